This design comes from an exercise in tuning for small area, a short achievable clock period and few clock cycles per item on the open sky130 flow, not from production work. At most, simulation tests tie the RTL to the original design; equivalence was not proved. The runs stand in the order in which they began. Some may have run side by side, so a run need not build on the results above it, and the first need not be the original design. The series may have gaps, and a smaller design here may also do less where the tests do not look. The RTL of runs 10 and 17 was laid out without a check of its function. Power is estimated from default activity; no workload was simulated.

[flow/design.v]
module ptcb_decode565 (
    input  wire [15:0] w,
    output wire [7:0]  r,
    output wire [7:0]  g,
    output wire [7:0]  b
);
    assign r = {w[15:11], 3'b000};
    assign g = {w[10:5], 2'b00};
    assign b = {w[4:0], 3'b000};
endmodule
module ptcb_avg_grey (
    input  wire [7:0] r,
    input  wire [7:0] g,
    input  wire [7:0] b,
    output wire [7:0] y
);
    wire [9:0] sum = {2'b00, r} + {2'b00, g} + {2'b00, b};
    wire [9:0] q   = sum / 10'd3;
    assign y = q[7:0];
endmodule
module ptcb_lum_grey (
    input  wire [7:0] r,
    input  wire [7:0] g,
    input  wire [7:0] b,
    output wire [7:0] y
);
    wire [21:0] acc = 22'd2126 * r + 22'd7152 * g + 22'd722 * b + 22'd5000;
    wire [21:0] q   = acc / 22'd10000;
    assign y = q[7:0];
endmodule
module ptcb_mix (
    input  wire [7:0] x,
    input  wire [7:0] y,
    input  wire [7:0] m,
    output wire [7:0] z
);
    wire [7:0]  mi  = 8'd255 - m;
    wire [15:0] num = x * mi + y * m;
    wire [15:0] q   = num / 16'd255;
    assign z = q[7:0];
endmodule
module ptcb_pixel_func (
    input  wire [15:0] cmd,
    input  wire [63:0] data,
    output reg  [31:0] result,
    output reg  [1:0]  err
);
    localparam OP_NOP = 4'd0, OP_DEC565 = 4'd1, OP_ENC565 = 4'd2,
               OP_GREYAVG = 4'd3, OP_GREYLUM = 4'd4, OP_BOFF = 4'd5,
               OP_EXTRACT = 4'd6, OP_BLEND = 4'd7, OP_ENCODE = 4'd8;
    wire [3:0] op     = cmd[3:0];
    wire [2:0] strat  = cmd[6:4];
    wire [1:0] chan   = cmd[8:7];
    wire [1:0] mkind  = cmd[10:9];
    wire [1:0] mreq   = cmd[12:11];
    wire       gsel   = cmd[13];
    reg legal;
    always @(*) begin
        case (op)
            OP_NOP, OP_DEC565, OP_ENC565, OP_GREYAVG, OP_GREYLUM:
                legal = (cmd[15:4] == 12'd0);
            OP_BOFF:    legal = (cmd[15:9] == 7'd0) && (cmd[6:4] == 3'd0);
            OP_EXTRACT: legal = (cmd[15:14] == 2'd0) && (cmd[6:4] == 3'd0) &&
                                (mkind != 2'd3) && (mreq != 2'd3);
            OP_BLEND:   legal = (cmd[15:7] == 9'd0) && (strat != 3'd7);
            OP_ENCODE:  legal = (cmd[15] == 1'b0) && (cmd[13:4] == 10'd0);
            default:    legal = 1'b0;
        endcase
    end
    wire [15:0] w_l  = data[15:0];
    wire [15:0] w_d  = data[31:16];
    wire [15:0] w_lm = data[47:32];
    wire [15:0] w_dm = data[63:48];
    wire [7:0] l_r, l_g, l_b, d_r, d_g, d_b, lm_r, lm_g, lm_b, dm_r, dm_g, dm_b;
    ptcb_decode565 u_dec_l  (.w(w_l),  .r(l_r),  .g(l_g),  .b(l_b));
    ptcb_decode565 u_dec_d  (.w(w_d),  .r(d_r),  .g(d_g),  .b(d_b));
    ptcb_decode565 u_dec_lm (.w(w_lm), .r(lm_r), .g(lm_g), .b(lm_b));
    ptcb_decode565 u_dec_dm (.w(w_dm), .r(dm_r), .g(dm_g), .b(dm_b));
    wire [7:0] s_r = data[23:16];
    wire [7:0] s_g = data[15:8];
    wire [7:0] s_b = data[7:0];
    wire [7:0] s_avg, s_lum;
    ptcb_avg_grey u_s_avg (.r(s_r), .g(s_g), .b(s_b), .y(s_avg));
    ptcb_lum_grey u_s_lum (.r(s_r), .g(s_g), .b(s_b), .y(s_lum));
    wire [15:0] s_enc = {s_r[7:3], s_g[7:2], s_b[7:3]};
    reg [15:0] prim_w, mask_w;
    always @(*) begin
        case (chan)
            2'd0: prim_w = w_l;
            2'd1: prim_w = w_d;
            2'd2: prim_w = w_lm;
            default: prim_w = w_dm;
        endcase
        if (chan == 2'd0 && mreq == 2'd2)      mask_w = w_dm;
        else if (chan == 2'd1 && mreq == 2'd1) mask_w = w_d;
        else                                   mask_w = w_lm;
    end
    wire [7:0] p_r, p_g, p_b, m_r, m_g, m_b;
    ptcb_decode565 u_dec_p (.w(prim_w), .r(p_r), .g(p_g), .b(p_b));
    ptcb_decode565 u_dec_m (.w(mask_w), .r(m_r), .g(m_g), .b(m_b));
    wire [7:0] m_avg, m_lum;
    ptcb_avg_grey u_m_avg (.r(m_r), .g(m_g), .b(m_b), .y(m_avg));
    ptcb_lum_grey u_m_lum (.r(m_r), .g(m_g), .b(m_b), .y(m_lum));
    wire [7:0] m_grey = gsel ? m_lum : m_avg;
    reg  [7:0] x_alpha;
    always @(*) begin
        case (mkind)
            2'd1:    x_alpha = m_grey;
            2'd2:    x_alpha = 8'd255 - m_grey;
            default: x_alpha = 8'd255;
        endcase
    end
    wire [7:0] dm_avg;
    ptcb_avg_grey u_dm_avg (.r(dm_r), .g(dm_g), .b(dm_b), .y(dm_avg));
    wire [7:0] mc_r, mc_g, mc_b;
    ptcb_mix u_mc_r (.x(l_r), .y(d_r), .m(dm_avg), .z(mc_r));
    ptcb_mix u_mc_g (.x(l_g), .y(d_g), .m(dm_avg), .z(mc_g));
    ptcb_mix u_mc_b (.x(l_b), .y(d_b), .m(dm_avg), .z(mc_b));
    wire [8:0] ca_r = l_r + d_r;
    wire [8:0] ca_g = l_g + d_g;
    wire [8:0] ca_b = l_b + d_b;
    wire [7:0] lm_lum, dm_lum;
    ptcb_lum_grey u_lm_lum (.r(lm_r), .g(lm_g), .b(lm_b), .y(lm_lum));
    ptcb_lum_grey u_dm_lum (.r(dm_r), .g(dm_g), .b(dm_b), .y(dm_lum));
    wire [7:0] dw = lm_lum | dm_lum;
    wire [7:0] db_r, db_g, db_b;
    ptcb_mix u_db_r (.x(l_r), .y(d_r), .m(dw), .z(db_r));
    ptcb_mix u_db_g (.x(l_g), .y(d_g), .m(dw), .z(db_g));
    ptcb_mix u_db_b (.x(l_b), .y(d_b), .m(dw), .z(db_b));
    always @(*) begin
        result = 32'd0;
        err    = 2'd0;
        if (!legal) begin
            err = 2'd1;
        end else begin
            case (op)
                OP_NOP:     result = 32'd0;
                OP_DEC565: begin
                    result = {8'h00, data[15:11], 3'b000, data[10:5], 2'b00,
                              data[4:0], 3'b000};
                end
                OP_ENC565:  result = {16'd0, s_enc};
                OP_GREYAVG: result = {24'd0, s_avg};
                OP_GREYLUM: result = {24'd0, s_lum};
                OP_EXTRACT: begin
                    if (mkind != 2'd0 && chan[1])
                        err = 2'd2;
                    else
                        result = {x_alpha, p_r, p_g, p_b};
                end
                OP_BLEND: begin
                    case (strat)
                        3'd0: result = {8'hFF, l_r, l_g, l_b};
                        3'd1: result = {8'hFF, lm_r, lm_g, lm_b};
                        3'd2: result = {8'hFF, d_r, d_g, d_b};
                        3'd3: result = {8'hFF, dm_r, dm_g, dm_b};
                        3'd4: result = {8'hFF, mc_r, mc_g, mc_b};
                        3'd5: result = {8'hFF, ca_r[8:1], ca_g[8:1], ca_b[8:1]};
                        default: result = {8'hFF, db_r, db_g, db_b};
                    endcase
                end
                default: err = 2'd3;    
            endcase
        end
    end
endmodule
module ptcb_pixel_engine (
    input  wire        clk,
    input  wire        rst,
    input  wire        in_valid,
    output wire        in_ready,
    input  wire [15:0] in_cmd,
    input  wire [63:0] in_data,
    output wire        out_valid,
    input  wire        out_ready,
    output wire [31:0] out_result,
    output wire [1:0]  out_err
);
    reg        s1_valid;
    reg [15:0] s1_cmd;
    reg [63:0] s1_data;
    reg        s2_valid;
    reg [31:0] s2_result;
    reg [1:0]  s2_err;
    wire s2_ready = !s2_valid || out_ready;
    wire s1_ready = !s1_valid || s2_ready;
    wire [31:0] f_result;
    wire [1:0]  f_err;
    ptcb_pixel_func u_func (
        .cmd(s1_cmd), .data(s1_data), .result(f_result), .err(f_err)
    );
    always @(posedge clk) begin
        if (rst) begin
            s1_valid <= 1'b0;
            s2_valid <= 1'b0;
        end else begin
            if (s1_ready) s1_valid <= in_valid;
            if (s2_ready) s2_valid <= s1_valid;
        end
    end
    always @(posedge clk) begin
        if (s1_ready && in_valid) begin
            s1_cmd  <= in_cmd;
            s1_data <= in_data;
        end
        if (s2_ready && s1_valid) begin
            s2_result <= f_result;
            s2_err    <= f_err;
        end
    end
    assign in_ready   = s1_ready;
    assign out_valid  = s2_valid;
    assign out_result = s2_result;
    assign out_err    = s2_err;
endmodule
[flow/run.sh]
#!/bin/bash
# synth_recipe.tcl (not shown) runs the flow's synth.tcl, then flattens the netlist and writes it again
# the make line also repeats each setting of config.mk as NAME=value (left out here)
make -C /OpenROAD-flow-scripts/flow DESIGN_CONFIG=/design/flow/config.mk WORK_HOME=/design/flow/orfs CLKGATE_MAP_FILE= SYNTH_SCRIPT=/design/flow/synth_recipe.tcl finish
[flow/config.mk]
export PLATFORM = sky130hd
export DESIGN_NAME = ptcb_pixel_engine
export DESIGN_NICKNAME = ptcb_pixel_engine
export VERILOG_FILES = /design/flow/design.v
export SDC_FILE = /design/flow/constraint.sdc
export NUM_CORES = 4
export LEC_CHECK = 0
export CAP_MARGIN = 20
export CORE_MARGIN = 2
export CORE_UTILIZATION = 40
export SLEW_MARGIN = 20
[flow/constraint.sdc]
create_clock -name core_clock -period 26.0 [get_ports {clk}]
set_input_delay 5.2000 -clock core_clock [delete_from_list [all_inputs] [get_ports {clk}]]
set_output_delay 5.2000 -clock core_clock [all_outputs]
set_load 0.01 [all_outputs]
==> results of run 1 <==
cells by family (layout without fill, tap and decap cells):
kind of cell | Yosys count | in the layout | share of synthesized area (%)
buf+inv | 1176 | 1307 | 8.04
fa+ha+maj | 1328 | 1328 | 34.6
simple gates | 1973 | 1973 | 16.8
compound gates | 1857 | 1857 | 22.5
flops | 116 | 116 | 6.05
other cells | 2 | 11 | 0.0131
xor+xnor | 557 | 557 | 8.75
mux | 146 | 146 | 3.19
repair_timing:
| action | CTS | global route |
|---|---|---|
| gates cloned | 0 | 0 |
| setup buffers | 1 | 40 |
| pin swaps | 1 | 30 |
| gates resized for setup | 3 | 154 |
| setup endpoints to repair | 1 | 11 |
path summary, 6_finish.rpt:
| kind | from | end | slack (ps) | depth (start not counted) |
|---|---|---|---|---|
| setup / recovery | s1_data[40] | s2_result[8] | 1360 | 96 |
| hold / removal | s1_valid | s2_valid | 530 | 2 |
| setup reg to reg | s1_data[40] | s2_result[8] | 1360 | 96 |
| hold reg to reg | s1_valid | s2_valid | 530 | 2 |
registers in the layout, summed over array words and instances, names as in the netlist:
name       count
s2_valid       1
s2_err         2
s2_result     32
s1_valid       1
s1_data       64
s1_cmd        16
placed cells by master, fill, tap and decap left out, drive strengths merged, types with 141 or more instances in the layout:
master  synthesis  final
a21oi         525    525
and2          147    147
buf            60    209
fa            431    431
ha            883    883
inv           944    949
nand2         634    634
nor2          500    500
o21ai         327    327
o21bai        141    141
xnor2         418    418
area by class of cell:
| type | instances | area (sq um) |
|---|---|---|
| Fill cell | 14100 | 78900 |
| Multi-Input combinational cell | 5870 | 50100 |
| Inverter | 947 | 3550 |
| Sequential cell | 116 | 3460 |
| Timing Repair Buffer | 328 | 2760 |
| Tap cell | 1890 | 2360 |
| Clock buffer | 17 | 425 |
| Clock inverter | 15 | 200 |
| Antenna cell | 2 | 5.00 |
per-layer routing:
metal	track usage, %	vias up	routed length [um]
met5	0	-	13
met4	7.51	2	6380
met3	3.79	285	12900
met2	40.3	1642	82500
met1	33.4	25500	81900
li1	-	25400	-
synth_stat cells, types with 37 or more instances:
library cell	count	area (sq um)
edfxtp_1	114	3420
o21a_1	53	398
a21oi_1	512	2560
clkbuf_1	160	601
xor2_1	131	1150
fa_1	431	8630
nor2b_1	63	394
a21o_1	111	833
o22ai_1	45	282
or2_2	37	231
o21ai_1	42	210
xnor2_1	412	3610
nand2_1	633	2380
nor3_1	103	515
o21ai_0	274	1370
nor2_1	497	1870
mux2i_1	87	871
and3_1	64	400
or3_1	49	307
a211oi_1	62	465
a31oi_1	59	369
nand2b_1	64	400
ha_1	883	11000
o21bai_1	140	1050
nand3_1	114	571
and2_1	142	888
inv_1	942	3540
o211ai_1	68	510
nor4_1	40	250
metrics by stage:
| step | setup slack, ps | std cells |
|---|---|---|
| 2_1_floorplan | 2190 | 7162 |
| 3_3_place_gp | 505 | 9109 |
| 3_5_place_dp | -136 | 9110 |
| 4_1_cts | 0.743 | 9143 |
| 5_1_grt | -294 | 9183 |
| 6_report | 1360 | 9185 |
worst max-delay path, delay by kind of cell (launching register included):
kind	cells	cell delay, ps
AO/OA/AOI/OAI	38	9000
XOR/XNOR	10	1800
adder cells (fa/ha/maj)	13	5630
buffers and inverters	12	1460
flip-flops	1	430
multiplexers	4	1120
AND/OR/NAND/NOR	19	4880
==> impl_metrics.toml, run 1 <==
[die]
start_util_pct = 40.4
fp.dieW_um = 382
row_count = 138
dieHeight_um = 382
dieArea_sq_um = 146000
core-area_sq_um = 142000
io_pins = 120

[cells_and_area]
fin_area_sq_um = 62900
final_util_pct = 44.3
layout-drive-gt1-share_pct = 8.82
syn_to_final_growth_pct = 9.82
final_net_count = 8678

[detailed_routing]
ant_nets = 0
drc = 0
wl_um = 184000
viasPerCell = 5.74
drtIter0Drc = 4346
vias = 52800
avgRoutedWirePerCell_um = 20.0
first_pass_iters = 8

[worst_hold_path]
hold_class = "flip-flop to flip-flop"

[clock_network]
holdBufCountCts = 0
clk_latency_ps = 500
cts_made_buffers = 17
cts_buffer_depth = 2
cts_tree = "built"
clkSlewWorstSetupHoldPaths_ps = 60
cts_root_buf = "clkbuf_16"
clock-sinks = 116
h-tree-depth = 4

[logic_synthesis]
synth-async-reset-ratio_pct = 0
ys_types = 156
synth_edf_count = 114
synthCells = 7155
synth_seq_cells = 116
syn-cell-area_sq_um = 57200
avgSynthCellArea_sq_um = 8.00
synth-seq-area-share_pct = 6.05
ys.flop_type = "edfxtp_1"
synth_warnings = 2

[placement]
place_area_sq_um = 61100
hpwl_um = 147000
gp_congestion = 0.934
numPortBuffers = 119

[sta]
finalHoldWorstSlack_ps = 532
min_period_over_period_pct = 94.8
hold_viol = 0
fin_tns_setup_ps = 0
drv_slew = 0
max_freq_mhz = 40.6
slew_headroom_pct = 29.7
period_needed_ps = 24640
fin_skew_ps = 30.1
finalSetupViolCount = 0
tightest_slew_ps = 1050

[grt]
grt_max_degree = 68
grt_pass1_wl_um = 288000
antenna_found_initial = 6
track_usage_pct = 24.7
grt-ovfl-total = 0
grt_pass1_vias = 51000

[setup_path]
slowest_stage = "fa_2"
path_common_cell = "a21oi_1"
crit_arrival_ps = 24840
end_kind = "flip-flop"
cp_max_fo = 12
worst-endpoint-required_ps = 26200
worstSetupStartpointType = "flip-flop"
critPathKind = "flip-flop to flip-flop"
cp_slowest_stage_delay_ps = 640

[job]
drv_cap = 0

[outcome]
status = "no timing/DRC/antenna violations"
Testbench counts, summed over its fixed seeds: cycles 32,016, items 32,000.
Power of run 1 is not shown: default switching activity piles up to over one toggle a cycle in this logic, so the estimate is an artifact.
==> run 2, diff against run 1 <==
==> flow/design.v (replaced) <==
module ptcb_pixel_engine (
    input  wire        clk,
    input  wire        rst,
    input  wire        in_valid,
    output wire        in_ready,
    input  wire [15:0] in_cmd,
    input  wire [63:0] in_data,
    output wire        out_valid,
    input  wire        out_ready,
    output wire [31:0] out_result,
    output wire [1:0]  out_err
);
    reg        v1;
    reg [15:0] c1;
    reg [63:0] d1;
    wire [3:0] op    = c1[3:0];
    wire [2:0] strat = c1[6:4];
    wire [1:0] chan  = c1[8:7];
    wire [1:0] mkind = c1[10:9];
    wire [1:0] mreq  = c1[12:11];
    wire       gsel  = c1[13];
    reg legal;
    always @(*) begin
        case (op)
            4'd0, 4'd1, 4'd2, 4'd3, 4'd4: legal = (c1[15:4] == 12'd0);
            4'd5: legal = (c1[15:9] == 7'd0) && (c1[6:4] == 3'd0);
            4'd6: legal = (c1[15:14] == 2'd0) && (c1[6:4] == 3'd0) &&
                          (mkind != 2'd3) && (mreq != 2'd3);
            4'd7: legal = (c1[15:7] == 9'd0) && (strat != 3'd7);
            4'd8: legal = (c1[15] == 1'b0) && (c1[13:4] == 10'd0);
            default: legal = 1'b0;
        endcase
    end
    wire [15:0] w_l  = d1[15:0];
    wire [15:0] w_d  = d1[31:16];
    wire [15:0] w_lm = d1[47:32];
    wire [15:0] w_dm = d1[63:48];
    wire is_blend = (op == 4'd7);
    wire is_ext   = (op == 4'd6);
    wire cfgerr   = (mkind != 2'd0) && chan[1];
    wire [15:0] w_m = (chan == 2'd0 && mreq == 2'd2) ? w_dm :
                      (chan == 2'd1 && mreq == 2'd1) ? w_d  : w_lm;
    wire [7:0] s_r = d1[23:16];
    wire [7:0] s_g = d1[15:8];
    wire [7:0] s_b = d1[7:0];
    wire scalar = (op == 4'd3) || (op == 4'd4);
    wire [15:0] wa = is_blend ? w_lm : w_m;
    wire [7:0] ga_r = scalar ? s_r : {wa[15:11], 3'b000};
    wire [7:0] ga_g = scalar ? s_g : {wa[10:5], 2'b00};
    wire [7:0] ga_b = scalar ? s_b : {wa[4:0], 3'b000};
    wire [27:0] lum_a_t = 28'd182133370 + ({20'd0,~ga_r}<<0) + ({20'd0,ga_r}<<4) + ({20'd0,~ga_r}<<6) + ({20'd0,~ga_r}<<8) + ({20'd0,ga_r}<<11) + ({20'd0,~ga_r}<<13) + ({20'd0,~ga_r}<<15) + ({20'd0,ga_r}<<18) + ({20'd0,~ga_g}<<1) + ({20'd0,~ga_g}<<3) + ({20'd0,~ga_g}<<7) + ({20'd0,ga_g}<<9) + ({20'd0,~ga_g}<<12) + ({20'd0,~ga_g}<<15) + ({20'd0,~ga_g}<<18) + ({20'd0,ga_g}<<20) + ({20'd0,~ga_b}<<0) + ({20'd0,~ga_b}<<2) + ({20'd0,~ga_b}<<6) + ({20'd0,ga_b}<<11) + ({20'd0,ga_b}<<13) + ({20'd0,ga_b}<<16);
    wire [7:0] lum_a = lum_a_t[27:20];
    wire [21:0] lum_b_t = 22'd2864376 + ({17'd0,w_dm[15:11]}<<1) + ({17'd0,~w_dm[15:11]}<<3) + ({17'd0,~w_dm[15:11]}<<5) + ({17'd0,w_dm[15:11]}<<8) + ({17'd0,~w_dm[15:11]}<<10) + ({17'd0,~w_dm[15:11]}<<12) + ({17'd0,w_dm[15:11]}<<15) + ({16'd0,~w_dm[10:5]}<<0) + ({16'd0,~w_dm[10:5]}<<3) + ({16'd0,w_dm[10:5]}<<5) + ({16'd0,~w_dm[10:5]}<<8) + ({16'd0,~w_dm[10:5]}<<11) + ({16'd0,~w_dm[10:5]}<<14) + ({16'd0,w_dm[10:5]}<<16) + ({17'd0,~w_dm[4:0]}<<3) + ({17'd0,w_dm[4:0]}<<8) + ({17'd0,w_dm[4:0]}<<10) + ({17'd0,w_dm[4:0]}<<13);
    wire [7:0] lum_b = lum_b_t[21:14];
    wire [15:0] wv = is_blend ? w_dm : w_m;
    wire [7:0] gv_r = scalar ? s_r : {wv[15:11], 3'b000};
    wire [7:0] gv_g = scalar ? s_g : {wv[10:5], 2'b00};
    wire [7:0] gv_b = scalar ? s_b : {wv[4:0], 3'b000};
    wire [9:0]  avg_s = gv_r + gv_g + gv_b;
    wire [18:0] avg_t = avg_s * 19'd341 + 19'd256;
    wire [7:0]  avg_v = avg_t[17:10];
    wire [7:0] grey = gsel ? lum_a : avg_v;
    reg  [7:0] x_alpha;
    always @(*) begin
        case (mkind)
            2'd1:    x_alpha = grey;
            2'd2:    x_alpha = ~grey;
            default: x_alpha = 8'hFF;
        endcase
    end
    wire [1:0] blend_slot = strat[2] ? 2'd0 : {strat[0], strat[1]};
    wire [1:0] xslot = is_blend ? blend_slot : is_ext ? chan : 2'd0;
    reg  [15:0] wx;
    always @(*) begin
        case (xslot)
            2'd0: wx = w_l;
            2'd1: wx = w_d;
            2'd2: wx = w_lm;
            default: wx = w_dm;
        endcase
    end
    wire [7:0] mw = (is_blend && strat == 3'd4) ? avg_v :
                    (is_blend && strat == 3'd6) ? (lum_a | lum_b) : 8'd0;
    wire [5:0] ca_r = w_l[15:11] + w_d[15:11];
    wire [6:0] ca_g = w_l[10:5]  + w_d[10:5];
    wire [5:0] ca_b = w_l[4:0]   + w_d[4:0];
    reg        a_mix;
    reg [7:0]  a_alpha;
    reg [23:0] a_raw;
    reg [1:0]  a_err;
    always @(*) begin
        a_mix   = 1'b0;
        a_alpha = 8'h00;
        a_raw   = 24'd0;
        a_err   = 2'd0;
        if (!legal) begin
            a_err = 2'd1;
        end else begin
            case (op)
                4'd1: a_mix = 1'b1;
                4'd2: a_raw = {8'd0, s_r[7:3], s_g[7:2], s_b[7:3]};
                4'd3: a_raw = {16'd0, avg_v};
                4'd4: a_raw = {16'd0, lum_a};
                4'd6: begin
                    if (cfgerr) a_err = 2'd2;
                    else begin a_mix = 1'b1; a_alpha = x_alpha; end
                end
                4'd7: begin
                    a_alpha = 8'hFF;
                    if (strat == 3'd5) a_raw = {ca_r, 2'b00, ca_g, 1'b0, ca_b, 2'b00};
                    else a_mix = 1'b1;
                end
                4'd5, 4'd8: a_err = 2'd3;
                default: ;
            endcase
        end
    end
    reg        v2;
    reg        m2;           
    reg [7:0]  al2;          
    reg [39:0] p2;           
    wire [15:0] bx = p2[39:24];
    wire [15:0] by = p2[23:8];
    wire [7:0]  bm = p2[7:0];
    function [7:0] mix5;
        input [4:0] x, y;
        input [7:0] m;
        reg signed [6:0]  dd;
        reg signed [8:0]  ms;
        reg signed [15:0] p;
        reg signed [26:0] xs, t;
        begin
            dd = {2'b00, y} - {2'b00, x};
            ms = {1'b0, m};
            p  = dd * ms;
            xs = {3'b000, x, 19'd0};
            t  = xs + (p <<< 11) + (p <<< 3) + (p >>> 5) + 27'sd128;
            mix5 = t[23:16];
        end
    endfunction
    function [7:0] mix6;
        input [5:0] x, y;
        input [7:0] m;
        reg signed [7:0]  dd;
        reg signed [8:0]  ms;
        reg signed [16:0] p;
        reg signed [26:0] xs, t;
        begin
            dd = {2'b00, y} - {2'b00, x};
            ms = {1'b0, m};
            p  = dd * ms;
            xs = {3'b000, x, 18'd0};
            t  = xs + (p <<< 10) + (p <<< 2) + (p >>> 6) + 27'sd128;
            mix6 = t[23:16];
        end
    endfunction
    wire [7:0] mx_r = mix5(bx[15:11], by[15:11], bm);
    wire [7:0] mx_g = mix6(bx[10:5],  by[10:5],  bm);
    wire [7:0] mx_b = mix5(bx[4:0],   by[4:0],   bm);
    wire [31:0] b_result = m2 ? {al2, mx_r, mx_g, mx_b} : {al2, p2[23:0]};
    wire [1:0]  b_err    = m2 ? 2'd0 : p2[25:24];
    reg        ov, kv;
    reg [31:0] o_res, k_res;
    reg [1:0]  o_err, k_err;
    wire en    = !kv;                   
    wire ofree = !ov || out_ready;      
    always @(posedge clk) begin
        if (rst) begin
            v1 <= 1'b0;
            v2 <= 1'b0;
            ov <= 1'b0;
            kv <= 1'b0;
        end else begin
            if (en) begin
                v1 <= in_valid;
                v2 <= v1;
            end
            if (ofree) begin
                ov <= kv || v2;
                kv <= 1'b0;
            end else if (!kv && v2) begin
                kv <= 1'b1;
            end
        end
    end
    always @(posedge clk) begin
        if (en) begin
            c1  <= in_cmd;
            d1  <= in_data;
            m2  <= a_mix;
            al2 <= a_alpha;
            p2  <= a_mix ? {wx, w_d, mw} : {14'd0, a_err, a_raw};
        end
        if (ofree) begin
            o_res <= kv ? k_res : b_result;
            o_err <= kv ? k_err : b_err;
        end
        if (!kv) begin
            k_res <= b_result;
            k_err <= b_err;
        end
    end
    assign in_ready   = en;
    assign out_valid  = ov;
    assign out_result = o_res;
    assign out_err    = o_err;
endmodule
==> run 2 against run 1 <==
Against the previous run:
- still clean on timing, DRC and antenna
- register-to-register slack improved by 15000 ps
- count of clock-buffer cells in the layout grew 12
- die area fell by 54%
- critical path depth down 61
- maximum frequency increased by 140%
- synthesized cell count decreased by 65%
- global-route usage is 3.3 points lower
- sequential share of layout area is 14 points higher
- via count decreased by 65%
- hold slack worse by 76 ps
- sequential cell count up 85
- highest routed layer is now met4
==> impl_metrics.toml, run 2 <==
[setup_path]
crit_arrival_ps = 10450
cp_max_fo = 10
slowest_stage = "fa_1"
r2r-start = "p2[36]"
startpoint = "p2[36]"
end_kind = "flip-flop"
critPathKind = "flip-flop to flip-flop"
path_common_cell = "fa_1"
worstSetupStartpointType = "flip-flop"
worst-endpoint-required_ps = 26320
cp_slowest_stage_delay_ps = 610

[cells_and_area]
final_common_cell = "inv_1"
largest_register_ff_count = 64
diodes = 0
stdcell_count = 3490
mostFrequentLayoutCells = "446 x inv_1, 415 x ha_1, 319 x fa_1"
fin_area_sq_um = 29300
reg_top3 = "d1 x64, p2 x40"
syn_to_final_growth_pct = 11.8
final_net_count = 3434
layout-drive-gt1-share_pct = 5.01
top_register = "d1"

[sta]
fin_tns_setup_ps = 0
hold_viol = 0
fin_skew_ps = 20.4
period_needed_ps = 10130
drv_slew = 0
min_period_over_period_pct = 39.0
tightest_slew_ps = 1120
finalHoldWorstSlack_ps = 456
rsz0062_at_grt = "false"
slew_headroom_pct = 25.5
finalSetupViolCount = 0
max_freq_mhz = 98.7

[logic_synthesis]
avgSynthCellArea_sq_um = 10.4
yosys.area.top_type_share_pct = 24.4
ys_types = 87
synth-async-reset-ratio_pct = 0
syn-cell-area_sq_um = 26200
synth_warnings = 1
synth_edf_count = 163
synth-seq-area-share_pct = 21.6
synthCells = 2513
yosysMostFrequentCell = "inv_1"
ys.flop_type = "edfxtp_1"
synth_seq_cells = 201
synth_area_leaders = "fa_1 24%, ha_1 20%, edfxtp_1 19%, inv_1 6.4%, dfxtp_1 2.9%"
ys_top_cells_by_count = "447 x inv_1, 415 x ha_1, 319 x fa_1"
yosysTopAreaCell = "fa_1"

[clock_network]
clock-sinks = 201
clk_latency_ps = 580
clkSlewWorstSetupHoldPaths_ps = 60
h-tree-depth = 1
cts_made_buffers = 26
holdBufCountCts = 0
cts_buffer_depth = 3
cts_resized = 0
post_cts_buffers = 0
cts_tree = "built"
cts_root_buf = "clkbuf_16"

[die]
row_count = 93
start_util_pct = 40.5
core-area_sq_um = 64600
io_pins = 120
dieHeight_um = 260
fp.dieW_um = 260
dieArea_sq_um = 67500

[detailed_routing]
first_pass_iters = 7
avgRoutedWirePerCell_um = 20.3
wl_um = 70700
vias = 18400
drc = 0
viasPerCell = 5.27
drtIter0Drc = 1341
ant_nets = 0

[placement]
place_area_sq_um = 28300
placedCellCount = 3443
gp_congestion = 0.919
hpwl_um = 57700
numPortBuffers = 119

[worst_hold_path]
hold_class = "flip-flop to flip-flop"
min_from = "k_res[8]"

[job]
drv_cap = 0

[outcome]
status = "no timing/DRC/antenna violations"

[grt]
grt_pass1_wl_um = 111000
track_usage_pct = 21.4
antenna_found_initial = 5
grt_max_degree = 60
grt-ovfl-total = 0
grt_pass1_vias = 19500
## run 2: cell types whose count changed after synthesis, moves of 67 or more
| cell | change |
|---|---|
| clkbuf_1 | -104 |
| o21bai_1 | -126 |
| o21ai_0 | -191 |
| inv_1 | -495 |
| a21o_1 | -67 |
| a21oi_1 | -394 |
| ha_1 | -468 |
| nand3_1 | -99 |
| fa_1 | -112 |
| nor3_1 | -83 |
| nor2_1 | -403 |
| xor2_1 | -95 |
| nand2_1 | -492 |
| xnor2_1 | -339 |
## run 2: metal layers
metal	share of wire [%]	GRT usage, %
met2	48	36.4
met5	0	0
met3	5.1	2.50
met4	3.3	6.37
met1	43	28.5
## run 2: worst paths after layout
check / slack [ps] / endpoint / cells past startpoint
max: 15870 / o_res[23] / 35
min: 460 / k_res[8] / 2
min reg2reg: 460 / k_res[8] / 2
max reg2reg: 15870 / o_res[23] / 35
## run 2: layout make-up
cell class,count,area (sq um)
fill,6052,35300
sequential,201,5660
timing repair buffer,140,1350
multi-input combinational,1800,18600
clock inverter,18,216
inverter,447,1680
tap,855,1070
clock buffer,29,692
## run 2: worst max-delay path, delay by kind of cell (launching register included)
| kind | cells | cell delay [ps] |
|---|---|---|
| buffers and inverters | 5 | 810 |
| and+or+nand+nor | 1 | 340 |
| xor gates and xnor gates | 2 | 560 |
| adders and majority gates | 8 | 3750 |
| DFF | 1 | 360 |
| AOI/OAI and AO/OA | 19 | 4060 |
## run 2: cells by family after synthesis
| logic type | count (synthesis) | share of synthesized area, % |
|---|---|---|
| adders and majority gates | 734 | 44.3 |
| buffers and inverters | 512 | 7.39 |
| muxes | 59 | 3.07 |
| DFF | 201 | 21.6 |
| AOI/OAI and AO/OA | 404 | 10.2 |
| and+or+nand+nor | 492 | 9.63 |
| xor gates and xnor gates | 111 | 3.84 |
## run 2: through the flow
| stage | setup WS, ps | util [%] |
|---|---|---|
| finish | 15870 | 45.3 |
| global route | 15250 | 45.3 |
| CTS | 15850 | 45.3 |
| detailed placement | 15870 | 43.9 |
| global placement | 16130 | 43.9 |
| floorplan | 16610 | - |
Testbench counts for the RTL of run 2, summed over its fixed seeds: cycles 32,024, items 32,000.
Power of run 2 is not shown: the default activity estimate is doubtful for this run.
==> run 3, diff against run 2 <==
==> flow/design.v (replaced) <==
module ptcb_pixel_engine (
    input  wire        clk,
    input  wire        rst,
    input  wire        in_valid,
    output wire        in_ready,
    input  wire [15:0] in_cmd,
    input  wire [63:0] in_data,
    output wire        out_valid,
    input  wire        out_ready,
    output wire [31:0] out_result,
    output wire [1:0]  out_err
);
    reg        v1;
    reg [15:0] c1;
    reg [63:0] d1;
    reg        sa_s, sa_lm, sa_dm, sa_d;    
    reg        sv_s, sv_lm, sv_dm, sv_d;    
    wire [3:0] i_op     = in_cmd[3:0];
    wire       i_scalar = (i_op == 4'd3) || (i_op == 4'd4);
    wire       i_blend  = (i_op == 4'd7);
    wire       i_mdm    = (in_cmd[8:7] == 2'd0) && (in_cmd[12:11] == 2'd2);
    wire       i_md     = (in_cmd[8:7] == 2'd1) && (in_cmd[12:11] == 2'd1);
    wire [3:0] op    = c1[3:0];
    wire [2:0] strat = c1[6:4];
    wire [1:0] chan  = c1[8:7];
    wire [1:0] mkind = c1[10:9];
    wire       gsel  = c1[13];
    reg legal;
    always @(*) begin
        case (op)
            4'd0, 4'd1, 4'd2, 4'd3, 4'd4: legal = (c1[15:4] == 12'd0);
            4'd5: legal = (c1[15:9] == 7'd0) && (c1[6:4] == 3'd0);
            4'd6: legal = (c1[15:14] == 2'd0) && (c1[6:4] == 3'd0) &&
                          (mkind != 2'd3) && (c1[12:11] != 2'd3);
            4'd7: legal = (c1[15:7] == 9'd0) && (strat != 3'd7);
            4'd8: legal = (c1[15] == 1'b0) && (c1[13:4] == 10'd0);
            default: legal = 1'b0;
        endcase
    end
    wire [15:0] w_l  = d1[15:0];
    wire [15:0] w_d  = d1[31:16];
    wire [15:0] w_lm = d1[47:32];
    wire [15:0] w_dm = d1[63:48];
    wire [23:0] s_rgb = d1[23:0];                  
    function [23:0] dec565;
        input [15:0] w;
        dec565 = {w[15:11], 3'b000, w[10:5], 2'b00, w[4:0], 3'b000};
    endfunction
    wire [23:0] ga = ({24{sa_s}}  & s_rgb) | ({24{sa_lm}} & dec565(w_lm)) |
                     ({24{sa_dm}} & dec565(w_dm)) | ({24{sa_d}} & dec565(w_d));
    wire [7:0] ga_r = ga[23:16];
    wire [7:0] ga_g = ga[15:8];
    wire [7:0] ga_b = ga[7:0];
    wire [27:0] lum_a_t = 28'd182133370
                          + ({20'd0, ~ga_r} << 0)
                          + ({20'd0, ga_r} << 4)
                          + ({20'd0, ~ga_r} << 6)
                          + ({20'd0, ~ga_r} << 8)
                          + ({20'd0, ga_r} << 11)
                          + ({20'd0, ~ga_r} << 13)
                          + ({20'd0, ~ga_r} << 15)
                          + ({20'd0, ga_r} << 18)
                          + ({20'd0, ~ga_g} << 1)
                          + ({20'd0, ~ga_g} << 3)
                          + ({20'd0, ~ga_g} << 7)
                          + ({20'd0, ga_g} << 9)
                          + ({20'd0, ~ga_g} << 12)
                          + ({20'd0, ~ga_g} << 15)
                          + ({20'd0, ~ga_g} << 18)
                          + ({20'd0, ga_g} << 20)
                          + ({20'd0, ~ga_b} << 0)
                          + ({20'd0, ~ga_b} << 2)
                          + ({20'd0, ~ga_b} << 6)
                          + ({20'd0, ga_b} << 11)
                          + ({20'd0, ga_b} << 13)
                          + ({20'd0, ga_b} << 16);
    wire [7:0] lum_a = lum_a_t[27:20];
    wire [4:0] dm_r5 = w_dm[15:11];
    wire [5:0] dm_g6 = w_dm[10:5];
    wire [4:0] dm_b5 = w_dm[4:0];
    wire [21:0] lum_b_t = 22'd2864376
                          + ({17'd0, dm_r5} << 1)
                          + ({17'd0, ~dm_r5} << 3)
                          + ({17'd0, ~dm_r5} << 5)
                          + ({17'd0, dm_r5} << 8)
                          + ({17'd0, ~dm_r5} << 10)
                          + ({17'd0, ~dm_r5} << 12)
                          + ({17'd0, dm_r5} << 15)
                          + ({16'd0, ~dm_g6} << 0)
                          + ({16'd0, ~dm_g6} << 3)
                          + ({16'd0, dm_g6} << 5)
                          + ({16'd0, ~dm_g6} << 8)
                          + ({16'd0, ~dm_g6} << 11)
                          + ({16'd0, ~dm_g6} << 14)
                          + ({16'd0, dm_g6} << 16)
                          + ({17'd0, ~dm_b5} << 3)
                          + ({17'd0, dm_b5} << 8)
                          + ({17'd0, dm_b5} << 10)
                          + ({17'd0, dm_b5} << 13);
    wire [7:0] lum_b = lum_b_t[21:14];
    wire [23:0] gv = ({24{sv_s}}  & s_rgb) | ({24{sv_lm}} & dec565(w_lm)) |
                     ({24{sv_dm}} & dec565(w_dm)) | ({24{sv_d}} & dec565(w_d));
    wire [7:0] av_s = gv[23:16] ^ gv[15:8] ^ gv[7:0];
    wire [7:0] av_c = (gv[23:16] & gv[15:8]) | (gv[23:16] & gv[7:0]) |
                      (gv[15:8] & gv[7:0]);
    wire [9:0] av_a = {2'b00, av_s};
    wire [9:0] av_b = {1'b0, av_c, 1'b0};
    wire [18:0] avg_t = 19'd256
                      + (av_a << 0) + (av_a << 2) + (av_a << 4) + (av_a << 6) + (av_a << 8)
                      + (av_b << 0) + (av_b << 2) + (av_b << 4) + (av_b << 6) + (av_b << 8);
    wire [7:0]  avg_v = avg_t[17:10];
    wire [1:0] blend_slot = strat[2] ? 2'd0 : {strat[0], strat[1]};
    wire [1:0] xslot = (op == 4'd7) ? blend_slot : (op == 4'd6) ? chan : 2'd0;
    reg  [15:0] wx;
    always @(*) begin
        case (xslot)
            2'd0: wx = w_l;
            2'd1: wx = w_d;
            2'd2: wx = w_lm;
            default: wx = w_dm;
        endcase
    end
    wire [5:0] ca_r = w_l[15:11] + w_d[15:11];
    wire [6:0] ca_g = w_l[10:5]  + w_d[10:5];
    wire [5:0] ca_b = w_l[4:0]   + w_d[4:0];
    reg        a_mix;        
    reg  [1:0] a_mmode;      
    reg  [1:0] a_amode;      
    reg        a_gs;         
    reg        a_sg;         
    reg [23:0] a_raw;
    reg  [1:0] a_err;
    always @(*) begin
        a_mix   = 1'b0;
        a_mmode = 2'd0;
        a_amode = 2'd0;
        a_gs    = gsel;
        a_sg    = 1'b0;
        a_raw   = 24'd0;
        a_err   = 2'd0;
        if (!legal) begin
            a_err = 2'd1;
        end else begin
            case (op)
                4'd1: a_mix = 1'b1;
                4'd2: a_raw = {8'd0, s_rgb[23:19], s_rgb[15:10], s_rgb[7:3]};
                4'd3: begin a_sg = 1'b1; a_gs = 1'b0; end
                4'd4: begin a_sg = 1'b1; a_gs = 1'b1; end
                4'd6: begin
                    if (mkind != 2'd0 && chan[1]) begin
                        a_err = 2'd2;
                    end else begin
                        a_mix   = 1'b1;
                        a_amode = (mkind == 2'd1) ? 2'd2 :
                                  (mkind == 2'd2) ? 2'd3 : 2'd1;
                    end
                end
                4'd7: begin
                    a_amode = 2'd1;
                    if (strat == 3'd5) begin
                        a_raw = {ca_r, 2'b00, ca_g, 1'b0, ca_b, 2'b00};
                    end else begin
                        a_mix   = 1'b1;
                        a_mmode = (strat == 3'd4) ? 2'd1 :
                                  (strat == 3'd6) ? 2'd2 : 2'd0;
                    end
                end
                4'd5, 4'd8: a_err = 2'd3;
                default: ;
            endcase
        end
    end
    reg        v2;
    reg        k2_mix, k2_gs, k2_sg;
    reg  [1:0] k2_mmode, k2_amode;
    reg  [7:0] lum_a2, lum_b2, avg2;
    reg [31:0] p2;           
    wire [7:0] bm = (k2_mmode == 2'd1) ? avg2 :
                    (k2_mmode == 2'd2) ? (lum_a2 | lum_b2) : 8'd0;
    wire [7:0] grey = k2_gs ? lum_a2 : avg2;
    wire [7:0] alpha = (k2_amode == 2'd0) ? 8'h00 :
                       (k2_amode == 2'd1) ? 8'hFF :
                       (k2_amode == 2'd2) ? grey : ~grey;
    function [13:0] mixn;
        input [5:0] x, y;
        input [7:0] m;
        integer i;
        reg [13:0] acc;
        begin
            acc = 14'd0;
            for (i = 0; i < 6; i = i + 1)
                acc = acc + ({6'd0, ({8{y[i]}} & m) | ({8{x[i]}} & ~m)} << i);
            mixn = acc;
        end
    endfunction
    wire [15:0] bx = p2[31:16];
    wire [15:0] by = p2[15:0];
    wire [13:0] n_r = mixn({1'b0, bx[15:11]}, {1'b0, by[15:11]}, bm);
    wire [13:0] n_g = mixn(bx[10:5], by[10:5], bm);
    wire [13:0] n_b = mixn({1'b0, bx[4:0]}, {1'b0, by[4:0]}, bm);
    reg        v3;
    reg        k3_mix;
    reg  [7:0] al3;
    reg [39:0] p3;           
    wire [12:0] q_nr = p3[39:27];
    wire [13:0] q_ng = p3[26:13];
    wire [12:0] q_nb = p3[12:0];
    wire [20:0] t_r = {q_nr, 8'd0} + q_nr + 21'd32;
    wire [21:0] t_g = {q_ng, 8'd0} + q_ng + 22'd64;
    wire [20:0] t_b = {q_nb, 8'd0} + q_nb + 21'd32;
    wire [31:0] b_result = k3_mix ? {al3, t_r[20:13], t_g[21:14], t_b[20:13]}
                                  : {al3, p3[23:0]};
    wire [1:0]  b_err    = k3_mix ? 2'd0 : p3[25:24];
    reg        ov, kv, rdy;
    reg [31:0] o_res, k_res;
    reg [1:0]  o_err, k_err;
    wire en    = !kv;                   
    wire ofree = !ov || out_ready;      
    always @(posedge clk) begin
        if (rst) begin
            v1  <= 1'b0;
            v2  <= 1'b0;
            v3  <= 1'b0;
            ov  <= 1'b0;
            kv  <= 1'b0;
            rdy <= 1'b1;
        end else begin
            if (en) begin
                v1 <= in_valid;
                v2 <= v1;
                v3 <= v2;
            end
            if (ofree) begin
                ov  <= kv || v3;
                kv  <= 1'b0;
                rdy <= 1'b1;
            end else if (!kv && v3) begin
                kv  <= 1'b1;
                rdy <= 1'b0;
            end
        end
    end
    always @(posedge clk) begin
        if (en) begin
            c1    <= in_cmd;
            d1    <= in_data;
            sa_s  <= i_scalar;
            sa_lm <= !i_scalar && (i_blend || !(i_mdm || i_md));
            sa_dm <= !i_scalar && !i_blend && i_mdm;
            sa_d  <= !i_scalar && !i_blend && i_md;
            sv_s  <= i_scalar;
            sv_lm <= !i_scalar && !i_blend && !(i_mdm || i_md);
            sv_dm <= !i_scalar && (i_blend || i_mdm);
            sv_d  <= !i_scalar && !i_blend && i_md;
            k2_mix   <= a_mix;
            k2_mmode <= a_mmode;
            k2_amode <= a_amode;
            k2_gs    <= a_gs;
            k2_sg    <= a_sg;
            lum_a2   <= lum_a;
            lum_b2   <= lum_b;
            avg2     <= avg_v;
            p2       <= a_mix ? {wx, w_d} : {6'd0, a_err, a_raw};
            k3_mix <= k2_mix;
            al3    <= alpha;
            p3     <= k2_mix ? {n_r[12:0], n_g, n_b[12:0]} :
                      {14'd0, p2[25:8], (k2_sg ? grey : p2[7:0])};
        end
        if (ofree) begin
            o_res <= kv ? k_res : b_result;
            o_err <= kv ? k_err : b_err;
        end
        if (!kv) begin
            k_res <= b_result;
            k_err <= b_err;
        end
    end
    assign in_ready   = rdy;
    assign out_valid  = ov;
    assign out_result = o_res;
    assign out_err    = o_err;
endmodule
==> run 3 against run 2 <==
Against the previous run:
- clock skew up 14 ps
- die area down 4.9%
- count of clock-buffer cells in the layout rose by 13
- cell count shrank 14%
- critical path type unchanged
- highest routed layer unchanged
==> impl_metrics.toml, run 3 <==
[logic_synthesis]
synth-async-reset-ratio_pct = 0
ys_types = 87
synth_area_leaders = "edfxtp_1 28%, fa_1 24%, ha_1 12%, mux2_2 5.4%, inv_1 4.7%"
syn-cell-area_sq_um = 24900
synth-seq-area-share_pct = 31.2
yosysMostFrequentCell = "inv_1"
yosysTopAreaCell = "edfxtp_1"
ys_top_cells_by_count = "314 x inv_1, 298 x fa_1, 248 x ha_1"
synth_edf_count = 232
synth_warnings = 1
yosys.area.top_type_share_pct = 28.0
synthCells = 2038
ys.flop_type = "edfxtp_1"
synth_seq_cells = 272
avgSynthCellArea_sq_um = 12.2

[detailed_routing]
ant_nets = 0
first_pass_iters = 7
drtIter0Drc = 1011
vias = 16000
avgRoutedWirePerCell_um = 20.7
drc = 0
viasPerCell = 5.32
wl_um = 62400

[die]
io_pins = 120
dieHeight_um = 253
fp.dieW_um = 253
row_count = 91
dieArea_sq_um = 64200
core-area_sq_um = 61600
start_util_pct = 40.4

[setup_path]
worstSetupStartpointType = "flip-flop"
worst-endpoint-required_ps = 26310
cp_max_fo = 25
cp_slowest_stage_delay_ps = 970
slowest_stage = "edfxtp_1"
crit_cells = 16
critPathKind = "flip-flop to flip-flop"
crit_arrival_ps = 7110
cp_num_buf_inv = 1
rr_worst_depth = 16
r2r-end = "lum_a2[7]"
path_common_cell = "fa_1"
r2r-start = "sa_s"
end_kind = "flip-flop"
critPathTopFamily = "adder cells"
critical_path.cell_chain = "a22o_1, a221o_1, inv_1, fa_1, fa_1, fa_1, fa_1, fa_1, ha_1, nand4_1, a2111o_1, a21oi_1, nor3_1, o31ai_1, a21oi_1, xnor2_1"
r2r_slack_ps = 19200

[sta]
drv_slew = 0
setup_ws_ps = 19200
finalHoldWorstSlack_ps = 451
fin_skew_ps = 34.2
max_freq_mhz = 147
period_needed_ps = 6800
fin_tns_setup_ps = 0
finalSetupViolCount = 0
tightest_slew_ps = 1090
hold_viol = 0
min_period_over_period_pct = 26.2
slew_headroom_pct = 27.1
rsz0062_at_grt = "false"

[clock_network]
cts_resized = 0
clock-sinks = 272
clk_latency_ps = 560
holdBufCountCts = 0
h-tree-depth = 2
clkSlewWorstSetupHoldPaths_ps = 60
cts_root_buf = "clkbuf_16"
cts_tree = "built"
cts_made_buffers = 34
cts_buffer_depth = 3
post_cts_buffers = 0

[worst_hold_path]
holdPathEnd = "k_res[8]"
hold_class = "flip-flop to flip-flop"
whs_path_depth = 2
min_from = "k_res[8]"

[power_and_ir_drop]
peakVddDrop_mv = 0.0989
power_per_cell_area_nw_per_um2 = 101
p_leak_nw = 12.4
finalPower_mw = 2.85

[cells_and_area]
final_net_count = 2777
layout-drive-gt1-share_pct = 10.5
reg_top3 = "d1 x64, p3 x40"
largest_register_ff_count = 64
mostFrequentLayoutCells = "314 x inv_1, 298 x fa_1, 248 x ha_1"
top_register = "d1"
final_util_pct = 45.6
syn_to_final_growth_pct = 13.0
final_common_cell = "inv_1"
diodes = 0
stdcell_count = 3009
fin_area_sq_um = 28100

[placement]
dp_slack_ps = 19080
placedCellCount = 2948
place_area_sq_um = 27000
gp_congestion = 0.959
numPortBuffers = 119
hpwl_um = 50400

[grt]
track_usage_pct = 20.2
grt_pass1_vias = 17200
grt_max_degree = 101
grt_pass1_wl_um = 99200
antenna_found_initial = 1
grt-ovfl-total = 0

[outcome]
status = "no timing/DRC/antenna violations"

[job]
drv_cap = 0
## run 3: how the worst max path moves through the flow
stage | from | end
5_1_grt | sa_s | lum_a2[7]
3_3_place_gp | out_ready | rdy
3_5_place_dp | in_cmd[7] | sv_dm
2_1_floorplan | out_ready | rdy
4_1_cts | sa_s | lum_a2[7]
6_report | sa_s | lum_a2[7]
## run 3: area by class of cell
type	count	area, sq um
clock buffer	42	933
clock inverter	19	200
fill	5608	33500
inverter	315	1190
multi-input combinational	1390	15700
sequential	272	7770
tap	837	1050
timing repair buffer	134	1300
## run 3: per-layer routing
layer,track usage [%],routed length [um]
met1,26.8,27000
met2,32.8,29000
met3,3.36,3720
met4,8.44,2770
met5,0,0
## run 3: worst register-to-register path: stages (launching register included)
cell      delay (ps)
edfxtp_1         970
a22o_1           270
a221o_1          470
inv_1            190
fa_1             590
fa_1             450
fa_1             520
fa_1             520
fa_1             490
ha_1             380
nand4_1          130
a2111o_1         400
a21oi_1          400
nor3_1           130
o31ai_1          360
a21oi_1          140
xnor2_1          140
## run 3: cell families after synthesis
logic type	after synthesis	synth area share [%]
AOI/OAI and AO/OA	319	9.21
xor gates and xnor gates	74	2.61
adders and majority gates	546	36.5
buffers and inverters	376	5.84
DFF	272	31.2
muxes	185	8.80
and+or+nand+nor	266	5.84
## run 3: power by group
group          internal [mW]  switching [mW]  leakage (nW)  total (mW)
combinational          0.790           0.962          8.91        1.75
clock                  0.288           0.193         0.550       0.480
sequential             0.578          0.0413          2.98       0.619
Testbench counts for the RTL of run 3, summed over its fixed seeds: cycles 32,032, items 32,000.
==> run 4, diff against run 3 <==
==> flow/flow/run.sh (new file) <==
#!/bin/bash
# Standard layout, with the setup repair steps asked for extra slack margin
# so that they size and buffer the critical paths.
set -euo pipefail
bash standard.sh SETUP_SLACK_MARGIN=20.5 finish > standard_flow.log 2>&1
==> flow/standard.sh (new file) <==
#!/bin/bash
# synth_recipe.tcl (not shown) runs the flow's synth.tcl, then flattens the netlist and writes it again
# the make line also repeats each setting of config.mk as NAME=value (left out here)
make -C /OpenROAD-flow-scripts/flow DESIGN_CONFIG=/design/flow/config.mk WORK_HOME=/design/flow/orfs CLKGATE_MAP_FILE= SYNTH_SCRIPT=/design/flow/synth_recipe.tcl "${@:-finish}"
removed: flow/run.sh
==> run 4 against run 3 <==
Against the previous run:
- still clean
- core utilization increased by 1.7 points
- clock skew decreased by 3.4 ps
- sequential power decreased by 1%
- synthesized cell count unchanged
- non-clock buffer count increased by 82
- first-iteration DRC count decreased by 2.6%
==> impl_metrics.toml, run 4 <==
[worst_hold_path]
whs_path_depth = 1
holdPathEnd = "k_res[2]"
hold_class = "flip-flop to flip-flop"
min_from = "k_res[2]"

[logic_synthesis]
synth_warnings = 1
yosysMostFrequentCell = "inv_1"
ys.flop_type = "edfxtp_1"
ys_types = 87
avgSynthCellArea_sq_um = 12.2
synth_edf_count = 232
yosys.area.top_type_share_pct = 28.0
ys_top_cells_by_count = "314 x inv_1, 298 x fa_1, 248 x ha_1"
yosysTopAreaCell = "edfxtp_1"
synthCells = 2038
syn-cell-area_sq_um = 24900
synth-async-reset-ratio_pct = 0
synth_seq_cells = 272
synth_area_leaders = "edfxtp_1 28%, fa_1 24%, ha_1 12%, mux2_2 5.4%, inv_1 4.7%"
synth-seq-area-share_pct = 31.2

[detailed_routing]
viasPerCell = 5.29
vias = 16400
drtIter0Drc = 985
wl_um = 63900
ant_nets = 0
first_pass_iters = 5
avgRoutedWirePerCell_um = 20.6
drc = 0

[setup_path]
crit_arrival_ps = 1050
r2r_slack_ps = 20070
cp_num_buf_inv = 1
r2r-start = "sa_s"
critical_path.cell_chain = "buf_2"
r2r-end = "lum_a2[3]"
cp_slowest_stage_delay_ps = 370
rr_worst_depth = 19
cp_max_fo = 1
critPathTopFamily = "flip-flops"
slowest_stage = "edfxtp_1"
critPathKind = "flip-flop to primary output"
worstSetupStartpointType = "flip-flop"
end_kind = "primary output"
worst-endpoint-required_ps = 20800

[sta]
drv_slew = 0
fin_skew_ps = 30.8
tightest_slew_ps = 945
period_needed_ps = 6250
hold_viol = 0
finalSetupViolCount = 0
slew_headroom_pct = 36.7
min_period_over_period_pct = 24.0
rsz0062_at_grt = "true"
max_freq_mhz = 160
fin_tns_setup_ps = 0

[cells_and_area]
reg_top3 = "d1 x64, p3 x40"
mostFrequentLayoutCells = "291 x fa_1, 290 x inv_1, 243 x ha_1"
layout-drive-gt1-share_pct = 20.0
fin_area_sq_um = 29100
final_net_count = 2862
top_register = "d1"
final_common_cell = "fa_1"
syn_to_final_growth_pct = 17.2
largest_register_ff_count = 64

[clock_network]
cts_tree = "built"
clk_latency_ps = 550
h-tree-depth = 2
cts_made_buffers = 34
cts_root_buf = "clkbuf_16"
clkSlewWorstSetupHoldPaths_ps = 50
holdBufCountCts = 0
cts_buffer_depth = 3
clock-sinks = 272

[grt]
track_usage_pct = 20.1
grt_pass1_wl_um = 99100
antenna_found_initial = 1
grt-ovfl-total = 0
grt_pass1_vias = 17300
grt_max_degree = 100

[die]
io_pins = 120
dieHeight_um = 253
dieArea_sq_um = 64200
fp.dieW_um = 253
start_util_pct = 40.4
row_count = 91
core-area_sq_um = 61600

[power_and_ir_drop]
power_per_cell_area_nw_per_um2 = 110
peakVddDrop_mv = 0.176
p_leak_nw = 13.0

[placement]
hpwl_um = 49400
place_area_sq_um = 27000
gp_congestion = 0.964
numPortBuffers = 119

[job]
drv_cap = 0

[outcome]
status = "no timing/DRC/antenna violations"
## run 4: cell counts after synthesis
Identical to the previous run, type by type.
## run 4: cell families after synthesis
family / share of synthesized area, %
XOR/XNOR: 2.61
flip-flops: 31.2
AND/OR/NAND/NOR: 5.84
buffers and inverters: 5.84
AO/OA/AOI/OAI: 9.21
multiplexers: 8.80
adder cells (fa/ha/maj): 36.5
## run 4: metrics by stage
| stage | util (%) | setup slack (ps) | power (mW) | std cells | hold slack (ps) |
|---|---|---|---|---|---|
| final | 47.3 | 19750 | 3.20 | 3093 | 452 |
| after global routing | 47.3 | 19690 | 3.51 | 3092 | 471 |
| after CTS | 46.7 | 19710 | 3.07 | 3070 | 458 |
| after detailed placement | 43.9 | 19250 | 2.38 | 2949 | 446 |
| after global placement | 43.9 | 19270 | 2.32 | 2949 | 440 |
| after floorplan | - | 19820 | 1.94 | 2038 | 422 |
## run 4: timing repair
action / 4_1_cts / 5_1_grt
endpoints found under the setup margin: 95 / 103
cloned: 1 / 4
pin swaps: 48 / 31
setup buffers: 61 / 18
resized for setup: 250 / 55
endpoints found under the hold margin: 0 / 0
## run 4: how the worst max path moves through the flow
stage                    from             to  cells past startpoint
floorplan           in_cmd[7]          sv_dm                      3
global placement    in_cmd[7]          sv_dm                      4
detailed placement  in_cmd[7]          sv_dm                      4
CTS                  o_res[0]  out_result[0]                      1
global route         o_res[0]  out_result[0]                      1
finish               o_res[0]  out_result[0]                      1
## run 4: where the power goes
group / internal, mW / leakage, nW / total, mW / switching [mW]
sequential: 0.578 / 2.98 / 0.611 / 0.0336
clock: 0.277 / 0.542 / 0.466 / 0.189
combinational: 1.02 / 9.49 / 2.12 / 1.11
total: 1.87 / 13.0 / 3.20 / 1.33
## run 4: area by class of cell
class	instances	area (sq um)
antenna	1	2.50
timing repair buffer	216	1940
fill	5547	32500
multi-input combinational	1393	16100
sequential	272	7770
inverter	315	1220
clock buffer	43	936
tap	837	1050
clock inverter	16	160
## run 4: routing by layer
metal / GRT usage, % / share of wire, %
met1: 26.9 / 43
met2: 32.7 / 47
met3: 3.62 / 6.3
met4: 7.30 / 3.6
met5: 0 / 0
==> run 5, diff against run 4 <==
==> flow/flow/run.sh (replaced) <==
#!/bin/bash
# Standard layout, with the port buffers made of buf_2 cells.
set -euo pipefail
bash standard.sh "BUFFER_PORTS_ARGS=-buffer_cell sky130_fd_sc_hd__buf_2" finish > standard_flow.log 2>&1
==> run 5 against run 4 <==
Against the previous run:
- sequential share of layout area up 1.5 points
- cell count fell by 2.6%
- total power is 11% lower
- setup slack lost 460 ps
- critical path depth rose by 15
- synthesized area did not move
- sequential cell count stayed put
- sequential power increased by 1%
- maximum frequency shrank 6.8%
- clock skew grew 10 ps
- hold slack got worse by 3.8 ps
- via count is 2.4% lower
==> impl_metrics.toml, run 5 <==
[outcome]
status = "no timing/DRC/antenna violations"

[placement]
numPortBuffers = 119
gp_congestion = 0.955
place_area_sq_um = 26400
hpwl_um = 49900

[grt]
grt_pass1_vias = 17300
track_usage_pct = 20.1
grt-ovfl-total = 0
grt_pass1_wl_um = 98300
antenna_found_initial = 1
grt_max_degree = 86

[logic_synthesis]
ys.flop_type = "edfxtp_1"
ys_types = 87
yosys.area_share.xor_xnor_pct = 2.61
syn-cell-area_sq_um = 24900
synth_simple_gate_area_share_pct = 5.84
ys_top_cells_by_count = "314 x inv_1, 298 x fa_1, 248 x ha_1"
yosysTopAreaCell = "edfxtp_1"
synth_seq_cells = 272
synth_compound_area_share_pct = 9.21
synth_warnings = 1
synth_area_leaders = "edfxtp_1 28%, fa_1 24%, ha_1 12%, mux2_2 5.4%, inv_1 4.7%"
synth_comb_area_leader = "adder cells"
yosysMostFrequentCell = "inv_1"
yosys.area.top_type_share_pct = 28.0
avgSynthCellArea_sq_um = 12.2
synthMuxAreaShare_pct = 8.80
synth-seq-area-share_pct = 31.2
synthCells = 2038
synthAdderAreaFrac_pct = 36.5
synth_edf_count = 232
synth-async-reset-ratio_pct = 0

[cells_and_area]
final_util_pct = 44.7
largest_register_ff_count = 64
diodes = 0
fin_area_sq_um = 27600
multiInputGateArea_sq_um = 15700
syn_to_final_growth_pct = 10.8
seqCellArea_sq_um = 7770
mostFrequentLayoutCells = "314 x inv_1, 298 x fa_1, 248 x ha_1"
layout-drive-gt1-share_pct = 16.4
nFillCells = 5706
reg_top3 = "d1 x64, p3 x40"
final_net_count = 2779
top_register = "d1"
final_common_cell = "inv_1"

[sta]
fin_tns_setup_ps = 0
slew_headroom_pct = 28.6
tightest_slew_ps = 1070
period_needed_ps = 6700
min_period_over_period_pct = 25.8
max_freq_mhz = 149
finalSetupViolCount = 0
hold_viol = 0
finalHoldWorstSlack_ps = 449
drv_slew = 0
fin_skew_ps = 40.9
rsz0062_at_grt = "false"

[worst_hold_path]
hold_class = "flip-flop to flip-flop"
whs_path_depth = 1
min_from = "k_res[2]"
holdPathEnd = "k_res[2]"

[detailed_routing]
vias = 16000
avgRoutedWirePerCell_um = 20.6
drc = 0
first_pass_iters = 6
wl_um = 62200
viasPerCell = 5.30
drtIter0Drc = 1081
ant_nets = 0

[setup_path]
r2r-end = "lum_a2[7]"
r2r_slack_ps = 19300
worst-endpoint-required_ps = 26300
crit_arrival_ps = 7000
critPathKind = "flip-flop to flip-flop"
r2r-start = "sa_s"
rr_worst_depth = 16
cp_max_fo = 25
worstSetupStartpointType = "flip-flop"
end_kind = "flip-flop"

[clock_network]
cts_root_buf = "clkbuf_16"
clock-sinks = 272
clk_latency_ps = 570
clkSlewWorstSetupHoldPaths_ps = 60
cts_tree = "built"
cts_made_buffers = 35
post_cts_buffers = 0
cts_resized = 0
h-tree-depth = 2
holdBufCountCts = 0
cts_buffer_depth = 3

[power_and_ir_drop]
peakVddDrop_mv = 0.142
seqPwrFrac_pct = 21.8
finalPower_mw = 2.84
switchingPower_mw = 1.20
clkPwrFrac_pct = 17.0
power_per_cell_area_nw_per_um2 = 103
p_leak_nw = 12.5
combPwrFrac_pct = 61.2
switching_share_pct = 42.4
p_int_mw = 1.64

[die]
dieHeight_um = 253
start_util_pct = 40.4
io_pins = 120
dieArea_sq_um = 64200
row_count = 91
fp.dieW_um = 253
core-area_sq_um = 61600

[job]
drv_cap = 0
run 5: cell count changes in the layout (fill, tap and decap cells not counted), sizes merged, moves of 2 or more:
cell | previous run | this run
clkinvlp | 6 | 4
clkdlybuf4s50 | 73 | 0
nand2b | 11 | 8
inv | 313 | 321
clkbuf | 45 | 41
buf | 139 | 135
run 5: worst max-delay path, stage by stage, from the launching register on:
cell and delay [ps]:
edfxtp_1 910, a22o_1 260, a221o_1 450, inv_1 190
fa_1 590, fa_1 450, fa_1 520, fa_1 530
fa_1 560, ha_1 360, nand4_1 100, a2111o_1 400
a21oi_1 380, nor3_1 130, o31ai_1 360, a21oi_1 130
xnor2_1 130
run 5: worst max-delay path by stage:
stage	from	to	slack, ps	cells after the start
after floorplan	out_ready	rdy	19400	2
after global placement	sa_s	lum_a2[7]	19390	16
after detailed placement	sa_s	lum_a2[7]	19360	16
after CTS	sa_s	lum_a2[7]	19330	16
after global routing	sa_s	lum_a2[7]	18840	16
final	sa_s	lum_a2[7]	19300	16
run 5: per-layer routing:
layer,routed length (um),up-vias,track usage (%)
li1,-,7363,-
met3,3780,121,3.91
met5,12,-,0
met1,27000,7972,26.3
met4,2260,2,7.66
met2,29100,509,32.8
run 5: kinds of logic (layout without fill, tap and decap cells):
group / count (synthesis) / after routing
xor+xnor: 74 / 74
fa+ha+maj: 546 / 546
buf+inv: 376 / 513
mux: 185 / 185
flops: 272 / 272
compound gates: 319 / 319
simple gates: 266 / 266
run 5: metrics by stage:
stage,cells,worst slack (ps)
after floorplan,2038,19400
after CTS,3011,19330
after global placement,2948,19390
after detailed placement,2948,19360
final,3012,19300
after global routing,3012,18840
run 5: power groups by stage:
stage                     Clock, mW  Sequential (mW)  Combinational [mW]
after floorplan                   0            0.599                1.33
after global placement            0            0.628                1.70
after detailed placement          0            0.628                1.73
after CTS                     0.499            0.619                1.76
after global routing          0.515            0.621                2.01
final                         0.483            0.620                1.74
run 5: area by class of cell:
cell class                      instances  area share [%]
Timing Repair Buffer                  135            2.64
Multi-Input combinational cell       1390            56.8
Clock buffer                           41            3.49
Sequential cell                       272            28.2
Clock inverter                         22           0.745
Inverter                              315            4.32
Tap cell                              837            3.80
==> run 6, diff against run 5 <==
==> flow/flow/run.sh (replaced) <==
#!/bin/bash
# Standard layout, with the port buffers made of buf_2 cells and the setup
# repair steps asked for extra slack margin.
set -euo pipefail
bash standard.sh "BUFFER_PORTS_ARGS=-buffer_cell sky130_fd_sc_hd__buf_2" SETUP_SLACK_MARGIN=19.8 finish > standard_flow.log 2>&1
==> run 6 against run 5 <==
Against the previous run:
- still clean
- final area rose by 1.2%
- core utilization rose by 0.52 points
- count of clock-buffer cells in the layout fell by 9
- routed wire length rose by 0.94%
- critical path depth fell by 15
- synthesized cell count did not move
- clock skew fell by 25 ps
- critical path type is now flip-flop to primary output
- largest cell class unchanged
==> impl_metrics.toml, run 6 <==
[clock_network]
cts_root_buf = "clkbuf_16"
h-tree-depth = 1
clkSlewWorstSetupHoldPaths_ps = 60
cts_buffer_depth = 3
cts_made_buffers = 31
cts_tree = "built"
clock-sinks = 272
clk_latency_ps = 600

[sta]
slew_headroom_pct = 28.1
rsz0062_at_grt = "true"
min_period_over_period_pct = 24.4
fin_skew_ps = 16.4
drv_slew = 0
tightest_slew_ps = 1080
max_freq_mhz = 158
fin_tns_setup_ps = 0
finalSetupViolCount = 0
period_needed_ps = 6330
hold_viol = 0

[logic_synthesis]
synth_warnings = 1
synth_edf_count = 232
synth_area_leaders = "edfxtp_1 28%, fa_1 24%, ha_1 12%, mux2_2 5.4%, inv_1 4.7%"
ys_types = 87
yosysTopAreaCell = "edfxtp_1"
synth-seq-area-share_pct = 31.2
synthCells = 2038
synth_seq_cells = 272
syn-cell-area_sq_um = 24900
yosysMostFrequentCell = "inv_1"
yosys.area.top_type_share_pct = 28.0
avgSynthCellArea_sq_um = 12.2
ys_top_cells_by_count = "314 x inv_1, 298 x fa_1, 248 x ha_1"
synth-async-reset-ratio_pct = 0
ys.flop_type = "edfxtp_1"

[die]
row_count = 91
dieArea_sq_um = 64200
fp.dieW_um = 253
start_util_pct = 40.4
core-area_sq_um = 61600
io_pins = 120
dieHeight_um = 253

[detailed_routing]
wl_um = 62800
drc = 0
viasPerCell = 5.32
first_pass_iters = 7
avgRoutedWirePerCell_um = 20.6
vias = 16200
ant_nets = 0
drtIter0Drc = 1016

[placement]
gp_congestion = 0.953
numPortBuffers = 119
hpwl_um = 50000
place_area_sq_um = 26400
placedCellCount = 2948

[setup_path]
worst-endpoint-required_ps = 20800
critical_path.cell_chain = "buf_2"
critPathTopFamily = "flip-flops"
cp_slowest_stage_delay_ps = 380
cp_num_buf_inv = 1
cp_max_fo = 1
slowest_stage = "edfxtp_1"
crit_arrival_ps = 1130
critPathKind = "flip-flop to primary output"
worstSetupStartpointType = "flip-flop"
end_kind = "primary output"

[grt]
track_usage_pct = 19.9
grt-ovfl-total = 0
antenna_found_initial = 1
grt_max_degree = 95
grt_pass1_vias = 17100
grt_pass1_wl_um = 98500

[cells_and_area]
top_register = "d1"
layout-drive-gt1-share_pct = 18.7
final_common_cell = "inv_1"
syn_to_final_growth_pct = 12.1
nFillCells = 5706
final_net_count = 2815
reg_top3 = "d1 x64, p3 x40"
final_util_pct = 45.3
fin_area_sq_um = 27900
mostFrequentLayoutCells = "309 x inv_1, 296 x fa_1, 248 x ha_1"
stdcell_count = 3047
diodes = 0
largest_register_ff_count = 64

[power_and_ir_drop]
finalPower_mw = 2.85
power_per_cell_area_nw_per_um2 = 102
p_leak_nw = 12.7
peakVddDrop_mv = 0.136

[outcome]
status = "no timing/DRC/antenna violations"

[worst_hold_path]
hold_class = "flip-flop to flip-flop"

[job]
drv_cap = 0
## run 6: cell counts after synthesis
Identical to the previous run, type by type.
## run 6: per-stage QoR
step,hold slack (ps),setup WS (ps)
floorplan,422,19740
global placement,436,19420
detailed placement,444,19280
CTS,460,19620
global route,474,19630
finish,452,19670
## run 6: final cells by class
class	count	area, sq um	area share, %
Clock buffer	32	801	2.87
Tap cell	837	1050	3.76
Timing Repair Buffer	175	1050	3.77
Sequential cell	272	7770	27.9
Multi-Input combinational cell	1390	15700	56.5
Inverter	315	1200	4.32
Clock inverter	26	262	0.938
## run 6: path summary, 6_finish.rpt
kind / slack [ps] / depth (start not counted) / start / endpoint
max: 19670 / 1 / o_res[29] / out_result[29]
min: 450 / 1 / k_res[2] / k_res[2]
max reg2reg: 19940 / 17 / sa_s / lum_a2[7]
min reg2reg: 450 / 1 / k_res[2] / k_res[2]
## run 6: timing repair
item	4_1_cts	5_1_grt
cloned	0	1
hold buffers	0	0
resized for setup	8	20
setup buffers	9	31
pin swaps	0	1
setup endpoints to repair	49	45
## run 6: where the power goes
part	switching [mW]	internal, mW
logic	0.983	0.798
clock network	0.194	0.258
registers	0.0382	0.578
## run 6: routing by layer
layer  track usage [%]  wire length, um  vias up
met5                 0               10        -
met4              6.31             2310        2
met3              2.67             3730      134
met2              33.2            29600      545
met1              26.7            27200     8090
li1                  -                -     7449
## run 6: kinds of logic after synthesis
logic type | share of synthesized area (%)
buffers and inverters | 5.84
AOI/OAI and AO/OA | 9.21
xor gates and xnor gates | 2.61
and+or+nand+nor | 5.84
muxes | 8.80
DFF | 31.2
adders and majority gates | 36.5
## run 6: worst register-to-register path: cells and delay by family (launching register included)
| kind | cells | cell delay, ps |
|---|---|---|
| xor gates and xnor gates | 1 | 130 |
| DFF | 1 | 390 |
| adders and majority gates | 6 | 2940 |
| and+or+nand+nor | 2 | 220 |
| buffers and inverters | 2 | 340 |
| AOI/OAI and AO/OA | 6 | 1780 |
==> run 7, diff against run 6 <==
--- a/flow/design.v
+++ b/flow/design.v
@@ -15,3 +15,3 @@
     reg [63:0] d1;
-    reg        sa_s, sa_lm, sa_dm, sa_d;    
+    reg        sa_s, sa_lm, sa_d;           
     reg        sv_s, sv_lm, sv_dm, sv_d;    
@@ -49,3 +49,3 @@
     wire [23:0] ga = ({24{sa_s}}  & s_rgb) | ({24{sa_lm}} & dec565(w_lm)) |
-                     ({24{sa_dm}} & dec565(w_dm)) | ({24{sa_d}} & dec565(w_d));
+                     ({24{sa_d}} & dec565(w_d));
     wire [7:0] ga_r = ga[23:16];
@@ -129,2 +129,3 @@
     reg        a_gs;         
+    reg        a_gb;         
     reg        a_sg;         
@@ -137,2 +138,3 @@
         a_gs    = gsel;
+        a_gb    = (chan == 2'd0) && (c1[12:11] == 2'd2);
         a_sg    = 1'b0;
@@ -173,3 +175,3 @@
     reg        v2;
-    reg        k2_mix, k2_gs, k2_sg;
+    reg        k2_mix, k2_gs, k2_gb, k2_sg;
     reg  [1:0] k2_mmode, k2_amode;
@@ -179,3 +181,3 @@
                     (k2_mmode == 2'd2) ? (lum_a2 | lum_b2) : 8'd0;
-    wire [7:0] grey = k2_gs ? lum_a2 : avg2;
+    wire [7:0] grey = !k2_gs ? avg2 : k2_gb ? lum_b2 : lum_a2;
     wire [7:0] alpha = (k2_amode == 2'd0) ? 8'h00 :
@@ -207,6 +209,9 @@
     wire [12:0] q_nb = p3[12:0];
-    wire [20:0] t_r = {q_nr, 8'd0} + q_nr + 21'd32;
-    wire [21:0] t_g = {q_ng, 8'd0} + q_ng + 22'd64;
-    wire [20:0] t_b = {q_nb, 8'd0} + q_nb + 21'd32;
-    wire [31:0] b_result = k3_mix ? {al3, t_r[20:13], t_g[21:14], t_b[20:13]}
+    wire [5:0] cy_r = q_nr[4:0] + q_nr[12:8] + (q_nr[7] & q_nr[6] & q_nr[5]);
+    wire [6:0] cy_g = q_ng[5:0] + q_ng[13:8] + (q_ng[7] & q_ng[6]);
+    wire [5:0] cy_b = q_nb[4:0] + q_nb[12:8] + (q_nb[7] & q_nb[6] & q_nb[5]);
+    wire [7:0] mq_r = q_nr[12:5] + cy_r[5];
+    wire [7:0] mq_g = q_ng[13:6] + cy_g[6];
+    wire [7:0] mq_b = q_nb[12:5] + cy_b[5];
+    wire [31:0] b_result = k3_mix ? {al3, mq_r, mq_g, mq_b}
                                   : {al3, p3[23:0]};
@@ -247,4 +252,3 @@
             sa_s  <= i_scalar;
-            sa_lm <= !i_scalar && (i_blend || !(i_mdm || i_md));
-            sa_dm <= !i_scalar && !i_blend && i_mdm;
+            sa_lm <= !i_scalar && (i_blend || !i_md);
             sa_d  <= !i_scalar && !i_blend && i_md;
@@ -258,2 +262,3 @@
             k2_gs    <= a_gs;
+            k2_gb    <= a_gb;
             k2_sg    <= a_sg;
==> flow/flow/run.sh (replaced) <==
#!/bin/bash
# Standard layout, with the port buffers made of buf_2 cells and the setup
# repair steps asked for extra slack margin.
set -euo pipefail
bash standard.sh "BUFFER_PORTS_ARGS=-buffer_cell sky130_fd_sc_hd__buf_2" SETUP_SLACK_MARGIN=19.9 finish > standard_flow.log 2>&1
--- a/flow/config.mk
+++ b/flow/config.mk
@@ -10,2 +10,3 @@
 export CORE_UTILIZATION = 40
+export CTS_BUF_LIST = sky130_fd_sc_hd__clkbuf_8
 export SLEW_MARGIN = 20
==> run 7 against run 6 <==
Against the previous run:
- sequential share of layout area fell by 0.072 points
- hold slack improved by 13 ps
- largest cell class unchanged
- non-clock buffer count rose by 7
- setup slack got worse by 13 ps
- routed wire length fell by 3.4%
- synthesized area fell by 0.72%
- maximum frequency fell by 0.21%
- highest routed layer unchanged
- core utilization rose by 0.29 points
- still clean
==> impl_metrics.toml, run 7 <==
[outcome]
status = "no timing/DRC/antenna violations"

[sta]
max_freq_mhz = 158
period_needed_ps = 6350
finalSetupViolCount = 0
tightest_slew_ps = 1040
min_period_over_period_pct = 24.4
fin_tns_setup_ps = 0
rsz0062_at_grt = "true"
slew_headroom_pct = 30.1
fin_skew_ps = 36.7
hold_viol = 0
drv_slew = 0
finalHoldWorstSlack_ps = 465

[worst_hold_path]
hold_class = "flip-flop to flip-flop"
whs_path_depth = 2
min_from = "k_res[23]"
holdPathEnd = "k_res[23]"

[die]
fp.dieW_um = 252
io_pins = 120
start_util_pct = 40.2
core-area_sq_um = 61400
dieArea_sq_um = 63700
row_count = 91
dieHeight_um = 252

[power_and_ir_drop]
power_per_cell_area_nw_per_um2 = 104
p_leak_nw = 12.6
peakVddDrop_mv = 0.147
finalPower_mw = 2.90

[placement]
numPortBuffers = 119
hpwl_um = 48700
placedCellCount = 2919
gp_congestion = 0.944

[grt]
track_usage_pct = 19.6
antenna_found_initial = 3
grt_pass1_vias = 16900
grt-ovfl-total = 0
grt_pass1_wl_um = 96200
grt_max_degree = 131

[setup_path]
cp_slowest_stage_delay_ps = 370
critPathKind = "flip-flop to primary output"
critPathTopFamily = "flip-flops"
rr_worst_depth = 18
slowest_stage = "edfxtp_1"
end_kind = "primary output"
startpoint = "o_res[24]"
cp_max_fo = 1
cp_num_buf_inv = 1
worstSetupStartpointType = "flip-flop"
r2r_slack_ps = 20040
worst-endpoint-required_ps = 20800
critical_path.cell_chain = "buf_2"
r2r-end = "lum_a2[6]"
r2r-start = "sa_d"
crit_arrival_ps = 1150

[detailed_routing]
first_pass_iters = 5
vias = 16000
avgRoutedWirePerCell_um = 19.8
viasPerCell = 5.21
wl_um = 60600
ant_nets = 0
drtIter0Drc = 905
drc = 0

[logic_synthesis]
yosys.area.top_type_share_pct = 28.2
synth_warnings = 1
yosysTopAreaCell = "edfxtp_1"
synthCells = 2057
synth-async-reset-ratio_pct = 0
yosysMostFrequentCell = "inv_1"
synth_seq_cells = 272
ys.flop_type = "edfxtp_1"
synth_edf_count = 232
synth_area_leaders = "edfxtp_1 28%, fa_1 24%, ha_1 13%, mux2_2 5.0%, inv_1 4.7%"
ys_top_cells_by_count = "310 x inv_1, 298 x fa_1, 254 x ha_1"
avgSynthCellArea_sq_um = 12.0
syn-cell-area_sq_um = 24700
ys_types = 69
synth-seq-area-share_pct = 31.5

[cells_and_area]
final_net_count = 2866
final_common_cell = "inv_1"
top_register = "d1"
layout-drive-gt1-share_pct = 20.2
mostFrequentLayoutCells = "303 x inv_1, 290 x fa_1, 252 x ha_1"
stdcell_count = 3064
syn_to_final_growth_pct = 13.2
largest_register_ff_count = 64
nFillCells = 5593
reg_top3 = "d1 x64, p3 x40"

[clock_network]
cts_root_buf = "clkbuf_8"
h-tree-depth = 2
clk_latency_ps = 650
cts_made_buffers = 51
cts_buffer_depth = 3
cts_tree = "built"
clkSlewWorstSetupHoldPaths_ps = 60
clock-sinks = 272

[job]
drv_cap = 0
[run 7: changes by cell type after synthesis, moves of 8 or more]
cell     change
nand2_1     +36
a221o_1     -22
nor2_1      +21
xnor2_1     +18
mux2i_1     +15
o21ai_0     +13
xor2_1      -13
a22oi_1     -10
mux2_2      -10
a21o_1       +9
o21ai_1      +9
nand3_1      -8
[run 7: where the power goes]
group	internal [mW]	switching [mW]
Combinational	0.844	0.996
Clock	0.257	0.195
Sequential	0.573	0.0355
[run 7: worst max-delay path by stage]
stage | to | slack, ps | depth (start not counted)
finish | out_result[24] | 19650 | 1
global route | out_result[25] | 19570 | 1
CTS | out_result[25] | 19580 | 1
detailed placement | lum_a2[7] | 18950 | 20
global placement | lum_a2[7] | 19060 | 20
floorplan | rdy | 19980 | 2
[run 7: what timing repair did]
action / CTS / global route
hold buffers: 0 / 0
resized for setup: 26 / 55
setup endpoints to repair: 47 / 44
pin swaps: 2 / 19
setup buffers: 17 / 30
[run 7: area by class of cell]
class / count / area, sq um / share of cell area, %
sequential: 272 / 7770 / 27.8
clock buffer: 55 / 757 / 2.71
tap: 790 / 988 / 3.54
inverter: 310 / 1210 / 4.32
clock inverter: 40 / 348 / 1.24
antenna: 2 / 5.00 / 0.0179
timing repair buffer: 182 / 1150 / 4.11
multi-input combinational: 1413 / 15700 / 56.3
[run 7: kinds of logic (layout without fill, tap and decap cells)]
| group | Yosys count | in the layout | synth area share [%] |
|---|---|---|---|
| adder cells (fa/ha/maj) | 552 | 552 | 37.0 |
| XOR/XNOR | 79 | 79 | 2.80 |
| AO/OA/AOI/OAI | 303 | 303 | 8.11 |
| flip-flops | 272 | 272 | 31.5 |
| buffers and inverters | 372 | 587 | 5.74 |
| other | 0 | 2 | 0 |
| multiplexers | 190 | 190 | 9.02 |
| AND/OR/NAND/NOR | 289 | 289 | 5.82 |
[run 7: per-stage QoR]
stage / instance area (sq um) / setup WS (ps) / util, %
after floorplan: 24700 / 19980 / -
after global placement: 26200 / 19060 / 42.6
after detailed placement: 26200 / 18950 / 42.6
after CTS: 27500 / 19580 / 44.8
after global routing: 28000 / 19570 / 45.5
final: 28000 / 19650 / 45.5
[run 7: per-layer routing]
layer  track usage [%]  part of all wire [%]
met1              25.9                    43
met2              33.1                    49
met3              3.29                   5.5
met4              5.78                   2.7
met5                 0                 0.021
Testbench counts for the RTL of run 7, summed over its fixed seeds: cycles 32,032, items 32,000.
==> run 8, diff against run 7 <==
--- a/flow/config.mk
+++ b/flow/config.mk
@@ -10,3 +10,4 @@
 export CORE_UTILIZATION = 40
-export CTS_BUF_LIST = sky130_fd_sc_hd__clkbuf_8
+export CTS_CLUSTER_DIAMETER = 100
+export CTS_CLUSTER_SIZE = 24
 export SLEW_MARGIN = 20
==> run 8 against run 7 <==
Against the previous run:
- sequential power barely moved
- synthesized area is the same
- clock skew is 17 ps lower
- first-iteration DRC count is 7.2% higher
- sequential cell count stayed put
- setup slack better by 78 ps
- count of clock-buffer cells in the layout decreased by 33
- via count shrank 1.5%
- cell count fell by 2.3%
- global-route usage is 0.29 points lower
- combinational power is 3% lower
- final area is 2.1% lower
- largest power group unchanged
==> impl_metrics.toml, run 8 <==
[sta]
fin_skew_ps = 20.0
finalHoldWorstSlack_ps = 477
max_freq_mhz = 160
tightest_slew_ps = 1060
finalSetupViolCount = 0
period_needed_ps = 6270
fin_tns_setup_ps = 0
slew_headroom_pct = 28.7
drv_slew = 0
min_period_over_period_pct = 24.1
rsz0062_at_grt = "true"
hold_viol = 0

[setup_path]
r2r_slack_ps = 20060
critPathKind = "flip-flop to primary output"
r2r-start = "sa_d"
slowest_stage = "edfxtp_1"
worstSetupStartpointType = "flip-flop"
cp_max_fo = 1
worst-endpoint-required_ps = 20800
cp_num_buf_inv = 1
cp_slowest_stage_delay_ps = 380
rr_worst_depth = 19
r2r-end = "lum_a2[6]"
crit_arrival_ps = 1070
end_kind = "primary output"
critical_path.cell_chain = "buf_2"
critPathTopFamily = "flip-flops"

[die]
io_pins = 120
core-area_sq_um = 61400
dieHeight_um = 252
fp.dieW_um = 252
row_count = 91
start_util_pct = 40.2
dieArea_sq_um = 63700

[clock_network]
holdBufCountCts = 0
clock-sinks = 272
cts_buffer_depth = 3
cts_made_buffers = 19
clk_latency_ps = 550
clkSlewWorstSetupHoldPaths_ps = 90
h-tree-depth = 1
cts_tree = "built"
cts_root_buf = "clkbuf_16"

[logic_synthesis]
ys.flop_type = "edfxtp_1"
synth-seq-area-share_pct = 31.5
synth_area_leaders = "edfxtp_1 28%, fa_1 24%, ha_1 13%, mux2_2 5.0%, inv_1 4.7%"
synthCells = 2057
synth_warnings = 1
ys_types = 69
synth_edf_count = 232
synth-async-reset-ratio_pct = 0
avgSynthCellArea_sq_um = 12.0
syn-cell-area_sq_um = 24700
yosys.area.top_type_share_pct = 28.2
synth_seq_cells = 272
yosysTopAreaCell = "edfxtp_1"
ys_top_cells_by_count = "310 x inv_1, 298 x fa_1, 254 x ha_1"
yosysMostFrequentCell = "inv_1"

[grt]
grt-ovfl-total = 0
grt_pass1_wl_um = 95000
top_usage_layer = "met2"
grt_pass1_vias = 16600
grtUsageMet2_pct = 32.2
antenna_found_initial = 2
met3_usage_pct = 3.01
grt_max_degree = 131
track_usage_pct = 19.3
grt.met1_usage_pct = 25.4

[power_and_ir_drop]
clkPwrFrac_pct = 11.7
switching_share_pct = 43.8
seqPwrFrac_pct = 22.5
p_leak_nw = 12.3
switchingPower_mw = 1.18
peakVddDrop_mv = 0.132
p_int_mw = 1.52
combPwrFrac_pct = 65.8
power_per_cell_area_nw_per_um2 = 98.6

[cells_and_area]
nFillCells = 5625
final_net_count = 2828
top_register = "d1"
syn_to_final_growth_pct = 10.9
mostFrequentLayoutCells = "294 x inv_1, 294 x fa_1, 254 x ha_1"
largest_register_ff_count = 64
reg_top3 = "d1 x64, p3 x40"
layout-drive-gt1-share_pct = 17.9

[detailed_routing]
viasPerCell = 5.25
drtIter0Drc = 970
first_pass_iters = 5
drc = 0
wl_um = 60100
vias = 15700
ant_nets = 0
avgRoutedWirePerCell_um = 20.1

[outcome]
status = "no timing/DRC/antenna violations"

[placement]
numPortBuffers = 119
hpwl_um = 48700
gp_congestion = 0.944

[worst_hold_path]
min_from = "k_res[5]"
holdPathEnd = "k_res[5]"
hold_class = "flip-flop to flip-flop"
whs_path_depth = 2

[job]
drv_cap = 0
[run 8: cell counts after synthesis]
Identical to the previous run, type by type.
[run 8: cells by family after synthesis]
family / share of synthesized area, %
AOI/OAI and AO/OA: 8.11
xor gates and xnor gates: 2.80
adders and majority gates: 37.0
buffers and inverters: 5.74
DFF: 31.5
muxes: 9.02
and+or+nand+nor: 5.82
[run 8: power by group through the flow]
| stage | logic (mW) | registers, mW | clock network (mW) |
|---|---|---|---|
| finish | 1.78 | 0.608 | 0.316 |
| global route | 2.03 | 0.610 | 0.340 |
| CTS | 1.74 | 0.609 | 0.329 |
| detailed placement | 1.69 | 0.620 | 0 |
| global placement | 1.65 | 0.620 | 0 |
| floorplan | 1.26 | 0.595 | 0 |
[run 8: what timing repair did]
item                                    CTS  global route
resized for setup                        26            40
endpoints found under the setup margin   47            43
setup buffers                            19            22
gates cloned                              0             0
pin swaps                                 2            12
[run 8: stage by stage]
step	setup WS [ps]	total power [mW]	area, sq um	std cells	util (%)
3_5_place_dp	18950	2.31	26200	2919	42.6
2_1_floorplan	19980	1.85	24700	2057	-
5_1_grt	19680	2.98	27400	2995	44.6
4_1_cts	19680	2.67	27000	2971	44.1
3_3_place_gp	19060	2.27	26200	2919	42.6
6_report	19730	2.70	27400	2995	44.6
[run 8: how the worst max path moves through the flow]
stage	slack, ps	start	depth (start not counted)	end
2_1_floorplan	19980	out_ready	2	rdy
3_3_place_gp	19060	sa_d	20	lum_a2[7]
3_5_place_dp	18950	sa_d	20	lum_a2[7]
4_1_cts	19680	o_res[24]	1	out_result[24]
5_1_grt	19680	o_res[25]	1	out_result[25]
6_report	19730	o_res[24]	1	out_result[24]
[run 8: cell type report]
cell class              count  area, sq um  share of cell area [%]
well taps                 790          988                    3.61
inverters                 310         1210                    4.41
flip-flops and latches    272         7770                    28.4
multi-input cells        1413        15700                    57.2
clock inverters            11          134                   0.489
repair buffers            176         1110                    4.07
diodes                      1         2.50                 0.00914
clock buffers              22          487                    1.78
[run 8: routing by layer]
layer,routed length (um),part of all wire [%]
met5,13,0.022
met1,25500,42
met4,2440,4.1
met3,3360,5.6
met2,28800,48
==> run 9, diff against run 8 <==
==> flow/flow/run.sh (replaced) <==
#!/bin/bash
# Standard layout, with the port buffers made of buf_2 cells and the setup
# repair steps asked for extra slack margin.
set -euo pipefail
bash standard.sh "BUFFER_PORTS_ARGS=-buffer_cell sky130_fd_sc_hd__buf_2" SETUP_SLACK_MARGIN=19.8 finish > standard_flow.log 2>&1
--- a/flow/config.mk
+++ b/flow/config.mk
@@ -10,4 +10,2 @@
 export CORE_UTILIZATION = 40
-export CTS_CLUSTER_DIAMETER = 100
-export CTS_CLUSTER_SIZE = 24
 export SLEW_MARGIN = 20
==> run 9 against run 8 <==
Against the previous run:
- maximum frequency grew 0.15%
- combinational power is essentially flat
- setup slack gained 9.2 ps
- count of clock-buffer cells in the layout grew 20
- critical path depth is the same
- die area is the same
- non-clock buffer count shrank 17
- synthesized cell count is the same
- final area grew 1.2%
- total power grew 6.2%
- cell count grew 0.47%
- sequential cell count is the same
- critical endpoint is now out_result[13]
- largest power group unchanged
==> impl_metrics.toml, run 9 <==
[outcome]
status = "no timing/DRC/antenna violations"

[setup_path]
r2r_slack_ps = 19890
cp_slowest_stage_delay_ps = 370
crit_cells = 1
r2r-start = "sa_s"
critical_path.cell_chain = "buf_2"
worst-endpoint-required_ps = 20800
r2r-end = "lum_a2[6]"
slowest_stage = "edfxtp_1"
cp_num_buf_inv = 1
critPathTopFamily = "flip-flops"
rr_worst_depth = 20
end_kind = "primary output"
worstSetupStartpointType = "flip-flop"
critPathKind = "flip-flop to primary output"
crit_arrival_ps = 1060
cp_max_fo = 1

[detailed_routing]
drtIter0Drc = 904
viasPerCell = 5.25
avgRoutedWirePerCell_um = 19.9
first_pass_iters = 5
drc = 0
vias = 15800
wl_um = 59900
ant_nets = 0

[sta]
fin_tns_setup_ps = 0
rsz0062_at_grt = "true"
finalHoldWorstSlack_ps = 469
min_period_over_period_pct = 24.1
slew_headroom_pct = 31.5
finalSetupViolCount = 0
tightest_slew_ps = 1020
setup_ws_ps = 19740
fin_skew_ps = 24.3
drv_slew = 0
max_freq_mhz = 160
period_needed_ps = 6260
hold_viol = 0

[logic_synthesis]
avgSynthCellArea_sq_um = 12.0
yosys.area.top_type_share_pct = 28.2
synth-seq-area-share_pct = 31.5
synth-async-reset-ratio_pct = 0
synthCells = 2057
ys_types = 69
yosysMostFrequentCell = "inv_1"
ys.flop_type = "edfxtp_1"
synth_warnings = 1
synth_area_leaders = "edfxtp_1 28%, fa_1 24%, ha_1 13%, mux2_2 5.0%, inv_1 4.7%"
ys_top_cells_by_count = "310 x inv_1, 298 x fa_1, 254 x ha_1"
yosysTopAreaCell = "edfxtp_1"
synth_edf_count = 232
synth_seq_cells = 272
syn-cell-area_sq_um = 24700

[cells_and_area]
final_util_pct = 45.1
largest_register_ff_count = 64
final_net_count = 2828
reg_top3 = "d1 x64, p3 x40"
layout-drive-gt1-share_pct = 17.6
nFillCells = 5606
final_common_cell = "inv_1"
fin_area_sq_um = 27700
top_register = "d1"
mostFrequentLayoutCells = "302 x inv_1, 297 x fa_1, 253 x ha_1"
syn_to_final_growth_pct = 12.2
stdcell_count = 3009

[grt]
grt_max_degree = 129
grt_pass1_vias = 16900
antenna_found_initial = 2
track_usage_pct = 19.3
grt_pass1_wl_um = 95400
grt-ovfl-total = 0

[die]
io_pins = 120
row_count = 91
start_util_pct = 40.2
dieHeight_um = 252
dieArea_sq_um = 63700
core-area_sq_um = 61400
fp.dieW_um = 252

[worst_hold_path]
whs_path_depth = 2
holdPathEnd = "k_res[23]"
min_from = "k_res[23]"
hold_class = "flip-flop to flip-flop"

[placement]
dp_slack_ps = 18810
gp_congestion = 0.909
place_area_sq_um = 26100
placedCellCount = 2918
hpwl_um = 48200
numPortBuffers = 119

[clock_network]
clkSlewWorstSetupHoldPaths_ps = 60
cts_root_buf = "clkbuf_16"
h-tree-depth = 2
clock-sinks = 272
cts_tree = "built"
cts_buffer_depth = 3
cts_made_buffers = 36
clk_latency_ps = 540

[power_and_ir_drop]
p_leak_nw = 12.5
finalPower_mw = 2.87
power_per_cell_area_nw_per_um2 = 104
peakVddDrop_mv = 0.123

[job]
drv_cap = 0
[run 9: cell counts after synthesis]
No cell type changed its count.
[run 9: per-layer routing]
metal | routed length, um | up-vias | part of all wire [%] | GRT usage, %
li1 | - | 7370 | - | -
met1 | 26100 | 7908 | 44 | 25.6
met2 | 29200 | 428 | 49 | 32.7
met3 | 2820 | 101 | 4.7 | 2.85
met4 | 1800 | 2 | 3.0 | 6.14
met5 | 13 | - | 0.022 | 0
[run 9: what timing repair did]
action                                  4_1_cts  5_1_grt
setup buffers                                15       10
endpoints found under the setup margin       48       42
pin swaps                                     0        6
gates resized for setup                      19       21
hold buffers                                  0        0
[run 9: area by class of cell]
type	count	area, sq um	share of cell area, %
inverter	310	1190	4.29
clock buffer	42	987	3.56
tap	790	988	3.57
clock inverter	22	179	0.646
antenna	1	2.50	0.00903
timing repair buffer	159	957	3.45
multi-input combinational	1413	15600	56.4
sequential	272	7770	28.0
[run 9: where the power goes]
| part | internal (mW) | switching [mW] | total, mW |
|---|---|---|---|
| combinational | 0.795 | 0.981 | 1.78 |
| clock | 0.286 | 0.198 | 0.484 |
| sequential | 0.573 | 0.0362 | 0.609 |
| total | 1.65 | 1.22 | 2.87 |
[run 9: worst max path at each step]
stage | slack [ps] | start | to
finish | 19740 | o_res[13] | out_result[13]
global route | 19700 | o_res[24] | out_result[24]
CTS | 19700 | o_res[13] | out_result[13]
detailed placement | 18810 | sa_s | lum_a2[7]
global placement | 18940 | sa_s | lum_a2[7]
floorplan | 19870 | in_cmd[7] | sv_dm
[run 9: cells by family (layout without fill, tap and decap cells)]
family                   after synthesis  count (layout)  share of synthesized area [%]
AO/OA/AOI/OAI                        303             303                           8.11
flip-flops                           272             272                           31.5
other                                  0               1                              0
AND/OR/NAND/NOR                      289             289                           5.82
adder cells (fa/ha/maj)              552             552                           37.0
XOR/XNOR                              79              79                           2.80
multiplexers                         190             190                           9.02
buffers and inverters                372             533                           5.74
==> run 10, diff against run 9 <==
--- a/flow/design.v
+++ b/flow/design.v
@@ -176,7 +176,7 @@
     reg        k2_mix, k2_gs, k2_gb, k2_sg;
-    reg  [1:0] k2_mmode, k2_amode;
+    reg        k2_mavg, k2_mlum;    
+    reg  [1:0] k2_amode;
     reg  [7:0] lum_a2, lum_b2, avg2;
     reg [31:0] p2;           
-    wire [7:0] bm = (k2_mmode == 2'd1) ? avg2 :
-                    (k2_mmode == 2'd2) ? (lum_a2 | lum_b2) : 8'd0;
+    wire [7:0] bm = ({8{k2_mavg}} & avg2) | ({8{k2_mlum}} & (lum_a2 | lum_b2));
     wire [7:0] grey = !k2_gs ? avg2 : k2_gb ? lum_b2 : lum_a2;
@@ -202,18 +202,14 @@
     wire [13:0] n_b = mixn({1'b0, bx[4:0]}, {1'b0, by[4:0]}, bm);
-    reg        v3;
-    reg        k3_mix;
-    reg  [7:0] al3;
-    reg [39:0] p3;           
-    wire [12:0] q_nr = p3[39:27];
-    wire [13:0] q_ng = p3[26:13];
-    wire [12:0] q_nb = p3[12:0];
-    wire [5:0] cy_r = q_nr[4:0] + q_nr[12:8] + (q_nr[7] & q_nr[6] & q_nr[5]);
-    wire [6:0] cy_g = q_ng[5:0] + q_ng[13:8] + (q_ng[7] & q_ng[6]);
-    wire [5:0] cy_b = q_nb[4:0] + q_nb[12:8] + (q_nb[7] & q_nb[6] & q_nb[5]);
-    wire [7:0] mq_r = q_nr[12:5] + cy_r[5];
-    wire [7:0] mq_g = q_ng[13:6] + cy_g[6];
-    wire [7:0] mq_b = q_nb[12:5] + cy_b[5];
-    wire [31:0] b_result = k3_mix ? {al3, mq_r, mq_g, mq_b}
-                                  : {al3, p3[23:0]};
-    wire [1:0]  b_err    = k3_mix ? 2'd0 : p3[25:24];
+    wire [5:0] cy_r = n_r[4:0] + n_r[12:8] + (n_r[7] & n_r[6] & n_r[5]);
+    wire [6:0] cy_g = n_g[5:0] + n_g[13:8] + (n_g[7] & n_g[6]);
+    wire [5:0] cy_b = n_b[4:0] + n_b[12:8] + (n_b[7] & n_b[6] & n_b[5]);
+    wire [7:0] iq_r = n_r[12:5] + 8'd1;
+    wire [7:0] iq_g = n_g[13:6] + 8'd1;
+    wire [7:0] iq_b = n_b[12:5] + 8'd1;
+    wire [7:0] mq_r = cy_r[5] ? iq_r : n_r[12:5];
+    wire [7:0] mq_g = cy_g[6] ? iq_g : n_g[13:6];
+    wire [7:0] mq_b = cy_b[5] ? iq_b : n_b[12:5];
+    wire [31:0] b_result = k2_mix ? {alpha, mq_r, mq_g, mq_b}
+                                  : {alpha, p2[23:8], (k2_sg ? grey : p2[7:0])};
+    wire [1:0]  b_err    = k2_mix ? 2'd0 : p2[25:24];
     reg        ov, kv, rdy;
@@ -227,3 +223,2 @@
             v2  <= 1'b0;
-            v3  <= 1'b0;
             ov  <= 1'b0;
@@ -235,9 +230,8 @@
                 v2 <= v1;
-                v3 <= v2;
             end
             if (ofree) begin
-                ov  <= kv || v3;
+                ov  <= kv || v2;
                 kv  <= 1'b0;
                 rdy <= 1'b1;
-            end else if (!kv && v3) begin
+            end else if (!kv && v2) begin
                 kv  <= 1'b1;
@@ -259,3 +253,4 @@
             k2_mix   <= a_mix;
-            k2_mmode <= a_mmode;
+            k2_mavg  <= (a_mmode == 2'd1);
+            k2_mlum  <= (a_mmode == 2'd2);
             k2_amode <= a_amode;
@@ -268,6 +263,2 @@
             p2       <= a_mix ? {wx, w_d} : {6'd0, a_err, a_raw};
-            k3_mix <= k2_mix;
-            al3    <= alpha;
-            p3     <= k2_mix ? {n_r[12:0], n_g, n_b[12:0]} :
-                      {14'd0, p2[25:8], (k2_sg ? grey : p2[7:0])};
         end
==> flow/flow/run.sh (replaced) <==
#!/bin/bash
# Standard layout, with the port buffers made of buf_2 cells and the setup
# repair steps asked for extra slack margin.
set -euo pipefail
bash standard.sh "BUFFER_PORTS_ARGS=-buffer_cell sky130_fd_sc_hd__buf_2" SETUP_SLACK_MARGIN=19.75 finish > standard_flow.log 2>&1
--- a/flow/config.mk
+++ b/flow/config.mk
@@ -10,2 +10,4 @@
 export CORE_UTILIZATION = 40
+export CTS_CLUSTER_DIAMETER = 100
+export CTS_CLUSTER_SIZE = 24
 export SLEW_MARGIN = 20
==> run 10 against run 9 <==
Against the previous run:
- still clean
- non-clock buffer count grew 85
- clock power shrank about 40%
- hold slack lost 7.3 ps
- core utilization grew 2.0 points
- routed wire length grew 3.9%
- sequential power shrank 15%
- setup slack lost 57 ps
- clock skew grew 21 ps
- via count grew 2.0%
- count of clock-buffer cells in the layout shrank 24
- final area shrank 2.0%
- largest power group unchanged
==> impl_metrics.toml, run 10 <==
[power_and_ir_drop]
peakVddDrop_mv = 0.243
power_per_cell_area_nw_per_um2 = 102
p_leak_nw = 12.4
finalPower_mw = 2.76

[grt]
grt_pass1_wl_um = 96000
top_usage_layer = "met2"
antenna_found_initial = 0
met3_usage_pct = 3.27
grt-ovfl-total = 0
grt.met1_usage_pct = 27.4
grt_max_degree = 86
grt_pass1_vias = 16800
grtUsageMet2_pct = 34.6
track_usage_pct = 20.7

[setup_path]
critPathTopFamily = "flip-flops"
worstSetupStartpointType = "flip-flop"
critical_path.cell_chain = "buf_2"
slowest_stage = "edfxtp_1"
cp_num_buf_inv = 1
cp_slowest_stage_delay_ps = 430
end_kind = "primary output"
critPathKind = "flip-flop to primary output"
worst-endpoint-required_ps = 20800
r2r-start = "k2_mavg"
crit_arrival_ps = 1120
cp_max_fo = 1
r2r_slack_ps = 19900
rr_worst_depth = 25
r2r-end = "o_res[15]"

[placement]
gp_congestion = 0.922
numPortBuffers = 119
hpwl_um = 48700
placedCellCount = 2904

[clock_network]
holdBufCountCts = 0
cts_tree = "built"
clock-sinks = 222
cts_buffer_depth = 3
clk_latency_ps = 550
cts_made_buffers = 17
h-tree-depth = 1
clkSlewWorstSetupHoldPaths_ps = 90
cts_root_buf = "clkbuf_16"

[die]
core-area_sq_um = 57600
dieHeight_um = 245
start_util_pct = 40.4
io_pins = 120
dieArea_sq_um = 60200
row_count = 88
fp.dieW_um = 245

[worst_hold_path]
hold_class = "flip-flop to flip-flop"
min_from = "k_res[9]"
whs_path_depth = 1
holdPathEnd = "k_res[9]"

[sta]
period_needed_ps = 6320
max_freq_mhz = 158
finalSetupViolCount = 0
fin_tns_setup_ps = 0
drv_slew = 0
rsz0062_at_grt = "true"
tightest_slew_ps = 1060
min_period_over_period_pct = 24.3
hold_viol = 0
fin_skew_ps = 45.5
slew_headroom_pct = 29.2

[logic_synthesis]
synth_area_leaders = "fa_1 26%, edfxtp_1 24%, ha_1 13%, inv_1 6.4%, mux2_2 4.4%"
ys_types = 69
synth_edf_count = 183
synth_warnings = 1
yosys.area.top_type_share_pct = 25.6
synth-async-reset-ratio_pct = 0
synthCells = 2072
yosysTopAreaCell = "fa_1"
ys.flop_type = "edfxtp_1"
synth_seq_cells = 222
avgSynthCellArea_sq_um = 11.2
synth-seq-area-share_pct = 26.9
ys_top_cells_by_count = "399 x inv_1, 298 x fa_1, 251 x ha_1"
syn-cell-area_sq_um = 23300
yosysMostFrequentCell = "inv_1"

[cells_and_area]
diodes = 0
final_common_cell = "inv_1"
layout-drive-gt1-share_pct = 23.2
largest_register_ff_count = 64
syn_to_final_growth_pct = 16.5
mostFrequentLayoutCells = "379 x inv_1, 291 x fa_1, 235 x ha_1"
final_util_pct = 47.1
top_register = "d1"
final_net_count = 2907
stdcell_count = 3048

[detailed_routing]
wl_um = 62300
viasPerCell = 5.29
drtIter0Drc = 1245
first_pass_iters = 9
avgRoutedWirePerCell_um = 20.4
drc = 0
ant_nets = 0
vias = 16100

[job]
drv_cap = 0

[outcome]
status = "no timing/DRC/antenna violations"
[run 10: timing repair]
action / CTS / global route
endpoints found under the setup margin: 84 / 89
endpoints found under the hold margin: 0 / 0
gates resized for setup: 66 / 156
cloned: 1 / 0
setup buffers: 62 / 53
pin swaps: 23 / 116
[run 10: report_power, final]
part	total, mW	switching, mW	internal (mW)
Sequential	0.519	0.0361	0.483
Clock	0.290	0.149	0.141
Combinational	1.95	1.07	0.874
[run 10: how the worst max path moves through the flow]
stage | startpoint | endpoint | slack, ps | cells after the start
final | o_res[17] | out_result[17] | 19680 | 1
after global routing | o_res[17] | out_result[17] | 19640 | 1
after CTS | o_res[17] | out_result[17] | 19630 | 1
after detailed placement | k2_mlum | o_res[6] | 18860 | 24
after global placement | k2_mlum | o_res[6] | 19020 | 24
after floorplan | k2_mavg | o_res[17] | 19670 | 24
[run 10: layout make-up]
cell class / count / area [sq um]
clock inverters: 10 / 179
flip-flops and latches: 222 / 6280
fillers: 5232 / 30400
repair buffers: 244 / 1630
well taps: 765 / 957
multi-input cells: 1389 / 16100
clock buffers: 18 / 429
inverters: 400 / 1540
[run 10: logic make-up (layout without fill, tap and decap cells)]
logic type / Yosys count / in the layout / share of synthesized area, %
fa+ha+maj: 549 / 549 / 39.1
buf+inv: 462 / 672 / 7.47
compound gates: 304 / 304 / 8.95
simple gates: 285 / 286 / 5.93
flops: 222 / 222 / 26.9
mux: 171 / 171 / 8.64
xor+xnor: 79 / 79 / 2.97
[run 10: layer usage]
metal | wire (um) | vias up | share of wire [%]
met1 | 26900 | 8062 | 43
met5 | 0 | - | 0
met4 | 2180 | 0 | 3.5
met3 | 3340 | 111 | 5.4
li1 | - | 7427 | -
met2 | 29900 | 522 | 48
[run 10: through the flow]
| step | instance area [sq um] | hold WS, ps | setup slack, ps |
|---|---|---|---|
| after CTS | 26000 | 468 | 19630 |
| after global routing | 27100 | 499 | 19640 |
| after detailed placement | 24700 | 450 | 18860 |
| after floorplan | 23300 | 424 | 19670 |
| final | 27100 | 461 | 19680 |
| after global placement | 24700 | 440 | 19020 |
==> run 11, diff against run 10 <==
==> flow/design.v: back to that of run 7 <==
==> run 11 against run 10 <==
Against the previous run:
- combinational power down about 10%
- synthesized area up 6.0%
- via count down 3.0%
- core utilization down 3.0 points
- clock skew down 19 ps
- first-iteration DRC count down 22%
- maximum frequency up 0.85%
- total power down 3.4%
- cell count down 2.6%
- die area up 5.9%
- setup slack better by 53 ps
- critical endpoint is now out_result[11]
- highest routed layer is now met5
==> impl_metrics.toml, run 11 <==
[power_and_ir_drop]
p_leak_nw = 12.2
peakVddDrop_mv = 0.123
power_per_cell_area_nw_per_um2 = 98.5
finalPower_mw = 2.66

[logic_synthesis]
synth_seq_cells = 272
ys_types = 69
synth_warnings = 1
syn-cell-area_sq_um = 24700
ys_top_cells_by_count = "310 x inv_1, 298 x fa_1, 254 x ha_1"
synthMuxAreaShare_pct = 9.02
synth_compound_area_share_pct = 8.11
synth_simple_gate_area_share_pct = 5.82
yosysMostFrequentCell = "inv_1"
synth_comb_area_leader = "adder cells"
synth_area_leaders = "edfxtp_1 28%, fa_1 24%, ha_1 13%, mux2_2 5.0%, inv_1 4.7%"
synth-seq-area-share_pct = 31.5
synth_edf_count = 232
synthCells = 2057
avgSynthCellArea_sq_um = 12.0
ys.flop_type = "edfxtp_1"
synthAdderAreaFrac_pct = 37.0
yosys.area.top_type_share_pct = 28.2
yosysTopAreaCell = "edfxtp_1"
yosys.area_share.xor_xnor_pct = 2.80
synth-async-reset-ratio_pct = 0

[worst_hold_path]
hold_class = "flip-flop to flip-flop"
min_from = "k_res[18]"
whs_path_depth = 2
holdPathEnd = "k_res[18]"

[setup_path]
rr_worst_depth = 18
critPathTopFamily = "flip-flops"
end_kind = "primary output"
worstSetupStartpointType = "flip-flop"
r2r-start = "sa_s"
r2r-end = "lum_a2[6]"
cp_slowest_stage_delay_ps = 380
critical_path.cell_chain = "buf_2"
r2r_slack_ps = 19920
critPathKind = "flip-flop to primary output"
worst-endpoint-required_ps = 20800
slowest_stage = "edfxtp_1"
crit_arrival_ps = 1060
cp_max_fo = 1
cp_num_buf_inv = 1

[die]
start_util_pct = 40.2
row_count = 91
io_pins = 120
dieHeight_um = 252
dieArea_sq_um = 63700
fp.dieW_um = 252
core-area_sq_um = 61400

[sta]
fin_skew_ps = 26.8
period_needed_ps = 6260
rsz0062_at_grt = "true"
fin_tns_setup_ps = 0
drv_slew = 0
slew_headroom_pct = 30.2
min_period_over_period_pct = 24.1
tightest_slew_ps = 1040
hold_viol = 0
max_freq_mhz = 160
finalSetupViolCount = 0

[grt]
grt_pass1_wl_um = 94200
track_usage_pct = 19.0
grt_pass1_vias = 16600
grt_max_degree = 129
antenna_found_initial = 3
grt-ovfl-total = 0

[detailed_routing]
viasPerCell = 5.26
drc = 0
vias = 15600
avgRoutedWirePerCell_um = 19.9
wl_um = 59000
ant_nets = 0
first_pass_iters = 5
drtIter0Drc = 973

[clock_network]
cts_root_buf = "clkbuf_16"
h-tree-depth = 1
cts_tree = "built"
holdBufCountCts = 0
clkSlewWorstSetupHoldPaths_ps = 90
clock-sinks = 272
cts_made_buffers = 18
clk_latency_ps = 540
cts_buffer_depth = 3

[cells_and_area]
largest_register_ff_count = 64
layout-drive-gt1-share_pct = 16.0
top_register = "d1"
seqCellArea_sq_um = 7770
final_net_count = 2803
mostFrequentLayoutCells = "302 x inv_1, 297 x fa_1, 254 x ha_1"
reg_top3 = "d1 x64, p3 x40"
final_common_cell = "inv_1"
multiInputGateArea_sq_um = 15600
syn_to_final_growth_pct = 9.59
nFillCells = 5653

[job]
drv_cap = 0

[placement]
numPortBuffers = 119
gp_congestion = 0.909
hpwl_um = 48200

[outcome]
status = "no timing/DRC/antenna violations"
[run 11: changes by cell type after synthesis, sizes merged, moves of 7 or more]
cell / previous run / this run
inv: 399 / 310
edfxtp: 183 / 232
a21oi: 74 / 67
nand2: 80 / 96
nor2: 80 / 69
mux2: 90 / 109
a222oi: 12 / 4
o21ai: 60 / 91
and2: 4 / 14
a22oi: 18 / 6
[run 11: worst max path at each step]
stage,from,to,depth (start not counted)
3_5_place_dp,sa_s,lum_a2[7],20
6_report,o_res[11],out_result[11],1
3_3_place_gp,sa_s,lum_a2[7],20
4_1_cts,o_res[25],out_result[25],1
5_1_grt,d1[19],avg2[6],21
2_1_floorplan,in_cmd[7],sv_dm,2
[run 11: area by class of cell]
class / instances / area share [%]
Inverter: 310 / 4.40
Antenna cell: 1 / 0.00925
Timing Repair Buffer: 152 / 3.28
Sequential cell: 272 / 28.7
Clock buffer: 23 / 1.93
Tap cell: 790 / 3.65
Multi-Input combinational cell: 1413 / 57.6
Clock inverter: 9 / 0.370
[run 11: timing repair]
action                     in CTS  in global routing
setup endpoints to repair      40                 40
pin swaps                       0                  1
resized for setup              13                 15
setup buffers                  15                  3
[run 11: cell families after synthesis]
family                     after synthesis
DFF                                    272
buffers and inverters                  372
muxes                                  190
xor gates and xnor gates                79
adders and majority gates              552
AOI/OAI and AO/OA                      303
and+or+nand+nor                        289
[run 11: routing by layer]
| metal | global-route usage [%] | part of all wire (%) | vias to the layer above |
|---|---|---|---|
| met3 | 2.26 | 4.5 | 91 |
| met4 | 5.16 | 2.8 | 4 |
| met5 | 0 | 0.046 | - |
| met2 | 32.4 | 49 | 431 |
| met1 | 25.5 | 44 | 7810 |
| li1 | - | - | 7297 |
[run 11: report_power, final]
group	internal [mW]	switching [mW]	total [mW]
combinational	0.771	0.975	1.75
clock	0.150	0.161	0.312
sequential	0.572	0.0356	0.607
[run 11: metrics by stage]
step	hold slack [ps]	cell area (sq um)	setup WS, ps	instances	utilization [%]
3_5_place_dp	457	26100	18810	2918	42.6
2_1_floorplan	431	24700	19870	2057	-
4_1_cts	479	27000	19700	2965	43.9
5_1_grt	496	27100	19680	2970	44.1
6_report	474	27100	19740	2970	44.1
3_3_place_gp	452	26100	18940	2918	42.6
Testbench counts for the RTL of run 11, summed over its fixed seeds: cycles 32,032, items 32,000.
==> run 12, diff against run 11 <==
--- a/flow/design.v
+++ b/flow/design.v
@@ -111,2 +111,23 @@
     wire [7:0]  avg_v = avg_t[17:10];
+    reg g_avg, g_or, g_b;
+    always @(*) begin
+        g_avg = 1'b0;
+        g_or  = 1'b0;
+        g_b   = 1'b0;
+        case (op)
+            4'd3: g_avg = 1'b1;
+            4'd6: begin
+                g_avg = !gsel;
+                g_b   = gsel && (chan == 2'd0) && (c1[12:11] == 2'd2);
+            end
+            4'd7: begin
+                g_avg = (strat == 3'd4);
+                g_or  = (strat == 3'd6);
+            end
+            default: ;
+        endcase
+    end
+    wire g_a = !g_avg && !g_or && !g_b;
+    wire [7:0] a_grey = ({8{g_avg}} & avg_v) | ({8{g_or}} & (lum_a | lum_b)) |
+                        ({8{g_b}} & lum_b) | ({8{g_a}} & lum_a);
     wire [1:0] blend_slot = strat[2] ? 2'd0 : {strat[0], strat[1]};
@@ -128,4 +149,2 @@
     reg  [1:0] a_amode;      
-    reg        a_gs;         
-    reg        a_gb;         
     reg        a_sg;         
@@ -137,4 +156,2 @@
         a_amode = 2'd0;
-        a_gs    = gsel;
-        a_gb    = (chan == 2'd0) && (c1[12:11] == 2'd2);
         a_sg    = 1'b0;
@@ -148,4 +165,3 @@
                 4'd2: a_raw = {8'd0, s_rgb[23:19], s_rgb[15:10], s_rgb[7:3]};
-                4'd3: begin a_sg = 1'b1; a_gs = 1'b0; end
-                4'd4: begin a_sg = 1'b1; a_gs = 1'b1; end
+                4'd3, 4'd4: a_sg = 1'b1;
                 4'd6: begin
@@ -175,9 +191,8 @@
     reg        v2;
-    reg        k2_mix, k2_gs, k2_gb, k2_sg;
-    reg  [1:0] k2_mmode, k2_amode;
-    reg  [7:0] lum_a2, lum_b2, avg2;
+    reg        k2_mix, k2_sg;
+    reg        k2_mw;        
+    reg  [1:0] k2_amode;
+    reg  [7:0] grey;
     reg [31:0] p2;           
-    wire [7:0] bm = (k2_mmode == 2'd1) ? avg2 :
-                    (k2_mmode == 2'd2) ? (lum_a2 | lum_b2) : 8'd0;
-    wire [7:0] grey = !k2_gs ? avg2 : k2_gb ? lum_b2 : lum_a2;
+    wire [7:0] bm = {8{k2_mw}} & grey;
     wire [7:0] alpha = (k2_amode == 2'd0) ? 8'h00 :
@@ -202,18 +217,14 @@
     wire [13:0] n_b = mixn({1'b0, bx[4:0]}, {1'b0, by[4:0]}, bm);
-    reg        v3;
-    reg        k3_mix;
-    reg  [7:0] al3;
-    reg [39:0] p3;           
-    wire [12:0] q_nr = p3[39:27];
-    wire [13:0] q_ng = p3[26:13];
-    wire [12:0] q_nb = p3[12:0];
-    wire [5:0] cy_r = q_nr[4:0] + q_nr[12:8] + (q_nr[7] & q_nr[6] & q_nr[5]);
-    wire [6:0] cy_g = q_ng[5:0] + q_ng[13:8] + (q_ng[7] & q_ng[6]);
-    wire [5:0] cy_b = q_nb[4:0] + q_nb[12:8] + (q_nb[7] & q_nb[6] & q_nb[5]);
-    wire [7:0] mq_r = q_nr[12:5] + cy_r[5];
-    wire [7:0] mq_g = q_ng[13:6] + cy_g[6];
-    wire [7:0] mq_b = q_nb[12:5] + cy_b[5];
-    wire [31:0] b_result = k3_mix ? {al3, mq_r, mq_g, mq_b}
-                                  : {al3, p3[23:0]};
-    wire [1:0]  b_err    = k3_mix ? 2'd0 : p3[25:24];
+    wire [5:0] cy_r = n_r[4:0] + n_r[12:8] + (n_r[7] & n_r[6] & n_r[5]);
+    wire [6:0] cy_g = n_g[5:0] + n_g[13:8] + (n_g[7] & n_g[6]);
+    wire [5:0] cy_b = n_b[4:0] + n_b[12:8] + (n_b[7] & n_b[6] & n_b[5]);
+    wire [7:0] iq_r = n_r[12:5] + 8'd1;
+    wire [7:0] iq_g = n_g[13:6] + 8'd1;
+    wire [7:0] iq_b = n_b[12:5] + 8'd1;
+    wire [7:0] mq_r = cy_r[5] ? iq_r : n_r[12:5];
+    wire [7:0] mq_g = cy_g[6] ? iq_g : n_g[13:6];
+    wire [7:0] mq_b = cy_b[5] ? iq_b : n_b[12:5];
+    wire [31:0] b_result = k2_mix ? {alpha, mq_r, mq_g, mq_b}
+                                  : {alpha, p2[23:8], (k2_sg ? grey : p2[7:0])};
+    wire [1:0]  b_err    = k2_mix ? 2'd0 : p2[25:24];
     reg        ov, kv, rdy;
@@ -227,3 +238,2 @@
             v2  <= 1'b0;
-            v3  <= 1'b0;
             ov  <= 1'b0;
@@ -235,9 +245,8 @@
                 v2 <= v1;
-                v3 <= v2;
             end
             if (ofree) begin
-                ov  <= kv || v3;
+                ov  <= kv || v2;
                 kv  <= 1'b0;
                 rdy <= 1'b1;
-            end else if (!kv && v3) begin
+            end else if (!kv && v2) begin
                 kv  <= 1'b1;
@@ -259,15 +268,7 @@
             k2_mix   <= a_mix;
-            k2_mmode <= a_mmode;
+            k2_mw    <= (a_mmode != 2'd0);
             k2_amode <= a_amode;
-            k2_gs    <= a_gs;
-            k2_gb    <= a_gb;
             k2_sg    <= a_sg;
-            lum_a2   <= lum_a;
-            lum_b2   <= lum_b;
-            avg2     <= avg_v;
+            grey     <= a_grey;
             p2       <= a_mix ? {wx, w_d} : {6'd0, a_err, a_raw};
-            k3_mix <= k2_mix;
-            al3    <= alpha;
-            p3     <= k2_mix ? {n_r[12:0], n_g, n_b[12:0]} :
-                      {14'd0, p2[25:8], (k2_sg ? grey : p2[7:0])};
         end
==> run 12 against run 11 <==
Against the previous run:
- synthesized area is 8.3% lower
- critical path depth stayed put
- global-route usage is 1.3 points higher
- non-clock buffer count is 88 higher
- register-to-register slack worse by 80 ps
- maximum frequency is 0.13% higher
- combinational power is 21% higher
- hold slack worse by 16 ps
- clock power is 7.4% lower
- first-iteration DRC count is 16% higher
- largest cell class unchanged
==> impl_metrics.toml, run 12 <==
[outcome]
status = "no timing/DRC/antenna violations"

[logic_synthesis]
ys_top_cells_by_count = "345 x inv_1, 298 x fa_1, 251 x ha_1"
avgSynthCellArea_sq_um = 11.2
yosysMostFrequentCell = "inv_1"
ys_types = 85
syn-cell-area_sq_um = 22600
yosys.area.top_type_share_pct = 26.4
synth_area_leaders = "fa_1 26%, edfxtp_1 22%, ha_1 14%, inv_1 5.7%, mux2i_1 5.2%"
synth_warnings = 1
synthCells = 2012
synth_seq_cells = 203
yosysTopAreaCell = "fa_1"
synth-seq-area-share_pct = 25.2
synth_edf_count = 164
synth-async-reset-ratio_pct = 0
ys.flop_type = "edfxtp_1"

[cells_and_area]
syn_to_final_growth_pct = 15.6
final_common_cell = "inv_1"
largest_register_ff_count = 64
fin_area_sq_um = 26200
final_net_count = 2829
mostFrequentLayoutCells = "328 x inv_1, 285 x fa_1, 244 x ha_1"
top_register = "d1"
layout-drive-gt1-share_pct = 19.8

[die]
io_pins = 120
dieArea_sq_um = 58500
dieHeight_um = 242
row_count = 87
core-area_sq_um = 56200
fp.dieW_um = 242
start_util_pct = 40.3

[setup_path]
cp_slowest_stage_delay_ps = 390
critPathKind = "flip-flop to primary output"
slowest_stage = "edfxtp_1"
critical_path.cell_chain = "buf_2"
cp_max_fo = 1
worstSetupStartpointType = "flip-flop"
crit_arrival_ps = 1050
crit_cells = 1
critPathTopFamily = "flip-flops"
rr_worst_depth = 20
worst-endpoint-required_ps = 20800
cp_num_buf_inv = 1
end_kind = "primary output"

[grt]
track_usage_pct = 20.3
top_usage_layer = "met2"
grtUsageMet2_pct = 33.5
grt_pass1_wl_um = 92900
grt_max_degree = 88
grt-ovfl-total = 0
grt_pass1_vias = 16300
antenna_found_initial = 0
grt.met1_usage_pct = 27.5
met3_usage_pct = 3.35

[worst_hold_path]
whs_path_depth = 2
hold_class = "flip-flop to flip-flop"

[placement]
hpwl_um = 47800
numPortBuffers = 119
place_area_sq_um = 24000
gp_congestion = 0.945

[detailed_routing]
viasPerCell = 5.33
wl_um = 60300
drtIter0Drc = 1126
ant_nets = 0
avgRoutedWirePerCell_um = 20.3
drc = 0
first_pass_iters = 5
vias = 15800

[power_and_ir_drop]
p_int_mw = 1.52
power_per_cell_area_nw_per_um2 = 108
seqPwrFrac_pct = 15.0
peakVddDrop_mv = 0.146
switching_share_pct = 46.0
switchingPower_mw = 1.30
combPwrFrac_pct = 74.7
p_leak_nw = 12.6
finalPower_mw = 2.82
clkPwrFrac_pct = 10.2

[clock_network]
clock-sinks = 203
cts_buffer_depth = 3
clk_latency_ps = 540
cts_root_buf = "clkbuf_16"
cts_tree = "built"
cts_made_buffers = 17
h-tree-depth = 1
clkSlewWorstSetupHoldPaths_ps = 90

[sta]
finalSetupViolCount = 0
fin_skew_ps = 44.6
min_period_over_period_pct = 24.1
tightest_slew_ps = 1060
period_needed_ps = 6250
fin_tns_setup_ps = 0
hold_viol = 0
max_freq_mhz = 160
rsz0062_at_grt = "true"
slew_headroom_pct = 28.7
drv_slew = 0

[job]
drv_cap = 0
## run 12: metrics by stage
| stage | setup slack [ps] | std cells | hold slack [ps] | util, % |
|---|---|---|---|---|
| after floorplan | 19770 | 2012 | 411 | - |
| after global placement | 18960 | 2823 | 431 | 42.7 |
| after detailed placement | 18740 | 2823 | 442 | 42.7 |
| after CTS | 19700 | 2880 | 463 | 44.5 |
| after global routing | 19650 | 2962 | 486 | 46.6 |
| final | 19750 | 2963 | 458 | 46.6 |
## run 12: logic make-up after synthesis
logic type	share of synthesized area, %
adder cells (fa/ha/maj)	40.2
buffers and inverters	7.02
AND/OR/NAND/NOR	6.62
AO/OA/AOI/OAI	9.70
flip-flops	25.2
multiplexers	8.16
XOR/XNOR	3.05
## run 12: final cells by class
cell class / count / area, sq um
clock inverter: 9 / 180
fill: 5232 / 30000
antenna: 1 / 2.50
timing repair buffer: 240 / 1690
sequential: 203 / 5710
clock buffer: 20 / 437
multi-input combinational: 1389 / 15900
tap: 756 / 946
inverter: 345 / 1340
## run 12: worst paths after layout
check	slack (ps)	endpoint	from
hold / removal	460	k_res[13]	k_res[13]
setup reg to reg	19840	grey[6]	sa_s
hold reg to reg	460	k_res[13]	k_res[13]
setup / recovery	19750	out_err[1]	o_err[1]
## run 12: what timing repair did
item / CTS / global route
setup buffers: 28 / 78
hold buffers: 0 / 0
gates cloned: 0 / 3
resized for setup: 55 / 101
endpoints found under the setup margin: 27 / 76
pin swaps: 15 / 62
## run 12: routing by layer
metal	vias up	share of wire (%)	wire length (um)
li1	7245	-	-
met1	7918	43	26000
met2	539	47	28600
met3	87	6.2	3710
met4	0	3.3	2020
met5	-	0	0
## run 12: power groups by stage
stage	clock [mW]	sequential (mW)	combinational [mW]
2_1_floorplan	0	0.409	1.43
3_3_place_gp	0	0.428	1.83
3_5_place_dp	0	0.428	1.88
4_1_cts	0.295	0.420	1.99
5_1_grt	0.306	0.425	2.36
6_report	0.289	0.424	2.11
Testbench counts for the RTL of run 12, summed over its fixed seeds: cycles 32,024, items 32,000.
==> run 13, diff against run 12 <==
--- a/flow/config.mk
+++ b/flow/config.mk
@@ -9,3 +9,3 @@
 export CORE_MARGIN = 2
-export CORE_UTILIZATION = 40
+export CORE_UTILIZATION = 60
 export CTS_CLUSTER_DIAMETER = 100
==> run 13 against run 12 <==
Against the previous run:
- non-clock buffer count decreased by 31
- still clean on timing, DRC and antenna
- synthesized cell count unchanged
- setup slack got worse by 28 ps
==> impl_metrics.toml, run 13 <==
[logic_synthesis]
synth-seq-area-share_pct = 25.2
synth_warnings = 1
ys_types = 85
ys_top_cells_by_count = "345 x inv_1, 298 x fa_1, 251 x ha_1"
synth-async-reset-ratio_pct = 0
ys.flop_type = "edfxtp_1"
avgSynthCellArea_sq_um = 11.2
synth_seq_cells = 203
synth_edf_count = 164
synth_area_leaders = "fa_1 26%, edfxtp_1 22%, ha_1 14%, inv_1 5.7%, mux2i_1 5.2%"
yosysMostFrequentCell = "inv_1"
yosys.area.top_type_share_pct = 26.4
syn-cell-area_sq_um = 22600
yosysTopAreaCell = "fa_1"
synthCells = 2012

[grt]
grt_pass1_vias = 16400
grt_pass1_wl_um = 91500
grt_max_degree = 83
track_usage_pct = 30.9
antenna_found_initial = 0
grt-ovfl-total = 0

[sta]
fin_skew_ps = 44.7
slew_headroom_pct = 33.2
finalSetupViolCount = 0
rsz0062_at_grt = "true"
hold_viol = 0
min_period_over_period_pct = 24.2
finalHoldWorstSlack_ps = 461
tightest_slew_ps = 1000
drv_slew = 0
fin_tns_setup_ps = 0
period_needed_ps = 6280
max_freq_mhz = 159

[power_and_ir_drop]
finalPower_mw = 2.71
peakVddDrop_mv = 0.259
p_leak_nw = 12.3
power_per_cell_area_nw_per_um2 = 107

[die]
row_count = 71
io_pins = 120
dieArea_sq_um = 39300
fp.dieW_um = 198
core-area_sq_um = 37400
dieHeight_um = 198
start_util_pct = 60.5

[cells_and_area]
final_net_count = 2796
syn_to_final_growth_pct = 11.8
diodes = 0
stdcell_count = 2682
top_register = "d1"
largest_register_ff_count = 64
nFillCells = 2895
final_common_cell = "inv_1"
layout-drive-gt1-share_pct = 17.6
mostFrequentLayoutCells = "330 x inv_1, 289 x fa_1, 245 x ha_1"

[setup_path]
critPathKind = "flip-flop to primary output"
cp_max_fo = 1
worst-endpoint-required_ps = 20800
cp_slowest_stage_delay_ps = 400
critPathTopFamily = "flip-flops"
crit_arrival_ps = 1080
startpoint = "o_err[1]"
r2r-start = "sa_s"
worstSetupStartpointType = "flip-flop"
end_kind = "primary output"
cp_num_buf_inv = 1
slowest_stage = "edfxtp_1"
critical_path.cell_chain = "buf_2"

[clock_network]
cts_made_buffers = 15
clock-sinks = 203
cts_tree = "built"
clkSlewWorstSetupHoldPaths_ps = 90
cts_root_buf = "clkbuf_16"
cts_buffer_depth = 3
holdBufCountCts = 0
h-tree-depth = 1
clk_latency_ps = 520

[detailed_routing]
avgRoutedWirePerCell_um = 21.7
drtIter0Drc = 1260
viasPerCell = 5.87
wl_um = 58200
vias = 15700
first_pass_iters = 5
ant_nets = 0
drc = 0

[worst_hold_path]
hold_class = "flip-flop to flip-flop"
min_from = "k_res[1]"

[placement]
numPortBuffers = 119
placedCellCount = 2580
hpwl_um = 46800
gp_congestion = 0.933

[job]
drv_cap = 0

[outcome]
status = "no timing/DRC/antenna violations"
[run 13: metal layers]
layer / wire length [um] / vias up / track usage [%]
met5: 0 / - / 0
met4: 2740 / 0 / 12.7
met3: 3270 / 137 / 4.10
met2: 28500 / 521 / 52.2
met1: 23800 / 7916 / 40.4
li1: - / 7168 / -
[run 13: area by class of cell]
class                      instances  area (sq um)  area share (%)
clock buffer                      17           383            1.51
clock inverter                     8           114           0.450
inverter                         345          1340            5.28
multi-input combinational       1389         15700            62.2
sequential                       203          5710            22.6
tap                              511           639            2.53
timing repair buffer             209          1370            5.43
[run 13: repair_timing]
| item | 4_1_cts | 5_1_grt |
|---|---|---|
| endpoints found under the setup margin | 71 | 74 |
| pin swaps | 2 | 40 |
| setup buffers | 15 | 62 |
| resized for setup | 26 | 87 |
[run 13: cell families after synthesis]
| family | synth area share [%] |
|---|---|
| compound gates | 9.70 |
| xor+xnor | 3.05 |
| simple gates | 6.62 |
| fa+ha+maj | 40.2 |
| buf+inv | 7.02 |
| mux | 8.16 |
| flops | 25.2 |
[run 13: final timing paths]
kind / slack, ps / cells after the start / end
worst max-delay path: 19720 / 1 / out_err[1]
worst min-delay path: 460 / 2 / k_res[1]
worst min register to register: 460 / 2 / k_res[1]
worst max register to register: 19930 / 21 / grey[6]
[run 13: power breakdown]
part / internal [mW] / switching (mW)
Sequential: 0.392 / 0.0264
Clock: 0.114 / 0.131
Combinational: 0.936 / 1.11
Total: 1.44 / 1.26
[run 13: metrics by stage]
stage                     setup slack, ps  cell area (sq um)  util, %
final                               19720              25300     67.7
after global routing                19660              25300     67.7
after CTS                           19690              24400     65.2
after detailed placement            19030              23700     63.3
after global placement              19130              23700     63.3
after floorplan                     19770              22600        -
==> run 14, diff against run 13 <==
==> flow/flow/run.sh (replaced) <==
#!/bin/bash
# Standard layout, with the port buffers made of buf_2 cells, the setup
# repair steps asked for extra slack margin, and no dummy clock loads.
set -euo pipefail
bash standard.sh "BUFFER_PORTS_ARGS=-buffer_cell sky130_fd_sc_hd__buf_2" SETUP_SLACK_MARGIN=19.75 \
  "CTS_ARGS=-sink_clustering_enable -repair_clock_nets -dont_use_dummy_load -sink_clustering_size 24 -sink_clustering_max_diameter 100" \
  finish > standard_flow.log 2>&1
--- a/flow/config.mk
+++ b/flow/config.mk
@@ -9,5 +9,3 @@
 export CORE_MARGIN = 2
-export CORE_UTILIZATION = 60
-export CTS_CLUSTER_DIAMETER = 100
-export CTS_CLUSTER_SIZE = 24
+export CORE_UTILIZATION = 40
 export SLEW_MARGIN = 20
==> run 14 against run 13 <==
Against the previous run:
- still clean
- core utilization fell by 22 points
- routed wire length rose by 2.8%
- sequential power rose by 1%
- synthesized area did not move
- non-clock buffer count rose by 22
- final area rose by 2.0%
- count of clock-buffer cells in the layout did not move
- synthesized cell count did not move
- combinational power rose by 5%
- register-to-register slack got worse by 90 ps
- critical endpoint is now out_result[22]
- largest cell class unchanged
- largest power group unchanged
==> impl_metrics.toml, run 14 <==
[setup_path]
r2r-end = "grey[6]"
cp_slowest_stage_delay_ps = 380
worst-endpoint-required_ps = 20800
cp-endpoint = "out_result[22]"
end_kind = "primary output"
crit_arrival_ps = 1040
critPathTopFamily = "flip-flops"
critPathKind = "flip-flop to primary output"
critical_path.cell_chain = "buf_2"
r2r-start = "sa_s"
worstSetupStartpointType = "flip-flop"
startpoint = "o_res[22]"
cp_num_buf_inv = 1
slowest_stage = "edfxtp_1"
rr_worst_depth = 19
crit_cells = 1
cp_max_fo = 1
r2r_slack_ps = 19840

[job]
drv_cap = 0

[sta]
max_freq_mhz = 160
rsz0062_at_grt = "true"
fin_skew_ps = 67.4
fin_tns_setup_ps = 0
finalSetupViolCount = 0
hold_viol = 0
tightest_slew_ps = 1040
slew_headroom_pct = 30.2
finalHoldWorstSlack_ps = 453
period_needed_ps = 6240
min_period_over_period_pct = 24.0
setup_ws_ps = 19760
drv_slew = 0

[logic_synthesis]
synth_seq_cells = 203
synthCells = 2012
synth_area_leaders = "fa_1 26%, edfxtp_1 22%, ha_1 14%, inv_1 5.7%, mux2i_1 5.2%"
yosysMostFrequentCell = "inv_1"
synth_edf_count = 164
yosys.area.top_type_share_pct = 26.4
synth-seq-area-share_pct = 25.2
ys_top_cells_by_count = "345 x inv_1, 298 x fa_1, 251 x ha_1"
synth_warnings = 1
yosysTopAreaCell = "fa_1"
ys_types = 85
avgSynthCellArea_sq_um = 11.2
ys.flop_type = "edfxtp_1"
synth-async-reset-ratio_pct = 0
syn-cell-area_sq_um = 22600

[detailed_routing]
drc = 0
vias = 15700
avgRoutedWirePerCell_um = 20.4
ant_nets = 0
drtIter0Drc = 1187
wl_um = 59900
viasPerCell = 5.34
first_pass_iters = 8

[clock_network]
clk_latency_ps = 540
cts_made_buffers = 17
holdBufCountCts = 0
clkSlewWorstSetupHoldPaths_ps = 80
cts_tree = "built"
cts_root_buf = "clkbuf_16"
h-tree-depth = 1
clock-sinks = 203
cts_buffer_depth = 3

[power_and_ir_drop]
p_int_mw = 1.52
p_leak_nw = 12.4
power_per_cell_area_nw_per_um2 = 108
finalPower_mw = 2.79
switching_share_pct = 45.5
seqPwrFrac_pct = 15.1
peakVddDrop_mv = 0.147
combPwrFrac_pct = 76.7
switchingPower_mw = 1.27
clkPwrFrac_pct = 8.2

[die]
io_pins = 120
dieHeight_um = 242
fp.dieW_um = 242
row_count = 87
core-area_sq_um = 56200
start_util_pct = 40.3
dieArea_sq_um = 58500

[grt]
antenna_found_initial = 0
grtUsageMet2_pct = 33.4
grt.met1_usage_pct = 27.5
top_usage_layer = "met2"
grt_pass1_vias = 16200
grt-ovfl-total = 0
grt_max_degree = 88
grt_pass1_wl_um = 92800
track_usage_pct = 20.3
met3_usage_pct = 3.52

[outcome]
status = "no timing/DRC/antenna violations"

[cells_and_area]
top_register = "d1"
mostFrequentLayoutCells = "328 x inv_1, 286 x fa_1, 240 x ha_1"
largest_register_ff_count = 64
final_common_cell = "inv_1"
syn_to_final_growth_pct = 14.1
final_net_count = 2820
final_util_pct = 46.0
layout-drive-gt1-share_pct = 19.1
nFillCells = 5271
diodes = 0

[placement]
dp_slack_ps = 18740
hpwl_um = 47800
gp_congestion = 0.945
numPortBuffers = 119

[worst_hold_path]
whs_path_depth = 2
hold_class = "flip-flop to flip-flop"
-- run 14: cell types whose count changed in the layout (fill, tap and decap cells not counted), moves of 3 or more --
cell	change
fa_1	-3
xor2_2	+3
xor2_1	-3
ha_1	-5
a221oi_2	+4
ha_4	+4
clkbuf_16	+4
a21oi_2	+3
a221oi_1	-3
fa_2	+3
o21ai_2	+3
buf_4	+19
nand2_8	-3
-- run 14: worst min-delay path by stage --
stage / slack, ps / endpoint / startpoint
2_1_floorplan: 410 / k_res[13] / k_res[13]
3_3_place_gp: 430 / k_res[13] / k_res[13]
3_5_place_dp: 440 / k_res[13] / k_res[13]
4_1_cts: 460 / k_res[13] / k_res[13]
5_1_grt: 480 / k_res[13] / k_res[13]
6_report: 450 / k_res[13] / k_res[13]
-- run 14: power groups by stage --
stage                     Clock (mW)  Sequential [mW]  Combinational, mW
after floorplan                    0            0.409               1.43
after global placement             0            0.428               1.83
after detailed placement           0            0.428               1.88
after CTS                      0.235            0.420               1.98
after global routing           0.245            0.423               2.39
final                          0.228            0.422               2.14
-- run 14: logic make-up after synthesis --
group / count (synthesis) / synth area share (%)
adder cells (fa/ha/maj): 549 / 40.2
buffers and inverters: 420 / 7.02
AND/OR/NAND/NOR: 300 / 6.62
AO/OA/AOI/OAI: 299 / 9.70
flip-flops: 203 / 25.2
multiplexers: 163 / 8.16
XOR/XNOR: 78 / 3.05
-- run 14: cell type report --
| class | count | area (sq um) | share of cell area, % |
|---|---|---|---|
| clock buffers | 17 | 425 | 1.65 |
| inverters | 345 | 1340 | 5.18 |
| multi-input cells | 1389 | 15800 | 61.3 |
| flip-flops and latches | 203 | 5710 | 22.1 |
| well taps | 756 | 946 | 3.66 |
| repair buffers | 231 | 1580 | 6.13 |
-- run 14: metrics by stage --
| stage | cells | cell area, sq um |
|---|---|---|
| 2_1_floorplan | 2012 | 22600 |
| 3_3_place_gp | 2823 | 24000 |
| 3_5_place_dp | 2823 | 24000 |
| 4_1_cts | 2865 | 24800 |
| 5_1_grt | 2941 | 25800 |
| 6_report | 2941 | 25800 |
-- run 14: worst reg2reg max path: cells and delay by family (launching register included) --
kind / cells / cell delay (ps)
adder cells (fa/ha/maj): 6 / 2790
AO/OA/AOI/OAI: 8 / 1930
buffers and inverters: 3 / 500
flip-flops: 1 / 400
XOR/XNOR: 1 / 160
AND/OR/NAND/NOR: 1 / 60
-- run 14: what timing repair did --
item / in CTS / in global routing
setup buffers: 25 / 73
resized for setup: 60 / 79
pin swaps: 15 / 57
gates cloned: 0 / 2
endpoints found under the setup margin: 27 / 71
-- run 14: per-layer routing --
layer	share of wire, %	vias up	wire length [um]
met1	43	7862	26000
met3	6.2	102	3710
li1	-	7203	-
met5	0	-	0
met2	47	537	28100
met4	3.5	0	2110
==> run 15, diff against run 14 <==
--- a/flow/config.mk
+++ b/flow/config.mk
@@ -9,3 +9,3 @@
 export CORE_MARGIN = 2
-export CORE_UTILIZATION = 40
+export CORE_UTILIZATION = 70
 export SLEW_MARGIN = 20
==> run 15 against run 14 <==
Against the previous run:
- hold slack improved by 6.5 ps
- setup slack better by 8.5 ps
- clock power is 11% lower
- synthesized area unchanged
- maximum frequency increased by 0.14%
- synthesized cell count unchanged
- die area shrank 42%
- cell count shrank 12%
- clock skew fell by 17 ps
==> impl_metrics.toml, run 15 <==
[logic_synthesis]
synth-seq-area-share_pct = 25.2
avgSynthCellArea_sq_um = 11.2
synth_seq_cells = 203
ys_types = 85
synth_area_leaders = "fa_1 26%, edfxtp_1 22%, ha_1 14%, inv_1 5.7%, mux2i_1 5.2%"
ys_top_cells_by_count = "345 x inv_1, 298 x fa_1, 251 x ha_1"
syn-cell-area_sq_um = 22600
yosys.area.top_type_share_pct = 26.4
synth_warnings = 1
synth-async-reset-ratio_pct = 0
synthCells = 2012
yosysTopAreaCell = "fa_1"
yosysMostFrequentCell = "inv_1"
ys.flop_type = "edfxtp_1"
synth_edf_count = 164

[clock_network]
holdBufCountCts = 0
cts_made_buffers = 14
clock-sinks = 203
cts_buffer_depth = 3
clk_latency_ps = 500
clkSlewWorstSetupHoldPaths_ps = 90
h-tree-depth = 1
cts_tree = "built"
cts_root_buf = "clkbuf_16"

[setup_path]
r2r-end = "grey[6]"
crit_arrival_ps = 1030
r2r-start = "sa_s"
cp_max_fo = 1
cp-endpoint = "out_result[0]"
crit_cells = 1
critPathTopFamily = "flip-flops"
cp_slowest_stage_delay_ps = 390
cp_num_buf_inv = 1
startpoint = "o_res[0]"
r2r_slack_ps = 19850
rr_worst_depth = 20
critical_path.cell_chain = "buf_2"
critPathKind = "flip-flop to primary output"
slowest_stage = "edfxtp_1"
worstSetupStartpointType = "flip-flop"
end_kind = "primary output"
worst-endpoint-required_ps = 20800

[grt]
grt_pass1_wl_um = 88600
track_usage_pct = 34.6
grt-ovfl-total = 0
grt_max_degree = 82
grt_pass1_vias = 16400
antenna_found_initial = 3

[die]
dieHeight_um = 184
fp.dieW_um = 184
dieArea_sq_um = 33800
start_util_pct = 71.3
io_pins = 120
core-area_sq_um = 31700
row_count = 65

[placement]
placedCellCount = 2466
gp_congestion = 0.979
dp_slack_ps = 19200
place_area_sq_um = 23500
numPortBuffers = 119
hpwl_um = 45100

[cells_and_area]
final_common_cell = "inv_1"
layout-drive-gt1-share_pct = 18.7
fin_area_sq_um = 25200
final_net_count = 2812
nFillCells = 2015
top_register = "d1"
largest_register_ff_count = 64
stdcell_count = 2581
mostFrequentLayoutCells = "325 x inv_1, 285 x fa_1, 246 x ha_1"
final_util_pct = 79.5
syn_to_final_growth_pct = 11.4

[sta]
max_freq_mhz = 160
slew_headroom_pct = 23.4
hold_viol = 0
setup_ws_ps = 19770
tightest_slew_ps = 1150
fin_skew_ps = 50.6
finalHoldWorstSlack_ps = 460
fin_tns_setup_ps = 0
rsz0062_at_grt = "true"
period_needed_ps = 6230
finalSetupViolCount = 0
drv_slew = 0
min_period_over_period_pct = 24.0

[power_and_ir_drop]
finalPower_mw = 2.71
p_leak_nw = 12.3
peakVddDrop_mv = 0.222
power_per_cell_area_nw_per_um2 = 108

[detailed_routing]
drtIter0Drc = 1367
first_pass_iters = 6
wl_um = 57700
drc = 0
vias = 16000
avgRoutedWirePerCell_um = 22.3
ant_nets = 0
viasPerCell = 6.21

[worst_hold_path]
hold_class = "flip-flop to flip-flop"

[job]
drv_cap = 0

[outcome]
status = "no timing/DRC/antenna violations"
==> run 15: changes by cell type in the layout (fill, tap and decap cells not counted), moves of 3 or more <==
cell	change
clkbuf_16	-3
clkinvlp_4	+6
ha_1	+6
ha_4	-4
inv_1	-3
nand2_1	-7
nand2_2	+3
xor2_1	+3
xor2_2	-3
==> run 15: logic make-up (layout without fill, tap and decap cells) <==
kind of cell,Yosys count,in the layout,share of synthesized area (%)
adders and majority gates,549,549,40.2
xor gates and xnor gates,78,78,3.05
and+or+nand+nor,300,300,6.62
DFF,203,203,25.2
AOI/OAI and AO/OA,299,299,9.70
buffers and inverters,420,585,7.02
other,0,2,0
muxes,163,163,8.16
==> run 15: worst min-delay path by stage <==
| stage | cells past startpoint | to | slack, ps | from |
|---|---|---|---|---|
| after global routing | 2 | k_res[1] | 480 | k_res[1] |
| after detailed placement | 2 | k_res[13] | 430 | k_res[13] |
| final | 2 | k_res[13] | 460 | k_res[13] |
| after global placement | 2 | k_res[13] | 430 | k_res[13] |
| after floorplan | 2 | k_res[13] | 410 | k_res[13] |
| after CTS | 2 | k_res[13] | 460 | k_res[13] |
==> run 15: power breakdown <==
group / internal, mW / leakage (nW) / total, mW / switching [mW]
Clock: 0.0961 / 0.173 / 0.202 / 0.106
Combinational: 0.965 / 9.94 / 2.09 / 1.12
Sequential: 0.392 / 2.16 / 0.421 / 0.0294
==> run 15: final cells by class <==
type	instances	area, sq um	share of cell area (%)
sequential	203	5710	22.6
multi-input combinational	1389	15800	62.6
antenna	2	5.00	0.0199
tap	402	503	2.00
timing repair buffer	226	1520	6.03
inverter	345	1350	5.35
clock buffer	14	350	1.39
==> run 15: repair_timing <==
item                                    4_1_cts  5_1_grt
cloned                                        0        2
pin swaps                                     5       55
endpoints found under the setup margin       49       59
gates resized for setup                      37       94
setup buffers                                19       78
==> run 15: layer usage <==
metal	track usage [%]	routed length (um)	vias to the layer above
li1	-	-	7200
met1	45.3	22700	7924
met2	56.2	27000	749
met3	7.82	5180	159
met4	14.6	2820	2
met5	0	13	-
==> run 16, diff against run 15 <==
--- a/flow/config.mk
+++ b/flow/config.mk
@@ -9,3 +9,3 @@
 export CORE_MARGIN = 2
-export CORE_UTILIZATION = 70
+export CORE_UTILIZATION = 60
 export SLEW_MARGIN = 20
==> run 16 against run 15 <==
Against the previous run:
- first-iteration DRC count fell by 16%
- largest power group unchanged
- global-route usage fell by 3.8 points
- count of clock-buffer cells in the layout rose by 1
- setup slack got worse by 41 ps
- synthesized cell count did not move
- synthesized area did not move
- largest cell class unchanged
- critical path type unchanged
==> impl_metrics.toml, run 16 <==
[outcome]
status = "no timing/DRC/antenna violations"

[sta]
max_freq_mhz = 159
fin_skew_ps = 96.0
min_period_over_period_pct = 24.1
finalSetupViolCount = 0
drv_slew = 0
hold_viol = 0
slew_headroom_pct = 33.7
setup_ws_ps = 19730
period_needed_ps = 6270
fin_tns_setup_ps = 0
rsz0062_at_grt = "true"
finalHoldWorstSlack_ps = 461
tightest_slew_ps = 995

[cells_and_area]
final_util_pct = 67.4
top_register = "d1"
mostFrequentLayoutCells = "329 x inv_1, 291 x fa_1, 247 x ha_1"
syn_to_final_growth_pct = 11.4
layout-drive-gt1-share_pct = 17.4
nFillCells = 2911
final_net_count = 2814
fin_area_sq_um = 25200
diodes = 0
largest_register_ff_count = 64
stdcell_count = 2690
final_common_cell = "inv_1"

[die]
core-area_sq_um = 37400
row_count = 71
fp.dieW_um = 198
start_util_pct = 60.5
dieArea_sq_um = 39300
dieHeight_um = 198
io_pins = 120

[logic_synthesis]
synth_comb_area_leader = "adder cells"
yosys.area_share.xor_xnor_pct = 3.05
synth_compound_area_share_pct = 9.70
synth-seq-area-share_pct = 25.2
ys_types = 85
synth_area_leaders = "fa_1 26%, edfxtp_1 22%, ha_1 14%, inv_1 5.7%, mux2i_1 5.2%"
syn-cell-area_sq_um = 22600
avgSynthCellArea_sq_um = 11.2
synth_seq_cells = 203
synthAdderAreaFrac_pct = 40.2
ys.flop_type = "edfxtp_1"
yosysTopAreaCell = "fa_1"
synthCells = 2012
synth_simple_gate_area_share_pct = 6.62
yosys.area.top_type_share_pct = 26.4
synth-async-reset-ratio_pct = 0
ys_top_cells_by_count = "345 x inv_1, 298 x fa_1, 251 x ha_1"
yosysMostFrequentCell = "inv_1"
synth_edf_count = 164
synthMuxAreaShare_pct = 8.16
synth_warnings = 1

[power_and_ir_drop]
seqPwrFrac_pct = 15.8
peakVddDrop_mv = 0.259
power_per_cell_area_nw_per_um2 = 105
combPwrFrac_pct = 76.1
switching_share_pct = 46.5
finalPower_mw = 2.64
clkPwrFrac_pct = 8.0
p_leak_nw = 12.3
switchingPower_mw = 1.22
p_int_mw = 1.41

[placement]
dp_slack_ps = 19030
placedCellCount = 2580
place_area_sq_um = 23700
numPortBuffers = 119
gp_congestion = 0.933
hpwl_um = 46800

[setup_path]
cp_slowest_stage_delay_ps = 400
crit_arrival_ps = 1070
slowest_stage = "edfxtp_1"
cp_max_fo = 1
end_kind = "primary output"
worst-endpoint-required_ps = 20800
cp_num_buf_inv = 1
critical_path.cell_chain = "buf_2"
critPathKind = "flip-flop to primary output"
critPathTopFamily = "flip-flops"
worstSetupStartpointType = "flip-flop"

[clock_network]
cts_tree = "built"
clock-sinks = 203
h-tree-depth = 1
cts_buffer_depth = 3
cts_made_buffers = 15
cts_root_buf = "clkbuf_16"
clkSlewWorstSetupHoldPaths_ps = 90
holdBufCountCts = 0
clk_latency_ps = 520

[detailed_routing]
drtIter0Drc = 1145
viasPerCell = 5.85
avgRoutedWirePerCell_um = 21.7
ant_nets = 0
drc = 0
vias = 15700
wl_um = 58300
first_pass_iters = 6

[job]
drv_cap = 0

[grt]
antenna_found_initial = 0
track_usage_pct = 30.8
grt_pass1_vias = 16300
grt_pass1_wl_um = 91100
grt-ovfl-total = 0
grt_max_degree = 83

[worst_hold_path]
hold_class = "flip-flop to flip-flop"
-- run 16: layout make-up --
| type | instances | area, sq um | share of cell area (%) |
|---|---|---|---|
| well taps | 511 | 639 | 2.54 |
| inverters | 345 | 1340 | 5.31 |
| flip-flops and latches | 203 | 5710 | 22.6 |
| multi-input cells | 1389 | 15700 | 62.1 |
| clock buffers | 15 | 375 | 1.49 |
| repair buffers | 227 | 1490 | 5.92 |
-- run 16: per-layer routing --
layer,wire [um],global-route usage (%),part of all wire [%],up-vias
li1,-,-,-,7200
met1,23600,40.2,41,7806
met2,28500,52.0,49,574
met3,3320,4.02,5.7,148
met4,2820,12.9,4.8,0
met5,0,0,0,-
-- run 16: worst paths after layout --
kind                            startpoint         end  slack, ps  cells past startpoint
worst min-delay path              k_res[1]    k_res[1]        460                      2
worst max-delay path              o_err[1]  out_err[1]      19730                      1
worst min register to register    k_res[1]    k_res[1]        460                      2
worst max register to register       sa_lm     grey[4]      19840                     20
-- run 16: kinds of logic (layout without fill, tap and decap cells) --
logic type,count (synthesis),count (layout)
multiplexers,163,163
flip-flops,203,203
adder cells (fa/ha/maj),549,549
AND/OR/NAND/NOR,300,300
XOR/XNOR,78,78
buffers and inverters,420,587
AO/OA/AOI/OAI,299,299
-- run 16: worst min-delay path, cell delays in order, from the launching register on --
cell,delay [ps]
dfxtp_1,310
inv_1,40
a21oi_1,70
-- run 16: repair_timing --
action | 4_1_cts | 5_1_grt
setup buffers | 15 | 80
setup endpoints to repair | 67 | 70
gates resized for setup | 20 | 75
pin swaps | 3 | 30
-- run 16: power by group through the flow --
stage                     combinational [mW]  sequential, mW  clock, mW
after floorplan                         1.43           0.409          0
after global placement                  1.83           0.423          0
after detailed placement                1.87           0.423          0
after CTS                               1.91           0.416      0.216
after global routing                    2.27           0.419      0.224
final                                   2.01           0.417      0.212
==> run 17, diff against run 16 <==
--- a/flow/design.v
+++ b/flow/design.v
@@ -234,2 +234,5 @@
     wire ofree = !ov || out_ready;      
+    wire o_take_k = ofree && kv;
+    wire o_take_b = ofree && !kv;
+    wire o_keep   = !ofree;
     always @(posedge clk) begin
@@ -274,6 +277,6 @@
         end
-        if (ofree) begin
-            o_res <= kv ? k_res : b_result;
-            o_err <= kv ? k_err : b_err;
-        end
+        o_res <= ({32{o_take_k}} & k_res) | ({32{o_take_b}} & b_result) |
+                 ({32{o_keep}} & o_res);
+        o_err <= ({2{o_take_k}} & k_err) | ({2{o_take_b}} & b_err) |
+                 ({2{o_keep}} & o_err);
         if (!kv) begin
==> run 17 against run 16 <==
Against the previous run:
- setup slack better by 70 ps
- sequential cell count unchanged
- still clean
- synthesized area up 5.3%
- sequential share of layout area fell by 1.1 points
==> impl_metrics.toml, run 17 <==
[sta]
max_freq_mhz = 161
tightest_slew_ps = 1150
setup_ws_ps = 19800
rsz0062_at_grt = "true"
period_needed_ps = 6200
fin_skew_ps = 77.2
drv_slew = 0
fin_tns_setup_ps = 0
hold_viol = 0
min_period_over_period_pct = 23.9
slew_headroom_pct = 23.0
finalSetupViolCount = 0

[setup_path]
worstSetupStartpointType = "flip-flop"
worst-endpoint-required_ps = 20800
slowest_stage = "dfxtp_2"
end_kind = "primary output"
critPathKind = "flip-flop to primary output"
r2r_slack_ps = 19810
critical_path.cell_chain = "buf_6"
cp_slowest_stage_delay_ps = 380
r2r-end = "grey[6]"
r2r-start = "sa_s"
crit_arrival_ps = 1000
cp_max_fo = 3
critPathTopFamily = "flip-flops"
rr_worst_depth = 20
cp_num_buf_inv = 1
startpoint = "ov"

[clock_network]
h-tree-depth = 1
cts_tree = "built"
cts_buffer_depth = 3
clock-sinks = 203
cts_root_buf = "clkbuf_16"
cts_made_buffers = 15
clkSlewWorstSetupHoldPaths_ps = 90
clk_latency_ps = 510
holdBufCountCts = 0

[logic_synthesis]
ys.flop_type = "edfxtp_1"
synth_warnings = 1
synth-async-reset-ratio_pct = 0
ys_top_cells_by_count = "372 x inv_1, 298 x fa_1, 251 x ha_1"
syn-cell-area_sq_um = 23800
yosys.area.top_type_share_pct = 25.0
synth_seq_cells = 203
yosysTopAreaCell = "fa_1"
synth_edf_count = 164
synth-seq-area-share_pct = 23.9
synthCells = 2204
yosysMostFrequentCell = "inv_1"
synth_area_leaders = "fa_1 25%, edfxtp_1 21%, ha_1 13%, inv_1 5.9%, mux2i_1 4.4%"
avgSynthCellArea_sq_um = 10.8
ys_types = 93

[cells_and_area]
nFillCells = 3168
fin_area_sq_um = 26600
final_common_cell = "inv_1"
largest_register_ff_count = 64
top_register = "d1"
multiInputGateArea_sq_um = 16900
mostFrequentLayoutCells = "353 x inv_1, 289 x fa_1, 248 x ha_1"
final_net_count = 2998
syn_to_final_growth_pct = 11.4
seqCellArea_sq_um = 5710
layout-drive-gt1-share_pct = 19.3

[die]
fp.dieW_um = 203
dieArea_sq_um = 41300
start_util_pct = 60.4
dieHeight_um = 203
row_count = 73
io_pins = 120
core-area_sq_um = 39500

[detailed_routing]
vias = 17500
ant_nets = 0
avgRoutedWirePerCell_um = 22.7
viasPerCell = 6.04
drtIter0Drc = 1537
first_pass_iters = 8
drc = 0
wl_um = 65600

[worst_hold_path]
hold_class = "flip-flop to flip-flop"
whs_path_depth = 2
min_from = "o_res[13]"
holdPathEnd = "o_res[13]"

[job]
drv_cap = 0

[grt]
met3_usage_pct = 5.53
grtUsageMet2_pct = 54.4
antenna_found_initial = 1
grt-ovfl-total = 0
grt_max_degree = 79
grt_pass1_vias = 17800
grt.met1_usage_pct = 40.4
grt_pass1_wl_um = 100000
top_usage_layer = "met2"
track_usage_pct = 32.0

[placement]
numPortBuffers = 119
place_area_sq_um = 24800
dp_slack_ps = 18990
hpwl_um = 51800
gp_congestion = 0.990

[outcome]
status = "no timing/DRC/antenna violations"

[power_and_ir_drop]
power_per_cell_area_nw_per_um2 = 112
peakVddDrop_mv = 0.191
finalPower_mw = 2.98
p_leak_nw = 12.8
## run 17: changes by cell type after synthesis, sizes merged, moves of 14 or more
| cell | change |
|---|---|
| a211oi | +15 |
| a21oi | +26 |
| nand2 | +14 |
| mux2 | +27 |
| xor2 | -26 |
| inv | +27 |
| nor2 | +34 |
## run 17: metal layers
metal	wire (um)	vias to the layer above	share of wire (%)
met3	4490	174	6.8
met4	3160	0	4.8
li1	-	7909	-
met2	32000	650	49
met5	0	-	0
met1	25900	8724	39
## run 17: cell type report
class	instances	share of cell area, %
timing repair buffer	230	5.66
tap	525	2.47
multi-input combinational	1543	63.5
clock buffer	15	1.41
sequential	203	21.5
inverter	372	5.44
antenna	1	0.00942
## run 17: per-stage QoR
step	utilization (%)	hold slack [ps]	instances
after floorplan	-	460	2204
after global placement	62.8	430	2772
after detailed placement	62.8	436	2772
after CTS	64.9	456	2815
after global routing	67.3	485	2888
final	67.3	451	2889
## run 17: how the worst max path moves through the flow
stage	to	cells after the start	slack, ps
5_1_grt	o_res[23]	21	19670
6_report	out_valid	1	19800
3_5_place_dp	o_res[23]	21	18990
4_1_cts	out_valid	1	19760
3_3_place_gp	o_res[23]	21	19200
2_1_floorplan	k_res[23]	22	19770
## run 17: kinds of logic after synthesis
family	after synthesis	share of synthesized area [%]
compound gates	372	11.3
xor+xnor	65	2.45
fa+ha+maj	549	38.2
buf+inv	459	7.54
flops	203	23.9
mux	177	8.48
simple gates	379	8.09
## run 17: report_power, final
group          switching [mW]  internal (mW)  leakage [nW]
clock network           0.109          0.103         0.185
registers              0.0366          0.391          2.17
logic                    1.31           1.03          10.5
total                    1.46           1.52          12.8
## run 17: what timing repair did
action	4_1_cts	5_1_grt
pin swaps	4	34
resized for setup	49	94
setup buffers	28	70
endpoints found under the setup margin	54	39
cloned	0	3
==> run 18, diff against run 17 <==
--- a/flow/design.v
+++ b/flow/design.v
@@ -234,5 +234,2 @@
     wire ofree = !ov || out_ready;      
-    wire o_take_k = ofree && kv;
-    wire o_take_b = ofree && !kv;
-    wire o_keep   = !ofree;
     always @(posedge clk) begin
@@ -277,6 +274,6 @@
         end
-        o_res <= ({32{o_take_k}} & k_res) | ({32{o_take_b}} & b_result) |
-                 ({32{o_keep}} & o_res);
-        o_err <= ({2{o_take_k}} & k_err) | ({2{o_take_b}} & b_err) |
-                 ({2{o_keep}} & o_err);
+        if (ofree) begin
+            o_res <= kv ? k_res : b_result;
+            o_err <= kv ? k_err : b_err;
+        end
         if (!kv) begin
--- a/flow/flow/run.sh
+++ b/flow/flow/run.sh
@@ -4,3 +4,3 @@
 set -euo pipefail
-bash standard.sh "BUFFER_PORTS_ARGS=-buffer_cell sky130_fd_sc_hd__buf_2" SETUP_SLACK_MARGIN=19.75 \
+bash standard.sh "BUFFER_PORTS_ARGS=-buffer_cell sky130_fd_sc_hd__buf_2" SETUP_SLACK_MARGIN=19.68 \
   "CTS_ARGS=-sink_clustering_enable -repair_clock_nets -dont_use_dummy_load -sink_clustering_size 24 -sink_clustering_max_diameter 100" \
==> run 18 against run 17 <==
Against the previous run:
- final area fell by 6.3%
- critical path depth did not move
- clock skew rose by 12 ps
- global-route usage fell by 0.96 points
- via count fell by 11%
==> impl_metrics.toml, run 18 <==
[sta]
slew_headroom_pct = 28.7
max_freq_mhz = 159
rsz0062_at_grt = "true"
fin_skew_ps = 89.5
period_needed_ps = 6290
min_period_over_period_pct = 24.2
drv_slew = 0
finalSetupViolCount = 0
setup_ws_ps = 19710
hold_viol = 0
fin_tns_setup_ps = 0
tightest_slew_ps = 1070

[placement]
gp_congestion = 0.926
placedCellCount = 2578
hpwl_um = 47000
numPortBuffers = 119
dp_slack_ps = 19010

[logic_synthesis]
synth_warnings = 1
ys.flop_type = "edfxtp_1"
synthCells = 2012
yosysTopAreaCell = "fa_1"
yosysMostFrequentCell = "inv_1"
synth-seq-area-share_pct = 25.2
syn-cell-area_sq_um = 22600
ys_top_cells_by_count = "345 x inv_1, 298 x fa_1, 251 x ha_1"
yosys.area.top_type_share_pct = 26.4
synth-async-reset-ratio_pct = 0
avgSynthCellArea_sq_um = 11.2
synth_area_leaders = "fa_1 26%, edfxtp_1 22%, ha_1 14%, inv_1 5.7%, mux2i_1 5.2%"
synth_seq_cells = 203
synth_edf_count = 164
ys_types = 85

[job]
drv_cap = 0

[outcome]
status = "no timing/DRC/antenna violations"

[detailed_routing]
wl_um = 58000
vias = 15600
viasPerCell = 5.87
avgRoutedWirePerCell_um = 21.9
drc = 0
drtIter0Drc = 1251
first_pass_iters = 6
ant_nets = 0

[grt]
grt-ovfl-total = 0
track_usage_pct = 31.0
grt_pass1_wl_um = 91900
grt_max_degree = 81
antenna_found_initial = 2
grt_pass1_vias = 16400

[cells_and_area]
final_net_count = 2777
stdcell_count = 2655
final_util_pct = 66.6
layout-drive-gt1-share_pct = 16.2
syn_to_final_growth_pct = 10.0
largest_register_ff_count = 64
nFillCells = 3014
top_register = "d1"
final_common_cell = "inv_1"
mostFrequentLayoutCells = "328 x inv_1, 290 x fa_1, 249 x ha_1"

[setup_path]
critPathKind = "flip-flop to primary output"
cp_slowest_stage_delay_ps = 410
crit_cells = 1
end_kind = "primary output"
cp_num_buf_inv = 1
worstSetupStartpointType = "flip-flop"
critPathTopFamily = "flip-flops"
crit_arrival_ps = 1090
rr_worst_depth = 19
worst-endpoint-required_ps = 20800
slowest_stage = "edfxtp_1"
critical_path.cell_chain = "buf_2"
cp_max_fo = 1

[clock_network]
clock-sinks = 203
cts_buffer_depth = 3
h-tree-depth = 1
cts_root_buf = "clkbuf_16"
clkSlewWorstSetupHoldPaths_ps = 70
clk_latency_ps = 530
cts_tree = "built"
cts_made_buffers = 15

[worst_hold_path]
hold_class = "flip-flop to flip-flop"
whs_path_depth = 2

[die]
start_util_pct = 60.5
dieHeight_um = 198
core-area_sq_um = 37400
dieArea_sq_um = 39300
io_pins = 120
fp.dieW_um = 198
row_count = 71

[power_and_ir_drop]
power_per_cell_area_nw_per_um2 = 103
peakVddDrop_mv = 0.208
p_leak_nw = 12.1
[run 18: cells by family after synthesis]
group | synth area share (%)
xor gates and xnor gates | 3.05
muxes | 8.16
buffers and inverters | 7.02
AOI/OAI and AO/OA | 9.70
DFF | 25.2
adders and majority gates | 40.2
and+or+nand+nor | 6.62
[run 18: where the power goes]
group | internal, mW | total [mW] | switching, mW | leakage [nW]
clock network | 0.102 | 0.210 | 0.108 | 0.185
registers | 0.392 | 0.418 | 0.0258 | 2.16
logic | 0.881 | 1.94 | 1.06 | 9.77
total | 1.37 | 2.57 | 1.19 | 12.1
[run 18: per-stage QoR]
step,instance area [sq um],power (mW),hold slack (ps)
after floorplan,22600,1.84,411
after CTS,24200,2.53,459
final,24900,2.57,456
after global placement,23700,2.26,426
after global routing,24900,2.86,493
after detailed placement,23700,2.29,435
[run 18: final timing paths]
path | start | end | slack (ps)
worst max-delay path | o_err[1] | out_err[1] | 19710
worst min-delay path | k_res[13] | k_res[13] | 460
worst max register to register | sa_s | grey[6] | 19760
worst min register to register | k_res[13] | k_res[13] | 460
[run 18: timing repair]
action,in CTS,in global routing
setup endpoints to repair,45,44
gates resized for setup,15,86
setup buffers,13,47
cloned,0,0
hold endpoints to repair,0,0
pin swaps,2,24
hold buffers,0,0
[run 18: final cells by class]
| class | count | area [sq um] | share of cell area (%) |
|---|---|---|---|
| diodes | 2 | 5.00 | 0.0201 |
| clock buffers | 15 | 375 | 1.51 |
| inverters | 345 | 1340 | 5.39 |
| multi-input cells | 1389 | 15600 | 62.8 |
| flip-flops and latches | 203 | 5710 | 22.9 |
| well taps | 511 | 639 | 2.57 |
| repair buffers | 190 | 1190 | 4.78 |
[run 18: routing by layer]
metal  GRT usage, %  part of all wire (%)
met1           39.8                    41
met2           54.5                    49
met3           3.70                   5.3
met4           10.7                   4.3
met5              0                 0.022
Testbench counts for the RTL of run 18, summed over its fixed seeds: cycles 32,024, items 32,000.
==> run 19, diff against run 18 <==
--- a/flow/flow/run.sh
+++ b/flow/flow/run.sh
@@ -4,3 +4,3 @@
 set -euo pipefail
-bash standard.sh "BUFFER_PORTS_ARGS=-buffer_cell sky130_fd_sc_hd__buf_2" SETUP_SLACK_MARGIN=19.68 \
+bash standard.sh "BUFFER_PORTS_ARGS=-buffer_cell sky130_fd_sc_hd__buf_2" SETUP_SLACK_MARGIN=19.30 \
   "CTS_ARGS=-sink_clustering_enable -repair_clock_nets -dont_use_dummy_load -sink_clustering_size 24 -sink_clustering_max_diameter 100" \
==> run 19 against run 18 <==
Against the previous run:
- register-to-register slack worse by 150 ps
- count of clock-buffer cells in the layout did not move
- core utilization down 1.9 points
- cell count is 2.0% lower
- global-route usage fell by 0.23 points
- sequential cell count stayed put
==> impl_metrics.toml, run 19 <==
[outcome]
status = "no timing/DRC/antenna violations"

[worst_hold_path]
hold_class = "flip-flop to flip-flop"

[sta]
min_period_over_period_pct = 24.6
fin_skew_ps = 84.6
slew_headroom_pct = 31.5
tightest_slew_ps = 1030
rsz0062_at_grt = "false"
period_needed_ps = 6390
hold_viol = 0
finalSetupViolCount = 0
max_freq_mhz = 156
fin_tns_setup_ps = 0
drv_slew = 0

[detailed_routing]
drtIter0Drc = 1145
ant_nets = 0
wl_um = 57400
avgRoutedWirePerCell_um = 22.0
drc = 0
wl_met1_um = 23300
routed.top_layer = "met5"
dr_wl_met2_um = 27800
first_pass_iters = 6
vias = 15300
viasPerCell = 5.87
wl_met3_um = 3540

[placement]
numPortBuffers = 119
gp_congestion = 0.934
hpwl_um = 47200
place_area_sq_um = 23700
placedCellCount = 2577

[grt]
antenna_found_initial = 1
grt_pass1_vias = 16300
track_usage_pct = 30.8
grt_pass1_wl_um = 91200
grt_max_degree = 78
grt-ovfl-total = 0

[setup_path]
cp_num_buf_inv = 3
worst-endpoint-required_ps = 26310
r2r_slack_ps = 19610
cp_slowest_stage_delay_ps = 540
critPathKind = "flip-flop to flip-flop"
end_kind = "flip-flop"
critical_path.cell_chain = "buf_4, nand2_4, mux2_2, fa_1, inv_1, fa_1, inv_1, fa_1, ha_1, nor2b_1, o21a_1, o211a_1, o31ai_1, xnor2_1, ha_1, o21ai_0, a21oi_1, nand4_1, nor4b_4, nor2b_1, nor3_1, o41ai_2"
critPathTopFamily = "adder cells"
cp_max_fo = 16
path_common_cell = "fa_1"
worstSetupStartpointType = "flip-flop"
slowest_stage = "fa_1"
crit_arrival_ps = 6710

[power_and_ir_drop]
p_leak_nw = 11.9
power_per_cell_area_nw_per_um2 = 105
peakVddDrop_mv = 0.226

[logic_synthesis]
yosys.area.top_type_share_pct = 26.4
yosysTopAreaCell = "fa_1"
syn-cell-area_sq_um = 22600
synth_edf_count = 164
avgSynthCellArea_sq_um = 11.2
synth-async-reset-ratio_pct = 0
synth_area_leaders = "fa_1 26%, edfxtp_1 22%, ha_1 14%, inv_1 5.7%, mux2i_1 5.2%"
ys.flop_type = "edfxtp_1"
synthCells = 2012
synth_seq_cells = 203
ys_types = 85
ys_top_cells_by_count = "345 x inv_1, 298 x fa_1, 251 x ha_1"
synth-seq-area-share_pct = 25.2
yosysMostFrequentCell = "inv_1"
synth_warnings = 1

[clock_network]
cts_buffer_depth = 3
clk_latency_ps = 530
cts_root_buf = "clkbuf_16"
holdBufCountCts = 0
cts_tree = "built"
h-tree-depth = 1
cts_made_buffers = 15
clock-sinks = 203
clkSlewWorstSetupHoldPaths_ps = 90

[die]
io_pins = 120
core-area_sq_um = 37400
row_count = 71
start_util_pct = 60.5
dieHeight_um = 198
fp.dieW_um = 198
dieArea_sq_um = 39300

[job]
drv_cap = 0

[cells_and_area]
layout-drive-gt1-share_pct = 11.5
final_util_pct = 64.7
top_register = "d1"
fin_area_sq_um = 24200
syn_to_final_growth_pct = 6.85
largest_register_ff_count = 64
final_net_count = 2726
final_common_cell = "inv_1"
diodes = 0
mostFrequentLayoutCells = "344 x inv_1, 297 x fa_1, 251 x ha_1"
stdcell_count = 2602
==> run 19: layout make-up <==
cell class | instances | area, sq um
Clock buffer | 15 | 375
Fill cell | 3026 | 13200
Inverter | 345 | 1300
Multi-Input combinational cell | 1389 | 15400
Sequential cell | 203 | 5710
Tap cell | 511 | 639
Timing Repair Buffer | 139 | 758
==> run 19: cell families (layout without fill, tap and decap cells) <==
| logic type | Yosys count | count (layout) | share of synthesized area (%) |
|---|---|---|---|
| muxes | 163 | 163 | 8.16 |
| buffers and inverters | 420 | 499 | 7.02 |
| AOI/OAI and AO/OA | 299 | 299 | 9.70 |
| and+or+nand+nor | 300 | 300 | 6.62 |
| adders and majority gates | 549 | 549 | 40.2 |
| DFF | 203 | 203 | 25.2 |
| xor gates and xnor gates | 78 | 78 | 3.05 |
==> run 19: path summary, 6_finish.rpt <==
kind / startpoint / to / cells after the start
setup / recovery: k2_mw / o_res[13] / 22
hold / removal: k_res[13] / k_res[13] / 2
setup reg to reg: k2_mw / o_res[13] / 22
hold reg to reg: k_res[13] / k_res[13] / 2
==> run 19: metrics by stage <==
stage                     setup slack [ps]  power [mW]  hold WS, ps
after floorplan                      19400        1.84          411
after global placement               19180        2.25          427
after detailed placement             19100        2.30          431
after CTS                            19310        2.53          449
after global routing                 19280        2.82          479
final                                19610        2.54          454
==> run 19: routing by layer <==
| metal | vias up | global-route usage (%) |
|---|---|---|
| met5 | - | 0 |
| met4 | 2 | 12.6 |
| met3 | 135 | 5.06 |
| met2 | 521 | 51.9 |
| met1 | 7606 | 39.6 |
| li1 | 7018 | - |
==> run 19: repair_timing <==
item / in CTS / in global routing
setup endpoints to repair: 8 / 37
setup buffers: 1 / 9
resized for setup: 2 / 11
pin swaps: 0 / 1
==> run 19: where the power goes <==
group	internal, mW	leakage, nW	switching (mW)	total (mW)
sequential	0.392	2.16	0.0265	0.419
clock	0.102	0.185	0.107	0.209
combinational	0.865	9.55	1.05	1.92
==> run 19: worst register-to-register path, cell delays in order, from the launching register on <==
cell and delay (ps):
edfxtp_1 520, buf_4 200, nand2_4 260, mux2_2 400
fa_1 500, inv_1 60, fa_1 540, inv_1 50
fa_1 430, ha_1 340, nor2b_1 150, o21a_1 180
o211a_1 260, o31ai_1 300, xnor2_1 170, ha_1 300
o21ai_0 80, a21oi_1 230, nand4_1 220, nor4b_4 350
nor2b_1 200, nor3_1 80, o41ai_2 370
==> run 20, diff against run 19 <==
--- a/flow/flow/run.sh
+++ b/flow/flow/run.sh
@@ -4,3 +4,3 @@
 set -euo pipefail
-bash standard.sh "BUFFER_PORTS_ARGS=-buffer_cell sky130_fd_sc_hd__buf_2" SETUP_SLACK_MARGIN=19.30 \
+bash standard.sh "BUFFER_PORTS_ARGS=-buffer_cell sky130_fd_sc_hd__buf_2" SETUP_SLACK_MARGIN=19.45 \
   "CTS_ARGS=-sink_clustering_enable -repair_clock_nets -dont_use_dummy_load -sink_clustering_size 24 -sink_clustering_max_diameter 100" \
==> run 20 against run 19 <==
Against the previous run:
- still clean on timing, DRC and antenna
- maximum frequency up 1.0%
- routed wire length up 0.51%
- sequential cell count unchanged
- total power about the same
- register-to-register slack better by 70 ps
- final area up 0.64%
==> impl_metrics.toml, run 20 <==
[outcome]
status = "no timing/DRC/antenna violations"

[cells_and_area]
mostFrequentLayoutCells = "342 x inv_1, 297 x fa_1, 251 x ha_1"
final_common_cell = "inv_1"
stdcell_count = 2614
syn_to_final_growth_pct = 7.54
largest_register_ff_count = 64
top_register = "d1"
layout-drive-gt1-share_pct = 12.3
final_util_pct = 65.1
fin_area_sq_um = 24300
multiInputGateArea_sq_um = 15500
nFillCells = 3077
final_net_count = 2735
seqCellArea_sq_um = 5710

[power_and_ir_drop]
p_leak_nw = 11.9
power_per_cell_area_nw_per_um2 = 105
combPwrFrac_pct = 75.3
finalPower_mw = 2.54
switchingPower_mw = 1.19
switching_share_pct = 46.7
p_int_mw = 1.36
peakVddDrop_mv = 0.208
seqPwrFrac_pct = 16.4
clkPwrFrac_pct = 8.3

[die]
io_pins = 120
fp.dieW_um = 198
start_util_pct = 60.5
core-area_sq_um = 37400
dieHeight_um = 198
row_count = 71
dieArea_sq_um = 39300

[clock_network]
clk_latency_ps = 530
clkSlewWorstSetupHoldPaths_ps = 90
clock-sinks = 203
cts_made_buffers = 15
cts_buffer_depth = 3
cts_root_buf = "clkbuf_16"
holdBufCountCts = 0
h-tree-depth = 1
cts_tree = "built"

[logic_synthesis]
synth_area_leaders = "fa_1 26%, edfxtp_1 22%, ha_1 14%, inv_1 5.7%, mux2i_1 5.2%"
synth_edf_count = 164
ys.flop_type = "edfxtp_1"
yosysMostFrequentCell = "inv_1"
synth_warnings = 1
yosys.area.top_type_share_pct = 26.4
ys_top_cells_by_count = "345 x inv_1, 298 x fa_1, 251 x ha_1"
synth_seq_cells = 203
ys_types = 85
synthCells = 2012
synth-async-reset-ratio_pct = 0
yosysTopAreaCell = "fa_1"
synth-seq-area-share_pct = 25.2
syn-cell-area_sq_um = 22600
avgSynthCellArea_sq_um = 11.2

[detailed_routing]
wl_um = 57600
drc = 0
viasPerCell = 5.92
drtIter0Drc = 1399
ant_nets = 0
vias = 15500
avgRoutedWirePerCell_um = 22.1
first_pass_iters = 6

[setup_path]
r2r-start = "sv_dm"
worst-endpoint-required_ps = 26290
critPathKind = "flip-flop to flip-flop"
cp-endpoint = "grey[6]"
r2r_slack_ps = 19670
crit_arrival_ps = 6610
worstSetupStartpointType = "flip-flop"
cp_max_fo = 16
end_kind = "flip-flop"
rr_worst_depth = 17
r2r-end = "grey[6]"
startpoint = "sv_dm"

[sta]
drv_slew = 0
max_freq_mhz = 158
period_needed_ps = 6330
rsz0062_at_grt = "true"
setup_ws_ps = 19670
fin_skew_ps = 91.2
min_period_over_period_pct = 24.3
finalHoldWorstSlack_ps = 456
fin_tns_setup_ps = 0
slew_headroom_pct = 34.7
finalSetupViolCount = 0
tightest_slew_ps = 980
hold_viol = 0

[placement]
dp_slack_ps = 19010
hpwl_um = 47000
gp_congestion = 0.926
numPortBuffers = 119
placedCellCount = 2578
place_area_sq_um = 23700

[grt]
antenna_found_initial = 2
grt_max_degree = 81
track_usage_pct = 30.9
grt_pass1_vias = 16400
grt-ovfl-total = 0
grt_pass1_wl_um = 91600

[worst_hold_path]
hold_class = "flip-flop to flip-flop"
min_from = "k_res[13]"

[job]
drv_cap = 0
==> run 20: cell counts after synthesis <==
Identical to the previous run, type by type.
==> run 20: worst min path at each step <==
stage                      endpoint  depth (start not counted)  slack (ps)
after CTS                 k_res[13]                          2         460
after global routing      k_res[16]                          1         490
final                     k_res[13]                          2         460
after global placement    k_res[13]                          2         430
after floorplan           k_res[13]                          2         410
after detailed placement  k_res[13]                          2         430
==> run 20: cell families after synthesis <==
group / synth area share (%)
adder cells (fa/ha/maj): 40.2
buffers and inverters: 7.02
AND/OR/NAND/NOR: 6.62
AO/OA/AOI/OAI: 9.70
flip-flops: 25.2
multiplexers: 8.16
XOR/XNOR: 3.05
==> run 20: power by group through the flow <==
stage	sequential [mW]	combinational, mW	clock, mW
5_1_grt	0.419	2.19	0.224
3_5_place_dp	0.424	1.87	0
3_3_place_gp	0.423	1.83	0
4_1_cts	0.416	1.89	0.215
2_1_floorplan	0.409	1.43	0
6_report	0.418	1.92	0.211
==> run 20: metal layers <==
layer / vias up / global-route usage [%] / wire, um
met4: 2 / 10.1 / 2220
met2: 543 / 54.5 / 28700
li1: 7037 / - / -
met1: 7759 / 39.7 / 23200
met3: 125 / 3.59 / 3440
met5: - / 0 / 16
==> run 20: area by class of cell <==
| class | instances | share of cell area [%] |
|---|---|---|
| inverters | 345 | 5.37 |
| diodes | 3 | 0.0308 |
| repair buffers | 148 | 3.46 |
| well taps | 511 | 2.63 |
| flip-flops and latches | 203 | 23.5 |
| clock buffers | 15 | 1.54 |
| multi-input cells | 1389 | 63.5 |
==> run 20: critical path, cell delays in order (launching register included) <==
cell and delay, ps:
edfxtp_1 710, a221o_1 490, fa_1 600, fa_1 580, inv_1 100, fa_1 510
fa_1 540, inv_1 50, fa_1 480, ha_1 320, a2111oi_1 360, o21ai_1 200
a41oi_2 290, o211ai_1 190, a21oi_2 180, xor2_1 180, nor2_1 70, a221o_1 280
==> run 20: timing repair <==
action,CTS,global route
setup buffers,4,14
setup endpoints to repair,19,27
resized for setup,5,26
pin swaps,0,4
==> run 21, diff against run 20 <==
--- a/flow/flow/run.sh
+++ b/flow/flow/run.sh
@@ -4,3 +4,3 @@
 set -euo pipefail
-bash standard.sh "BUFFER_PORTS_ARGS=-buffer_cell sky130_fd_sc_hd__buf_2" SETUP_SLACK_MARGIN=19.45 \
+bash standard.sh "BUFFER_PORTS_ARGS=-buffer_cell sky130_fd_sc_hd__buf_2" SETUP_SLACK_MARGIN=19.60 \
   "CTS_ARGS=-sink_clustering_enable -repair_clock_nets -dont_use_dummy_load -sink_clustering_size 24 -sink_clustering_max_diameter 100" \
==> run 21 against run 20 <==
Against the previous run:
- still clean
- combinational power about the same
- maximum frequency increased by 0.54%
- sequential power about the same
- clock power about the same
- die area unchanged
- critical path depth decreased by 16
- highest routed layer unchanged
==> impl_metrics.toml, run 21 <==
[sta]
tightest_slew_ps = 1090
hold_viol = 0
min_period_over_period_pct = 24.2
slew_headroom_pct = 27.4
finalSetupViolCount = 0
fin_tns_setup_ps = 0
rsz0062_at_grt = "true"
period_needed_ps = 6290
fin_skew_ps = 89.7
max_freq_mhz = 159
setup_ws_ps = 19710
drv_slew = 0

[detailed_routing]
drtIter0Drc = 1213
ant_nets = 0
wl_um = 57900
vias = 15600
avgRoutedWirePerCell_um = 22.0
first_pass_iters = 8
viasPerCell = 5.91
drc = 0

[die]
dieArea_sq_um = 39300
core-area_sq_um = 37400
io_pins = 120
fp.dieW_um = 198
start_util_pct = 60.5
row_count = 71
dieHeight_um = 198

[clock_network]
cts_tree = "built"
clkSlewWorstSetupHoldPaths_ps = 80
clk_latency_ps = 530
clock-sinks = 203
cts_buffer_depth = 3
cts_root_buf = "clkbuf_16"
cts_made_buffers = 15
h-tree-depth = 1
holdBufCountCts = 0

[logic_synthesis]
synth_warnings = 1
synth_edf_count = 164
synth_area_leaders = "fa_1 26%, edfxtp_1 22%, ha_1 14%, inv_1 5.7%, mux2i_1 5.2%"
synth_seq_cells = 203
syn-cell-area_sq_um = 22600
yosys.area.top_type_share_pct = 26.4
synth-async-reset-ratio_pct = 0
synthCells = 2012
yosysMostFrequentCell = "inv_1"
yosysTopAreaCell = "fa_1"
ys.flop_type = "edfxtp_1"
ys_top_cells_by_count = "345 x inv_1, 298 x fa_1, 251 x ha_1"
synth-seq-area-share_pct = 25.2
avgSynthCellArea_sq_um = 11.2
ys_types = 85

[setup_path]
rr_worst_depth = 18
cp_slowest_stage_delay_ps = 420
critical_path.cell_chain = "buf_2"
end_kind = "primary output"
critPathKind = "flip-flop to primary output"
crit_arrival_ps = 1090
slowest_stage = "edfxtp_1"
worstSetupStartpointType = "flip-flop"
critPathTopFamily = "flip-flops"
cp_num_buf_inv = 1
worst-endpoint-required_ps = 20800
crit_cells = 1
cp_max_fo = 1

[cells_and_area]
syn_to_final_growth_pct = 8.86
seqCellArea_sq_um = 5710
mostFrequentLayoutCells = "333 x inv_1, 291 x fa_1, 250 x ha_1"
final_util_pct = 65.9
multiInputGateArea_sq_um = 15500
largest_register_ff_count = 64
final_net_count = 2757
layout-drive-gt1-share_pct = 14.4
nFillCells = 3047
top_register = "d1"
final_common_cell = "inv_1"

[placement]
gp_congestion = 0.926
numPortBuffers = 119
dp_slack_ps = 19010
hpwl_um = 47000

[outcome]
status = "no timing/DRC/antenna violations"

[grt]
grt_pass1_wl_um = 91800
antenna_found_initial = 2
grt-ovfl-total = 0
grt_max_degree = 81
grt_pass1_vias = 16400
track_usage_pct = 31.0

[power_and_ir_drop]
p_leak_nw = 12.1
peakVddDrop_mv = 0.208
power_per_cell_area_nw_per_um2 = 104
finalPower_mw = 2.56

[job]
drv_cap = 0

[worst_hold_path]
whs_path_depth = 2
hold_class = "flip-flop to flip-flop"
[run 21: cell count changes in the layout (fill, tap and decap cells not counted), sizes merged]
| cell | previous run | this run |
|---|---|---|
| inv | 343 | 339 |
| buf | 148 | 170 |
| clkinvlp | 2 | 6 |
| diode | 3 | 1 |
[run 21: cell type report]
type,count,area share [%]
antenna,1,0.0102
clock buffer,15,1.52
inverter,345,5.37
multi-input combinational,1389,63.1
sequential,203,23.2
tap,511,2.60
timing repair buffer,170,4.24
[run 21: cells by family after synthesis]
family	Yosys count	share of synthesized area (%)
AOI/OAI and AO/OA	299	9.70
xor gates and xnor gates	78	3.05
adders and majority gates	549	40.2
buffers and inverters	420	7.02
DFF	203	25.2
muxes	163	8.16
and+or+nand+nor	300	6.62
[run 21: metrics by stage]
step           hold WS, ps  instances  area [sq um]
2_1_floorplan          411       2012         22600
3_3_place_gp           426       2578         23700
3_5_place_dp           435       2578         23700
4_1_cts                459       2604         24200
5_1_grt                493       2634         24600
6_report               459       2634         24600
[run 21: repair_timing]
action                                  4_1_cts  5_1_grt
pin swaps                                     0       14
gates resized for setup                      11       58
hold endpoints to repair                      0        0
setup buffers                                11       29
endpoints found under the setup margin       38       36
[run 21: routing by layer]
layer / track usage, % / part of all wire, %
met1: 39.7 / 41
met2: 54.4 / 49
met3: 3.70 / 5.7
met4: 10.7 / 4.3
met5: 0 / 0.028
[run 21: final timing paths]
| check | from | end | slack [ps] |
|---|---|---|---|
| max reg2reg | sa_s | grey[6] | 19790 |
| min | k_res[13] | k_res[13] | 460 |
| max | o_err[1] | out_err[1] | 19710 |
| min reg2reg | k_res[13] | k_res[13] | 460 |
[run 21: power breakdown]
part / switching, mW / internal [mW] / leakage, nW
clock network: 0.108 / 0.102 / 0.185
logic: 1.06 / 0.869 / 9.71
registers: 0.0257 / 0.392 / 2.16

[static timing again, ports no longer ideal]
The flow's constraints put no driver on any port. The routed layouts listed below were extracted and timed again, unchanged, in two steps. Step 1 sets driving cells, clkbuf_16 on the clock port and buf_2 on the other inputs (assumed; they add their load-dependent delay and slew). Step 2 times the ports against the registers' clock, not the clock port: input delays grow and output delays shrink by t, the midpoint of the rising clock arrivals with the driver on. a / b / c = ideal ports / drivers / drivers and shift; a / b = the first two.
run | t, ns | setup WS [ns] | latest minus earliest clock arrival (ns) | cell pins on the clock port's net
run 1 | 0.542 | 1.360 / 1.360 / 1.360 | 0.033 / 0.033 | 1
run 2 | 0.625 | 15.868 / 15.868 / 15.868 | 0.021 / 0.021 | 1
run 3 | 0.599 | 19.199 / 19.199 / 19.012 | 0.038 / 0.038 | 1
run 4 | 0.591 | 19.753 / 19.693 / 19.633 | 0.036 / 0.036 | 1
run 5 | 0.607 | 19.298 / 19.298 / 19.298 | 0.041 / 0.041 | 1
run 6 | 0.650 | 19.667 / 19.611 / 19.444 | 0.017 / 0.016 | 1
run 7 | 0.684 | 19.654 / 19.603 / 19.635 | 0.037 / 0.037 | 1
run 8 | 0.593 | 19.732 / 19.676 / 19.648 | 0.022 / 0.023 | 1
run 9 | 0.589 | 19.741 / 19.681 / 19.659 | 0.027 / 0.027 | 1
run 10 | 0.581 | 19.684 / 19.630 / 19.384 | 0.046 / 0.046 | 1
run 11 | 0.581 | 19.737 / 19.679 / 19.677 | 0.027 / 0.026 | 1
run 12 | 0.577 | 19.745 / 19.688 / 19.661 | 0.044 / 0.044 | 1
run 13 | 0.558 | 19.718 / 19.662 / 19.685 | 0.046 / 0.046 | 1
run 14 | 0.568 | 19.759 / 19.702 / 19.677 | 0.067 / 0.067 | 1
run 15 | 0.524 | 19.768 / 19.716 / 19.678 | 0.052 / 0.052 | 1
run 16 | 0.536 | 19.726 / 19.666 / 19.688 | 0.096 / 0.096 | 1
run 17 | 0.540 | 19.797 / 19.734 / 19.490 | 0.081 / 0.081 | 1
run 18 | 0.540 | 19.709 / 19.653 / 19.432 | 0.090 / 0.090 | 1
run 19 | 0.538 | 19.607 / 19.607 / 19.453 | 0.084 / 0.085 | 1
run 20 | 0.541 | 19.672 / 19.652 / 19.438 | 0.092 / 0.092 | 1
run 21 | 0.538 | 19.706 / 19.651 / 19.432 | 0.090 / 0.090 | 1
After both steps every run listed still meets setup and hold. The setup slack of run 17, which loses most, moves by -0.063 ns with the drivers and by -0.307 ns with both steps.
